From an optimization exercise on the open Yosys and OpenROAD flow, aimed at small area; shortcuts taken in it are not production practice. RTL that was checked went through simulation tests only; none was proved equivalent to the original. Order is by start time. A run may have started before the one above it ended, and the first run may already hold edits. Some runs may be left out. An edit can pass the tests and still lose a function that they never use. Only the layout flow was run in runs 2 and 8 to 10; the RTL was not checked for function there. Power figures rest on the tool's default switching activity, not on a simulated workload.

**flow/run.sh**
```bash
#!/bin/bash
# synth_recipe.tcl (not shown) runs the flow's synth.tcl, then flattens the netlist and writes it again
# the make line also repeats each setting of config.mk as NAME=value (left out here)
make -C /OpenROAD-flow-scripts/flow DESIGN_CONFIG=/design/flow/config.mk WORK_HOME=/design/flow/orfs CLKGATE_MAP_FILE= SYNTH_SCRIPT=/design/flow/synth_recipe.tcl finish
```
**flow/config.mk**
```make
export PLATFORM = sky130hd
export DESIGN_NAME = ap2_core
export DESIGN_NICKNAME = ap2_core
export VERILOG_FILES = /design/flow/design.v
export SDC_FILE = /design/flow/constraint.sdc
export NUM_CORES = 4
export LEC_CHECK = 0
export CAP_MARGIN = 20
export CORE_MARGIN = 2
export CORE_UTILIZATION = 40
export SLEW_MARGIN = 20
```
**flow/constraint.sdc**
```tcl
create_clock -name core_clock -period 10.0 [get_ports {clk}]
set_input_delay 2.0000 -clock core_clock [delete_from_list [all_inputs] [get_ports {clk}]]
set_output_delay 2.0000 -clock core_clock [all_outputs]
set_load 0.01 [all_outputs]
```
**flow/design.v**
```verilog
module ap2_alu (
    input  wire [15:0] s,
    input  wire [15:0] y,
    input  wire        xen,
    input  wire        cin,
    input  wire [2:0]  op,
    output reg  [15:0] r,
    output wire        cout
);
    wire [15:0] x = s & {16{xen}};
    wire [15:0] p = x ^ y;
    wire [15:0] g = x & y;
    wire [16:0] cy;
    wire [15:0] sum;
    assign cy[0] = cin;
    genvar i;
    generate
        for (i = 0; i < 16; i = i + 1) begin : g_add
            assign sum[i]   = p[i] ^ cy[i];
            assign cy[i+1]  = g[i] | (p[i] & cy[i]);
        end
    endgenerate
    assign cout = cy[16];
    always @(*) begin
        case (op)
            3'd1:    r = x & y;
            3'd2:    r = x | y;
            3'd3:    r = x ^ y;
            3'd4:    r = ~x;
            default: r = sum;
        endcase
    end
endmodule
module ap2_core (
    input  wire        clk,
    input  wire        rst,           
    input  wire        start,         
    input  wire [16:0] image_end,     
    output reg         mem_req,
    output reg         mem_we,
    output wire [15:0] mem_addr,
    output wire [15:0] mem_wdata,
    input  wire [15:0] mem_rdata,
    input  wire        mem_ready,
    output wire        done,          
    output wire [1:0]  stop_reason,   
    output wire [15:0] r0,
    output wire [15:0] r1,
    output wire [15:0] r2,
    output wire [15:0] r3,
    output wire [15:0] r4,
    output wire [15:0] r5,
    output wire [15:0] r6,
    output wire [15:0] r7,
    output wire [15:0] pc_out,
    output wire [15:0] sp_out,
    output wire        flag_c,
    output wire        flag_ov,
    output wire        flag_z,
    output wire        flag_s
);
    localparam [2:0] ST_IDLE  = 3'd0,
                     ST_DONE  = 3'd1,
                     ST_CLR   = 3'd2,
                     ST_FETCH = 3'd3,
                     ST_EXEC  = 3'd4;
    localparam [2:0] PH_B     = 3'd0,    
                     PH_M     = 3'd1,    
                     PH_D     = 3'd2,    
                     PH_PC    = 3'd3,    
                     PH_SHIFT = 3'd4,
                     PH_MUL   = 3'd5;
    localparam [3:0] Y_ZERO = 4'd0,
                     Y_T    = 4'd1,
                     Y_TL   = 4'd2,      
                     Y_TR   = 4'd3,      
                     Y_MEM  = 4'd4,
                     Y_IMM8 = 4'd5,      
                     Y_IMMS = 4'd6,      
                     Y_IMM9 = 4'd7,      
                     Y_TWO  = 4'd8;
    localparam [2:0] OP_ADD = 3'd0, OP_AND = 3'd1, OP_OR = 3'd2,
                     OP_XOR = 3'd3, OP_NOT = 3'd4;
    reg [143:0] ring;
    reg [15:0]  T, U, ir;
    reg [3:0]   o;
    reg [3:0]   c;
    reg         fc, fov, fz, fs;
    reg [1:0]   reason;
    reg [2:0]   st, ph;
    wire [15:0] S = ring[15:0];
    wire [3:0] cls    = ir[15:12];
    wire       is_nop = (ir == 16'h0000);
    wire       is_c0  = (cls == 4'h0) && !is_nop;
    wire       is_jmp = is_c0 && ir[11];
    wire       is_psh = is_c0 && !ir[11] && (ir[1:0] == 2'b01);
    wire       is_pop = is_c0 && !ir[11] && (ir[1:0] == 2'b10);
    wire       is_cmp = is_c0 && !ir[11] && (ir[1:0] == 2'b11);
    wire       is_rsv = is_c0 && !ir[11] && (ir[1:0] == 2'b00);
    wire       is_mov = (cls == 4'h1);
    wire       is_str = (cls == 4'h2);
    wire       is_ldr = (cls == 4'h3);
    wire       is_add = (cls == 4'h4);
    wire       is_sub = (cls == 4'h5);
    wire       is_mul = (cls == 4'h6);
    wire       is_and = (cls == 4'h7);
    wire       is_orr = (cls == 4'h8);
    wire       is_not = (cls == 4'h9);
    wire       is_xor = (cls == 4'hA);
    wire       is_shr = (cls == 4'hB);
    wire       is_shl = (cls == 4'hC);
    wire       is_ror = (cls == 4'hD);
    wire       is_rol = (cls == 4'hE);
    wire       is_hlt = (cls == 4'hF);
    wire       is_alu = (cls >= 4'h4) && (cls <= 4'hE);
    wire       is_rot = is_ror || is_rol;
    wire       is_shf = is_shr || is_shl || is_rot;
    wire       is_two = is_add || is_sub || is_mul || is_and || is_orr || is_xor || is_cmp;
    wire [4:0] k = ir[4:0];
    wire push_ok = (c != 4'd0);
    wire pop_ok  = !c[3];
    wire at_n  = (o == {1'b0, ir[4:2]});
    wire at_m  = (o == {1'b0, ir[7:5]});
    wire at_d  = is_pop ? (o == {2'b00, ir[9:8]}) : (o == {1'b0, ir[10:8]});
    wire at_pc = (o == 4'd8);
    reg jump_taken;
    always @(*) begin
        case (ir[1:0])
            2'b00:   jump_taken = 1'b1;
            2'b01:   jump_taken = fz && !fs;
            2'b10:   jump_taken = !fz && fs;
            default: jump_taken = !fz && !fs;
        endcase
    end
    wire [16:0] bw;
    assign bw[0] = 1'b0;
    genvar gi;
    generate
        for (gi = 0; gi < 16; gi = gi + 1) begin : g_cmp
            assign bw[gi+1] = (!S[gi] && image_end[gi]) || (!(S[gi] ^ image_end[gi]) && bw[gi]);
        end
    endgenerate
    wire at_end = !image_end[16] && !bw[16];
    wire [3:0] o_inc = (o == 4'd8) ? 4'd0 :
                       {o[3] ^ (o[2] & o[1] & o[0]), o[2] ^ (o[1] & o[0]), o[1] ^ o[0], !o[0]};
    wire [3:0] c_inc = {c[3] ^ (c[2] & c[1] & c[0]), c[2] ^ (c[1] & c[0]), c[1] ^ c[0], !c[0]};
    wire [3:0] c_dec = {c[3] ^ !(c[2] | c[1] | c[0]), c[2] ^ !(c[1] | c[0]), c[1] ^ !c[0], !c[0]};
    wire [4:0] k_dec_v = {ir[4] ^ !(ir[3] | ir[2] | ir[1] | ir[0]), ir[3] ^ !(ir[2] | ir[1] | ir[0]),
                          ir[2] ^ !(ir[1] | ir[0]), ir[1] ^ !ir[0], !ir[0]};
    wire [15:0] sp_addr = c[3] ? 16'h8200 : {12'h81F, c[2:0], 1'b0};
    reg  [3:0] ysel;
    reg        xen, cin;
    reg  [2:0] op;
    reg  [15:0] Y;
    wire [15:0] R;
    wire        cout;
    wire fill_l = is_rol && T[15];
    wire fill_r = is_ror && T[0];
    always @(*) begin
        case (ysel)
            Y_T:     Y = T;
            Y_TL:    Y = {T[14:0], fill_l};
            Y_TR:    Y = {fill_r, T[15:1]};
            Y_MEM:   Y = mem_rdata;
            Y_IMM8:  Y = {8'b0, ir[7:0]};
            Y_IMMS:  Y = {8'b0, ir[10:8], ir[4:0]};
            Y_IMM9:  Y = {7'b0, ir[10:2]};
            Y_TWO:   Y = 16'd2;
            default: Y = 16'd0;
        endcase
    end
    ap2_alu u_alu (
        .s    (S),
        .y    (Y),
        .xen  (xen),
        .cin  (cin),
        .op   (op),
        .r    (R),
        .cout (cout)
    );
    wire zero_r = (R == 16'h0000);
    wire sh_out = is_shl || is_rol ? T[15] : T[0];
    reg        rot, t_en, ir_ld, k_dec, k_set;
    reg        use_sp;
    reg [2:0]  st_n, ph_n;
    reg [3:0]  c_n;
    reg        fc_n, fov_n, fz_n, fs_n;
    reg [1:0]  reason_n;
    reg        o_home;
    always @(*) begin
        rot      = 1'b0;
        t_en     = 1'b0;
        ir_ld    = 1'b0;
        k_dec    = 1'b0;
        k_set    = 1'b0;
        o_home   = 1'b0;
        ysel     = Y_ZERO;
        xen      = 1'b1;
        cin      = 1'b0;
        op       = OP_ADD;
        mem_req  = 1'b0;
        mem_we   = 1'b0;
        use_sp   = 1'b0;
        st_n     = st;
        ph_n     = ph;
        c_n      = c;
        fc_n     = fc;
        fov_n    = fov;
        fz_n     = fz;
        fs_n     = fs;
        reason_n = reason;
        case (st)
            ST_IDLE, ST_DONE: begin
                if (start) begin
                    st_n     = ST_CLR;
                    o_home   = 1'b1;
                    c_n      = 4'd8;
                    fc_n     = 1'b0;
                    fov_n    = 1'b0;
                    fz_n     = 1'b0;
                    fs_n     = 1'b0;
                    reason_n = 2'd0;
                end
            end
            ST_CLR: begin
                xen = 1'b0;              
                rot = 1'b1;
                if (o == 4'd7)
                    st_n = ST_FETCH;
            end
            ST_FETCH: begin
                if (!at_pc) begin
                    rot = 1'b1;
                end else if (at_end) begin
                    rot      = 1'b1;     
                    reason_n = 2'd3;
                    st_n     = ST_DONE;
                end else begin
                    mem_req = 1'b1;
                    if (mem_ready) begin
                        ir_ld = 1'b1;
                        ysel  = Y_TWO;
                        rot   = 1'b1;
                        st_n  = ST_EXEC;
                        ph_n  = PH_B;
                    end
                end
            end
            default: begin  
                case (ph)
                    PH_B: begin
                        if (is_hlt) begin
                            reason_n = 2'd1;
                            st_n     = ST_DONE;
                        end else if (is_rsv) begin
                            reason_n = 2'd2;
                            st_n     = ST_DONE;
                        end else if (is_mov && ir[11]) begin
                            xen  = 1'b0;
                            ysel = Y_IMM8;
                            t_en = 1'b1;
                            ph_n = PH_D;
                        end else if (is_str && ir[11]) begin
                            xen  = 1'b0;
                            ysel = Y_IMMS;
                            t_en = 1'b1;
                            ph_n = PH_M;
                        end else if (is_pop) begin
                            if (pop_ok) begin
                                c_n  = c_inc;
                                ph_n = PH_M;
                            end else begin
                                ph_n = PH_PC;
                            end
                        end else if (is_psh && !push_ok) begin
                            ph_n = PH_PC;
                        end else if (is_two || is_str || is_psh) begin
                            if (!at_n) begin
                                rot = 1'b1;
                            end else begin
                                if (is_sub || is_cmp)
                                    op = OP_NOT;
                                t_en = 1'b1;
                                ph_n = PH_M;
                            end
                        end else begin
                            ph_n = PH_M;
                        end
                    end
                    PH_M: begin
                        if (is_psh) begin
                            mem_req = 1'b1;
                            mem_we  = 1'b1;
                            use_sp  = 1'b1;
                            if (mem_ready) begin
                                c_n  = c_dec;
                                ph_n = PH_PC;
                            end
                        end else if (is_pop) begin
                            mem_req = 1'b1;
                            use_sp  = 1'b1;
                            xen     = 1'b0;
                            ysel    = Y_MEM;
                            if (mem_ready) begin
                                t_en = 1'b1;
                                ph_n = PH_D;
                            end
                        end else if (is_mov || is_ldr || is_str || is_alu || is_cmp) begin
                            if (!at_m) begin
                                rot = 1'b1;
                            end else if (is_mov) begin
                                t_en = 1'b1;         
                                ph_n = PH_D;
                            end else if (is_ldr) begin
                                mem_req = 1'b1;
                                xen     = 1'b0;
                                ysel    = Y_MEM;
                                if (mem_ready) begin
                                    t_en = 1'b1;
                                    ph_n = PH_D;
                                end
                            end else if (is_str) begin
                                mem_req = 1'b1;
                                mem_we  = 1'b1;
                                if (mem_ready)
                                    ph_n = PH_PC;
                            end else if (is_add || is_sub) begin
                                ysel  = Y_T;
                                cin   = is_sub;
                                t_en  = 1'b1;
                                fc_n  = cout ^ is_sub;
                                fov_n = (S[15] == T[15]) && (R[15] != S[15]);
                                ph_n  = PH_D;
                            end else if (is_cmp) begin
                                ysel = Y_T;
                                cin  = 1'b1;
                                fz_n = zero_r;
                                fs_n = !cout;
                                ph_n = PH_PC;
                            end else if (is_mul) begin
                                ysel  = Y_T;
                                fc_n  = cout;
                                fov_n = (S[15] == T[15]);
                                k_set = 1'b1;
                                ph_n  = PH_MUL;
                            end else if (is_and || is_orr || is_xor) begin
                                ysel = Y_T;
                                op   = is_and ? OP_AND : is_orr ? OP_OR : OP_XOR;
                                t_en = 1'b1;
                                ph_n = PH_D;
                            end else if (is_not) begin
                                op   = OP_NOT;
                                t_en = 1'b1;
                                ph_n = PH_D;
                            end else begin  
                                t_en = 1'b1;
                                fc_n = 1'b0;
                                if (is_shl)
                                    fov_n = 1'b0;
                                ph_n = PH_SHIFT;
                            end
                        end else begin
                            ph_n = PH_PC;
                        end
                    end
                    PH_SHIFT: begin
                        xen  = 1'b0;
                        ysel = (is_shl || is_rol) ? Y_TL : Y_TR;
                        if (!is_rot && k == 5'd0) begin
                            ph_n = PH_D;
                        end else begin
                            t_en  = 1'b1;
                            k_dec = 1'b1;
                            fc_n  = sh_out;
                            if (is_shl)
                                fov_n = sh_out;
                            if (is_rot || k == 5'd1 || (zero_r && !sh_out))
                                ph_n = PH_D;
                        end
                    end
                    PH_MUL: begin
                        xen   = U[15];
                        ysel  = ir[4] ? Y_ZERO : Y_TL;
                        t_en  = 1'b1;
                        k_dec = 1'b1;
                        if (k == 5'd1) begin
                            fov_n = fov && (S[15] != R[15]);
                            ph_n  = PH_D;
                        end
                    end
                    PH_D: begin
                        if (is_mov || is_ldr || is_pop || is_alu) begin
                            xen  = 1'b0;
                            ysel = Y_T;
                            rot  = 1'b1;
                            if (at_d) begin
                                if (is_alu) begin
                                    fz_n = zero_r;
                                    fs_n = R[15];
                                end
                                ph_n = PH_PC;
                            end else begin
                                ysel = Y_ZERO;
                                xen  = 1'b1;
                            end
                        end else begin
                            ph_n = PH_PC;
                        end
                    end
                    default: begin  
                        if (is_jmp && jump_taken) begin
                            rot = 1'b1;
                            if (at_pc) begin
                                ysel = Y_IMM9;
                                st_n = ST_FETCH;
                            end
                        end else begin
                            st_n = ST_FETCH;
                        end
                    end
                endcase
            end
        endcase
    end
    always @(posedge clk) begin
        if (rot)
            ring <= {R, ring[143:16]};
        if (t_en)
            T <= R;
        U <= (ph == PH_MUL) ? {U[14:0], 1'b0} : T;
        if (ir_ld)
            ir <= mem_rdata;
        else if (k_set)
            ir[4:0] <= 5'd16;
        else if (k_dec)
            ir[4:0] <= k_dec_v;
        if (o_home)
            o <= 4'd8;
        else if (rot)
            o <= o_inc;
        c      <= c_n;
        fc     <= fc_n;
        fov    <= fov_n;
        fz     <= fz_n;
        fs     <= fs_n;
        reason <= reason_n;
        ph     <= ph_n;
        if (rst)
            st <= ST_IDLE;
        else
            st <= st_n;
    end
    assign mem_addr  = use_sp ? sp_addr : S;
    assign mem_wdata = T;
    assign done        = (st == ST_DONE);
    assign stop_reason = reason;
    assign r0      = ring[15:0];
    assign r1      = ring[31:16];
    assign r2      = ring[47:32];
    assign r3      = ring[63:48];
    assign r4      = ring[79:64];
    assign r5      = ring[95:80];
    assign r6      = ring[111:96];
    assign r7      = ring[127:112];
    assign pc_out  = ring[143:128];
    assign sp_out  = sp_addr;
    assign flag_c  = fc;
    assign flag_ov = fov;
    assign flag_z  = fz;
    assign flag_s  = fs;
endmodule
```
==> results of run 1 <==
worst paths after layout:
| kind | startpoint | endpoint | slack, ps |
|---|---|---|---|
| hold reg to reg | ring[77] | ring[61] | 440 |
| setup / recovery | image_end[5] | ph[0] | -170 |
| setup reg to reg | ir[1] | ph[0] | -130 |
| hold / removal | ring[77] | ring[61] | 440 |
logic make-up after synthesis:
family / synth area share, %
other: 0.0644
AOI/OAI and AO/OA: 15.4
and+or+nand+nor: 14.4
muxes: 2.84
buffers and inverters: 4.73
DFF: 52.6
xor gates and xnor gates: 1.20
adders and majority gates: 8.74
layout make-up:
cell class	count	share of cell area [%]
sequential	212	37.8
inverter	54	1.28
clock buffer	33	4.04
clock inverter	13	0.849
timing repair buffer	363	20.4
multi-input combinational	699	32.6
tap	384	2.96
layer usage:
layer | routed length [um] | up-vias
met5 | 13 | -
met4 | 1630 | 2
met3 | 3650 | 86
met2 | 18900 | 485
met1 | 16800 | 4847
li1 | - | 4527
critical path: cells and delay by family:
family,cells,cell delay (ps)
and+or+nand+nor,5,1020
adders and majority gates,16,5800
AOI/OAI and AO/OA,5,1040
buffers and inverters,1,410
muxes,1,140
placed cells by master, fill, tap and decap left out, drive strengths merged, types with 23 or more instances in the layout:
cell and instances:
inv 56, dfxtp 23, clkbuf 35, o21ai 38, and2 35, a21oi 51, buf 133, nor2 81
edfxtp 189, ha 55, clkdlybuf4s50 218, nand2 68
report_power, final:
part | total (mW) | switching [mW] | internal (mW)
Combinational | 1.83 | 0.995 | 0.830
Sequential | 1.61 | 0.177 | 1.43
Clock | 0.894 | 0.377 | 0.517
Total | 4.33 | 1.55 | 2.78
flip-flops by register name, indices dropped and copies added, names as in the netlist:
name	cells
fs	1
fov	1
T	16
U	16
c	4
st	3
o	4
fz	1
ir	16
fc	1
ring	144
ph	3
reason	2
repair_timing:
action,4_1_cts,5_1_grt
setup buffers,6,3
hold buffers,0,0
gates resized for setup,31,25
pin swaps,14,25
endpoints found under the setup margin,5,8
==> flow_summary.ini, run 1 <==
[outcome]
status = failed layout checks
so_faults = setup timing

[clock_network]
cts.sinks = 212
cts_buffers = 25
h-tree-depth = 1
insertion_delay_ps = 550
cts.path.max_buffers = 3
cts_tree = done
clk_pin_slew_ps = 60
cts-root-buf = clkbuf_16

[logic_synthesis]
netlist.area_leader.share_pct = 48.7
synth_commonest_cells = 189 x edfxtp_1, 81 x nor2_1, 67 x nand2_1
synth_cell_type_count = 87
synth_most_common_cell = edfxtp_1
synthFlopType = edfxtp_1
async_flop_share_pct = 0
synth_cells = 1030
seq_area_frac_synth_pct = 52.6
synth_edf_count = 189
yosys-top-cells-area = edfxtp_1 49%, ha_1 5.9%, dfxtp_1 3.9%, fa_1 2.7%, nor2_1 2.6%
avgSynthCellArea_um2 = 11.3
yosysWarnings = 2
synth_area_leader_cell = edfxtp_1
syn_area_um2 = 11700
synth_seq_cells = 212

[cells_and_area]
ff_latch_area_um2 = 6140
finalNonFillerCells = 1758
nFillCells = 2479
area_growth_syn_to_layout_pct = 39.1
postLayoutCellArea_um2 = 16200
multiInputGateArea_um2 = 5290
drive_gt1_share_pct = 19.3
n_antenna_cell = 0
final_core_util_pct = 56.5
nNetsFinal = 1463

[setup_path]
ff2ff_path_depth = 36
required_ps = 10250
crit_slowest_cell = fa_1
path_class = input pin to flip-flop
arrival_ps = 10410
critical_path.max_fanout = 3
cp_common_cell = fa_2
start_kind = input pin
cp-end-kind = flip-flop
max_stage_delay_ps = 510

[grt]
grtUsageMet2_pct = 41.6
antenna_found_initial = 2
use_met1_pct = 34.9
met3_usage_pct = 6.16
grt_max_degree = 101
gr-usage-all-layers_pct = 26.2
grt-ovfl-total = 0
grt_pass1_wl_mm = 60.5
grt_pass1_vias = 9760
gr-max-usage-layer = met2

[timing]
slew_headroom_pct = 29.0
worst_slew_pin_slew_ps = 1060
worst_clock_skew_ps = 24.3
timing.final.ws_setup_ps = -166
setup_tns_ps = -552
rsz0062_at_grt = true
hold_slack_ps = 444
setup_viol = 4
fin_crit_ps = 10170
finalHoldViolCount = 0
fmax_ghz = 0.0984
period_share_pct = 102
slew_violations = 0

[place]
placed_area_um2 = 15100
gp_congestion = 0.952
post-dp-hpwl_mm = 31.0
numPortBuffers = 230
dp_cells = 1702
pre_cts_ws_ps = -1060

[floorplanning]
die_area_um2 = 30500
ios = 238
die_height_um = 175
die_w_um = 175
core_um2 = 28700
start_util_pct = 40.6
rows = 62

[pwr]
leakage_nw = 6.15
peakVddDrop_mv = 0.159
power.total_mw = 4.33
p_per_area_nw_per_um2 = 267

[hold_path]
min_path_cells = 0
min_path_type = flip-flop to flip-flop

[route]
drc = 0
wire_per_inst_um = 23.4
dr.pass1.iters = 5
via_count = 9947
drtAntennaViolNets = 0
drt-vias-per-instance = 5.66
routed_wirelength_mm = 41.1
drt-initial-drc-count = 817

[job]
maxCapViolCount = 0
==> inputs of run 2 (changes only) <==
--- a/flow/design.v
+++ b/flow/design.v
@@ -3,32 +3,28 @@
     input  wire [15:0] y,
     input  wire        xen,
+    input  wire        ce,
+    input  wire        fv,
     input  wire        cin,
-    input  wire [2:0]  op,
-    output reg  [15:0] r,
+    input  wire        lsel,
+    output wire [15:0] r,
     output wire        cout
 );
     wire [15:0] x = s & {16{xen}};
-    wire [15:0] p = x ^ y;
-    wire [15:0] g = x & y;
-    wire [16:0] cy;
-    wire [15:0] sum;
-    assign cy[0] = cin;
+    wire [15:0] ci;
+    wire [15:0] co;
+    wire [15:0] sm;
+    assign ci[0] = (ce & cin) | fv;
     genvar i;
     generate
-        for (i = 0; i < 16; i = i + 1) begin : g_add
-            assign sum[i]   = p[i] ^ cy[i];
-            assign cy[i+1]  = g[i] | (p[i] & cy[i]);
+        for (i = 0; i < 16; i = i + 1) begin : g_bit
+            if (i > 0) begin : g_c
+                assign ci[i] = (ce & co[i-1]) | fv;
+            end
+            assign sm[i] = x[i] ^ y[i] ^ ci[i];
+            assign co[i] = (x[i] & y[i]) | (ci[i] & (x[i] ^ y[i]));
         end
     endgenerate
-    assign cout = cy[16];
-    always @(*) begin
-        case (op)
-            3'd1:    r = x & y;
-            3'd2:    r = x | y;
-            3'd3:    r = x ^ y;
-            3'd4:    r = ~x;
-            default: r = sum;
-        endcase
-    end
+    assign r    = lsel ? co : sm;
+    assign cout = co[15];
 endmodule
 module ap2_core (
@@ -64,5 +60,6 @@
                      ST_CLR   = 3'd2,
                      ST_FETCH = 3'd3,
-                     ST_EXEC  = 3'd4;
+                     ST_EXEC  = 3'd4,
+                     ST_HOME  = 3'd5;
     localparam [2:0] PH_B     = 3'd0,    
                      PH_M     = 3'd1,    
@@ -71,15 +68,4 @@
                      PH_SHIFT = 3'd4,
                      PH_MUL   = 3'd5;
-    localparam [3:0] Y_ZERO = 4'd0,
-                     Y_T    = 4'd1,
-                     Y_TL   = 4'd2,      
-                     Y_TR   = 4'd3,      
-                     Y_MEM  = 4'd4,
-                     Y_IMM8 = 4'd5,      
-                     Y_IMMS = 4'd6,      
-                     Y_IMM9 = 4'd7,      
-                     Y_TWO  = 4'd8;
-    localparam [2:0] OP_ADD = 3'd0, OP_AND = 3'd1, OP_OR = 3'd2,
-                     OP_XOR = 3'd3, OP_NOT = 3'd4;
     reg [143:0] ring;
     reg [15:0]  T, U, ir;
@@ -149,35 +135,30 @@
                           ir[2] ^ !(ir[1] | ir[0]), ir[1] ^ !ir[0], !ir[0]};
     wire [15:0] sp_addr = c[3] ? 16'h8200 : {12'h81F, c[2:0], 1'b0};
-    reg  [3:0] ysel;
-    reg        xen, cin;
-    reg  [2:0] op;
-    reg  [15:0] Y;
+    reg        yT, yTL, yTR, yM, yI8, yIS, yI9, y2;
+    reg        xen, ce, fv, cin, lsel;
     wire [15:0] R;
     wire        cout;
     wire fill_l = is_rol && T[15];
     wire fill_r = is_ror && T[0];
-    always @(*) begin
-        case (ysel)
-            Y_T:     Y = T;
-            Y_TL:    Y = {T[14:0], fill_l};
-            Y_TR:    Y = {fill_r, T[15:1]};
-            Y_MEM:   Y = mem_rdata;
-            Y_IMM8:  Y = {8'b0, ir[7:0]};
-            Y_IMMS:  Y = {8'b0, ir[10:8], ir[4:0]};
-            Y_IMM9:  Y = {7'b0, ir[10:2]};
-            Y_TWO:   Y = 16'd2;
-            default: Y = 16'd0;
-        endcase
-    end
+    wire [15:0] Y = ({16{yT}}  & T)
+                  | ({16{yTL}} & {T[14:0], fill_l})
+                  | ({16{yTR}} & {fill_r, T[15:1]})
+                  | ({16{yM}}  & mem_rdata)
+                  | ({16{yI8}} & {8'b0, ir[7:0]})
+                  | ({16{yIS}} & {8'b0, ir[10:8], ir[4:0]})
+                  | ({16{yI9}} & {7'b0, ir[10:2]})
+                  | {14'b0, y2, 1'b0};
     ap2_alu u_alu (
         .s    (S),
         .y    (Y),
         .xen  (xen),
+        .ce   (ce),
+        .fv   (fv),
         .cin  (cin),
-        .op   (op),
+        .lsel (lsel),
         .r    (R),
         .cout (cout)
     );
-    wire zero_r = (R == 16'h0000);
+    wire zero_t = (T == 16'h0000);
     wire sh_out = is_shl || is_rol ? T[15] : T[0];
     reg        rot, t_en, ir_ld, k_dec, k_set;
@@ -195,8 +176,17 @@
         k_set    = 1'b0;
         o_home   = 1'b0;
-        ysel     = Y_ZERO;
+        yT       = 1'b0;
+        yTL      = 1'b0;
+        yTR      = 1'b0;
+        yM       = 1'b0;
+        yI8      = 1'b0;
+        yIS      = 1'b0;
+        yI9      = 1'b0;
+        y2       = 1'b0;
         xen      = 1'b1;
+        ce       = 1'b0;
+        fv       = 1'b0;
         cin      = 1'b0;
-        op       = OP_ADD;
+        lsel     = 1'b0;
         mem_req  = 1'b0;
         mem_we   = 1'b0;
@@ -232,19 +222,25 @@
                 if (!at_pc) begin
                     rot = 1'b1;
-                end else if (at_end) begin
-                    rot      = 1'b1;     
-                    reason_n = 2'd3;
-                    st_n     = ST_DONE;
                 end else begin
-                    mem_req = 1'b1;
-                    if (mem_ready) begin
-                        ir_ld = 1'b1;
-                        ysel  = Y_TWO;
-                        rot   = 1'b1;
-                        st_n  = ST_EXEC;
-                        ph_n  = PH_B;
+                    y2 = 1'b1;
+                    ce = 1'b1;
+                    if (at_end) begin
+                        reason_n = 2'd3;
+                        st_n     = ST_HOME;
+                    end else begin
+                        mem_req = 1'b1;
+                        if (mem_ready) begin
+                            ir_ld = 1'b1;
+                            rot   = 1'b1;
+                            st_n  = ST_EXEC;
+                            ph_n  = PH_B;
+                        end
                     end
                 end
             end
+            ST_HOME: begin
+                rot  = 1'b1;             
+                st_n = ST_DONE;
+            end
             default: begin  
                 case (ph)
@@ -258,10 +254,10 @@
                         end else if (is_mov && ir[11]) begin
                             xen  = 1'b0;
-                            ysel = Y_IMM8;
+                            yI8  = 1'b1;
                             t_en = 1'b1;
                             ph_n = PH_D;
                         end else if (is_str && ir[11]) begin
                             xen  = 1'b0;
-                            ysel = Y_IMMS;
+                            yIS  = 1'b1;
                             t_en = 1'b1;
                             ph_n = PH_M;
@@ -280,5 +276,5 @@
                             end else begin
                                 if (is_sub || is_cmp)
-                                    op = OP_NOT;
+                                    fv = 1'b1;       
                                 t_en = 1'b1;
                                 ph_n = PH_M;
@@ -301,5 +297,5 @@
                             use_sp  = 1'b1;
                             xen     = 1'b0;
-                            ysel    = Y_MEM;
+                            yM      = 1'b1;
                             if (mem_ready) begin
                                 t_en = 1'b1;
@@ -315,5 +311,5 @@
                                 mem_req = 1'b1;
                                 xen     = 1'b0;
-                                ysel    = Y_MEM;
+                                yM      = 1'b1;
                                 if (mem_ready) begin
                                     t_en = 1'b1;
@@ -326,5 +322,6 @@
                                     ph_n = PH_PC;
                             end else if (is_add || is_sub) begin
-                                ysel  = Y_T;
+                                yT    = 1'b1;
+                                ce    = 1'b1;
                                 cin   = is_sub;
                                 t_en  = 1'b1;
@@ -333,11 +330,13 @@
                                 ph_n  = PH_D;
                             end else if (is_cmp) begin
-                                ysel = Y_T;
+                                yT   = 1'b1;
+                                ce   = 1'b1;
                                 cin  = 1'b1;
-                                fz_n = zero_r;
+                                t_en = 1'b1;         
                                 fs_n = !cout;
-                                ph_n = PH_PC;
+                                ph_n = PH_D;
                             end else if (is_mul) begin
-                                ysel  = Y_T;
+                                yT    = 1'b1;
+                                ce    = 1'b1;
                                 fc_n  = cout;
                                 fov_n = (S[15] == T[15]);
@@ -345,10 +344,11 @@
                                 ph_n  = PH_MUL;
                             end else if (is_and || is_orr || is_xor) begin
-                                ysel = Y_T;
-                                op   = is_and ? OP_AND : is_orr ? OP_OR : OP_XOR;
+                                yT   = 1'b1;
+                                lsel = !is_xor;
+                                fv   = is_orr;
                                 t_en = 1'b1;
                                 ph_n = PH_D;
                             end else if (is_not) begin
-                                op   = OP_NOT;
+                                fv   = 1'b1;
                                 t_en = 1'b1;
                                 ph_n = PH_D;
@@ -366,6 +366,12 @@
                     PH_SHIFT: begin
                         xen  = 1'b0;
-                        ysel = (is_shl || is_rol) ? Y_TL : Y_TR;
-                        if (!is_rot && k == 5'd0) begin
+                        yTL  = is_shl || is_rol;
+                        yTR  = !(is_shl || is_rol);
+                        if (!is_rot && (k == 5'd0 || zero_t)) begin
+                            if (zero_t) begin
+                                fc_n = 1'b0;
+                                if (is_shl)
+                                    fov_n = 1'b0;
+                            end
                             ph_n = PH_D;
                         end else begin
@@ -375,5 +381,5 @@
                             if (is_shl)
                                 fov_n = sh_out;
-                            if (is_rot || k == 5'd1 || (zero_r && !sh_out))
+                            if (is_rot || k == 5'd1)
                                 ph_n = PH_D;
                         end
@@ -381,5 +387,6 @@
                     PH_MUL: begin
                         xen   = U[15];
-                        ysel  = ir[4] ? Y_ZERO : Y_TL;
+                        yTL   = !ir[4];
+                        ce    = 1'b1;
                         t_en  = 1'b1;
                         k_dec = 1'b1;
@@ -391,18 +398,17 @@
                     PH_D: begin
                         if (is_mov || is_ldr || is_pop || is_alu) begin
-                            xen  = 1'b0;
-                            ysel = Y_T;
                             rot  = 1'b1;
                             if (at_d) begin
+                                xen  = 1'b0;
+                                yT   = 1'b1;
                                 if (is_alu) begin
-                                    fz_n = zero_r;
-                                    fs_n = R[15];
+                                    fz_n = zero_t;
+                                    fs_n = T[15];
                                 end
                                 ph_n = PH_PC;
-                            end else begin
-                                ysel = Y_ZERO;
-                                xen  = 1'b1;
                             end
                         end else begin
+                            if (is_cmp)
+                                fz_n = zero_t;
                             ph_n = PH_PC;
                         end
@@ -412,5 +418,6 @@
                             rot = 1'b1;
                             if (at_pc) begin
-                                ysel = Y_IMM9;
+                                yI9  = 1'b1;
+                                ce   = 1'b1;
                                 st_n = ST_FETCH;
                             end
--- a/flow/config.mk
+++ b/flow/config.mk
@@ -6,6 +6,7 @@
 export NUM_CORES = 4
 export LEC_CHECK = 0
+export ABC_AREA = 1
 export CAP_MARGIN = 20
 export CORE_MARGIN = 2
-export CORE_UTILIZATION = 40
+export CORE_UTILIZATION = 60
 export SLEW_MARGIN = 20
==> run 2 against run 1 <==
Net effect: still fails the layout checks on setup timing; synthesized cell count fell by 4.0%; cell area fell by 10%; register-to-register slack got worse by 910 ps; sequential power rose by 15%; critical path type is now flip-flop to flip-flop; highest routed layer unchanged.
==> flow_summary.ini, run 2 <==
[setup_path]
r2r_end = fov
required_ps = 10250
ff2ff_path_depth = 60
r2r_slack_ps = -1040
arrival_ps = 11290
cp-end-kind = flip-flop
r2r_start = ir[0]
crit_family = adder cells
cp_common_cell = nand2_2
start_kind = flip-flop
critical_path.max_fanout = 4
crit_start = ir[0]
crit_slowest_cell = fa_2
crit_buf_inv = 3
max_stage_delay_ps = 470
path_class = flip-flop to flip-flop

[logic_synthesis]
netlist.area_leader.share_pct = 54.6
seq_area_frac_synth_pct = 59.0
yosys-top-cells-area = edfxtp_1 55%, nand2_1 6.5%, inv_1 5.3%, dfxtp_1 4.4%, nor2_1 3.5%
synth_area_leader_cell = edfxtp_1
synth_cells = 989
synth_seq_cells = 212
async_flop_share_pct = 0
yosysWarnings = 1
synth_most_common_cell = edfxtp_1
syn_area_um2 = 10400
synth_cell_type_count = 52
synth_commonest_cells = 189 x edfxtp_1, 179 x nand2_1, 148 x inv_1
synth_edf_count = 189
avgSynthCellArea_um2 = 10.5
synthFlopType = edfxtp_1

[clock_network]
h-tree-depth = 1
cts.path.max_buffers = 3
cts_buffers = 23
clk_pin_slew_ps = 60
cts.sinks = 212
insertion_delay_ps = 550
cts_tree = done
cts-root-buf = clkbuf_16

[place]
pre_cts_ws_ps = -1210
dp_cells = 1501
post-dp-hpwl_mm = 24.8
gp_congestion = 1.01
numPortBuffers = 230

[timing]
period_share_pct = 110
slew_violations = 0
slew_headroom_pct = 41.5
rsz0062_at_grt = true
worst_clock_skew_ps = 38.0
setup_viol = 7
timing.final.ws_setup_ps = -1040
fin_crit_ps = 11040
worst_slew_pin_slew_ps = 877
finalHoldViolCount = 0
fmax_ghz = 0.0906

[outcome]
status = failed layout checks
so_faults = setup timing

[cells_and_area]
largest_register_ffs = 144
finalNonFillerCells = 1564
drive_gt1_share_pct = 16.8
layout.cells.most_common_list = 229 x clkdlybuf4s50_1, 189 x edfxtp_1, 159 x nand2_1
layout_commonest_cell = clkdlybuf4s50_1
nFillCells = 890
area_growth_syn_to_layout_pct = 40.0
top_register = ring
nNetsFinal = 1397

[grt]
grtUsageMet2_pct = 68.6
use_met1_pct = 48.3
grt-ovfl-total = 0
grt_max_degree = 58
grt_pass1_wl_mm = 54.8
gr-max-usage-layer = met2
gr-usage-all-layers_pct = 40.3
met3_usage_pct = 9.28
antenna_found_initial = 2
grt_pass1_vias = 9266

[floorplanning]
die_w_um = 136
die_area_um2 = 18400
core_um2 = 17100
die_height_um = 136
start_util_pct = 60.8
ios = 238
rows = 48

[hold_path]
hold-path-endpoint = ring[51]
min_path_cells = 0
min_path_type = flip-flop to flip-flop
hold_start = ring[67]

[route]
via_count = 9602
wire_per_inst_um = 24.6
drc = 0
drt-vias-per-instance = 6.14
routed_wirelength_mm = 38.5
drt-initial-drc-count = 1642
dr.pass1.iters = 11
drtAntennaViolNets = 0

[pwr]
leakage_nw = 5.82
p_per_area_nw_per_um2 = 323
power.total_mw = 4.70
peakVddDrop_mv = 0.263

[job]
maxCapViolCount = 0
-- run 2: cell types whose count changed after synthesis, moves of 13 or more --
cell / delta
nand2_1: +112
inv_1: +94
and2_1: -33
ha_1: -32
a21o_1: -13
clkbuf_1: -33
a22oi_1: -22
nor2_1: +17
nor2b_1: -13
a21oi_1: -15
mux2_2: -13
o21ai_0: +14
-- run 2: stage by stage --
stage               area, um^2  utilization, %  setup TNS (ps)  hold WS [ps]
floorplan                10500               -           -92.7           403
global placement         13500            78.6           -1860           409
detailed placement       13500            78.6           -4590           417
CTS                      14400            84.2           -1340           447
global route             14600            85.0           -6020           448
finish                   14600            85.1           -3880           442
-- run 2: cell families (layout without fill, tap and decap cells) --
| logic type | Yosys count | in the layout | synth area share, % |
|---|---|---|---|
| adder cells (fa/ha/maj) | 39 | 39 | 5.85 |
| flip-flops | 212 | 212 | 59.0 |
| AND/OR/NAND/NOR | 360 | 360 | 15.2 |
| other | 2 | 9 | 0.0722 |
| multiplexers | 16 | 16 | 1.59 |
| buffers and inverters | 190 | 533 | 7.78 |
| XOR/XNOR | 9 | 9 | 0.758 |
| AO/OA/AOI/OAI | 161 | 161 | 9.71 |
-- run 2: repair_timing --
action	4_1_cts	5_1_grt
setup buffers	12	8
setup endpoints to repair	5	9
hold buffers	0	0
gates resized for setup	26	21
pin swaps	26	2
gates cloned	0	0
-- run 2: worst max-delay path by stage --
stage	to	cells after the start
after floorplan	fov	49
after global placement	fov	50
after detailed placement	fov	50
after CTS	fov	60
after global routing	fov	60
final	fov	60
-- run 2: power breakdown --
group          total (mW)  internal (mW)  switching, mW
Sequential           1.85           1.57          0.277
Clock               0.914          0.528          0.386
Combinational        1.94          0.870           1.06
-- run 2: worst register-to-register path, delay by kind of cell (launching register included) --
| family | cells | cell delay [ps] |
|---|---|---|
| AOI/OAI and AO/OA | 11 | 1310 |
| xor gates and xnor gates | 1 | 160 |
| adders and majority gates | 17 | 5930 |
| buffers and inverters | 3 | 270 |
| DFF | 1 | 360 |
| muxes | 1 | 290 |
| and+or+nand+nor | 27 | 2450 |
-- run 2: layout make-up --
| type | instances | area [um^2] | share of cell area, % |
|---|---|---|---|
| Multi-Input combinational cell | 592 | 3670 | 25.2 |
| Antenna cell | 2 | 5.00 | 0.0344 |
| Timing Repair Buffer | 331 | 3080 | 21.1 |
| Inverter | 161 | 606 | 4.16 |
| Clock buffer | 25 | 583 | 4.01 |
| Sequential cell | 212 | 6140 | 42.1 |
| Clock inverter | 16 | 196 | 1.35 |
| Tap cell | 225 | 282 | 1.93 |
-- run 2: layer usage --
metal / up-vias / wire (um)
li1: 4057 / -
met1: 4488 / 12700
met2: 817 / 18400
met3: 238 / 4650
met4: 2 / 2750
met5: - / 67
==> inputs of run 3 (changes only) <==
--- a/flow/design.v
+++ b/flow/design.v
@@ -1,30 +1,19 @@
 module ap2_alu (
-    input  wire [15:0] s,
+    input  wire [15:0] x,
     input  wire [15:0] y,
-    input  wire        xen,
-    input  wire        ce,
-    input  wire        fv,
     input  wire        cin,
-    input  wire        lsel,
     output wire [15:0] r,
     output wire        cout
 );
-    wire [15:0] x = s & {16{xen}};
-    wire [15:0] ci;
-    wire [15:0] co;
-    wire [15:0] sm;
-    assign ci[0] = (ce & cin) | fv;
+    wire [16:0] cy;
+    assign cy[0] = cin;
     genvar i;
     generate
         for (i = 0; i < 16; i = i + 1) begin : g_bit
-            if (i > 0) begin : g_c
-                assign ci[i] = (ce & co[i-1]) | fv;
-            end
-            assign sm[i] = x[i] ^ y[i] ^ ci[i];
-            assign co[i] = (x[i] & y[i]) | (ci[i] & (x[i] ^ y[i]));
+            assign r[i]    = x[i] ^ y[i] ^ cy[i];
+            assign cy[i+1] = (x[i] & y[i]) | (cy[i] & (x[i] ^ y[i]));
         end
     endgenerate
-    assign r    = lsel ? co : sm;
-    assign cout = co[15];
+    assign cout = cy[16];
 endmodule
 module ap2_core (
@@ -135,6 +124,6 @@
                           ir[2] ^ !(ir[1] | ir[0]), ir[1] ^ !ir[0], !ir[0]};
     wire [15:0] sp_addr = c[3] ? 16'h8200 : {12'h81F, c[2:0], 1'b0};
-    reg        yT, yTL, yTR, yM, yI8, yIS, yI9, y2;
-    reg        xen, ce, fv, cin, lsel;
+    reg        yT, yTL, yTR, yM, yI8, yIS, yI9, y2, yNS, yNA;
+    reg        xa, xb, cin;
     wire [15:0] R;
     wire        cout;
@@ -148,13 +137,11 @@
                   | ({16{yIS}} & {8'b0, ir[10:8], ir[4:0]})
                   | ({16{yI9}} & {7'b0, ir[10:2]})
+                  | ({16{yNS}} & ~S & (T | {16{yNA}}))
                   | {14'b0, y2, 1'b0};
+    wire [15:0] X = S & ((T & {16{xa}}) | (~T & {16{xb}}));
     ap2_alu u_alu (
-        .s    (S),
+        .x    (X),
         .y    (Y),
-        .xen  (xen),
-        .ce   (ce),
-        .fv   (fv),
         .cin  (cin),
-        .lsel (lsel),
         .r    (R),
         .cout (cout)
@@ -184,9 +171,9 @@
         yI9      = 1'b0;
         y2       = 1'b0;
-        xen      = 1'b1;
-        ce       = 1'b0;
-        fv       = 1'b0;
+        yNS      = 1'b0;
+        yNA      = 1'b0;
+        xa       = 1'b1;
+        xb       = 1'b1;
         cin      = 1'b0;
-        lsel     = 1'b0;
         mem_req  = 1'b0;
         mem_we   = 1'b0;
@@ -214,5 +201,5 @@
             end
             ST_CLR: begin
-                xen = 1'b0;              
+                xa = 1'b0; xb = 1'b0;     
                 rot = 1'b1;
                 if (o == 4'd7)
@@ -224,5 +211,4 @@
                 end else begin
                     y2 = 1'b1;
-                    ce = 1'b1;
                     if (at_end) begin
                         reason_n = 2'd3;
@@ -253,10 +239,10 @@
                             st_n     = ST_DONE;
                         end else if (is_mov && ir[11]) begin
-                            xen  = 1'b0;
+                            xa  = 1'b0; xb = 1'b0;
                             yI8  = 1'b1;
                             t_en = 1'b1;
                             ph_n = PH_D;
                         end else if (is_str && ir[11]) begin
-                            xen  = 1'b0;
+                            xa  = 1'b0; xb = 1'b0;
                             yIS  = 1'b1;
                             t_en = 1'b1;
@@ -275,6 +261,10 @@
                                 rot = 1'b1;
                             end else begin
-                                if (is_sub || is_cmp)
-                                    fv = 1'b1;       
+                                if (is_sub || is_cmp) begin
+                                    xa  = 1'b0;      
+                                    xb  = 1'b0;
+                                    yNS = 1'b1;
+                                    yNA = 1'b1;
+                                end
                                 t_en = 1'b1;
                                 ph_n = PH_M;
@@ -296,5 +286,5 @@
                             mem_req = 1'b1;
                             use_sp  = 1'b1;
-                            xen     = 1'b0;
+                            xa     = 1'b0; xb = 1'b0;
                             yM      = 1'b1;
                             if (mem_ready) begin
@@ -310,5 +300,5 @@
                             end else if (is_ldr) begin
                                 mem_req = 1'b1;
-                                xen     = 1'b0;
+                                xa     = 1'b0; xb = 1'b0;
                                 yM      = 1'b1;
                                 if (mem_ready) begin
@@ -323,5 +313,4 @@
                             end else if (is_add || is_sub) begin
                                 yT    = 1'b1;
-                                ce    = 1'b1;
                                 cin   = is_sub;
                                 t_en  = 1'b1;
@@ -331,5 +320,4 @@
                             end else if (is_cmp) begin
                                 yT   = 1'b1;
-                                ce   = 1'b1;
                                 cin  = 1'b1;
                                 t_en = 1'b1;         
@@ -338,5 +326,4 @@
                             end else if (is_mul) begin
                                 yT    = 1'b1;
-                                ce    = 1'b1;
                                 fc_n  = cout;
                                 fov_n = (S[15] == T[15]);
@@ -344,11 +331,14 @@
                                 ph_n  = PH_MUL;
                             end else if (is_and || is_orr || is_xor) begin
-                                yT   = 1'b1;
-                                lsel = !is_xor;
-                                fv   = is_orr;
+                                xa   = !is_xor;
+                                xb   = !is_and;
+                                yNS  = !is_and;
                                 t_en = 1'b1;
                                 ph_n = PH_D;
                             end else if (is_not) begin
-                                fv   = 1'b1;
+                                xa   = 1'b0;         
+                                xb   = 1'b0;
+                                yNS  = 1'b1;
+                                yNA  = 1'b1;
                                 t_en = 1'b1;
                                 ph_n = PH_D;
@@ -365,5 +355,5 @@
                     end
                     PH_SHIFT: begin
-                        xen  = 1'b0;
+                        xa  = 1'b0; xb = 1'b0;
                         yTL  = is_shl || is_rol;
                         yTR  = !(is_shl || is_rol);
@@ -386,7 +376,7 @@
                     end
                     PH_MUL: begin
-                        xen   = U[15];
+                        xa    = U[15];
+                        xb    = U[15];
                         yTL   = !ir[4];
-                        ce    = 1'b1;
                         t_en  = 1'b1;
                         k_dec = 1'b1;
@@ -400,5 +390,5 @@
                             rot  = 1'b1;
                             if (at_d) begin
-                                xen  = 1'b0;
+                                xa  = 1'b0; xb = 1'b0;
                                 yT   = 1'b1;
                                 if (is_alu) begin
@@ -419,5 +409,4 @@
                             if (at_pc) begin
                                 yI9  = 1'b1;
-                                ce   = 1'b1;
                                 st_n = ST_FETCH;
                             end
==> flow/flow/run.sh (new file) <==
#!/bin/bash
# Layout flow: the standard ORFS flow (standard.sh, unchanged synthesis,
# floorplan, power grid, taps, placement, CTS and routing), with two knobs
# that ORFS reads from the environment:
#  - port buffers use the smallest buffer cell (buffer_ports -buffer_cell)
#    instead of the 10 um2 delay buffer ORFS picks on its own; every input
#    and output port still gets its own buffer;
#  - CTS does not add dummy load cells.
set -euo pipefail
export BUFFER_PORTS_ARGS="-buffer_cell sky130_fd_sc_hd__buf_1"
export CTS_ARGS="-sink_clustering_enable -repair_clock_nets -dont_use_dummy_load"
bash standard.sh > standard_make.log 2>&1
==> flow/standard.sh (new file) <==
#!/bin/bash
# synth_recipe.tcl (not shown) runs the flow's synth.tcl, then flattens the netlist and writes it again
# the make line also repeats each setting of config.mk as NAME=value (left out here)
make -C /OpenROAD-flow-scripts/flow DESIGN_CONFIG=/design/flow/config.mk WORK_HOME=/design/flow/orfs CLKGATE_MAP_FILE= SYNTH_SCRIPT=/design/flow/synth_recipe.tcl "${@:-finish}"
--- a/flow/config.mk
+++ b/flow/config.mk
@@ -9,4 +9,4 @@
 export CAP_MARGIN = 20
 export CORE_MARGIN = 2
-export CORE_UTILIZATION = 60
+export CORE_UTILIZATION = 45
 export SLEW_MARGIN = 20
removed: flow/run.sh
==> run 3 against run 2 <==
Net effect: now clean on timing, DRC and antenna; worst hold slack got worse by 33 ps; die area increased by 33%; critical path type unchanged; clock power decreased by 22%; sequential power decreased by 3%; cell area decreased by 14%; synthesized cell count increased by 2.3%; via count decreased by 9.9%; non-clock buffer count decreased by 40; first-iteration DRC count decreased by 56%; sequential share of layout area increased by 6.7 points.
==> flow_summary.ini, run 3 <==
[floorplanning]
ios = 238
core_um2 = 22700
rows = 55
die_height_um = 156
die_area_um2 = 24400
start_util_pct = 46.0
die_w_um = 156

[grt]
use_met1_pct = 36.1
grtUsageMet2_pct = 43.9
grt_max_degree = 62
gr-usage-all-layers_pct = 26.6
gr-max-usage-layer = met2
met3_usage_pct = 5.18
grt_pass1_vias = 8499
grt-ovfl-total = 0
grt_pass1_wl_mm = 49.4
antenna_found_initial = 0

[route]
drt-initial-drc-count = 730
drc = 0
drtAntennaViolNets = 0
dr.pass1.iters = 5
via_count = 8649
drt-vias-per-instance = 5.45
routed_wirelength_mm = 32.8
wire_per_inst_um = 20.7

[logic_synthesis]
yosys-top-cells-area = edfxtp_1 54%, nand2_1 6.0%, inv_1 5.4%, dfxtp_1 4.4%, nor2_1 3.1%
synth_seq_cells = 212
netlist.area_leader.share_pct = 54.4
synth_edf_count = 189
synth_cell_type_count = 48
syn_area_um2 = 10400
avgSynthCellArea_um2 = 10.3
synth_most_common_cell = edfxtp_1
synth_area_leader_cell = edfxtp_1
yosysWarnings = 1
synthFlopType = edfxtp_1
seq_area_frac_synth_pct = 58.8
synth_commonest_cells = 189 x edfxtp_1, 166 x nand2_1, 151 x inv_1
synth_cells = 1012
async_flop_share_pct = 0

[setup_path]
path_class = flip-flop to flip-flop
critical_path.max_fanout = 7
required_ps = 10260
max_stage_delay_ps = 510
cp_common_cell = fa_1
start_kind = flip-flop
arrival_ps = 9830
crit_slowest_cell = fa_1
cp-end-kind = flip-flop

[cells_and_area]
largest_register_ffs = 144
top_register = ring
nNetsFinal = 1380
layout.cells.most_common_list = 230 x buf_1, 189 x edfxtp_1, 166 x nand2_1
drive_gt1_share_pct = 10.3
area_growth_syn_to_layout_pct = 20.4
layout_commonest_cell = buf_1
n_antenna_cell = 0
nFillCells = 2098

[timing]
setup_tns_ps = 0
finalHoldViolCount = 0
worst_slew_pin_slew_ps = 1010
timing.final.ws_setup_ps = 433
fmax_ghz = 0.105
slew_headroom_pct = 32.7
slew_violations = 0
period_share_pct = 95.7
fin_crit_ps = 9570
worst_clock_skew_ps = 55.1
setup_viol = 0
hold_slack_ps = 410

[place]
pre_cts_ws_ps = -62.7
gp_congestion = 0.968
post-dp-hpwl_mm = 25.2
numPortBuffers = 230

[pwr]
peakVddDrop_mv = 0.249
p_per_area_nw_per_um2 = 311
leakage_nw = 4.86

[clock_network]
insertion_delay_ps = 520
cts-root-buf = clkbuf_16
cts.sinks = 212
h-tree-depth = 1
cts_tree = done
cts_buffers = 23
clk_pin_slew_ps = 60
cts_hold_repair.buffers = 0
cts.path.max_buffers = 3

[hold_path]
min_path_type = flip-flop to flip-flop

[job]
maxCapViolCount = 0

[outcome]
status = no timing/DRC/antenna violations
==> run 3: changes by cell type in the layout (fill, tap and decap cells not counted), moves of 10 or more <==
cell	change
o21ai_1	+17
buf_1	+230
fa_2	-12
a31oi_1	+12
o21ai_0	+12
nand2_2	-22
fa_1	+12
clkdlybuf4s50_1	-229
mux2i_1	-12
buf_4	-35
nor2_1	-10
a21oi_1	+10
==> run 3: layer usage <==
| metal | part of all wire, % | vias to the layer above |
|---|---|---|
| li1 | - | 4067 |
| met1 | 43 | 4187 |
| met2 | 47 | 343 |
| met3 | 7.7 | 52 |
| met4 | 2.5 | 0 |
| met5 | 0 | - |
==> run 3: cells by family after synthesis <==
kind of cell             synth area share (%)
AO/OA/AOI/OAI                            12.6
XOR/XNOR                                0.671
adder cells (fa/ha/maj)                  5.82
buffers and inverters                    7.94
flip-flops                               58.8
other                                  0.0719
AND/OR/NAND/NOR                          14.1
==> run 3: where the power goes <==
group / switching (mW) / internal, mW / total (mW)
logic: 1.02 / 0.392 / 1.41
clock network: 0.308 / 0.401 / 0.709
registers: 0.209 / 1.58 / 1.79
total: 1.54 / 2.38 / 3.91
==> run 3: stage by stage <==
step / utilization, % / power, mW / instance area (um^2) / cells
final: 55.4 / 3.91 / 12600 / 1587
after global routing: 55.4 / 4.17 / 12600 / 1587
after CTS: 55.0 / 3.94 / 12500 / 1579
after detailed placement: 52.4 / 3.21 / 11900 / 1556
after global placement: 52.4 / 3.20 / 11900 / 1556
after floorplan: - / 2.62 / 10500 / 1017
==> run 3: worst paths after layout <==
check / from / to / slack [ps] / depth (start not counted)
worst min-delay path: U[7] / U[8] / 410 / 2
worst max register to register: ir[1] / fov / 430 / 43
worst max-delay path: ir[1] / fov / 430 / 43
worst min register to register: U[7] / U[8] / 410 / 2
==> run 3: final cells by class <==
type	instances	area (um^2)	area share [%]
timing repair buffer	291	1320	10.5
sequential	212	6140	48.8
tap	285	357	2.84
clock buffer	23	576	4.58
inverter	172	651	5.18
multi-input combinational	604	3530	28.1
==> run 3: worst max-delay path, delay by kind of cell (launching register included) <==
kind                     cells  cell delay (ps)
adder cells (fa/ha/maj)     17             6310
AND/OR/NAND/NOR             10              970
AO/OA/AOI/OAI                8              930
buffers and inverters        7              520
flip-flops                   1              390
XOR/XNOR                     1              200
==> run 3: what timing repair did <==
| item | CTS | global route |
|---|---|---|
| gates resized for setup | 0 | 10 |
| endpoints found under the hold margin | 0 | 0 |
| setup buffers | 0 | 8 |
| setup endpoints to repair | 0 | 2 |
==> inputs of run 4 (changes only) <==
==> flow/run.sh (new file) <==
#!/bin/bash
# synth_recipe.tcl (not shown) runs the flow's synth.tcl, then flattens the netlist and writes it again
# the make line also repeats each setting of config.mk as NAME=value (left out here)
make -C /OpenROAD-flow-scripts/flow DESIGN_CONFIG=/design/flow/config.mk WORK_HOME=/design/flow/orfs CLKGATE_MAP_FILE= SYNTH_SCRIPT=/design/flow/synth_recipe.tcl finish
removed: flow/flow/run.sh
removed: flow/standard.sh
==> run 4 against run 3 <==
Net effect: clock-buffer cell count increased by 7; combinational power increased by 33%; final cell count is 0.63% higher; core utilization up 7.1 points; critical path depth shrank 6; sequential share of layout area fell by 5.5 points; die area unchanged; via count decreased by 0.28%; register-to-register slack improved by 70 ps; sequential power about the same; clock power rose by 27%; maximum frequency is 0.76% higher; critical path type unchanged; largest cell class unchanged; largest power group is now combinational cells; highest routed layer unchanged.
==> flow_summary.ini, run 4 <==
[clock_network]
cts.path.max_buffers = 3
cts_hold_repair.buffers = 0
cts.sinks = 212
cts_tree = done
h-tree-depth = 1
cts-root-buf = clkbuf_16
cts_buffers = 25
clk_pin_slew_ps = 60
insertion_delay_ps = 530

[floorplanning]
rows = 55
start_util_pct = 46.0
die_area_um2 = 24400
core_um2 = 22700
die_w_um = 156
ios = 238
die_height_um = 156

[place]
gp_congestion = 0.996
post-dp-hpwl_mm = 24.7
numPortBuffers = 230
pre_cts_ws_ps = -144

[cells_and_area]
layout.cells.most_common_list = 230 x clkdlybuf4s50_1, 189 x edfxtp_1, 166 x nand2_1
top_register = ring
nNetsFinal = 1371
layout_commonest_cell = clkdlybuf4s50_1
drive_gt1_share_pct = 11.0
n_antenna_cell = 0
largest_register_ffs = 144
final_core_util_pct = 62.4
area_growth_syn_to_layout_pct = 35.8

[setup_path]
start_kind = flip-flop
path_class = flip-flop to flip-flop
crit_slowest_cell = fa_2
crit_buf_inv = 4
r2r_slack_ps = 510
max_stage_delay_ps = 560
required_ps = 10260
critical_path.max_fanout = 7
crit_family = adder cells
cp-end-kind = flip-flop
arrival_ps = 9760

[route]
routed_wirelength_mm = 32.6
wire_per_inst_um = 20.4
drt-initial-drc-count = 606
drc = 0
dr.pass1.iters = 5
drt-vias-per-instance = 5.40
drtAntennaViolNets = 0
via_count = 8625

[logic_synthesis]
synthMuxAreaShare_pct = 0
synth_xor_area_share_pct = 0.671
synth_compound_area_share_pct = 12.6
synthFlopType = edfxtp_1
synth_commonest_cells = 189 x edfxtp_1, 166 x nand2_1, 151 x inv_1
async_flop_share_pct = 0
synth_most_common_cell = edfxtp_1
synth_area_leader_cell = edfxtp_1
syn_area_um2 = 10400
synth_edf_count = 189
synth_seq_cells = 212
yosysWarnings = 1
synth_cells = 1012
synth_comb_area_leader = simple AND/OR/NAND/NOR gates
avgSynthCellArea_um2 = 10.3
yosys.area_share.simple_pct = 14.1
seq_area_frac_synth_pct = 58.8
synthAdderAreaFrac_pct = 5.82
netlist.area_leader.share_pct = 54.4
yosys-top-cells-area = edfxtp_1 54%, nand2_1 6.0%, inv_1 5.4%, dfxtp_1 4.4%, nor2_1 3.1%
synth_cell_type_count = 48

[pwr]
power.total_mw = 4.58
leakage_nw = 5.54
peakVddDrop_mv = 0.234
p_per_area_nw_per_um2 = 323

[grt]
gr-usage-all-layers_pct = 26.3
grt_pass1_wl_mm = 48.6
antenna_found_initial = 0
grt_pass1_vias = 8520
grt-ovfl-total = 0
grt_max_degree = 54

[timing]
timing.final.ws_setup_ps = 505
finalHoldViolCount = 0
slew_violations = 0
slew_headroom_pct = 28.2
fmax_ghz = 0.105
setup_tns_ps = 0
period_share_pct = 94.9
worst_slew_pin_slew_ps = 1070
hold_slack_ps = 429
setup_viol = 0
worst_clock_skew_ps = 15.8
fin_crit_ps = 9490

[job]
maxCapViolCount = 0

[hold_path]
min_path_type = flip-flop to flip-flop

[outcome]
status = no timing/DRC/antenna violations
[run 4: cell counts after synthesis]
Identical to the previous run, type by type.
[run 4: what timing repair did]
action,4_1_cts,5_1_grt
setup endpoints to repair,1,3
pin swaps,1,5
gates resized for setup,0,17
setup buffers,2,3
[run 4: cell families (layout without fill, tap and decap cells)]
kind of cell	count (synthesis)	in the layout
adders and majority gates	39	39
buffers and inverters	201	496
and+or+nand+nor	338	338
other	2	7
xor gates and xnor gates	8	8
AOI/OAI and AO/OA	212	212
DFF	212	212
[run 4: area by class of cell]
class	instances	area [um^2]
Clock buffer	30	644
Tap cell	285	357
Timing Repair Buffer	280	2680
Inverter	172	651
Multi-Input combinational cell	604	3560
Fill cell	1895	8530
Sequential cell	212	6140
Clock inverter	14	153
[run 4: final timing paths]
kind         startpoint    end  cells after the start
min               U[12]  U[13]                      2
max reg2reg       ir[5]    fov                     37
min reg2reg       U[12]  U[13]                      2
max               ir[5]    fov                     37
[run 4: power breakdown]
part	switching [mW]	internal [mW]
logic	1.03	0.851
registers	0.213	1.58
clock network	0.361	0.537
total	1.61	2.97
[run 4: worst min-delay path: cells and delay by family, from the launching register on]
| kind | cells | cell delay, ps |
|---|---|---|
| simple gates | 1 | 40 |
| flops | 1 | 310 |
| compound gates | 1 | 50 |
[run 4: through the flow]
| stage | instance area [um^2] | std cells |
|---|---|---|
| floorplan | 10500 | 1017 |
| global placement | 13300 | 1548 |
| detailed placement | 13300 | 1548 |
| CTS | 14100 | 1594 |
| global route | 14200 | 1597 |
| finish | 14200 | 1597 |
[run 4: routing by layer]
layer	track usage, %	vias to the layer above	routed length, um
li1	-	4071	-
met1	34.7	4100	13700
met2	42.6	392	14900
met3	7.37	62	3050
met4	7.51	0	966
met5	0	-	0
==> inputs of run 5 (changes only) <==
==> flow/design.v (replaced) <==
module ap2_alu (
    input  wire [15:0] s,
    input  wire [15:0] t,
    input  wire [15:0] md,       
    input  wire [10:0] ir,
    input  wire        fill_l,   
    input  wire        fill_r,   
    input  wire        yT, yTL, yTR, yM, yI8, yIS, yI9, y2, yNS, yNA,
    input  wire        xa, xb,
    input  wire        cin,
    output wire [15:0] r,
    output wire        cout
);
    wire [15:0] x = s & ((t & {16{xa}}) | (~t & {16{xb}}));
    wire [15:0] y = ({16{yT}}  & t)
                  | ({16{yTL}} & {t[14:0], fill_l})
                  | ({16{yTR}} & {fill_r, t[15:1]})
                  | ({16{yM}}  & md)
                  | ({16{yI8}} & {8'b0, ir[7:0]})
                  | ({16{yIS}} & {8'b0, ir[10:8], ir[4:0]})
                  | ({16{yI9}} & {7'b0, ir[10:2]})
                  | ({16{yNS}} & ~s & (t | {16{yNA}}))
                  | {14'b0, y2, 1'b0};
    wire [16:0] cy;
    assign cy[0] = cin;
    genvar i;
    generate
        for (i = 0; i < 16; i = i + 1) begin : g_bit
            assign r[i]    = x[i] ^ y[i] ^ cy[i];
            assign cy[i+1] = (x[i] & y[i]) | (cy[i] & (x[i] ^ y[i]));
        end
    endgenerate
    assign cout = cy[16];
endmodule
module ap2_core (
    input  wire        clk,
    input  wire        rst,           
    input  wire        start,         
    input  wire [16:0] image_end,     
    output reg         mem_req,
    output reg         mem_we,
    output wire [15:0] mem_addr,
    output wire [15:0] mem_wdata,
    input  wire [15:0] mem_rdata,
    input  wire        mem_ready,
    output wire        done,          
    output wire [1:0]  stop_reason,   
    output wire [15:0] r0,
    output wire [15:0] r1,
    output wire [15:0] r2,
    output wire [15:0] r3,
    output wire [15:0] r4,
    output wire [15:0] r5,
    output wire [15:0] r6,
    output wire [15:0] r7,
    output wire [15:0] pc_out,
    output wire [15:0] sp_out,
    output wire        flag_c,
    output wire        flag_ov,
    output wire        flag_z,
    output wire        flag_s
);
    localparam [3:0] S_CLR   = 4'd0,
                     S_FETCH = 4'd1,
                     S_HOME  = 4'd2,     
                     S_B     = 4'd4,     
                     S_M     = 4'd5,     
                     S_D     = 4'd6,     
                     S_P     = 4'd7,     
                     S_SHIFT = 4'd8,
                     S_MUL   = 4'd9,
                     S_IDLE  = 4'd12,
                     S_HALT  = 4'd13,    
                     S_RSVD  = 4'd14,    
                     S_END   = 4'd15;    
    reg [143:0] ring;
    reg [15:0]  T, U, ir;
    reg [3:0]   o;
    reg [3:0]   c;
    reg         fc, fov, fz, fs;
    reg [3:0]   st;
    wire [15:0] S = ring[15:0];
    wire [3:0] cls    = ir[15:12];
    wire       is_nop = (ir == 16'h0000);
    wire       is_c0  = (cls == 4'h0) && !is_nop;
    wire       is_jmp = is_c0 && ir[11];
    wire       is_psh = is_c0 && !ir[11] && (ir[1:0] == 2'b01);
    wire       is_pop = is_c0 && !ir[11] && (ir[1:0] == 2'b10);
    wire       is_cmp = is_c0 && !ir[11] && (ir[1:0] == 2'b11);
    wire       is_rsv = is_c0 && !ir[11] && (ir[1:0] == 2'b00);
    wire       is_mov = (cls == 4'h1);
    wire       is_str = (cls == 4'h2);
    wire       is_ldr = (cls == 4'h3);
    wire       is_add = (cls == 4'h4);
    wire       is_sub = (cls == 4'h5);
    wire       is_mul = (cls == 4'h6);
    wire       is_and = (cls == 4'h7);
    wire       is_orr = (cls == 4'h8);
    wire       is_not = (cls == 4'h9);
    wire       is_xor = (cls == 4'hA);
    wire       is_shl = (cls == 4'hC);
    wire       is_ror = (cls == 4'hD);
    wire       is_rol = (cls == 4'hE);
    wire       is_hlt = (cls == 4'hF);
    wire       is_alu = (cls >= 4'h4) && (cls <= 4'hE);
    wire       is_rot = is_ror || is_rol;
    wire       is_shf = (cls >= 4'hB) && (cls <= 4'hE);
    wire       is_two = is_add || is_sub || is_mul || is_and || is_orr || is_xor || is_cmp;
    wire       left   = is_shl || is_rol;
    wire [4:0] k = ir[4:0];
    wire push_ok = (c != 4'd0);
    wire pop_ok  = !c[3];
    wire at_n  = (o == {1'b0, ir[4:2]});
    wire at_m  = (o == {1'b0, ir[7:5]});
    wire at_d  = is_pop ? (o == {2'b00, ir[9:8]}) : (o == {1'b0, ir[10:8]});
    wire at_pc = (o == 4'd8);
    reg jump_taken;
    always @(*) begin
        case (ir[1:0])
            2'b00:   jump_taken = 1'b1;
            2'b01:   jump_taken = fz && !fs;
            2'b10:   jump_taken = !fz && fs;
            default: jump_taken = !fz && !fs;
        endcase
    end
    wire [16:0] bw;
    assign bw[0] = 1'b0;
    genvar gi;
    generate
        for (gi = 0; gi < 16; gi = gi + 1) begin : g_cmp
            assign bw[gi+1] = (!S[gi] && image_end[gi]) || (!(S[gi] ^ image_end[gi]) && bw[gi]);
        end
    endgenerate
    wire at_end = !image_end[16] && !bw[16];
    wire [3:0] o_inc = (o == 4'd8) ? 4'd0 :
                       {o[3] ^ (o[2] & o[1] & o[0]), o[2] ^ (o[1] & o[0]), o[1] ^ o[0], !o[0]};
    wire [3:0] c_inc = {c[3] ^ (c[2] & c[1] & c[0]), c[2] ^ (c[1] & c[0]), c[1] ^ c[0], !c[0]};
    wire [3:0] c_dec = {c[3] ^ !(c[2] | c[1] | c[0]), c[2] ^ !(c[1] | c[0]), c[1] ^ !c[0], !c[0]};
    wire [4:0] k_dec_v = {ir[4] ^ !(ir[3] | ir[2] | ir[1] | ir[0]), ir[3] ^ !(ir[2] | ir[1] | ir[0]),
                          ir[2] ^ !(ir[1] | ir[0]), ir[1] ^ !ir[0], !ir[0]};
    wire [15:0] sp_addr = {1'b1, 5'b0, c[3], {5{!c[3]}}, c[2:0], 1'b0};
    reg        yT, yTL, yTR, yM, yI8, yIS, yI9, y2, yNS, yNA;
    reg        xa, xb, cin;
    wire [15:0] R;
    wire        cout;
    wire fill_l = is_rol && T[15];
    wire fill_r = is_ror && T[0];
    ap2_alu u_alu (
        .s     (S),
        .t     (T),
        .md    (mem_rdata),
        .ir    (ir[10:0]),
        .fill_l(fill_l),
        .fill_r(fill_r),
        .yT    (yT),
        .yTL   (yTL),
        .yTR   (yTR),
        .yM    (yM),
        .yI8   (yI8),
        .yIS   (yIS),
        .yI9   (yI9),
        .y2    (y2),
        .yNS   (yNS),
        .yNA   (yNA),
        .xa    (xa),
        .xb    (xb),
        .cin   (cin),
        .r     (R),
        .cout  (cout)
    );
    wire zero_t = (T == 16'h0000);
    wire sh_out = left ? T[15] : T[0];
    wire k_nz   = (k != 5'd0);
    wire ov_b15 = is_mul ? U[14] : T[15];
    wire ov     = (S[15] == ov_b15) && (R[15] != S[15]);
    reg        rot, t_en, ir_ld, k_dec, k_set, o_set;
    reg        use_sp;
    reg [3:0]  st_n;
    reg        c_up, c_dn;
    reg        fc_we, fov_we, fz_we, fs_we, fl_clr;
    reg        fc_v, fov_v, fs_v;
    always @(*) begin
        rot    = 1'b0;
        t_en   = 1'b0;
        ir_ld  = 1'b0;
        k_dec  = 1'b0;
        k_set  = 1'b0;
        o_set  = 1'b0;
        yT     = 1'b0;
        yTL    = 1'b0;
        yTR    = 1'b0;
        yM     = 1'b0;
        yI8    = 1'b0;
        yIS    = 1'b0;
        yI9    = 1'b0;
        y2     = 1'b0;
        yNS    = 1'b0;
        yNA    = 1'b0;
        xa     = 1'b1;
        xb     = 1'b1;
        cin    = 1'b0;
        mem_req = 1'b0;
        mem_we  = 1'b0;
        use_sp  = 1'b0;
        st_n    = st;
        c_up    = 1'b0;
        c_dn    = 1'b0;
        fc_we   = 1'b0;
        fov_we  = 1'b0;
        fz_we   = 1'b0;
        fs_we   = 1'b0;
        fl_clr  = 1'b0;
        fc_v    = cout;
        fov_v   = ov;
        fs_v    = T[15];
        case (st)
            S_CLR: begin
                xa  = 1'b0;              
                xb  = 1'b0;
                rot = 1'b1;
                if (o == 4'd7)
                    st_n = S_FETCH;
            end
            S_FETCH: begin
                if (!at_pc) begin
                    rot = 1'b1;
                end else begin
                    y2 = 1'b1;           
                    if (at_end) begin
                        st_n = S_HOME;
                    end else begin
                        mem_req = 1'b1;
                        if (mem_ready) begin
                            ir_ld = 1'b1;
                            rot   = 1'b1;
                            st_n  = S_B;
                        end
                    end
                end
            end
            S_HOME: begin
                rot  = 1'b1;             
                st_n = S_END;
            end
            S_B: begin
                if (is_hlt) begin
                    st_n = S_HALT;
                end else if (is_rsv) begin
                    st_n = S_RSVD;
                end else if (is_mov && ir[11]) begin
                    xa   = 1'b0;
                    xb   = 1'b0;
                    yI8  = 1'b1;
                    t_en = 1'b1;
                    st_n = S_D;
                end else if (is_str && ir[11]) begin
                    xa   = 1'b0;
                    xb   = 1'b0;
                    yIS  = 1'b1;
                    t_en = 1'b1;
                    st_n = S_M;
                end else if (is_pop) begin
                    c_up = pop_ok;
                    st_n = pop_ok ? S_M : S_P;
                end else if (is_psh && !push_ok) begin
                    st_n = S_P;
                end else if (is_two || is_str || is_psh) begin
                    if (!at_n) begin
                        rot = 1'b1;
                    end else begin
                        if (is_sub || is_cmp) begin
                            xa  = 1'b0;
                            xb  = 1'b0;
                            yNS = 1'b1;
                            yNA = 1'b1;
                        end
                        t_en = 1'b1;
                        st_n = S_M;
                    end
                end else begin
                    st_n = S_M;
                end
            end
            S_M: begin
                if (is_psh) begin
                    mem_req = 1'b1;
                    mem_we  = 1'b1;
                    use_sp  = 1'b1;
                    if (mem_ready) begin
                        c_dn = 1'b1;
                        st_n = S_P;
                    end
                end else if (is_pop) begin
                    mem_req = 1'b1;
                    use_sp  = 1'b1;
                    xa      = 1'b0;
                    xb      = 1'b0;
                    yM      = 1'b1;
                    if (mem_ready) begin
                        t_en = 1'b1;
                        st_n = S_D;
                    end
                end else if (is_mov || is_ldr || is_str || is_alu || is_cmp) begin
                    if (!at_m) begin
                        rot = 1'b1;
                    end else if (is_mov) begin
                        t_en = 1'b1;         
                        st_n = S_D;
                    end else if (is_ldr) begin
                        mem_req = 1'b1;
                        xa      = 1'b0;
                        xb      = 1'b0;
                        yM      = 1'b1;
                        if (mem_ready) begin
                            t_en = 1'b1;
                            st_n = S_D;
                        end
                    end else if (is_str) begin
                        mem_req = 1'b1;
                        mem_we  = 1'b1;
                        if (mem_ready)
                            st_n = S_P;
                    end else if (is_add || is_sub || is_cmp) begin
                        yT     = 1'b1;
                        cin    = !is_add;
                        t_en   = 1'b1;
                        fc_we  = !is_cmp;
                        fc_v   = cout ^ is_sub;
                        fov_we = !is_cmp;
                        fs_we  = is_cmp;
                        fs_v   = !cout;
                        st_n   = S_D;
                    end else if (is_mul) begin
                        yT    = 1'b1;        
                        fc_we = 1'b1;
                        k_set = 1'b1;
                        st_n  = S_MUL;
                    end else if (is_and || is_orr || is_xor) begin
                        xa   = !is_xor;
                        xb   = !is_and;
                        yNS  = !is_and;
                        t_en = 1'b1;
                        st_n = S_D;
                    end else if (is_not) begin
                        xa   = 1'b0;         
                        xb   = 1'b0;
                        yNS  = 1'b1;
                        yNA  = 1'b1;
                        t_en = 1'b1;
                        st_n = S_D;
                    end else begin           
                        t_en = 1'b1;
                        st_n = S_SHIFT;
                    end
                end else begin
                    st_n = S_P;
                end
            end
            S_SHIFT: begin
                xa     = 1'b0;
                xb     = 1'b0;
                yTL    = left;
                yTR    = !left;
                fc_we  = 1'b1;
                fc_v   = (k_nz || is_rot) && sh_out;
                fov_we = is_shl;
                fov_v  = k_nz && sh_out;
                if (k_nz || is_rot) begin
                    t_en  = 1'b1;
                    k_dec = 1'b1;
                end
                if (!k_nz || is_rot || k == 5'd1)
                    st_n = S_D;
            end
            S_MUL: begin
                xa     = U[15];
                xb     = U[15];
                yTL    = !ir[4];
                t_en   = 1'b1;
                k_dec  = 1'b1;
                if (k == 5'd1) begin
                    fov_we = 1'b1;
                    st_n   = S_D;
                end
            end
            S_D: begin
                if (is_mov || is_ldr || is_pop || is_alu) begin
                    rot = 1'b1;
                    if (at_d) begin
                        xa    = 1'b0;
                        xb    = 1'b0;
                        yT    = 1'b1;
                        fz_we = is_alu;
                        fs_we = is_alu;
                        st_n  = S_P;
                    end
                end else begin
                    fz_we = is_cmp;
                    st_n  = S_P;
                end
            end
            S_P: begin
                if (is_jmp && jump_taken) begin
                    rot = 1'b1;
                    if (at_pc) begin
                        yI9  = 1'b1;
                        st_n = S_FETCH;
                    end
                end else begin
                    st_n = S_FETCH;
                end
            end
            default: begin  
                if (start) begin
                    st_n   = S_CLR;
                    o_set  = 1'b1;
                    fl_clr = 1'b1;
                end
            end
        endcase
    end
    always @(posedge clk) begin
        if (rot)
            ring <= {R, ring[143:16]};
        if (t_en)
            T <= R;
        U <= (st == S_MUL) ? {U[14:0], U[15]} : T;
        if (ir_ld)
            ir <= mem_rdata;
        else if (k_set)
            ir[4:0] <= 5'd16;
        else if (k_dec)
            ir[4:0] <= k_dec_v;
        if (o_set)
            o <= 4'd8;
        else if (rot)
            o <= o_inc;
        if (fl_clr)
            c <= 4'd8;
        else if (c_up)
            c <= c_inc;
        else if (c_dn)
            c <= c_dec;
        if (fl_clr || fc_we)
            fc <= fc_v && !fl_clr;
        if (fl_clr || fov_we)
            fov <= fov_v && !fl_clr;
        if (fl_clr || fz_we)
            fz <= zero_t && !fl_clr;
        if (fl_clr || fs_we)
            fs <= fs_v && !fl_clr;
        if (rst)
            st <= S_IDLE;
        else
            st <= st_n;
    end
    assign mem_addr  = use_sp ? sp_addr : S;
    assign mem_wdata = T;
    assign done        = st[3] && st[2] && (st[1] || st[0]);
    assign stop_reason = st[1:0];
    assign r0      = ring[15:0];
    assign r1      = ring[31:16];
    assign r2      = ring[47:32];
    assign r3      = ring[63:48];
    assign r4      = ring[79:64];
    assign r5      = ring[95:80];
    assign r6      = ring[111:96];
    assign r7      = ring[127:112];
    assign pc_out  = ring[143:128];
    assign sp_out  = sp_addr;
    assign flag_c  = fc;
    assign flag_ov = fov;
    assign flag_z  = fz;
    assign flag_s  = fs;
endmodule
==> flow/flow/run.sh (new file) <==
#!/bin/bash
# Layout flow: the standard ORFS flow (standard.sh: the standard
# synthesis, floorplan, power grid, taps, placement, CTS and routing), with
# knobs that ORFS reads from the environment:
#  - port buffers use the smallest buffer cell (buffer_ports -buffer_cell)
#    instead of the 10 um2 delay buffer ORFS picks on its own; every input
#    and output port still gets its own buffer;
#  - CTS builds the clock tree from small clock buffers and adds no dummy
#    load cells.
# standard.sh's full output goes to standard_make.log here; each ORFS step
# keeps its own log under orfs/logs/.
set -euo pipefail
export BUFFER_PORTS_ARGS="-buffer_cell sky130_fd_sc_hd__buf_1"
export CTS_ARGS="-sink_clustering_enable -repair_clock_nets -dont_use_dummy_load -buf_list {sky130_fd_sc_hd__clkbuf_4 sky130_fd_sc_hd__clkbuf_8}"
bash standard.sh > standard_make.log 2>&1
==> flow/standard.sh (new file) <==
#!/bin/bash
# synth_recipe.tcl (not shown) runs the flow's synth.tcl, then flattens the netlist and writes it again
# the make line also repeats each setting of config.mk as NAME=value (left out here)
make -C /OpenROAD-flow-scripts/flow DESIGN_CONFIG=/design/flow/config.mk WORK_HOME=/design/flow/orfs CLKGATE_MAP_FILE= SYNTH_SCRIPT=/design/flow/synth_recipe.tcl "${@:-finish}"
--- a/flow/config.mk
+++ b/flow/config.mk
@@ -10,3 +10,4 @@
 export CORE_MARGIN = 2
 export CORE_UTILIZATION = 45
+export GPL_TIMING_DRIVEN = 0
 export SLEW_MARGIN = 20
removed: flow/run.sh
==> run 5 against run 4 <==
Net effect: synthesized cell count fell by 8.3%; largest cell class unchanged; register-to-register slack worse by 230 ps; still clean on timing, DRC and antenna; worst setup slack worse by 230 ps; highest routed layer unchanged; clock skew grew 17 ps; sequential power hardly changed.
==> flow_summary.ini, run 5 <==
[timing]
finalHoldViolCount = 0
worst_slew_pin_slew_ps = 864
timing.final.ws_setup_ps = 271
fin_crit_ps = 9730
setup_viol = 0
slew_headroom_pct = 42.0
fmax_ghz = 0.103
slew_violations = 0
hold_slack_ps = 431
setup_tns_ps = 0
period_share_pct = 97.3
worst_clock_skew_ps = 32.9

[route]
drt-vias-per-instance = 5.27
drc = 0
wire_per_inst_um = 19.4
routed_wirelength_mm = 29.5
dr.pass1.iters = 5
via_count = 8010
drt-initial-drc-count = 554
drtAntennaViolNets = 0

[logic_synthesis]
seq_area_frac_synth_pct = 59.6
synthFlopType = edfxtp_1
synth_most_common_cell = edfxtp_1
synth_seq_cells = 208
netlist.area_leader.share_pct = 54.0
synth_edf_count = 180
synth_cells = 928
async_flop_share_pct = 0
yosys-top-cells-area = edfxtp_1 54%, dfxtp_1 5.6%, nand2_1 5.6%, inv_1 4.7%, fa_1 3.2%
avgSynthCellArea_um2 = 10.8
synth_cell_type_count = 55
synth_area_leader_cell = edfxtp_1
yosysWarnings = 1
syn_area_um2 = 10000
synth_commonest_cells = 180 x edfxtp_1, 149 x nand2_1, 124 x inv_1

[clock_network]
cts_buffers = 36
cts.sinks = 208
cts_hold_repair.buffers = 0
clk_pin_slew_ps = 60
cts_tree = done
h-tree-depth = 2
insertion_delay_ps = 520
cts-root-buf = clkbuf_8
cts.path.max_buffers = 3

[cells_and_area]
largest_register_ffs = 144
top_register = ring
multiInputGateArea_um2 = 3540
layout_commonest_cell = buf_1
area_growth_syn_to_layout_pct = 22.8
layout.cells.most_common_list = 230 x buf_1, 180 x edfxtp_1, 148 x nand2_1
drive_gt1_share_pct = 14.2
ff_latch_area_um2 = 5970
nNetsFinal = 1316
nFillCells = 2006
n_antenna_cell = 0

[setup_path]
crit_slowest_cell = fa_2
cp-end-kind = flip-flop
max_stage_delay_ps = 500
critical_path.max_fanout = 7
required_ps = 10300
cp_common_cell = fa_2
path_class = flip-flop to flip-flop
start_kind = flip-flop
arrival_ps = 10030
r2r_slack_ps = 270
ff2ff_path_depth = 37
r2r_end = fov
r2r_start = ir[1]

[grt]
grt_max_degree = 83
grt_pass1_vias = 7793
antenna_found_initial = 0
grt-ovfl-total = 0
grt_pass1_wl_mm = 44.8
gr-usage-all-layers_pct = 24.6

[job]
maxCapViolCount = 0

[floorplanning]
die_w_um = 153
ios = 238
rows = 54
die_area_um2 = 23400
die_height_um = 153
core_um2 = 21800
start_util_pct = 45.8

[place]
numPortBuffers = 230
gp_congestion = 0.946
post-dp-hpwl_mm = 22.1
pre_cts_ws_ps = -585

[hold_path]
min_path_cells = 2
hold-path-endpoint = U[11]
hold_start = U[10]
min_path_type = flip-flop to flip-flop

[pwr]
p_per_area_nw_per_um2 = 328
cellInternalPower_mw = 2.41
switching_power_mw = 1.63
pwr-share-clk_pct = 15.3
leakage_nw = 4.61
peakVddDrop_mv = 0.194
p_seq_share_pct = 44.8
comb_power_share_pct = 40.0
swShare_pct = 40.3

[outcome]
status = no timing/DRC/antenna violations
run 5: cell count changes in the layout (fill, tap and decap cells not counted), moves of 9 or more:
cell / change
a221oi_1: +12
a31oi_1: -20
buf_1: +230
clkbuf_16: -25
clkbuf_8: +36
clkdlybuf4s50_1: -230
edfxtp_1: -9
inv_1: -28
nand2_1: -18
nand4_1: -13
nor2_1: -9
o211ai_1: +10
o21ai_1: -11
run 5: metrics by stage:
| step | utilization, % | power (mW) | instances | cell area [um^2] |
|---|---|---|---|---|
| final | 56.3 | 4.03 | 1520 | 12300 |
| after CTS | 54.4 | 3.97 | 1487 | 11900 |
| after global routing | 56.3 | 4.31 | 1520 | 12300 |
| after global placement | 51.5 | 3.30 | 1443 | 11200 |
| after detailed placement | 51.8 | 3.30 | 1446 | 11300 |
| after floorplan | - | 2.68 | 933 | 10000 |
run 5: logic make-up (layout without fill, tap and decap cells):
group	after synthesis	count (layout)	share of synthesized area [%]
xor gates and xnor gates	7	7	0.613
other	2	7	0.0751
DFF	208	208	59.6
adders and majority gates	37	37	5.83
buffers and inverters	168	475	7.10
AOI/OAI and AO/OA	198	198	13.0
and+or+nand+nor	308	308	13.7
run 5: how the worst max path moves through the flow:
stage | startpoint | to | slack (ps) | cells after the start
2_1_floorplan | ir[0] | fov | 740 | 40
3_3_place_gp | ir[0] | fov | -540 | 40
3_5_place_dp | ir[0] | fov | -580 | 40
4_1_cts | ir[2] | fov | 30 | 39
5_1_grt | ir[1] | fov | -30 | 39
6_report | ir[1] | fov | 270 | 37
run 5: power by group through the flow:
stage	Combinational [mW]	Clock (mW)	Sequential [mW]
5_1_grt	1.78	0.665	1.86
3_3_place_gp	1.45	0	1.85
2_1_floorplan	0.742	0	1.94
3_5_place_dp	1.48	0	1.82
4_1_cts	1.52	0.637	1.81
6_report	1.61	0.616	1.81
run 5: critical path, delay by kind of cell (launching register included):
family                   cells  cell delay (ps)
adder cells (fa/ha/maj)     17             6260
buffers and inverters        8              850
flip-flops                   1              420
AND/OR/NAND/NOR              8              910
AO/OA/AOI/OAI                4             1040
run 5: repair_timing:
item                       4_1_cts  5_1_grt
hold endpoints to repair         0        0
resized for setup               12       35
setup endpoints to repair        5        3
setup buffers                    5       35
pin swaps                        1       31
run 5: cell type report:
type                            instances  share of cell area [%]
Tap cell                              280                    2.85
Clock buffer                           36                    4.03
Multi-Input combinational cell        557                    28.8
Timing Repair Buffer                  273                    10.0
Buffer                                 28                    1.38
Sequential cell                       208                    48.5
Inverter                              138                    4.38
run 5: metal layers:
layer  share of wire (%)  vias up  track usage (%)
met5                   0        -                0
met2                  47      283             40.0
met1                  43     3829             33.2
li1                    -     3854                -
met4                 2.3        0             6.57
met3                 7.1       44             6.15
==> inputs of run 6 (changes only) <==
--- a/flow/design.v
+++ b/flow/design.v
@@ -22,14 +22,27 @@
                   | ({16{yNS}} & ~s & (t | {16{yNA}}))
                   | {14'b0, y2, 1'b0};
-    wire [16:0] cy;
+    wire [12:0] cy;
     assign cy[0] = cin;
     genvar i;
     generate
-        for (i = 0; i < 16; i = i + 1) begin : g_bit
+        for (i = 0; i < 12; i = i + 1) begin : g_bit
             assign r[i]    = x[i] ^ y[i] ^ cy[i];
             assign cy[i+1] = (x[i] & y[i]) | (cy[i] & (x[i] ^ y[i]));
         end
     endgenerate
-    assign cout = cy[16];
+    wire [4:0] c0, c1;
+    wire [3:0] s0, s1;
+    assign c0[0] = 1'b0;
+    assign c1[0] = 1'b1;
+    generate
+        for (i = 0; i < 4; i = i + 1) begin : g_hi
+            assign s0[i]   = x[12+i] ^ y[12+i] ^ c0[i];
+            assign c0[i+1] = (x[12+i] & y[12+i]) | (c0[i] & (x[12+i] ^ y[12+i]));
+            assign s1[i]   = x[12+i] ^ y[12+i] ^ c1[i];
+            assign c1[i+1] = (x[12+i] & y[12+i]) | (c1[i] & (x[12+i] ^ y[12+i]));
+        end
+    endgenerate
+    assign r[15:12] = cy[12] ? s1 : s0;
+    assign cout     = cy[12] ? c1[4] : c0[4];
 endmodule
 module ap2_core (
@@ -82,11 +95,10 @@
     wire [15:0] S = ring[15:0];
     wire [3:0] cls    = ir[15:12];
-    wire       is_nop = (ir == 16'h0000);
-    wire       is_c0  = (cls == 4'h0) && !is_nop;
+    wire       is_c0  = (cls == 4'h0);
     wire       is_jmp = is_c0 && ir[11];
     wire       is_psh = is_c0 && !ir[11] && (ir[1:0] == 2'b01);
     wire       is_pop = is_c0 && !ir[11] && (ir[1:0] == 2'b10);
     wire       is_cmp = is_c0 && !ir[11] && (ir[1:0] == 2'b11);
-    wire       is_rsv = is_c0 && !ir[11] && (ir[1:0] == 2'b00);
+    wire       is_rsv = is_c0 && !ir[11] && (ir[1:0] == 2'b00) && (ir[10:2] != 9'd0);
     wire       is_mov = (cls == 4'h1);
     wire       is_str = (cls == 4'h2);
--- a/flow/flow/run.sh
+++ b/flow/flow/run.sh
@@ -12,4 +12,4 @@
 set -euo pipefail
 export BUFFER_PORTS_ARGS="-buffer_cell sky130_fd_sc_hd__buf_1"
-export CTS_ARGS="-sink_clustering_enable -repair_clock_nets -dont_use_dummy_load -buf_list {sky130_fd_sc_hd__clkbuf_4 sky130_fd_sc_hd__clkbuf_8}"
+export CTS_ARGS="-sink_clustering_enable -repair_clock_nets -dont_use_dummy_load -buf_list {sky130_fd_sc_hd__clkbuf_8} -sink_clustering_size 20 -sink_clustering_max_diameter 60"
 bash standard.sh > standard_make.log 2>&1
==> run 6 against run 5 <==
Net effect: still clean on timing, DRC and antenna; non-clock buffer count fell by 26; die area is essentially flat; clock power is 31% lower; sequential share of layout area is 2.3 points higher; final cell count decreased by 1.8%; via count down 0.84%; first-iteration DRC count grew 8.1%; combinational power fell by 5%; power shrank 7.9%; worst setup slack better by 160 ps; worst hold slack got worse by 8.6 ps; critical path type unchanged; largest power group unchanged.
==> flow_summary.ini, run 6 <==
[timing]
fin_crit_ps = 9570
slew_headroom_pct = 50.6
setup_viol = 0
slew_violations = 0
finalHoldViolCount = 0
rsz0062_at_grt = false
period_share_pct = 95.7
fmax_ghz = 0.105
setup_tns_ps = 0
worst_clock_skew_ps = 79.2
worst_slew_pin_slew_ps = 731

[floorplanning]
die_area_um2 = 23400
rows = 54
start_util_pct = 45.9
core_um2 = 21800
ios = 238
die_height_um = 153
die_w_um = 153

[place]
gp_congestion = 0.913
post-dp-hpwl_mm = 21.8
placed_area_um2 = 11300
dp_cells = 1459
numPortBuffers = 229

[route]
drtAntennaViolNets = 0
wire_per_inst_um = 19.3
via_count = 7943
dr.pass1.iters = 5
routed_wirelength_mm = 28.9
drc = 0
drt-vias-per-instance = 5.32
drt-initial-drc-count = 599

[clock_network]
cts_tree = done
cts-root-buf = clkbuf_8
cts_buffers = 18
h-tree-depth = 1
cts.sinks = 208
cts.path.max_buffers = 3
cts_hold_repair.buffers = 0
clk_pin_slew_ps = 100
insertion_delay_ps = 550

[setup_path]
arrival_ps = 9850
required_ps = 10280
start_kind = flip-flop
crit_family = adder cells
crit_buf_inv = 7
path_class = flip-flop to flip-flop
cp_common_cell = fa_2
cp-end-kind = flip-flop
critical_path.max_fanout = 10
max_stage_delay_ps = 500
crit_slowest_cell = fa_1

[cells_and_area]
largest_register_ffs = 144
multiInputGateArea_um2 = 3390
layout_commonest_cell = buf_1
layout.cells.most_common_list = 229 x buf_1, 180 x edfxtp_1, 140 x inv_1
drive_gt1_share_pct = 9.16
nNetsFinal = 1289
nFillCells = 2047
finalNonFillerCells = 1492
area_growth_syn_to_layout_pct = 17.1
top_register = ring
n_antenna_cell = 0
postLayoutCellArea_um2 = 11700
ff_latch_area_um2 = 5970

[pwr]
power.total_mw = 3.72
peakVddDrop_mv = 0.200
leakage_nw = 4.43
p_per_area_nw_per_um2 = 317

[grt]
grt_max_degree = 102
antenna_found_initial = 0
grt_pass1_vias = 7668
gr-usage-all-layers_pct = 24.0
grt-ovfl-total = 0
grt_pass1_wl_mm = 44.0

[logic_synthesis]
seq_area_frac_synth_pct = 59.6
async_flop_share_pct = 0
synth_cell_type_count = 57
synth_most_common_cell = edfxtp_1
synth_seq_cells = 208
yosysWarnings = 1
synth_area_leader_cell = edfxtp_1
synth_commonest_cells = 180 x edfxtp_1, 140 x inv_1, 126 x nand2_1
synthFlopType = edfxtp_1
synth_edf_count = 180
yosys-top-cells-area = edfxtp_1 54%, dfxtp_1 5.6%, inv_1 5.3%, nand2_1 4.7%, nor2_1 3.4%
avgSynthCellArea_um2 = 10.6
netlist.area_leader.share_pct = 54.0
synth_cells = 944
syn_area_um2 = 10000

[outcome]
status = no timing/DRC/antenna violations

[job]
maxCapViolCount = 0

[hold_path]
min_path_type = flip-flop to flip-flop
==> run 6: cell count changes in the layout (fill, tap and decap cells not counted), moves of 10 or more <==
cell,delta
buf_4,-25
nand2_1,-22
clkbuf_8,-18
inv_1,+18
a31oi_1,+14
nor2_1,+10
==> run 6: metrics by stage <==
stage | worst slack, ps | util [%] | hold WS, ps
after floorplan | 764 | - | 406
after global placement | -585 | 51.5 | 408
after detailed placement | -571 | 51.7 | 416
after CTS | 30.8 | 53.4 | 423
after global routing | 34.9 | 53.7 | 427
final | 434 | 53.7 | 422
==> run 6: worst reg2reg max path, delay by kind of cell, from the launching register on <==
family,cells,cell delay (ps)
AND/OR/NAND/NOR,8,1480
adder cells (fa/ha/maj),15,6000
flip-flops,1,440
AO/OA/AOI/OAI,5,690
buffers and inverters,7,730
==> run 6: layout make-up <==
| cell class | count | share of cell area [%] |
|---|---|---|
| buffer | 30 | 1.57 |
| inverter | 154 | 4.96 |
| timing repair buffer | 245 | 8.53 |
| sequential | 208 | 50.9 |
| multi-input combinational | 557 | 28.9 |
| tap | 280 | 2.99 |
| clock buffer | 18 | 2.11 |
==> run 6: worst paths after layout <==
path | from | to | slack, ps | cells past startpoint
setup / recovery | ir[14] | fov | 430 | 35
hold reg to reg | ring[115] | ring[99] | 420 | 0
setup reg to reg | ir[14] | fov | 430 | 35
hold / removal | ring[115] | ring[99] | 420 | 0
==> run 6: metal layers <==
| layer | global-route usage (%) | share of wire, % |
|---|---|---|
| met1 | 32.9 | 43 |
| met2 | 38.1 | 46 |
| met3 | 5.56 | 7.7 |
| met4 | 7.41 | 3.1 |
| met5 | 0 | 0 |
==> run 6: what timing repair did <==
item                       CTS  global route
cloned                       0             0
setup buffers               10             5
setup endpoints to repair    3             3
pin swaps                    7             6
resized for setup           16             7
==> run 6: power breakdown <==
part | internal (mW) | switching (mW) | leakage, nW
Sequential | 1.55 | 0.221 | 1.91
Combinational | 0.449 | 1.08 | 2.39
Clock | 0.162 | 0.261 | 0.129
==> run 6: cell families after synthesis <==
family / synth area share (%)
xor+xnor: 0.525
other cells: 0.0750
simple gates: 14.1
compound gates: 12.2
flops: 59.6
fa+ha+maj: 5.88
buf+inv: 7.60
==> inputs of run 7 (changes only) <==
--- a/flow/flow/run.sh
+++ b/flow/flow/run.sh
@@ -12,4 +12,4 @@
 set -euo pipefail
 export BUFFER_PORTS_ARGS="-buffer_cell sky130_fd_sc_hd__buf_1"
-export CTS_ARGS="-sink_clustering_enable -repair_clock_nets -dont_use_dummy_load -buf_list {sky130_fd_sc_hd__clkbuf_8} -sink_clustering_size 20 -sink_clustering_max_diameter 60"
+export CTS_ARGS="-sink_clustering_enable -repair_clock_nets -dont_use_dummy_load -buf_list {sky130_fd_sc_hd__clkbuf_8} -sink_clustering_size 24 -sink_clustering_max_diameter 50"
 bash standard.sh > standard_make.log 2>&1
==> run 7 against run 6 <==
Net effect: worst setup slack worse by 27 ps; sequential cell count unchanged; global-route usage up 0.086 points; clock skew up 25 ps; sequential share of layout area down 0.31 points; highest routed layer unchanged; sequential power about the same; still clean on timing, DRC and antenna; combinational power about the same; non-clock buffer count down 1; final cell count up 0.34%; critical path depth unchanged; register-to-register slack worse by 30 ps; routed wire length up 0.32%.
==> flow_summary.ini, run 7 <==
[outcome]
status = no timing/DRC/antenna violations

[floorplanning]
start_util_pct = 45.9
die_area_um2 = 23400
rows = 54
die_height_um = 153
die_w_um = 153
core_um2 = 21800
ios = 238

[logic_synthesis]
synth_cell_type_count = 57
synth_most_common_cell = edfxtp_1
synth_seq_cells = 208
async_flop_share_pct = 0
synth_area_leader_cell = edfxtp_1
synth_edf_count = 180
syn_area_um2 = 10000
synthFlopType = edfxtp_1
avgSynthCellArea_um2 = 10.6
yosys-top-cells-area = edfxtp_1 54%, dfxtp_1 5.6%, inv_1 5.3%, nand2_1 4.7%, nor2_1 3.4%
synth_cells = 944
yosysWarnings = 1
seq_area_frac_synth_pct = 59.6
synth_commonest_cells = 180 x edfxtp_1, 140 x inv_1, 126 x nand2_1
netlist.area_leader.share_pct = 54.0

[timing]
fin_crit_ps = 9590
rsz0062_at_grt = false
setup_tns_ps = 0
period_share_pct = 95.9
worst_slew_pin_slew_ps = 724
slew_violations = 0
setup_viol = 0
fmax_ghz = 0.104
finalHoldViolCount = 0
worst_clock_skew_ps = 104
slew_headroom_pct = 51.6

[clock_network]
cts_hold_repair.buffers = 0
cts.path.max_buffers = 3
cts.sinks = 208
clk_pin_slew_ps = 100
insertion_delay_ps = 580
cts_buffers = 24
cts-root-buf = clkbuf_8
cts_tree = done
h-tree-depth = 1

[route]
drt-vias-per-instance = 5.32
drc = 0
wire_per_inst_um = 19.3
drtAntennaViolNets = 0
dr.pass1.iters = 5
drt-initial-drc-count = 676
via_count = 7971
routed_wirelength_mm = 29.0

[grt]
grt_max_degree = 102
use_met1_pct = 32.8
grtUsageMet2_pct = 37.7
met3_usage_pct = 6.24
grt_pass1_wl_mm = 44.1
gr-max-usage-layer = met2
antenna_found_initial = 0
grt_pass1_vias = 7731
gr-usage-all-layers_pct = 24.0
grt-ovfl-total = 0

[place]
numPortBuffers = 229
gp_congestion = 0.913
post-dp-hpwl_mm = 21.8

[cells_and_area]
nFillCells = 2034
nNetsFinal = 1294
top_register = ring
final_core_util_pct = 54.0
layout.cells.most_common_list = 229 x buf_1, 180 x edfxtp_1, 140 x inv_1
area_growth_syn_to_layout_pct = 17.9
largest_register_ffs = 144
n_antenna_cell = 0
drive_gt1_share_pct = 9.53
layout_commonest_cell = buf_1

[setup_path]
cp_common_cell = fa_2
path_class = flip-flop to flip-flop
required_ps = 10300
critical_path.max_fanout = 10
crit_slowest_cell = fa_1
cp-end-kind = flip-flop
start_kind = flip-flop
max_stage_delay_ps = 500
arrival_ps = 9900

[pwr]
peakVddDrop_mv = 0.176
switching_power_mw = 1.57
p_seq_share_pct = 46.8
leakage_nw = 4.46
p_per_area_nw_per_um2 = 320
cellInternalPower_mw = 2.21
pwr-share-clk_pct = 12.9
swShare_pct = 41.6
comb_power_share_pct = 40.3

[hold_path]
min_path_type = flip-flop to flip-flop

[job]
maxCapViolCount = 0
-- run 7: stage by stage --
stage                     instance area, um^2  hold WS (ps)  std cells  total power, mW  worst slack, ps
final                                   11800           419       1497             3.78              406
after global routing                    11800           418       1497             4.05             1.23
after CTS                               11700           414       1492             3.80             51.4
after detailed placement                11300           416       1459             3.27             -571
after global placement                  11200           408       1458             3.26             -585
after floorplan                         10000           406        949             2.66              764
-- run 7: layer usage --
layer / share of wire [%] / wire length, um / up-vias
met2: 46 / 13200 / 341
met3: 8.0 / 2310 / 55
met4: 3.4 / 991 / 0
met1: 43 / 12500 / 3754
met5: 0 / 0 / -
li1: - / - / 3821
-- run 7: worst max-delay path, delay by kind of cell (launching register included) --
family                     cells  cell delay [ps]
AOI/OAI and AO/OA              5              690
adders and majority gates     15             5990
buffers and inverters          7              720
DFF                            1              450
and+or+nand+nor                8             1470
-- run 7: final timing paths --
check                           endpoint      start  cells after the start  slack (ps)
worst min-delay path            ring[98]  ring[114]                      0         420
worst min register to register  ring[98]  ring[114]                      0         420
worst max register to register       fov     ir[14]                     35         410
worst max-delay path                 fov     ir[14]                     35         410
-- run 7: power groups by stage --
stage,Combinational (mW),Clock (mW),Sequential [mW]
after floorplan,0.756,0,1.90
after global placement,1.47,0,1.79
after detailed placement,1.49,0,1.78
after CTS,1.53,0.503,1.77
after global routing,1.70,0.530,1.82
final,1.52,0.487,1.77
-- run 7: layout make-up --
class,count,area (um^2),share of cell area (%)
repair buffers,244,992,8.41
well taps,280,350,2.97
plain buffers,30,181,1.54
flip-flops and latches,208,5970,50.6
clock buffers,24,330,2.80
inverters,154,582,4.93
multi-input cells,557,3390,28.8
-- run 7: logic make-up after synthesis --
group,synth area share (%)
flip-flops,59.6
XOR/XNOR,0.525
AND/OR/NAND/NOR,14.1
adder cells (fa/ha/maj),5.88
AO/OA/AOI/OAI,12.2
other,0.0750
buffers and inverters,7.60
-- run 7: repair_timing --
item,in CTS,in global routing
setup buffers,9,5
endpoints found under the setup margin,3,3
gates resized for setup,15,7
pin swaps,7,6
hold endpoints to repair,0,0
==> inputs of run 8 (changes only) <==
--- a/flow/design.v
+++ b/flow/design.v
@@ -76,5 +76,4 @@
     localparam [3:0] S_CLR   = 4'd0,
                      S_FETCH = 4'd1,
-                     S_HOME  = 4'd2,     
                      S_B     = 4'd4,     
                      S_M     = 4'd5,     
@@ -186,5 +185,5 @@
     wire ov_b15 = is_mul ? U[14] : T[15];
     wire ov     = (S[15] == ov_b15) && (R[15] != S[15]);
-    reg        rot, t_en, ir_ld, k_dec, k_set, o_set;
+    reg        rot, wsel, t_en, ir_ld, k_dec, k_set, o_set;
     reg        use_sp;
     reg [3:0]  st_n;
@@ -193,23 +192,86 @@
     reg        fc_v, fov_v, fs_v;
     always @(*) begin
-        rot    = 1'b0;
-        t_en   = 1'b0;
-        ir_ld  = 1'b0;
-        k_dec  = 1'b0;
-        k_set  = 1'b0;
-        o_set  = 1'b0;
-        yT     = 1'b0;
-        yTL    = 1'b0;
-        yTR    = 1'b0;
-        yM     = 1'b0;
-        yI8    = 1'b0;
-        yIS    = 1'b0;
-        yI9    = 1'b0;
-        y2     = 1'b0;
-        yNS    = 1'b0;
-        yNA    = 1'b0;
-        xa     = 1'b1;
-        xb     = 1'b1;
-        cin    = 1'b0;
+        yT  = 1'b0;
+        yTL = 1'b0;
+        yTR = 1'b0;
+        yM  = 1'b0;
+        yI8 = 1'b0;
+        yIS = 1'b0;
+        yI9 = 1'b0;
+        y2  = 1'b0;
+        yNS = 1'b0;
+        yNA = 1'b0;
+        xa  = 1'b1;
+        xb  = 1'b1;
+        cin = 1'b0;
+        case (st)
+            S_CLR: begin                 
+                xa = 1'b0;
+                xb = 1'b0;
+            end
+            S_FETCH: y2 = 1'b1;          
+            S_B: begin
+                if (is_mov) begin        
+                    xa  = 1'b0;
+                    xb  = 1'b0;
+                    yI8 = 1'b1;
+                end else if (is_str && ir[11]) begin  
+                    xa  = 1'b0;
+                    xb  = 1'b0;
+                    yIS = 1'b1;
+                end else if (is_sub || is_cmp) begin  
+                    xa  = 1'b0;
+                    xb  = 1'b0;
+                    yNS = 1'b1;
+                    yNA = 1'b1;
+                end
+            end
+            S_M: begin
+                if (is_pop || is_ldr) begin  
+                    xa = 1'b0;
+                    xb = 1'b0;
+                    yM = 1'b1;
+                end else if (is_add || is_sub || is_cmp || is_mul) begin
+                    yT  = 1'b1;
+                    cin = is_sub || is_cmp;
+                end else if (is_and || is_orr || is_xor) begin
+                    xa  = !is_xor;
+                    xb  = !is_and;
+                    yNS = !is_and;
+                end else if (is_not) begin
+                    xa  = 1'b0;
+                    xb  = 1'b0;
+                    yNS = 1'b1;
+                    yNA = 1'b1;
+                end
+            end
+            S_SHIFT: begin
+                xa  = 1'b0;
+                xb  = 1'b0;
+                yTL = left;
+                yTR = !left;
+            end
+            S_MUL: begin
+                xa  = U[15];
+                xb  = U[15];
+                yTL = !ir[4];
+            end
+            S_D: begin                   
+                xa = 1'b0;
+                xb = 1'b0;
+                yT = 1'b1;
+            end
+            S_P: yI9 = 1'b1;             
+            default: ;
+        endcase
+    end
+    always @(*) begin
+        rot     = 1'b0;
+        wsel    = 1'b0;
+        t_en    = 1'b0;
+        ir_ld   = 1'b0;
+        k_dec   = 1'b0;
+        k_set   = 1'b0;
+        o_set   = 1'b0;
         mem_req = 1'b0;
         mem_we  = 1'b0;
@@ -228,7 +290,6 @@
         case (st)
             S_CLR: begin
-                xa  = 1'b0;              
-                xb  = 1'b0;
-                rot = 1'b1;
+                rot  = 1'b1;
+                wsel = 1'b1;
                 if (o == 4'd7)
                     st_n = S_FETCH;
@@ -237,22 +298,17 @@
                 if (!at_pc) begin
                     rot = 1'b1;
+                end else if (at_end) begin
+                    rot  = 1'b1;         
+                    st_n = S_END;
                 end else begin
-                    y2 = 1'b1;           
-                    if (at_end) begin
-                        st_n = S_HOME;
-                    end else begin
-                        mem_req = 1'b1;
-                        if (mem_ready) begin
-                            ir_ld = 1'b1;
-                            rot   = 1'b1;
-                            st_n  = S_B;
-                        end
+                    mem_req = 1'b1;
+                    if (mem_ready) begin
+                        ir_ld = 1'b1;
+                        rot   = 1'b1;
+                        wsel  = 1'b1;
+                        st_n  = S_B;
                     end
                 end
             end
-            S_HOME: begin
-                rot  = 1'b1;             
-                st_n = S_END;
-            end
             S_B: begin
                 if (is_hlt) begin
@@ -260,16 +316,7 @@
                 end else if (is_rsv) begin
                     st_n = S_RSVD;
-                end else if (is_mov && ir[11]) begin
-                    xa   = 1'b0;
-                    xb   = 1'b0;
-                    yI8  = 1'b1;
-                    t_en = 1'b1;
-                    st_n = S_D;
-                end else if (is_str && ir[11]) begin
-                    xa   = 1'b0;
-                    xb   = 1'b0;
-                    yIS  = 1'b1;
-                    t_en = 1'b1;
-                    st_n = S_M;
+                end else if ((is_mov || is_str) && ir[11]) begin
+                    t_en = 1'b1;         
+                    st_n = is_mov ? S_D : S_M;
                 end else if (is_pop) begin
                     c_up = pop_ok;
@@ -278,14 +325,7 @@
                     st_n = S_P;
                 end else if (is_two || is_str || is_psh) begin
-                    if (!at_n) begin
-                        rot = 1'b1;
-                    end else begin
-                        if (is_sub || is_cmp) begin
-                            xa  = 1'b0;
-                            xb  = 1'b0;
-                            yNS = 1'b1;
-                            yNA = 1'b1;
-                        end
-                        t_en = 1'b1;
+                    rot = 1'b1;
+                    if (at_n) begin
+                        t_en = 1'b1;     
                         st_n = S_M;
                     end
@@ -295,73 +335,35 @@
             end
             S_M: begin
-                if (is_psh) begin
-                    mem_req = 1'b1;
-                    mem_we  = 1'b1;
-                    use_sp  = 1'b1;
-                    if (mem_ready) begin
-                        c_dn = 1'b1;
-                        st_n = S_P;
-                    end
-                end else if (is_pop) begin
+                if (is_psh || is_pop) begin
                     mem_req = 1'b1;
+                    mem_we  = is_psh;
                     use_sp  = 1'b1;
-                    xa      = 1'b0;
-                    xb      = 1'b0;
-                    yM      = 1'b1;
                     if (mem_ready) begin
-                        t_en = 1'b1;
-                        st_n = S_D;
+                        c_dn = is_psh;
+                        t_en = is_pop;
+                        st_n = is_psh ? S_P : S_D;
                     end
                 end else if (is_mov || is_ldr || is_str || is_alu || is_cmp) begin
                     if (!at_m) begin
                         rot = 1'b1;
-                    end else if (is_mov) begin
-                        t_en = 1'b1;         
-                        st_n = S_D;
-                    end else if (is_ldr) begin
+                    end else if (is_ldr || is_str) begin
                         mem_req = 1'b1;
-                        xa      = 1'b0;
-                        xb      = 1'b0;
-                        yM      = 1'b1;
+                        mem_we  = is_str;
                         if (mem_ready) begin
-                            t_en = 1'b1;
-                            st_n = S_D;
+                            t_en = is_ldr;
+                            st_n = is_ldr ? S_D : S_P;
                         end
-                    end else if (is_str) begin
-                        mem_req = 1'b1;
-                        mem_we  = 1'b1;
-                        if (mem_ready)
-                            st_n = S_P;
-                    end else if (is_add || is_sub || is_cmp) begin
-                        yT     = 1'b1;
-                        cin    = !is_add;
+                    end else if (is_mul) begin
+                        fc_we = 1'b1;    
+                        k_set = 1'b1;
+                        st_n  = S_MUL;
+                    end else begin
                         t_en   = 1'b1;
-                        fc_we  = !is_cmp;
+                        fc_we  = is_add || is_sub;
                         fc_v   = cout ^ is_sub;
-                        fov_we = !is_cmp;
+                        fov_we = is_add || is_sub;
                         fs_we  = is_cmp;
                         fs_v   = !cout;
-                        st_n   = S_D;
-                    end else if (is_mul) begin
-                        yT    = 1'b1;        
-                        fc_we = 1'b1;
-                        k_set = 1'b1;
-                        st_n  = S_MUL;
-                    end else if (is_and || is_orr || is_xor) begin
-                        xa   = !is_xor;
-                        xb   = !is_and;
-                        yNS  = !is_and;
-                        t_en = 1'b1;
-                        st_n = S_D;
-                    end else if (is_not) begin
-                        xa   = 1'b0;         
-                        xb   = 1'b0;
-                        yNS  = 1'b1;
-                        yNA  = 1'b1;
-                        t_en = 1'b1;
-                        st_n = S_D;
-                    end else begin           
-                        t_en = 1'b1;
-                        st_n = S_SHIFT;
+                        st_n   = is_shf ? S_SHIFT : S_D;
                     end
                 end else begin
@@ -370,8 +372,4 @@
             end
             S_SHIFT: begin
-                xa     = 1'b0;
-                xb     = 1'b0;
-                yTL    = left;
-                yTR    = !left;
                 fc_we  = 1'b1;
                 fc_v   = (k_nz || is_rot) && sh_out;
@@ -386,9 +384,6 @@
             end
             S_MUL: begin
-                xa     = U[15];
-                xb     = U[15];
-                yTL    = !ir[4];
-                t_en   = 1'b1;
-                k_dec  = 1'b1;
+                t_en  = 1'b1;
+                k_dec = 1'b1;
                 if (k == 5'd1) begin
                     fov_we = 1'b1;
@@ -400,7 +395,5 @@
                     rot = 1'b1;
                     if (at_d) begin
-                        xa    = 1'b0;
-                        xb    = 1'b0;
-                        yT    = 1'b1;
+                        wsel  = 1'b1;
                         fz_we = is_alu;
                         fs_we = is_alu;
@@ -416,5 +409,5 @@
                     rot = 1'b1;
                     if (at_pc) begin
-                        yI9  = 1'b1;
+                        wsel = 1'b1;
                         st_n = S_FETCH;
                     end
@@ -434,5 +427,5 @@
     always @(posedge clk) begin
         if (rot)
-            ring <= {R, ring[143:16]};
+            ring <= {wsel ? R : S, ring[143:16]};
         if (t_en)
             T <= R;
==> run 8 against run 7 <==
Net effect: synthesized cell count fell by 0.42%; largest power group unchanged; still clean; routed wire length increased by 3.1%; clock-buffer cell count is the same; final cell count decreased by 0.87%; critical endpoint unchanged.
==> flow_summary.ini, run 8 <==
[cells_and_area]
area_growth_syn_to_layout_pct = 17.4
largest_register_ffs = 144
multiInputGateArea_um2 = 3400
n_antenna_cell = 0
finalNonFillerCells = 1484
top_register = ring
drive_gt1_share_pct = 8.72
nNetsFinal = 1281
ff_latch_area_um2 = 5970
final_core_util_pct = 53.9
layout_commonest_cell = buf_1
nFillCells = 2039
layout.cells.most_common_list = 230 x buf_1, 180 x edfxtp_1, 144 x inv_1

[setup_path]
crit_cells = 33
critical_path.max_fanout = 10
ff2ff_path_depth = 33
crit_family = adder cells
max_stage_delay_ps = 590
crit_buf_inv = 6
cp-end-kind = flip-flop
crit_slowest_cell = fa_2
arrival_ps = 9800
r2r_slack_ps = 420
r2r_end = fov
path_class = flip-flop to flip-flop
required_ps = 10220
crit_start = ir[14]
r2r_start = ir[14]
start_kind = flip-flop
crit_end = fov
cp_common_cell = fa_1

[logic_synthesis]
synth_edf_count = 180
synth_cells = 940
synth_cell_type_count = 50
syn_area_um2 = 10000
async_flop_share_pct = 0
seq_area_frac_synth_pct = 59.5
netlist.area_leader.share_pct = 53.9
yosysWarnings = 1
avgSynthCellArea_um2 = 10.7
yosys-top-cells-area = edfxtp_1 54%, dfxtp_1 5.6%, inv_1 5.5%, nand2_1 5.1%, nor2_1 3.0%
synth_area_leader_cell = edfxtp_1
synth_most_common_cell = edfxtp_1
synth_commonest_cells = 180 x edfxtp_1, 147 x inv_1, 136 x nand2_1
synth_seq_cells = 208
synthFlopType = edfxtp_1

[route]
drc = 0
dr.pass1.iters = 5
drtAntennaViolNets = 0
drt-vias-per-instance = 5.39
wire_per_inst_um = 20.1
via_count = 7992
routed_wirelength_mm = 29.9
drt-initial-drc-count = 676

[grt]
gr-usage-all-layers_pct = 25.0
grt-ovfl-total = 0
grt_pass1_vias = 7822
antenna_found_initial = 0
grt_max_degree = 90
grt_pass1_wl_mm = 45.4

[outcome]
status = no timing/DRC/antenna violations

[place]
post-dp-hpwl_mm = 22.8
numPortBuffers = 230
dp_cells = 1456
gp_congestion = 0.935

[timing]
worst_slew_pin_slew_ps = 952
worst_clock_skew_ps = 124
hold_slack_ps = 413
fmax_ghz = 0.104
slew_headroom_pct = 36.4
rsz0062_at_grt = false
period_share_pct = 95.8
slew_violations = 0
setup_viol = 0
fin_crit_ps = 9580
finalHoldViolCount = 0
setup_tns_ps = 0

[clock_network]
clk_pin_slew_ps = 90
cts.path.max_buffers = 3
cts_tree = done
h-tree-depth = 1
cts.sinks = 208
cts-root-buf = clkbuf_8
cts_buffers = 24
insertion_delay_ps = 600

[job]
maxCapViolCount = 0

[floorplanning]
core_um2 = 21800
rows = 54
die_area_um2 = 23500
die_height_um = 153
die_w_um = 153
start_util_pct = 45.9
ios = 238

[pwr]
p_per_area_nw_per_um2 = 328
power.total_mw = 3.86
peakVddDrop_mv = 0.251
leakage_nw = 4.37

[hold_path]
min_path_type = flip-flop to flip-flop
## run 8: changes by cell type in the layout (fill, tap and decap cells not counted), moves of 6 or more
cell,delta
o21ai_2,+16
o211ai_1,+14
a21oi_1,-11
nor2_1,-11
a211oi_1,+9
nand2_1,+9
nand3_1,-9
o21ai_0,-9
a221oi_1,-8
buf_4,-8
fa_1,+7
fa_2,-7
inv_2,-6
## run 8: final cells by class
| type | instances | area share [%] |
|---|---|---|
| Buffer | 31 | 1.82 |
| Tap cell | 280 | 2.98 |
| Multi-Input combinational cell | 552 | 28.9 |
| Inverter | 152 | 4.88 |
| Sequential cell | 208 | 50.7 |
| Timing Repair Buffer | 237 | 7.95 |
| Clock buffer | 24 | 2.81 |
## run 8: layer usage
layer | up-vias | share of wire, % | track usage (%)
met5 | - | 0 | 0
met4 | 0 | 4.4 | 10.5
met3 | 66 | 9.0 | 5.90
met2 | 401 | 45 | 38.6
met1 | 3747 | 41 | 34.1
li1 | 3778 | - | -
## run 8: power breakdown
| group | internal, mW | leakage [nW] | switching [mW] |
|---|---|---|---|
| clock | 0.212 | 0.173 | 0.278 |
| combinational | 0.490 | 2.30 | 1.14 |
| sequential | 1.50 | 1.90 | 0.231 |
| total | 2.21 | 4.37 | 1.65 |
## run 8: how the worst min path moves through the flow
stage / startpoint / end / cells past startpoint
floorplan: U[9] / U[10] / 2
global placement: U[4] / U[5] / 2
detailed placement: U[4] / U[5] / 2
CTS: U[0] / U[1] / 2
global route: ring[95] / ring[79] / 0
finish: U[7] / U[8] / 2
## run 8: cells by family after synthesis
group                    synth area share (%)
buffers and inverters                    7.83
AND/OR/NAND/NOR                          12.5
flip-flops                               59.5
XOR/XNOR                                0.699
AO/OA/AOI/OAI                            13.5
adder cells (fa/ha/maj)                  5.87
other                                  0.0749
## run 8: stage by stage
step / instance area (um^2) / setup slack [ps]
CTS: 11700 / 31.9
detailed placement: 11300 / -253
global placement: 11300 / -229
global route: 11800 / 12.1
finish: 11800 / 416
floorplan: 10000 / 1000
## run 8: what timing repair did
action                                  4_1_cts  5_1_grt
pin swaps                                     0        1
resized for setup                             6       19
hold buffers                                  0        0
endpoints found under the setup margin        4        4
setup buffers                                 0        6
## run 8: tightest hold or removal path, delay by kind of cell, from the launching register on
kind,cells,cell delay [ps]
AND/OR/NAND/NOR,1,40
flip-flops,1,310
AO/OA/AOI/OAI,1,60
==> inputs of run 9 (changes only) <==
--- a/flow/flow/run.sh
+++ b/flow/flow/run.sh
@@ -12,4 +12,4 @@
 set -euo pipefail
 export BUFFER_PORTS_ARGS="-buffer_cell sky130_fd_sc_hd__buf_1"
-export CTS_ARGS="-sink_clustering_enable -repair_clock_nets -dont_use_dummy_load -buf_list {sky130_fd_sc_hd__clkbuf_8} -sink_clustering_size 24 -sink_clustering_max_diameter 50"
+export CTS_ARGS="-sink_clustering_enable -repair_clock_nets -dont_use_dummy_load -buf_list {sky130_fd_sc_hd__clkbuf_4} -sink_clustering_size 10 -sink_clustering_max_diameter 30"
 bash standard.sh > standard_make.log 2>&1
==> run 9 against run 8 <==
Net effect: critical path type unchanged; sequential share of layout area decreased by 0.075 points; via count increased by 1.7%; maximum frequency decreased by 0.42%; sequential cell count unchanged.
==> flow_summary.ini, run 9 <==
[cells_and_area]
drive_gt1_share_pct = 10.3
area_growth_syn_to_layout_pct = 17.6
largest_register_ffs = 144
layout_commonest_cell = buf_1
nFillCells = 2052
nNetsFinal = 1304
multiInputGateArea_um2 = 3390
layout.cells.most_common_list = 230 x buf_1, 180 x edfxtp_1, 145 x inv_1
postLayoutCellArea_um2 = 11800
top_register = ring
ff_latch_area_um2 = 5970

[timing]
setup_viol = 0
slew_headroom_pct = 36.4
slew_violations = 0
setup_tns_ps = 0
worst_slew_pin_slew_ps = 952
finalHoldViolCount = 0
timing.final.ws_setup_ps = 376
rsz0062_at_grt = false
fmax_ghz = 0.104
hold_slack_ps = 413
fin_crit_ps = 9620
period_share_pct = 96.2
worst_clock_skew_ps = 85.8

[grt]
gr-max-usage-layer = met2
met3_usage_pct = 6.58
antenna_found_initial = 1
grt_pass1_wl_mm = 45.9
grt-ovfl-total = 0
grtUsageMet2_pct = 39.5
use_met1_pct = 34.2
gr-usage-all-layers_pct = 25.4
grt_max_degree = 90
grt_pass1_vias = 7938

[clock_network]
cts-root-buf = clkbuf_4
cts_buffers = 45
cts_tree = done
cts.path.max_buffers = 3
h-tree-depth = 2
clk_pin_slew_ps = 80
insertion_delay_ps = 670
cts.sinks = 208
cts_hold_repair.buffers = 0

[logic_synthesis]
synth_edf_count = 180
synth_most_common_cell = edfxtp_1
yosysWarnings = 1
syn_area_um2 = 10000
async_flop_share_pct = 0
synth_commonest_cells = 180 x edfxtp_1, 147 x inv_1, 136 x nand2_1
seq_area_frac_synth_pct = 59.5
synth_seq_cells = 208
synth_cell_type_count = 50
synth_cells = 940
synth_area_leader_cell = edfxtp_1
avgSynthCellArea_um2 = 10.7
synthFlopType = edfxtp_1
netlist.area_leader.share_pct = 53.9
yosys-top-cells-area = edfxtp_1 54%, dfxtp_1 5.6%, inv_1 5.5%, nand2_1 5.1%, nor2_1 3.0%

[setup_path]
max_stage_delay_ps = 610
arrival_ps = 9960
start_kind = flip-flop
critical_path.max_fanout = 10
cp-end-kind = flip-flop
crit_slowest_cell = fa_2
r2r_slack_ps = 380
cp_common_cell = fa_1
required_ps = 10340
path_class = flip-flop to flip-flop

[route]
dr.pass1.iters = 5
drc = 0
drt-vias-per-instance = 5.39
drtAntennaViolNets = 0
routed_wirelength_mm = 30.1
drt-initial-drc-count = 658
via_count = 8129
wire_per_inst_um = 20.0

[floorplanning]
die_height_um = 153
ios = 238
start_util_pct = 45.9
die_w_um = 153
core_um2 = 21800
rows = 54
die_area_um2 = 23500

[place]
placed_area_um2 = 11300
gp_congestion = 0.935
post-dp-hpwl_mm = 22.8
numPortBuffers = 230
pre_cts_ws_ps = -253

[outcome]
status = no timing/DRC/antenna violations

[pwr]
p_per_area_nw_per_um2 = 329
leakage_nw = 4.42
peakVddDrop_mv = 0.250

[hold_path]
min_path_type = flip-flop to flip-flop

[job]
maxCapViolCount = 0
-- run 9: cell count changes in the layout (fill, tap and decap cells not counted) --
cell	previous run	this run
inv_1	144	145
nor3_2	2	3
buf_4	21	23
inv_2	6	5
clkbuf_8	24	0
nor2_2	0	1
clkbuf_4	2	46
nor3_1	14	13
diode_2	0	1
fa_1	12	14
fa_2	3	1
buf_2	1	2
nor2_4	6	5
-- run 9: logic make-up after synthesis --
kind of cell,after synthesis,synth area share (%)
AO/OA/AOI/OAI,209,13.5
other,2,0.0749
XOR/XNOR,8,0.699
adder cells (fa/ha/maj),38,5.87
buffers and inverters,185,7.83
flip-flops,208,59.5
AND/OR/NAND/NOR,290,12.5
-- run 9: worst max-delay path: cells and delay by family, from the launching register on --
kind	cells	cell delay, ps
DFF	1	470
adders and majority gates	15	6460
and+or+nand+nor	7	1090
buffers and inverters	6	720
AOI/OAI and AO/OA	5	600
-- run 9: through the flow --
step	instances	total power [mW]	utilization (%)
6_report	1508	3.88	54.0
5_1_grt	1508	4.15	54.0
4_1_cts	1501	3.86	53.5
3_5_place_dp	1456	3.35	51.9
3_3_place_gp	1455	3.34	51.6
2_1_floorplan	945	2.71	-
-- run 9: routing by layer --
metal	part of all wire [%]	routed length, um
met4	3.8	1130
met1	41	12400
met5	0	0
met2	46	13700
met3	9.5	2850
-- run 9: area by class of cell --
class	count	area share [%]
sequential	208	50.6
buffer	31	1.79
antenna	1	0.0212
tap	280	2.97
timing repair buffer	239	8.07
clock buffer	45	2.87
multi-input combinational	552	28.8
inverter	152	4.87
-- run 9: where the power goes --
group / switching, mW / leakage [nW] / internal, mW / total (mW)
Sequential: 0.230 / 1.90 / 1.51 / 1.74
Combinational: 1.15 / 2.31 / 0.497 / 1.65
Clock: 0.289 / 0.207 / 0.204 / 0.493
Total: 1.67 / 4.42 / 2.21 / 3.88
-- run 9: path summary, 6_finish.rpt --
| check | startpoint | end | cells past startpoint |
|---|---|---|---|
| hold reg to reg | ring[60] | ring[44] | 0 |
| setup reg to reg | ir[14] | fov | 33 |
| hold / removal | ring[60] | ring[44] | 0 |
| setup / recovery | ir[14] | fov | 33 |
-- run 9: repair_timing --
item / 4_1_cts / 5_1_grt
gates resized for setup: 4 / 18
setup buffers: 0 / 8
setup endpoints to repair: 3 / 4
pin swaps: 0 / 1
==> inputs of run 10 (changes only) <==
--- a/flow/flow/run.sh
+++ b/flow/flow/run.sh
@@ -12,4 +12,4 @@
 set -euo pipefail
 export BUFFER_PORTS_ARGS="-buffer_cell sky130_fd_sc_hd__buf_1"
-export CTS_ARGS="-sink_clustering_enable -repair_clock_nets -dont_use_dummy_load -buf_list {sky130_fd_sc_hd__clkbuf_4} -sink_clustering_size 10 -sink_clustering_max_diameter 30"
+export CTS_ARGS="-sink_clustering_enable -repair_clock_nets -dont_use_dummy_load -buf_list {sky130_fd_sc_hd__clkbuf_16} -sink_clustering_size 40 -sink_clustering_max_diameter 80"
 bash standard.sh > standard_make.log 2>&1
==> run 10 against run 9 <==
Net effect: still clean; clock skew fell by 27 ps; area after synthesis unchanged; core utilization is 0.14 points lower; die area unchanged; final cell count down 2.3%; clock-buffer cell count decreased by 32; synthesized cell count unchanged; routed wire length fell by 1.4%; largest cell class unchanged.
==> flow_summary.ini, run 10 <==
[cells_and_area]
finalNonFillerCells = 1473
n_antenna_cell = 0
layout_commonest_cell = buf_1
area_growth_syn_to_layout_pct = 17.3
nFillCells = 2034
largest_register_ffs = 144
layout.cells.most_common_list = 230 x buf_1, 180 x edfxtp_1, 144 x inv_1
top_register = ring
drive_gt1_share_pct = 7.80
nNetsFinal = 1270

[grt]
antenna_found_initial = 0
grt_pass1_vias = 7649
grt-ovfl-total = 0
gr-usage-all-layers_pct = 24.8
grt_max_degree = 90
grt_pass1_wl_mm = 45.2

[logic_synthesis]
synth_edf_count = 180
seq_area_frac_synth_pct = 59.5
synth_cells = 940
synth_commonest_cells = 180 x edfxtp_1, 147 x inv_1, 136 x nand2_1
yosys-top-cells-area = edfxtp_1 54%, dfxtp_1 5.6%, inv_1 5.5%, nand2_1 5.1%, nor2_1 3.0%
yosysWarnings = 1
synth_most_common_cell = edfxtp_1
syn_area_um2 = 10000
synth_area_leader_cell = edfxtp_1
avgSynthCellArea_um2 = 10.7
netlist.area_leader.share_pct = 53.9
synthFlopType = edfxtp_1
synth_seq_cells = 208
synth_cell_type_count = 50
async_flop_share_pct = 0

[clock_network]
h-tree-depth = 1
cts.sinks = 208
cts-root-buf = clkbuf_16
cts.path.max_buffers = 3
cts_tree = done
cts_buffers = 13
insertion_delay_ps = 500
clk_pin_slew_ps = 110

[place]
dp_cells = 1456
post-dp-hpwl_mm = 22.8
numPortBuffers = 230
gp_congestion = 0.935
pre_cts_ws_ps = -253

[route]
routed_wirelength_mm = 29.7
drt-vias-per-instance = 5.39
drt-initial-drc-count = 686
dr.pass1.iters = 5
wire_per_inst_um = 20.2
via_count = 7946
drc = 0
drtAntennaViolNets = 0

[setup_path]
crit_buf_inv = 6
required_ps = 10190
arrival_ps = 9830
cp_common_cell = fa_1
crit_family = adder cells
path_class = flip-flop to flip-flop
cp-end-kind = flip-flop
max_stage_delay_ps = 610
start_kind = flip-flop
critical_path.max_fanout = 10
crit_slowest_cell = fa_2

[pwr]
p_per_area_nw_per_um2 = 329
peakVddDrop_mv = 0.253
leakage_nw = 4.36

[timing]
fmax_ghz = 0.104
slew_violations = 0
rsz0062_at_grt = false
finalHoldViolCount = 0
slew_headroom_pct = 37.4
fin_crit_ps = 9640
worst_slew_pin_slew_ps = 937
timing.final.ws_setup_ps = 360
setup_viol = 0
worst_clock_skew_ps = 58.5
period_share_pct = 96.4

[floorplanning]
die_area_um2 = 23500
start_util_pct = 45.9
die_w_um = 153
die_height_um = 153
core_um2 = 21800
ios = 238
rows = 54

[outcome]
status = no timing/DRC/antenna violations

[job]
maxCapViolCount = 0

[hold_path]
min_path_type = flip-flop to flip-flop
==> run 10: changes by cell type in the layout (fill, tap and decap cells not counted), sizes merged <==
cell    delta
diode      -1
buf        -2
clkbuf    -32
==> run 10: per-stage QoR <==
step	power [mW]	hold WS, ps	TNS, ps	util, %	instance area [um^2]
global route	4.13	409	0	53.9	11800
global placement	3.34	410	-436	51.6	11300
detailed placement	3.35	419	-476	51.9	11300
CTS	3.86	403	0	53.4	11600
finish	3.87	403	0	53.9	11800
floorplan	2.71	406	0	-	10000
==> run 10: final cells by class <==
type                       count  area [um^2]  share of cell area (%)
clock buffer                  13          325                    2.77
buffer                        31          211                    1.80
inverter                     152          574                    4.89
sequential                   208         5970                    50.7
multi-input combinational    552         3390                    28.9
timing repair buffer         237          936                    7.96
tap                          280          350                    2.98
==> run 10: cell families after synthesis <==
family,after synthesis,synth area share [%]
AOI/OAI and AO/OA,209,13.5
xor gates and xnor gates,8,0.699
adders and majority gates,38,5.87
buffers and inverters,185,7.83
DFF,208,59.5
other,2,0.0749
and+or+nand+nor,290,12.5
==> run 10: power by group <==
group	switching (mW)	internal (mW)	leakage (nW)	total [mW]
combinational	1.15	0.487	2.30	1.64
clock	0.264	0.233	0.160	0.497
sequential	0.230	1.50	1.90	1.73
==> run 10: final timing paths <==
| path | start | to | slack, ps | cells past startpoint |
|---|---|---|---|---|
| worst max-delay path | ir[14] | fov | 360 | 33 |
| worst min-delay path | ring[71] | ring[55] | 400 | 0 |
| worst max register to register | ir[14] | fov | 360 | 33 |
| worst min register to register | ring[71] | ring[55] | 400 | 0 |
==> run 10: timing repair <==
| action | in CTS | in global routing |
|---|---|---|
| setup endpoints to repair | 4 | 4 |
| gates resized for setup | 4 | 19 |
| setup buffers | 0 | 6 |
| hold buffers | 0 | 0 |
| pin swaps | 0 | 1 |
| gates cloned | 0 | 0 |
==> run 10: per-layer routing <==
metal  track usage, %  routed length, um  share of wire, %  vias to the layer above
met1             34.7              12600                42                     3767
met4             7.36                892               3.0                        0
met2             39.5              13700                46                      372
met5                0                  0                 0                        -
li1                 -                  -                 -                     3765
met3             5.02               2550               8.6                       42
==> inputs of run 11 (changes only) <==
--- a/flow/design.v
+++ b/flow/design.v
@@ -140,5 +140,5 @@
     generate
         for (gi = 0; gi < 16; gi = gi + 1) begin : g_cmp
-            assign bw[gi+1] = (!S[gi] && image_end[gi]) || (!(S[gi] ^ image_end[gi]) && bw[gi]);
+            assign bw[gi+1] = (!S[gi] & image_end[gi]) | (!S[gi] & bw[gi]) | (image_end[gi] & bw[gi]);
         end
     endgenerate
--- a/flow/flow/run.sh
+++ b/flow/flow/run.sh
@@ -12,4 +12,4 @@
 set -euo pipefail
 export BUFFER_PORTS_ARGS="-buffer_cell sky130_fd_sc_hd__buf_1"
-export CTS_ARGS="-sink_clustering_enable -repair_clock_nets -dont_use_dummy_load -buf_list {sky130_fd_sc_hd__clkbuf_16} -sink_clustering_size 40 -sink_clustering_max_diameter 80"
+export CTS_ARGS="-sink_clustering_enable -repair_clock_nets -dont_use_dummy_load -buf_list {sky130_fd_sc_hd__clkbuf_16} -sink_clustering_size 30 -sink_clustering_max_diameter 60"
 bash standard.sh > standard_make.log 2>&1
==> run 11 against run 10 <==
Net effect: critical path type unchanged; area after synthesis fell by 1.0%; worst setup slack got worse by 48 ps; maximum frequency fell by 0.49%; sequential power barely moved; synthesized cell count rose by 0.64%; combinational power fell by 7%; clock skew fell by 6.6 ps; still clean on timing, DRC and antenna; worst hold slack improved by 10 ps; largest cell class unchanged; critical path depth did not move; final cell count rose by 1.0%; power rose by 0.91%.
==> flow_summary.ini, run 11 <==
[route]
drtAntennaViolNets = 0
drt-vias-per-instance = 5.36
dr.pass1.iters = 5
wire_per_inst_um = 20.0
routed_wirelength_mm = 29.8
drc = 0
via_count = 7983
drt-initial-drc-count = 585

[setup_path]
critical_path.max_fanout = 10
required_ps = 10380
crit_buf_inv = 7
start_kind = flip-flop
path_class = flip-flop to flip-flop
crit_family = adder cells
cp-end-kind = flip-flop
crit_slowest_cell = fa_1
cp_common_cell = fa_1
max_stage_delay_ps = 500
arrival_ps = 10060

[grt]
gr-usage-all-layers_pct = 24.8
grt_pass1_vias = 7675
grt_pass1_wl_mm = 44.9
grt-ovfl-total = 0
antenna_found_initial = 1
grt_max_degree = 82

[pwr]
leakage_nw = 4.42
p_per_area_nw_per_um2 = 330
peakVddDrop_mv = 0.173

[clock_network]
insertion_delay_ps = 520
cts_buffers = 21
cts_hold_repair.buffers = 0
clk_pin_slew_ps = 80
h-tree-depth = 1
cts.sinks = 208
cts.path.max_buffers = 3
cts-root-buf = clkbuf_16
cts_tree = done

[logic_synthesis]
synth_most_common_cell = edfxtp_1
synth_commonest_cells = 180 x edfxtp_1, 146 x nand2_1, 141 x inv_1
seq_area_frac_synth_pct = 60.1
netlist.area_leader.share_pct = 54.5
async_flop_share_pct = 0
synth_area_leader_cell = edfxtp_1
synth_cell_type_count = 55
yosysWarnings = 1
syn_area_um2 = 9920
avgSynthCellArea_um2 = 10.5
synth_seq_cells = 208
synth_edf_count = 180
yosys-top-cells-area = edfxtp_1 54%, dfxtp_1 5.7%, nand2_1 5.5%, inv_1 5.3%, o21ai_0 3.3%
synth_cells = 946
synthFlopType = edfxtp_1

[floorplanning]
die_w_um = 152
ios = 238
die_height_um = 152
start_util_pct = 45.6
die_area_um2 = 23200
core_um2 = 21800
rows = 54

[place]
numPortBuffers = 230
post-dp-hpwl_mm = 22.7
gp_congestion = 0.921
dp_cells = 1464
pre_cts_ws_ps = -80.5

[timing]
rsz0062_at_grt = false
worst_clock_skew_ps = 51.8
fmax_ghz = 0.103
slew_headroom_pct = 32.5
timing.final.ws_setup_ps = 312
worst_slew_pin_slew_ps = 987
setup_viol = 0
period_share_pct = 96.9
fin_crit_ps = 9690
slew_violations = 0
finalHoldViolCount = 0
hold_slack_ps = 413

[hold_path]
min_path_type = flip-flop to flip-flop

[cells_and_area]
layout_commonest_cell = buf_1
finalNonFillerCells = 1488
final_core_util_pct = 54.3
drive_gt1_share_pct = 8.62
layout.cells.most_common_list = 230 x buf_1, 180 x edfxtp_1, 145 x nand2_1
largest_register_ffs = 144
nNetsFinal = 1269
area_growth_syn_to_layout_pct = 19.1
top_register = ring

[job]
maxCapViolCount = 0

[outcome]
status = no timing/DRC/antenna violations
## run 11: changes by cell type in the layout (fill, tap and decap cells not counted), moves of 8 or more
cell	change
nand3_1	+8
nand2_1	+10
a21oi_1	+8
o21ai_2	-10
ha_1	-15
o21ai_0	+8
clkbuf_16	+8
nor2_1	-8
## run 11: final cells by class
cell class	instances	area [um^2]
inverters	152	578
flip-flops and latches	208	5970
fillers	2043	9940
well taps	280	350
repair buffers	235	921
plain buffers	33	205
multi-input cells	558	3260
clock buffers	21	526
diodes	1	2.50
## run 11: path summary, 6_finish.rpt
| path | startpoint | endpoint | slack (ps) | cells past startpoint |
|---|---|---|---|---|
| setup / recovery | ir[0] | fov | 310 | 33 |
| hold / removal | ring[91] | ring[75] | 410 | 0 |
| setup reg to reg | ir[0] | fov | 310 | 33 |
| hold reg to reg | ring[91] | ring[75] | 410 | 0 |
## run 11: logic make-up after synthesis
logic type	after synthesis	synth area share, %
simple gates	298	13.0
flops	208	60.1
xor+xnor	8	0.706
other cells	2	0.0757
buf+inv	185	7.78
fa+ha+maj	23	4.04
compound gates	222	14.2
## run 11: what timing repair did
| item | CTS | global route |
|---|---|---|
| setup endpoints to repair | 1 | 2 |
| pin swaps | 0 | 1 |
| setup buffers | 0 | 2 |
| hold endpoints to repair | 0 | 0 |
| resized for setup | 3 | 16 |
## run 11: layer usage
| metal | part of all wire (%) | global-route usage, % | vias up |
|---|---|---|---|
| li1 | - | - | 3792 |
| met1 | 42 | 33.5 | 3828 |
| met2 | 47 | 40.3 | 312 |
| met3 | 7.6 | 5.72 | 51 |
| met4 | 3.0 | 7.54 | 0 |
| met5 | 0 | 0 | - |
## run 11: metrics by stage
step           setup TNS, ps  area (um^2)  total power [mW]
6_report                   0        11800              3.90
5_1_grt                    0        11800              4.14
4_1_cts                    0        11700              3.91
3_5_place_dp           -80.5        11200              3.21
3_3_place_gp           -57.0        11200              3.20
2_1_floorplan              0         9940              2.60
## run 11: power breakdown
part | switching (mW) | internal (mW) | leakage, nW
combinational | 1.07 | 0.455 | 2.26
sequential | 0.230 | 1.47 | 1.90
clock | 0.304 | 0.368 | 0.259
total | 1.61 | 2.30 | 4.42
==> inputs of run 12 (changes only) <==
--- a/flow/flow/run.sh
+++ b/flow/flow/run.sh
@@ -12,4 +12,4 @@
 set -euo pipefail
 export BUFFER_PORTS_ARGS="-buffer_cell sky130_fd_sc_hd__buf_1"
-export CTS_ARGS="-sink_clustering_enable -repair_clock_nets -dont_use_dummy_load -buf_list {sky130_fd_sc_hd__clkbuf_16} -sink_clustering_size 30 -sink_clustering_max_diameter 60"
+export CTS_ARGS="-sink_clustering_enable -repair_clock_nets -dont_use_dummy_load -buf_list {sky130_fd_sc_hd__clkbuf_8} -sink_clustering_size 24 -sink_clustering_max_diameter 50"
 bash standard.sh > standard_make.log 2>&1
==> run 12 against run 11 <==
Net effect: routed wire length down 0.20%; synthesized cell count unchanged; largest power group unchanged; critical endpoint unchanged; worst hold slack better by 7.4 ps; largest cell class unchanged; via count about the same; sequential share of layout area up 0.70 points; still clean; clock-buffer cell count up 6; critical path type unchanged; clock skew up 16 ps.
==> flow_summary.ini, run 12 <==
[floorplanning]
rows = 54
die_w_um = 152
ios = 238
core_um2 = 21800
die_height_um = 152
die_area_um2 = 23200
start_util_pct = 45.6

[clock_network]
cts_tree = done
cts-root-buf = clkbuf_8
cts_hold_repair.buffers = 0
cts.sinks = 208
clk_pin_slew_ps = 90
cts_buffers = 27
h-tree-depth = 1
cts.path.max_buffers = 3
insertion_delay_ps = 570

[grt]
grt_max_degree = 82
grt_pass1_wl_mm = 45.0
antenna_found_initial = 1
gr-usage-all-layers_pct = 24.8
grt_pass1_vias = 7740
grt-ovfl-total = 0

[setup_path]
cp-end-kind = flip-flop
crit_start = ir[0]
arrival_ps = 10110
cp_common_cell = fa_1
max_stage_delay_ps = 500
start_kind = flip-flop
required_ps = 10430
path_class = flip-flop to flip-flop
crit_slowest_cell = fa_1
r2r_start = ir[0]
critical_path.max_fanout = 10

[logic_synthesis]
synthFlopType = edfxtp_1
async_flop_share_pct = 0
synth_commonest_cells = 180 x edfxtp_1, 146 x nand2_1, 141 x inv_1
synth_cell_type_count = 55
yosys-top-cells-area = edfxtp_1 54%, dfxtp_1 5.7%, nand2_1 5.5%, inv_1 5.3%, o21ai_0 3.3%
syn_area_um2 = 9920
synth_edf_count = 180
synth_seq_cells = 208
netlist.area_leader.share_pct = 54.5
yosysWarnings = 1
synth_most_common_cell = edfxtp_1
synth_area_leader_cell = edfxtp_1
avgSynthCellArea_um2 = 10.5
synth_cells = 946
seq_area_frac_synth_pct = 60.1

[place]
pre_cts_ws_ps = -80.5
post-dp-hpwl_mm = 22.7
numPortBuffers = 230
gp_congestion = 0.921

[timing]
fin_crit_ps = 9680
worst_clock_skew_ps = 68.2
setup_viol = 0
rsz0062_at_grt = false
slew_headroom_pct = 33.4
finalHoldViolCount = 0
worst_slew_pin_slew_ps = 974
slew_violations = 0
timing.final.ws_setup_ps = 323
period_share_pct = 96.8
fmax_ghz = 0.103
setup_tns_ps = 0

[pwr]
cellInternalPower_mw = 2.16
leakage_nw = 4.35
pwr-share-clk_pct = 14.0
power.total_mw = 3.75
switching_power_mw = 1.59
swShare_pct = 42.3
comb_power_share_pct = 40.6
peakVddDrop_mv = 0.190
p_per_area_nw_per_um2 = 322
p_seq_share_pct = 45.4

[route]
drc = 0
drt-vias-per-instance = 5.35
dr.pass1.iters = 5
wire_per_inst_um = 19.9
via_count = 7981
routed_wirelength_mm = 29.7
drtAntennaViolNets = 0
drt-initial-drc-count = 543

[outcome]
status = no timing/DRC/antenna violations

[job]
maxCapViolCount = 0

[cells_and_area]
final_core_util_pct = 53.6
nNetsFinal = 1274
area_growth_syn_to_layout_pct = 17.5
layout.cells.most_common_list = 230 x buf_1, 180 x edfxtp_1, 145 x nand2_1
top_register = ring
largest_register_ffs = 144
drive_gt1_share_pct = 8.99
layout_commonest_cell = buf_1

[hold_path]
hold_start = ring[91]
min_path_type = flip-flop to flip-flop
run 12: what timing repair did:
| action | 4_1_cts | 5_1_grt |
|---|---|---|
| setup endpoints to repair | 1 | 3 |
| setup buffers | 0 | 1 |
| pin swaps | 0 | 1 |
| resized for setup | 2 | 17 |
| gates cloned | 0 | 0 |
run 12: power by group through the flow:
stage          Sequential, mW  Clock, mW  Combinational [mW]
2_1_floorplan            1.79          0               0.806
3_3_place_gp             1.73          0                1.47
3_5_place_dp             1.71          0                1.50
4_1_cts                  1.70      0.544                1.52
5_1_grt                  1.75      0.572                1.67
6_report                 1.70      0.527                1.52
run 12: kinds of logic (layout without fill, tap and decap cells):
family                     count (synthesis)  count (layout)  share of synthesized area (%)
buffers and inverters                    185             446                           7.78
DFF                                      208             208                           60.1
AOI/OAI and AO/OA                        222             222                           14.2
xor gates and xnor gates                   8               8                          0.706
other                                      2               8                         0.0757
and+or+nand+nor                          298             298                           13.0
adders and majority gates                 23              23                           4.04
run 12: metal layers:
layer	GRT usage, %	up-vias	part of all wire, %
met5	0	-	0
met4	7.72	0	3.1
met3	5.86	56	7.8
met2	40.1	318	46
met1	33.5	3808	43
li1	-	3799	-
run 12: area by class of cell:
class	instances	area [um^2]
tap	280	350
antenna	1	2.50
timing repair buffer	234	913
inverter	152	578
buffer	33	205
clock buffer	27	372
fill	2060	10100
multi-input combinational	558	3260
sequential	208	5970
run 12: critical path: cells and delay by family, from the launching register on:
kind | cells | cell delay [ps]
AOI/OAI and AO/OA | 4 | 630
and+or+nand+nor | 6 | 920
buffers and inverters | 7 | 780
DFF | 1 | 410
adders and majority gates | 16 | 6810
run 12: worst paths after layout:
path / end / cells past startpoint / slack (ps)
max: fov / 33 / 320
min: ring[75] / 0 / 420
max reg2reg: fov / 33 / 320
min reg2reg: ring[75] / 0 / 420
run 12: through the flow:
stage	std cells	instance area, um^2	hold slack, ps
after floorplan	951	9940	406
after global placement	1461	11200	409
after detailed placement	1464	11200	417
after CTS	1491	11600	420
after global routing	1493	11700	430
final	1493	11700	421
==> inputs of run 13 (changes only) <==
--- a/flow/design.v
+++ b/flow/design.v
@@ -22,27 +22,14 @@
                   | ({16{yNS}} & ~s & (t | {16{yNA}}))
                   | {14'b0, y2, 1'b0};
-    wire [12:0] cy;
+    wire [16:0] cy;
     assign cy[0] = cin;
     genvar i;
     generate
-        for (i = 0; i < 12; i = i + 1) begin : g_bit
+        for (i = 0; i < 16; i = i + 1) begin : g_bit
             assign r[i]    = x[i] ^ y[i] ^ cy[i];
             assign cy[i+1] = (x[i] & y[i]) | (cy[i] & (x[i] ^ y[i]));
         end
     endgenerate
-    wire [4:0] c0, c1;
-    wire [3:0] s0, s1;
-    assign c0[0] = 1'b0;
-    assign c1[0] = 1'b1;
-    generate
-        for (i = 0; i < 4; i = i + 1) begin : g_hi
-            assign s0[i]   = x[12+i] ^ y[12+i] ^ c0[i];
-            assign c0[i+1] = (x[12+i] & y[12+i]) | (c0[i] & (x[12+i] ^ y[12+i]));
-            assign s1[i]   = x[12+i] ^ y[12+i] ^ c1[i];
-            assign c1[i+1] = (x[12+i] & y[12+i]) | (c1[i] & (x[12+i] ^ y[12+i]));
-        end
-    endgenerate
-    assign r[15:12] = cy[12] ? s1 : s0;
-    assign cout     = cy[12] ? c1[4] : c0[4];
+    assign cout = cy[16];
 endmodule
 module ap2_core (
==> run 13 against run 12 <==
Net effect: still clean; worst setup slack better by 92 ps; combinational power about the same; clock power fell by 3%; global-route usage is 0.24 points higher; core utilization fell by 0.081 points; first-iteration DRC count rose by 12%; non-clock buffer count down 1; clock-buffer cell count fell by 1; worst hold slack lost 14 ps; cell area is 0.46% lower; critical path type unchanged; highest routed layer unchanged.
==> flow_summary.ini, run 13 <==
[outcome]
status = no timing/DRC/antenna violations

[pwr]
swShare_pct = 42.4
p_per_area_nw_per_um2 = 325
leakage_nw = 4.28
peakVddDrop_mv = 0.200
switching_power_mw = 1.60
p_seq_share_pct = 45.8
comb_power_share_pct = 40.6
cellInternalPower_mw = 2.17
pwr-share-clk_pct = 13.6

[route]
dr.max_layer_used = met4
dr.pass1.iters = 5
wire_per_inst_um = 20.2
via_count = 7931
drt-initial-drc-count = 607
wl_met3_mm = 2.75
drtAntennaViolNets = 0
routed_wirelength_mm = 29.8
route.layer.met1.wl_mm = 12.3
wl_met2_mm = 13.9
drc = 0
drt-vias-per-instance = 5.37

[timing]
period_share_pct = 95.9
fin_crit_ps = 9590
finalHoldViolCount = 0
slew_headroom_pct = 40.6
worst_slew_pin_slew_ps = 889
slew_violations = 0
timing.final.ws_setup_ps = 415
setup_viol = 0
worst_clock_skew_ps = 53.8
fmax_ghz = 0.104

[clock_network]
cts_tree = done
cts-root-buf = clkbuf_8
cts.path.max_buffers = 3
clk_pin_slew_ps = 80
cts.sinks = 208
insertion_delay_ps = 570
cts_buffers = 26
h-tree-depth = 1

[setup_path]
crit_family = adder cells
arrival_ps = 9870
required_ps = 10280
r2r_slack_ps = 410
cp-end-kind = flip-flop
crit_buf_inv = 4
cp_common_cell = fa_1
start_kind = flip-flop
critical_path.max_fanout = 10
path_class = flip-flop to flip-flop
max_stage_delay_ps = 490
crit_slowest_cell = fa_1

[place]
post-dp-hpwl_mm = 22.7
dp_cells = 1448
gp_congestion = 0.938
numPortBuffers = 230
pre_cts_ws_ps = 59.7

[grt]
antenna_found_initial = 2
grt_pass1_vias = 7642
grt-ovfl-total = 0
grt_pass1_wl_mm = 45.2
grt_max_degree = 88
gr-usage-all-layers_pct = 25.0

[floorplanning]
ios = 238
start_util_pct = 45.7
die_area_um2 = 23200
die_w_um = 152
die_height_um = 152
rows = 54
core_um2 = 21700

[logic_synthesis]
synth_most_common_cell = edfxtp_1
synth_xor_area_share_pct = 0.442
synth_area_leader_cell = edfxtp_1
syn_area_um2 = 9910
synth_cells = 931
yosysWarnings = 1
synthMuxAreaShare_pct = 0
synth_seq_cells = 208
synth_edf_count = 180
yosys.area_share.simple_pct = 13.0
synth_compound_area_share_pct = 14.4
synth_cell_type_count = 56
seq_area_frac_synth_pct = 60.2
avgSynthCellArea_um2 = 10.6
netlist.area_leader.share_pct = 54.6
synth_commonest_cells = 180 x edfxtp_1, 144 x nand2_1, 140 x inv_1
synthFlopType = edfxtp_1
yosys-top-cells-area = edfxtp_1 55%, dfxtp_1 5.7%, nand2_1 5.5%, inv_1 5.3%, o21ai_0 3.4%
async_flop_share_pct = 0
synth_comb_area_leader = compound AO/OA/AOI/OAI gates
synthAdderAreaFrac_pct = 3.99

[cells_and_area]
area_growth_syn_to_layout_pct = 17.0
layout_commonest_cell = buf_1
largest_register_ffs = 144
layout.cells.most_common_list = 230 x buf_1, 180 x edfxtp_1, 143 x nand2_1
nNetsFinal = 1256
finalNonFillerCells = 1477
top_register = ring
drive_gt1_share_pct = 9.12

[hold_path]
min_path_type = flip-flop to flip-flop

[job]
maxCapViolCount = 0
-- run 13: cell types whose count changed in the layout (fill, tap and decap cells not counted), sizes merged, moves of 3 or more --
cell and change:
o21ai -9, nand4 +5, o22ai +5, a211oi +8, a2111oi +10, a221oi -3
o221ai -4, buf -3, inv +5, a31oi -6, a21oi -15, nand3 -8
nor3 +3, xor2 -4
-- run 13: kinds of logic after synthesis --
logic type,Yosys count
buf+inv,188
fa+ha+maj,22
simple gates,294
xor+xnor,5
compound gates,212
flops,208
other cells,2
-- run 13: area by class of cell --
type / instances / area (um^2)
antenna: 2 / 5.00
buffer: 33 / 194
clock buffer: 26 / 358
fill: 2076 / 10100
inverter: 155 / 582
multi-input combinational: 540 / 3230
sequential: 208 / 5970
tap: 280 / 350
timing repair buffer: 233 / 910
-- run 13: timing repair --
| action | in CTS | in global routing |
|---|---|---|
| setup buffers | 0 | 1 |
| gates resized for setup | 0 | 9 |
| setup endpoints to repair | 0 | 3 |
| hold buffers | 0 | 0 |
-- run 13: worst paths after layout --
path              startpoint  endpoint  depth (start not counted)
setup reg to reg      ir[13]       fov                         29
setup / recovery      ir[13]       fov                         29
hold reg to reg        U[10]     U[11]                          2
hold / removal         U[10]     U[11]                          2
-- run 13: per-stage QoR --
stage	hold WS [ps]	total power, mW	setup TNS (ps)	util [%]	area (um^2)
4_1_cts	414	3.79	0	53.3	11600
5_1_grt	420	4.04	-1.22	53.4	11600
3_5_place_dp	417	3.26	0	51.6	11200
2_1_floorplan	406	2.64	0	-	9930
6_report	407	3.77	0	53.5	11600
3_3_place_gp	408	3.26	0	51.4	11100
-- run 13: tightest hold or removal path: cells and delay by family (launching register included) --
| family | cells | cell delay [ps] |
|---|---|---|
| AO/OA/AOI/OAI | 1 | 50 |
| AND/OR/NAND/NOR | 1 | 40 |
| flip-flops | 1 | 300 |
-- run 13: power groups by stage --
| stage | logic [mW] | registers, mW | clock network [mW] |
|---|---|---|---|
| floorplan | 0.802 | 1.83 | 0 |
| global placement | 1.49 | 1.77 | 0 |
| detailed placement | 1.51 | 1.74 | 0 |
| CTS | 1.53 | 1.73 | 0.533 |
| global route | 1.70 | 1.77 | 0.564 |
| finish | 1.53 | 1.73 | 0.512 |
-- run 13: layer usage --
| metal | vias to the layer above | track usage (%) |
|---|---|---|
| met2 | 354 | 40.5 |
| met1 | 3777 | 33.1 |
| met5 | - | 0 |
| li1 | 3752 | - |
| met3 | 48 | 7.28 |
| met4 | 0 | 7.21 |
==> inputs of run 14 (changes only) <==
--- a/flow/config.mk
+++ b/flow/config.mk
@@ -9,5 +9,5 @@
 export CAP_MARGIN = 20
 export CORE_MARGIN = 2
-export CORE_UTILIZATION = 45
+export CORE_UTILIZATION = 55
 export GPL_TIMING_DRIVEN = 0
 export SLEW_MARGIN = 20
==> run 14 against run 13 <==
Net effect: clock-buffer cell count decreased by 6; highest routed layer unchanged; clock power decreased by 13%; still clean; global-route usage grew 4.5 points; power shrank 2.0%; sequential share of layout area grew 0.54 points; clock skew is 57 ps higher.
==> flow_summary.ini, run 14 <==
[outcome]
status = no timing/DRC/antenna violations

[logic_synthesis]
avgSynthCellArea_um2 = 10.6
seq_area_frac_synth_pct = 60.2
synthFlopType = edfxtp_1
syn_area_um2 = 9910
synth_area_leader_cell = edfxtp_1
synth_cells = 931
synthAdderAreaFrac_pct = 3.99
synth_comb_area_leader = compound AO/OA/AOI/OAI gates
synth_most_common_cell = edfxtp_1
yosys-top-cells-area = edfxtp_1 55%, dfxtp_1 5.7%, nand2_1 5.5%, inv_1 5.3%, o21ai_0 3.4%
synth_cell_type_count = 56
yosysWarnings = 1
synth_compound_area_share_pct = 14.4
synth_commonest_cells = 180 x edfxtp_1, 144 x nand2_1, 140 x inv_1
synthMuxAreaShare_pct = 0
synth_seq_cells = 208
synth_edf_count = 180
yosys.area_share.simple_pct = 13.0
netlist.area_leader.share_pct = 54.6
synth_xor_area_share_pct = 0.442
async_flop_share_pct = 0

[grt]
grt_pass1_wl_mm = 44.2
grt_pass1_vias = 7765
antenna_found_initial = 0
grt_max_degree = 80
gr-usage-all-layers_pct = 29.5
grt-ovfl-total = 0

[timing]
fmax_ghz = 0.103
hold_slack_ps = 412
setup_tns_ps = 0
slew_violations = 0
rsz0062_at_grt = false
worst_clock_skew_ps = 111
timing.final.ws_setup_ps = 303
slew_headroom_pct = 43.9
finalHoldViolCount = 0
period_share_pct = 97.0
worst_slew_pin_slew_ps = 821
setup_viol = 0
fin_crit_ps = 9700

[route]
dr.pass1.iters = 6
drtAntennaViolNets = 0
via_count = 8042
drt-initial-drc-count = 748
drc = 0
routed_wirelength_mm = 28.8
drt-vias-per-instance = 5.66
wire_per_inst_um = 20.3

[cells_and_area]
top_register = ring
final_core_util_pct = 64.3
drive_gt1_share_pct = 8.80
layout_commonest_cell = buf_1
multiInputGateArea_um2 = 3230
nFillCells = 1544
ff_latch_area_um2 = 5970
nNetsFinal = 1254
area_growth_syn_to_layout_pct = 15.8
postLayoutCellArea_um2 = 11500
layout.cells.most_common_list = 230 x buf_1, 180 x edfxtp_1, 143 x nand2_1
finalNonFillerCells = 1422
n_antenna_cell = 0
largest_register_ffs = 144

[setup_path]
arrival_ps = 9970
critical_path.max_fanout = 10
r2r_slack_ps = 300
crit_slowest_cell = edfxtp_1
r2r_end = fov
required_ps = 10270
start_kind = flip-flop
max_stage_delay_ps = 480
path_class = flip-flop to flip-flop
ff2ff_path_depth = 29
r2r_start = ir[12]
cp_common_cell = fa_1
cp-end-kind = flip-flop

[floorplanning]
start_util_pct = 55.5
ios = 238
die_area_um2 = 19100
core_um2 = 17800
rows = 49
die_w_um = 138
die_height_um = 138

[pwr]
p_seq_share_pct = 46.6
cellInternalPower_mw = 2.12
switching_power_mw = 1.58
leakage_nw = 4.26
power.total_mw = 3.70
pwr-share-clk_pct = 12.0
p_per_area_nw_per_um2 = 322
peakVddDrop_mv = 0.294
swShare_pct = 42.7
comb_power_share_pct = 41.3

[place]
pre_cts_ws_ps = -58.4
placed_area_um2 = 11100
gp_congestion = 0.965
dp_cells = 1397
numPortBuffers = 230
post-dp-hpwl_mm = 21.8

[clock_network]
cts_tree = done
cts.sinks = 208
clk_pin_slew_ps = 120
cts.path.max_buffers = 3
cts_buffers = 20
insertion_delay_ps = 580
cts-root-buf = clkbuf_8
h-tree-depth = 1

[hold_path]
min_path_cells = 2
hold_start = U[2]
hold-path-endpoint = U[3]
min_path_type = flip-flop to flip-flop

[job]
maxCapViolCount = 0
==> run 14: how the worst max path moves through the flow <==
stage	start	end	slack [ps]
after CTS	st[0]	fov	110
after floorplan	mem_rdata[0]	fov	860
after global routing	ir[12]	fov	10
after detailed placement	st[1]	fov	-60
final	ir[12]	fov	300
after global placement	st[1]	fov	70
==> run 14: timing repair <==
item | in CTS | in global routing
setup buffers | 0 | 6
endpoints found under the setup margin | 1 | 1
gates resized for setup | 1 | 7
pin swaps | 0 | 1
hold buffers | 0 | 0
==> run 14: critical path: cells and delay by family (launching register included) <==
kind,cells,cell delay (ps)
adder cells (fa/ha/maj),16,6640
AND/OR/NAND/NOR,6,1090
AO/OA/AOI/OAI,3,440
buffers and inverters,4,720
flip-flops,1,480
==> run 14: layer usage <==
metal  share of wire, %  GRT usage (%)
met3                8.6           6.93
met1                 41           38.9
met2                 47           49.0
met4                3.2           9.40
met5                  0              0
==> run 14: cell families (layout without fill, tap and decap cells) <==
logic type / Yosys count / count (layout)
AND/OR/NAND/NOR: 294 / 294
AO/OA/AOI/OAI: 212 / 212
flip-flops: 208 / 208
buffers and inverters: 188 / 445
adder cells (fa/ha/maj): 22 / 22
XOR/XNOR: 5 / 5
other: 2 / 7
==> run 14: final cells by class <==
cell class	instances	share of cell area (%)
Timing Repair Buffer	238	8.26
Buffer	32	1.65
Sequential cell	208	52.0
Inverter	155	5.07
Tap cell	229	2.50
Multi-Input combinational cell	540	28.1
Clock buffer	20	2.40
==> run 14: power groups by stage <==
stage               logic [mW]  clock network (mW)  registers (mW)
floorplan                0.802                   0            1.83
global placement          1.46                   0            1.77
detailed placement        1.51                   0            1.74
CTS                       1.52               0.452            1.72
global route              1.68               0.477            1.76
finish                    1.53               0.445            1.72
==> inputs of run 15 (changes only) <==
--- a/flow/flow/run.sh
+++ b/flow/flow/run.sh
@@ -12,4 +12,4 @@
 set -euo pipefail
 export BUFFER_PORTS_ARGS="-buffer_cell sky130_fd_sc_hd__buf_1"
-export CTS_ARGS="-sink_clustering_enable -repair_clock_nets -dont_use_dummy_load -buf_list {sky130_fd_sc_hd__clkbuf_8} -sink_clustering_size 24 -sink_clustering_max_diameter 50"
+export CTS_ARGS="-sink_clustering_enable -repair_clock_nets -dont_use_dummy_load -buf_list {sky130_fd_sc_hd__clkbuf_8} -sink_clustering_size 30 -sink_clustering_max_diameter 45"
 bash standard.sh > standard_make.log 2>&1
--- a/flow/config.mk
+++ b/flow/config.mk
@@ -9,5 +9,5 @@
 export CAP_MARGIN = 20
 export CORE_MARGIN = 2
-export CORE_UTILIZATION = 55
+export CORE_UTILIZATION = 45
 export GPL_TIMING_DRIVEN = 0
 export SLEW_MARGIN = 20
==> run 15 against run 14 <==
Net effect: final cell count rose by 4.1%; synthesized cell count did not move; global-route usage shrank 4.5 points; first-iteration DRC count fell by 15%; still clean on timing, DRC and antenna; area after synthesis unchanged; largest power group unchanged; non-clock buffer count down 5; worst setup slack improved by 85 ps.
==> flow_summary.ini, run 15 <==
[outcome]
status = no timing/DRC/antenna violations

[setup_path]
cp-end-kind = flip-flop
cp_common_cell = fa_1
required_ps = 10250
start_kind = flip-flop
path_class = flip-flop to flip-flop
critical_path.max_fanout = 10
max_stage_delay_ps = 490
crit_slowest_cell = fa_2
arrival_ps = 9860

[logic_synthesis]
synth_edf_count = 180
async_flop_share_pct = 0
netlist.area_leader.share_pct = 54.6
seq_area_frac_synth_pct = 60.2
synth_cells = 931
yosysWarnings = 1
synth_cell_type_count = 56
synth_commonest_cells = 180 x edfxtp_1, 144 x nand2_1, 140 x inv_1
syn_area_um2 = 9910
synthFlopType = edfxtp_1
synth_area_leader_cell = edfxtp_1
synth_most_common_cell = edfxtp_1
avgSynthCellArea_um2 = 10.6
synth_seq_cells = 208
yosys-top-cells-area = edfxtp_1 55%, dfxtp_1 5.7%, nand2_1 5.5%, inv_1 5.3%, o21ai_0 3.4%

[cells_and_area]
finalNonFillerCells = 1481
drive_gt1_share_pct = 9.51
nFillCells = 2069
layout_commonest_cell = buf_1
largest_register_ffs = 144
final_core_util_pct = 53.8
postLayoutCellArea_um2 = 11700
layout.cells.most_common_list = 230 x buf_1, 180 x edfxtp_1, 143 x nand2_1
nNetsFinal = 1260
area_growth_syn_to_layout_pct = 17.7
top_register = ring

[floorplanning]
die_w_um = 152
die_area_um2 = 23200
die_height_um = 152
start_util_pct = 45.7
ios = 238
core_um2 = 21700
rows = 54

[job]
maxCapViolCount = 0

[pwr]
switching_power_mw = 1.61
p_per_area_nw_per_um2 = 328
leakage_nw = 4.31
swShare_pct = 42.2
cellInternalPower_mw = 2.21
comb_power_share_pct = 40.1
p_seq_share_pct = 45.2
pwr-share-clk_pct = 14.7
peakVddDrop_mv = 0.200

[grt]
antenna_found_initial = 2
grt-ovfl-total = 0
grt_pass1_wl_mm = 45.2
grt_max_degree = 88
gr-usage-all-layers_pct = 25.0
grt_pass1_vias = 7711

[clock_network]
cts-root-buf = clkbuf_8
cts_buffers = 31
cts_tree = done
cts.sinks = 208
h-tree-depth = 1
cts_hold_repair.buffers = 0
cts.path.max_buffers = 3
clk_pin_slew_ps = 60
insertion_delay_ps = 620

[timing]
worst_clock_skew_ps = 115
hold_slack_ps = 405
finalHoldViolCount = 0
slew_headroom_pct = 44.3
period_share_pct = 96.1
fmax_ghz = 0.104
slew_violations = 0
setup_viol = 0
worst_slew_pin_slew_ps = 834
fin_crit_ps = 9610

[place]
gp_congestion = 0.938
dp_cells = 1448
numPortBuffers = 230
placed_area_um2 = 11200
post-dp-hpwl_mm = 22.7

[route]
routed_wirelength_mm = 29.8
via_count = 7999
wire_per_inst_um = 20.2
dr.pass1.iters = 5
drc = 0
drt-initial-drc-count = 639
drt-vias-per-instance = 5.40
drtAntennaViolNets = 0

[hold_path]
min_path_type = flip-flop to flip-flop
==> run 15: cell counts after synthesis <==
Identical to the previous run, type by type.
==> run 15: cells by family (layout without fill, tap and decap cells) <==
logic type	count (synthesis)	in the layout	synth area share, %
flip-flops	208	208	60.2
other	2	9	0.0758
AND/OR/NAND/NOR	294	294	13.0
buffers and inverters	188	451	7.80
adder cells (fa/ha/maj)	22	22	3.99
AO/OA/AOI/OAI	212	212	14.4
XOR/XNOR	5	5	0.442
==> run 15: power by group through the flow <==
stage	clock, mW	sequential (mW)	combinational (mW)
final	0.562	1.73	1.54
after global routing	0.612	1.77	1.70
after CTS	0.581	1.73	1.53
after detailed placement	0	1.74	1.51
after global placement	0	1.77	1.49
after floorplan	0	1.83	0.802
==> run 15: layout make-up <==
class | count | area, um^2 | share of cell area [%]
Sequential cell | 208 | 5970 | 51.2
Multi-Input combinational cell | 540 | 3230 | 27.7
Timing Repair Buffer | 232 | 902 | 7.74
Inverter | 155 | 582 | 4.99
Clock buffer | 31 | 427 | 3.66
Tap cell | 280 | 350 | 3.00
Buffer | 33 | 194 | 1.66
Antenna cell | 2 | 5.00 | 0.0429
==> run 15: what timing repair did <==
| action | 4_1_cts | 5_1_grt |
|---|---|---|
| gates resized for setup | 0 | 11 |
| setup endpoints to repair | 0 | 2 |
| setup buffers | 0 | 0 |
==> run 15: layer usage <==
| metal | vias up | part of all wire, % | global-route usage (%) |
|---|---|---|---|
| met5 | - | 0 | 0 |
| met1 | 3802 | 41 | 33.0 |
| li1 | 3761 | - | - |
| met4 | 0 | 2.9 | 7.48 |
| met2 | 378 | 46 | 40.5 |
| met3 | 58 | 9.4 | 7.08 |
==> run 15: final timing paths <==
path / start / end / slack [ps] / cells after the start
setup / recovery: ir[13] / fov / 390 / 29
hold / removal: U[1] / U[2] / 410 / 2
hold reg to reg: U[1] / U[2] / 410 / 2
setup reg to reg: ir[13] / fov / 390 / 29
==> run 15: worst max-delay path: cells and delay by family, from the launching register on <==
family / cells / cell delay, ps
simple gates: 6 / 1060
compound gates: 3 / 450
fa+ha+maj: 16 / 6520
flops: 1 / 470
buf+inv: 4 / 740
==> run 15: per-stage QoR <==
step | TNS [ps] | worst slack [ps] | power, mW
6_report | 0 | 388 | 3.83
5_1_grt | -6.19 | -6.19 | 4.08
4_1_cts | 0 | 50.6 | 3.84
3_5_place_dp | 0 | 59.7 | 3.26
3_3_place_gp | 0 | 16.9 | 3.26
2_1_floorplan | 0 | 862 | 2.64
==> inputs of run 16 (changes only) <==
--- a/flow/flow/run.sh
+++ b/flow/flow/run.sh
@@ -12,4 +12,4 @@
 set -euo pipefail
 export BUFFER_PORTS_ARGS="-buffer_cell sky130_fd_sc_hd__buf_1"
-export CTS_ARGS="-sink_clustering_enable -repair_clock_nets -dont_use_dummy_load -buf_list {sky130_fd_sc_hd__clkbuf_8} -sink_clustering_size 30 -sink_clustering_max_diameter 45"
+export CTS_ARGS="-sink_clustering_enable -repair_clock_nets -dont_use_dummy_load -buf_list {sky130_fd_sc_hd__clkbuf_8} -sink_clustering_size 24 -sink_clustering_max_diameter 50"
 bash standard.sh > standard_make.log 2>&1
--- a/flow/config.mk
+++ b/flow/config.mk
@@ -11,3 +11,4 @@
 export CORE_UTILIZATION = 45
 export GPL_TIMING_DRIVEN = 0
+export PLACE_DENSITY = 0.45
 export SLEW_MARGIN = 20
==> run 16 against run 15 <==
Net effect: clock skew shrank 46 ps; register-to-register slack better by 20 ps; sequential cell count did not move; cell area about the same; area after synthesis unchanged; routed wire length grew 1.6%; non-clock buffer count up 9; power shrank 1.1%; highest routed layer unchanged; sequential share of layout area about the same; clock power fell by 6.6%; sequential power barely moved; critical path depth did not move.
==> flow_summary.ini, run 16 <==
[route]
drt-vias-per-instance = 5.42
via_count = 8043
routed_wirelength_mm = 30.3
drtAntennaViolNets = 0
drt-initial-drc-count = 524
wire_per_inst_um = 20.4
dr.pass1.iters = 5
drc = 0

[timing]
setup_tns_ps = 0
hold_slack_ps = 412
slew_violations = 0
worst_clock_skew_ps = 69.5
finalHoldViolCount = 0
period_share_pct = 95.9
timing.final.ws_setup_ps = 407
fmax_ghz = 0.104
setup_viol = 0
fin_crit_ps = 9590
slew_headroom_pct = 27.9
worst_slew_pin_slew_ps = 1050

[setup_path]
crit_slowest_cell = fa_1
crit_buf_inv = 4
required_ps = 10320
arrival_ps = 9920
cp-end-kind = flip-flop
cp_common_cell = fa_1
path_class = flip-flop to flip-flop
max_stage_delay_ps = 490
crit_family = adder cells
critical_path.max_fanout = 10
crit_cells = 29
ff2ff_path_depth = 29
start_kind = flip-flop

[pwr]
switching_power_mw = 1.61
peakVddDrop_mv = 0.172
power.total_mw = 3.79
leakage_nw = 4.33
swShare_pct = 42.4
comb_power_share_pct = 40.6
cellInternalPower_mw = 2.18
p_seq_share_pct = 45.5
pwr-share-clk_pct = 13.9
p_per_area_nw_per_um2 = 325

[logic_synthesis]
synth_xor_area_share_pct = 0.442
synthAdderAreaFrac_pct = 3.99
avgSynthCellArea_um2 = 10.6
synth_seq_cells = 208
synth_comb_area_leader = compound AO/OA/AOI/OAI gates
yosys-top-cells-area = edfxtp_1 55%, dfxtp_1 5.7%, nand2_1 5.5%, inv_1 5.3%, o21ai_0 3.4%
synth_most_common_cell = edfxtp_1
async_flop_share_pct = 0
synth_commonest_cells = 180 x edfxtp_1, 144 x nand2_1, 140 x inv_1
synth_cells = 931
synth_cell_type_count = 56
synth_area_leader_cell = edfxtp_1
synthFlopType = edfxtp_1
synth_edf_count = 180
seq_area_frac_synth_pct = 60.2
yosys.area_share.simple_pct = 13.0
syn_area_um2 = 9910
synthMuxAreaShare_pct = 0
netlist.area_leader.share_pct = 54.6
synth_compound_area_share_pct = 14.4
yosysWarnings = 1

[place]
placed_area_um2 = 11200
pre_cts_ws_ps = -56.2
gp_congestion = 0.935
numPortBuffers = 230
post-dp-hpwl_mm = 23.0
dp_cells = 1448

[floorplanning]
die_area_um2 = 23200
rows = 54
die_w_um = 152
die_height_um = 152
core_um2 = 21700
ios = 238
start_util_pct = 45.7

[cells_and_area]
area_growth_syn_to_layout_pct = 17.7
layout_commonest_cell = buf_1
finalNonFillerCells = 1485
top_register = ring
nNetsFinal = 1265
drive_gt1_share_pct = 9.72
largest_register_ffs = 144
postLayoutCellArea_um2 = 11700
final_core_util_pct = 53.8
layout.cells.most_common_list = 230 x buf_1, 180 x edfxtp_1, 143 x nand2_1

[grt]
grt_max_degree = 81
antenna_found_initial = 1
grt-ovfl-total = 0
grt_pass1_wl_mm = 45.6
grt_pass1_vias = 7855
gr-usage-all-layers_pct = 25.4

[clock_network]
insertion_delay_ps = 580
cts-root-buf = clkbuf_8
clk_pin_slew_ps = 100
cts.path.max_buffers = 3
h-tree-depth = 1
cts_buffers = 27
cts.sinks = 208
cts_tree = done

[hold_path]
min_path_type = flip-flop to flip-flop
min_path_cells = 0

[job]
maxCapViolCount = 0

[outcome]
status = no timing/DRC/antenna violations
run 16: cell counts after synthesis:
Identical to the previous run, type by type.
run 16: cell families (layout without fill, tap and decap cells):
group / Yosys count / in the layout
AND/OR/NAND/NOR: 294 / 294
AO/OA/AOI/OAI: 212 / 212
flip-flops: 208 / 208
buffers and inverters: 188 / 456
adder cells (fa/ha/maj): 22 / 22
XOR/XNOR: 5 / 5
other: 2 / 8
run 16: layer usage:
metal	share of wire, %	track usage [%]	vias up
met4	4.0	8.86	0
met2	46	41.3	329
li1	-	-	3775
met1	41	32.8	3867
met3	8.3	7.08	72
met5	0	0	-
run 16: area by class of cell:
type                       count  area (um^2)
inverter                     155          582
sequential                   208         5970
antenna                        1         2.50
tap                          280          350
clock buffer                  27          372
multi-input combinational    540         3230
buffer                        33          194
fill                        2057        10000
timing repair buffer         241          970
run 16: worst register-to-register path, delay by kind of cell, from the launching register on:
kind | cells | cell delay [ps]
AOI/OAI and AO/OA | 3 | 440
adders and majority gates | 16 | 6660
buffers and inverters | 4 | 740
and+or+nand+nor | 6 | 1090
DFF | 1 | 450
run 16: power groups by stage:
| stage | sequential (mW) | clock [mW] | combinational (mW) |
|---|---|---|---|
| 6_report | 1.72 | 0.525 | 1.54 |
| 4_1_cts | 1.73 | 0.544 | 1.54 |
| 5_1_grt | 1.77 | 0.572 | 1.70 |
| 2_1_floorplan | 1.83 | 0 | 0.802 |
| 3_5_place_dp | 1.74 | 0 | 1.53 |
| 3_3_place_gp | 1.77 | 0 | 1.50 |
run 16: timing repair:
item                       4_1_cts  5_1_grt
resized for setup                1        8
hold buffers                     0        0
pin swaps                        0        1
setup buffers                    0        9
setup endpoints to repair        1        1
gates cloned                     0        0
run 16: path summary, 6_finish.rpt:
path                               start       to  slack [ps]
worst max-delay path              ir[13]      fov         410
worst min-delay path            ring[18]  ring[2]         410
worst max register to register    ir[13]      fov         410
worst min register to register  ring[18]  ring[2]         410
==> inputs of run 17 (changes only) <==
--- a/flow/config.mk
+++ b/flow/config.mk
@@ -11,4 +11,4 @@
 export CORE_UTILIZATION = 45
 export GPL_TIMING_DRIVEN = 0
-export PLACE_DENSITY = 0.45
+export PLACE_DENSITY = 0.8
 export SLEW_MARGIN = 20
==> run 17 against run 16 <==
Net effect: clock power fell by 2%; sequential share of layout area rose by 0.27 points; routed wire length rose by 0.48%; maximum frequency barely moved; die area did not move; combinational power barely moved; core utilization fell by 0.28 points; via count rose by 1.4%; power rose by 0.58%; largest cell class unchanged; largest power group unchanged; highest routed layer unchanged.
==> flow_summary.ini, run 17 <==
[cells_and_area]
final_core_util_pct = 53.5
nNetsFinal = 1258
layout.cells.most_common_list = 230 x buf_1, 180 x edfxtp_1, 143 x nand2_1
largest_register_ffs = 144
area_growth_syn_to_layout_pct = 17.1
top_register = ring
drive_gt1_share_pct = 9.19
layout_commonest_cell = buf_1

[logic_synthesis]
syn_area_um2 = 9910
seq_area_frac_synth_pct = 60.2
synth_seq_cells = 208
synth_cell_type_count = 56
synth_most_common_cell = edfxtp_1
yosys-top-cells-area = edfxtp_1 55%, dfxtp_1 5.7%, nand2_1 5.5%, inv_1 5.3%, o21ai_0 3.4%
avgSynthCellArea_um2 = 10.6
async_flop_share_pct = 0
synth_edf_count = 180
synth_commonest_cells = 180 x edfxtp_1, 144 x nand2_1, 140 x inv_1
synth_area_leader_cell = edfxtp_1
synthFlopType = edfxtp_1
yosysWarnings = 1
netlist.area_leader.share_pct = 54.6
synth_cells = 931

[timing]
slew_violations = 0
worst_slew_pin_slew_ps = 829
rsz0062_at_grt = false
finalHoldViolCount = 0
slew_headroom_pct = 43.3
setup_tns_ps = 0
fmax_ghz = 0.104
worst_clock_skew_ps = 88.9
timing.final.ws_setup_ps = 415
period_share_pct = 95.8
setup_viol = 0
fin_crit_ps = 9580

[place]
pre_cts_ws_ps = 68.1
gp_congestion = 0.947
post-dp-hpwl_mm = 23.5
numPortBuffers = 230

[setup_path]
start_kind = flip-flop
crit_slowest_cell = fa_1
max_stage_delay_ps = 500
path_class = flip-flop to flip-flop
required_ps = 10250
critical_path.max_fanout = 10
arrival_ps = 9830
cp_common_cell = fa_1
crit_buf_inv = 6
crit_family = adder cells
cp-end-kind = flip-flop

[clock_network]
insertion_delay_ps = 580
clk_pin_slew_ps = 70
cts_buffers = 26
cts-root-buf = clkbuf_8
cts_tree = done
cts.path.max_buffers = 3
cts.sinks = 208
cts_hold_repair.buffers = 0
h-tree-depth = 1

[floorplanning]
die_w_um = 152
rows = 54
ios = 238
start_util_pct = 45.7
core_um2 = 21700
die_height_um = 152
die_area_um2 = 23200

[job]
maxCapViolCount = 0

[hold_path]
min_path_type = flip-flop to flip-flop

[route]
drc = 0
drt-vias-per-instance = 5.52
via_count = 8155
routed_wirelength_mm = 30.5
wire_per_inst_um = 20.6
dr.pass1.iters = 5
drt-initial-drc-count = 738
drtAntennaViolNets = 0

[pwr]
peakVddDrop_mv = 0.235
leakage_nw = 4.29
p_per_area_nw_per_um2 = 328

[grt]
grt_max_degree = 77
grt_pass1_vias = 7836
grt-ovfl-total = 0
grt_pass1_wl_mm = 46.1
antenna_found_initial = 1
gr-usage-all-layers_pct = 25.5

[outcome]
status = no timing/DRC/antenna violations
==> run 17: logic make-up after synthesis <==
group	Yosys count	share of synthesized area [%]
XOR/XNOR	5	0.442
adder cells (fa/ha/maj)	22	3.99
AND/OR/NAND/NOR	294	13.0
other	2	0.0758
AO/OA/AOI/OAI	212	14.4
flip-flops	208	60.2
buffers and inverters	188	7.80
==> run 17: metrics by stage <==
stage,hold slack (ps),instance area (um^2),total power [mW],instances
6_report,397,11600,3.81,1478
4_1_cts,396,11500,3.80,1473
2_1_floorplan,406,9930,2.64,936
3_3_place_gp,410,11100,3.25,1446
5_1_grt,401,11600,4.04,1478
3_5_place_dp,430,11200,3.27,1447
==> run 17: worst min-delay path: cells and delay by family (launching register included) <==
kind	cells	cell delay, ps
AO/OA/AOI/OAI	1	60
flip-flops	1	310
AND/OR/NAND/NOR	1	40
==> run 17: repair_timing <==
item,CTS,global route
setup buffers,0,3
setup endpoints to repair,0,1
gates resized for setup,0,8
==> run 17: path summary, 6_finish.rpt <==
kind | start | to | slack, ps | depth (start not counted)
worst max-delay path | ir[13] | fov | 420 | 32
worst min-delay path | U[2] | U[3] | 400 | 2
worst max register to register | ir[13] | fov | 420 | 32
worst min register to register | U[2] | U[3] | 400 | 2
==> run 17: final cells by class <==
| class | count | area [um^2] |
|---|---|---|
| Fill cell | 1948 | 10100 |
| Sequential cell | 208 | 5970 |
| Multi-Input combinational cell | 540 | 3220 |
| Timing Repair Buffer | 235 | 928 |
| Inverter | 155 | 582 |
| Clock buffer | 26 | 358 |
| Tap cell | 280 | 350 |
| Buffer | 33 | 191 |
| Antenna cell | 1 | 2.50 |
==> run 17: per-layer routing <==
metal,global-route usage (%),vias up,share of wire [%]
li1,-,3761,-
met1,34.1,3854,41
met2,41.4,476,47
met3,6.09,64,9.1
met4,8.32,0,3.0
met5,0,-,0
==> run 17: where the power goes <==
group / leakage, nW / internal (mW) / total [mW] / switching, mW
logic: 2.20 / 0.444 / 1.54 / 1.10
clock network: 0.187 / 0.229 / 0.514 / 0.285
registers: 1.90 / 1.50 / 1.75 / 0.251
==> inputs of run 18 (changes only) <==
--- a/flow/design.v
+++ b/flow/design.v
@@ -240,7 +240,7 @@
             end
             S_MUL: begin
-                xa  = U[15];
-                xb  = U[15];
-                yTL = !ir[4];
+                xa  = !ir[4] && U[15];
+                xb  = !ir[4] && U[15];
+                yTL = 1'b1;
             end
             S_D: begin                   
@@ -373,5 +373,5 @@
                 t_en  = 1'b1;
                 k_dec = 1'b1;
-                if (k == 5'd1) begin
+                if (k == 5'd0) begin
                     fov_we = 1'b1;
                     st_n   = S_D;
@@ -417,9 +417,9 @@
         if (t_en)
             T <= R;
-        U <= (st == S_MUL) ? {U[14:0], U[15]} : T;
+        U <= {U[14:0], (st == S_MUL && !ir[4]) ? U[15] : T[15]};
         if (ir_ld)
             ir <= mem_rdata;
         else if (k_set)
-            ir[4:0] <= 5'd16;
+            ir[4:0] <= 5'd31;
         else if (k_dec)
             ir[4:0] <= k_dec_v;
--- a/flow/config.mk
+++ b/flow/config.mk
@@ -11,4 +11,3 @@
 export CORE_UTILIZATION = 45
 export GPL_TIMING_DRIVEN = 0
-export PLACE_DENSITY = 0.8
 export SLEW_MARGIN = 20
==> run 18 against run 17 <==
Net effect: still clean; area after synthesis decreased by 1.7%; clock skew increased by 29 ps; global-route usage decreased by 0.74 points; routed wire length decreased by 5.5%; cell area decreased by 1.8%; power decreased by 0.13%; die area decreased by 1.7%; register-to-register slack got worse by 60 ps; final cell count decreased by 2.4%; maximum frequency decreased by 0.60%; combinational power about the same; sequential share of layout area increased by 0.93 points; largest power group unchanged; highest routed layer unchanged.
==> flow_summary.ini, run 18 <==
[setup_path]
arrival_ps = 9920
crit_slowest_cell = edfxtp_1
path_class = flip-flop to flip-flop
required_ps = 10280
r2r_slack_ps = 360
start_kind = flip-flop
ff2ff_path_depth = 31
crit_buf_inv = 4
cp-end-kind = flip-flop
r2r_start = ir[13]
critical_path.max_fanout = 10
crit_family = adder cells
cp_common_cell = fa_1
r2r_end = fov
max_stage_delay_ps = 520

[route]
routed_wirelength_mm = 28.8
drt-initial-drc-count = 515
drt-vias-per-instance = 5.33
wire_per_inst_um = 20.0
via_count = 7692
drtAntennaViolNets = 0
drc = 0
dr.pass1.iters = 7

[logic_synthesis]
avgSynthCellArea_um2 = 10.8
yosysWarnings = 1
async_flop_share_pct = 0
synth_cell_type_count = 57
synth_area_leader_cell = edfxtp_1
synth_most_common_cell = edfxtp_1
netlist.area_leader.share_pct = 55.5
synthFlopType = edfxtp_1
synth_commonest_cells = 180 x edfxtp_1, 142 x inv_1, 142 x nand2_1
synth_edf_count = 180
syn_area_um2 = 9740
synth_cells = 904
seq_area_frac_synth_pct = 61.3
synth_seq_cells = 208
yosys-top-cells-area = edfxtp_1 56%, dfxtp_1 5.8%, inv_1 5.5%, nand2_1 5.5%, o21ai_0 3.8%

[grt]
antenna_found_initial = 1
grt_pass1_wl_mm = 42.2
gr-usage-all-layers_pct = 24.8
grt_max_degree = 101
grt-ovfl-total = 0
grt_pass1_vias = 7328

[cells_and_area]
ff_latch_area_um2 = 5970
multiInputGateArea_um2 = 3070
top_register = ring
layout_commonest_cell = buf_1
nNetsFinal = 1228
layout.cells.most_common_list = 230 x buf_1, 180 x edfxtp_1, 140 x inv_1, 140 x nand2_1, 71 x o21ai_0
area_growth_syn_to_layout_pct = 17.1
drive_gt1_share_pct = 8.57
nFillCells = 1966
largest_register_ffs = 144

[timing]
worst_clock_skew_ps = 118
finalHoldViolCount = 0
setup_tns_ps = 0
setup_viol = 0
fin_crit_ps = 9640
slew_violations = 0
hold_slack_ps = 287
worst_slew_pin_slew_ps = 1080
fmax_ghz = 0.104
period_share_pct = 96.4
slew_headroom_pct = 28.0

[place]
numPortBuffers = 230
post-dp-hpwl_mm = 21.9
gp_congestion = 0.913

[floorplanning]
core_um2 = 21200
die_w_um = 151
ios = 238
rows = 53
die_area_um2 = 22800
start_util_pct = 46.0
die_height_um = 151

[hold_path]
min_path_type = flip-flop to flip-flop
hold-path-endpoint = U[1]
min_path_cells = 0
hold_start = U[0]

[clock_network]
cts_tree = done
cts.sinks = 208
cts_buffers = 24
clk_pin_slew_ps = 120
cts_hold_repair.buffers = 0
cts.path.max_buffers = 3
h-tree-depth = 1
insertion_delay_ps = 600
cts-root-buf = clkbuf_8

[job]
maxCapViolCount = 0

[pwr]
p_per_area_nw_per_um2 = 334
peakVddDrop_mv = 0.192
leakage_nw = 4.23

[outcome]
status = no timing/DRC/antenna violations
==> run 18: cell types whose count changed in the layout (fill, tap and decap cells not counted), moves of 4 or more <==
| cell | before | now |
|---|---|---|
| nor2_1 | 70 | 58 |
| clkbuf_1 | 9 | 5 |
| a2111oi_2 | 9 | 0 |
| o221ai_1 | 3 | 10 |
| o22ai_1 | 22 | 11 |
| a2111oi_1 | 0 | 4 |
| a211oi_1 | 14 | 9 |
| a31oi_1 | 4 | 9 |
==> run 18: worst max path at each step <==
stage,cells past startpoint,startpoint,slack [ps],end
2_1_floorplan,23,mem_rdata[0],870,fov
3_3_place_gp,30,st[0],-60,fov
3_5_place_dp,30,st[0],-30,fov
4_1_cts,31,ir[12],40,fov
5_1_grt,34,ir[13],-3,fov
6_report,31,ir[13],360,fov
==> run 18: per-layer routing <==
metal / vias to the layer above / part of all wire, % / track usage [%]
met4: 0 / 3.3 / 8.69
met1: 3653 / 42 / 33.2
met3: 55 / 8.7 / 6.96
met5: - / 0 / 0
li1: 3657 / - / -
met2: 327 / 46 / 39.0
==> run 18: stage by stage <==
step | cells | area [um^2] | worst slack [ps] | power [mW] | util, %
detailed placement | 1415 | 11000 | -31.2 | 3.31 | 52.0
finish | 1443 | 11400 | 358 | 3.80 | 53.9
global placement | 1414 | 11000 | -63.0 | 3.31 | 51.8
global route | 1443 | 11400 | -3.10 | 4.06 | 53.9
floorplan | 909 | 9760 | 866 | 2.69 | -
CTS | 1439 | 11300 | 40.0 | 3.82 | 53.6
==> run 18: what timing repair did <==
action	CTS	global route
endpoints found under the setup margin	1	2
resized for setup	1	16
setup buffers	0	3
pin swaps	0	1
cloned	0	0
==> run 18: cell type report <==
| cell class | count | area share (%) |
|---|---|---|
| antenna | 1 | 0.0220 |
| buffer | 29 | 1.65 |
| clock buffer | 24 | 2.90 |
| inverter | 155 | 5.13 |
| multi-input combinational | 517 | 26.9 |
| sequential | 208 | 52.4 |
| tap | 275 | 3.02 |
| timing repair buffer | 234 | 8.01 |
==> run 18: cells by family after synthesis <==
logic type,share of synthesized area [%]
xor+xnor,0.450
fa+ha+maj,4.06
flops,61.3
compound gates,13.3
other cells,0.0771
simple gates,13.0
buf+inv,7.90
==> run 18: worst reg2reg max path: cells and delay by family, from the launching register on <==
| kind | cells | cell delay [ps] |
|---|---|---|
| buffers and inverters | 4 | 560 |
| flip-flops | 1 | 520 |
| AND/OR/NAND/NOR | 7 | 1070 |
| adder cells (fa/ha/maj) | 16 | 6570 |
| AO/OA/AOI/OAI | 4 | 640 |
==> run 18: where the power goes <==
part | internal [mW] | switching (mW) | total (mW)
Sequential | 1.54 | 0.240 | 1.78
Combinational | 0.444 | 1.09 | 1.54
Clock | 0.212 | 0.279 | 0.491
Total | 2.19 | 1.61 | 3.80
==> inputs of run 19 (changes only) <==
--- a/flow/flow/run.sh
+++ b/flow/flow/run.sh
@@ -12,4 +12,4 @@
 set -euo pipefail
 export BUFFER_PORTS_ARGS="-buffer_cell sky130_fd_sc_hd__buf_1"
-export CTS_ARGS="-sink_clustering_enable -repair_clock_nets -dont_use_dummy_load -buf_list {sky130_fd_sc_hd__clkbuf_8} -sink_clustering_size 24 -sink_clustering_max_diameter 50"
+export CTS_ARGS="-sink_clustering_enable -repair_clock_nets -dont_use_dummy_load -buf_list {sky130_fd_sc_hd__clkbuf_8} -sink_clustering_size 20 -sink_clustering_max_diameter 40"
 bash standard.sh > standard_make.log 2>&1
==> run 19 against run 18 <==
Net effect: still clean on timing, DRC and antenna; area after synthesis did not move; global-route usage barely moved; first-iteration DRC count fell by 0.78%; sequential cell count did not move; core utilization rose by 0.35 points; critical endpoint unchanged; routed wire length barely moved; clock skew fell by 26 ps; worst setup slack improved by 48 ps; maximum frequency rose by 0.50%; via count rose by 0.64%.
==> flow_summary.ini, run 19 <==
[outcome]
status = no timing/DRC/antenna violations

[floorplanning]
ios = 238
rows = 53
die_w_um = 151
core_um2 = 21200
die_height_um = 151
die_area_um2 = 22800
start_util_pct = 46.0

[setup_path]
cp_common_cell = fa_1
r2r_end = fov
path_class = flip-flop to flip-flop
start_kind = flip-flop
cp-end-kind = flip-flop
r2r_start = ir[13]
arrival_ps = 9890
r2r_slack_ps = 410
required_ps = 10300
max_stage_delay_ps = 510
ff2ff_path_depth = 31
critical_path.max_fanout = 10
crit_slowest_cell = edfxtp_1

[timing]
period_share_pct = 95.9
hold_slack_ps = 322
slew_violations = 0
worst_slew_pin_slew_ps = 1130
slew_headroom_pct = 24.7
fin_crit_ps = 9590
worst_clock_skew_ps = 91.7
finalHoldViolCount = 0
setup_tns_ps = 0
rsz0062_at_grt = false
setup_viol = 0
fmax_ghz = 0.104

[job]
maxCapViolCount = 0

[hold_path]
min_path_type = flip-flop to flip-flop
hold_start = U[13]
min_path_cells = 0
hold-path-endpoint = U[14]

[logic_synthesis]
synth_edf_count = 180
synth_cell_type_count = 57
synth_commonest_cells = 180 x edfxtp_1, 142 x inv_1, 142 x nand2_1
synth_most_common_cell = edfxtp_1
async_flop_share_pct = 0
synthFlopType = edfxtp_1
synth_area_leader_cell = edfxtp_1
netlist.area_leader.share_pct = 55.5
synth_seq_cells = 208
yosysWarnings = 1
syn_area_um2 = 9740
yosys-top-cells-area = edfxtp_1 56%, dfxtp_1 5.8%, inv_1 5.5%, nand2_1 5.5%, o21ai_0 3.8%
seq_area_frac_synth_pct = 61.3
synth_cells = 904
avgSynthCellArea_um2 = 10.8

[cells_and_area]
ff_latch_area_um2 = 5970
final_core_util_pct = 54.2
top_register = ring
nNetsFinal = 1233
layout.cells.most_common_list = 230 x buf_1, 180 x edfxtp_1, 140 x inv_1, 140 x nand2_1, 71 x o21ai_0
area_growth_syn_to_layout_pct = 17.8
finalNonFillerCells = 1448
multiInputGateArea_um2 = 3070
layout_commonest_cell = buf_1
drive_gt1_share_pct = 8.96
largest_register_ffs = 144
nFillCells = 1959

[clock_network]
insertion_delay_ps = 610
h-tree-depth = 1
cts.sinks = 208
cts.path.max_buffers = 3
cts_hold_repair.buffers = 0
cts_tree = done
clk_pin_slew_ps = 70
cts_buffers = 30
cts-root-buf = clkbuf_8

[route]
drtAntennaViolNets = 0
drc = 0
drt-initial-drc-count = 511
routed_wirelength_mm = 28.8
via_count = 7741
drt-vias-per-instance = 5.35
dr.pass1.iters = 5
wire_per_inst_um = 19.9

[place]
gp_congestion = 0.913
dp_cells = 1415
numPortBuffers = 230
post-dp-hpwl_mm = 21.9

[grt]
antenna_found_initial = 1
grt_pass1_vias = 7352
gr-usage-all-layers_pct = 24.8
grt-ovfl-total = 0
grt_pass1_wl_mm = 42.3
grt_max_degree = 101

[pwr]
p_per_area_nw_per_um2 = 337
peakVddDrop_mv = 0.185
leakage_nw = 4.27
## run 19: cell counts after synthesis
Identical to the previous run, type by type.
## run 19: worst max-delay path, delay by kind of cell (launching register included)
family | cells | cell delay [ps]
adders and majority gates | 16 | 6560
DFF | 1 | 510
buffers and inverters | 4 | 550
AOI/OAI and AO/OA | 4 | 640
and+or+nand+nor | 7 | 1060
## run 19: per-stage QoR
| stage | cell area, um^2 | worst slack (ps) | power, mW |
|---|---|---|---|
| floorplan | 9760 | 866 | 2.69 |
| finish | 11500 | 406 | 3.87 |
| global route | 11500 | 0.449 | 4.13 |
| global placement | 11000 | -63.0 | 3.31 |
| CTS | 11400 | 59.9 | 3.88 |
| detailed placement | 11000 | -31.2 | 3.31 |
## run 19: per-layer routing
layer  share of wire [%]  wire length (um)  track usage, %
met1                  42             12200            33.2
met3                 8.4              2430            7.17
met5                   0                 0               0
met2                  46             13300            39.2
met4                 2.8               801            8.04
## run 19: final cells by class
type                    count  area share [%]
flip-flops and latches    208            52.0
multi-input cells         517            26.7
repair buffers            233            7.90
inverters                 155            5.09
clock buffers              30            3.60
well taps                 275            3.00
plain buffers              29            1.64
diodes                      1          0.0218
## run 19: kinds of logic after synthesis
group                      after synthesis  share of synthesized area (%)
DFF                                    208                           61.3
xor gates and xnor gates                 5                          0.450
adders and majority gates               22                           4.06
other                                    2                         0.0771
AOI/OAI and AO/OA                      201                           13.3
and+or+nand+nor                        282                           13.0
buffers and inverters                  184                           7.90
## run 19: report_power, final
| group | switching (mW) | internal (mW) |
|---|---|---|
| logic | 1.09 | 0.443 |
| clock network | 0.290 | 0.262 |
| registers | 0.241 | 1.54 |
## run 19: what timing repair did
action	CTS	global route
setup buffers	0	2
resized for setup	1	16
setup endpoints to repair	1	2
pin swaps	0	1
## run 19: worst max-delay path by stage
stage / slack [ps] / end / startpoint
final: 410 / fov / ir[13]
after global routing: 0.4 / fov / st[0]
after CTS: 60 / fov / ir[12]
after detailed placement: -30 / fov / st[0]
after global placement: -60 / fov / st[0]
after floorplan: 870 / fov / mem_rdata[0]
==> inputs of run 20 (changes only) <==
--- a/flow/flow/run.sh
+++ b/flow/flow/run.sh
@@ -12,4 +12,4 @@
 set -euo pipefail
 export BUFFER_PORTS_ARGS="-buffer_cell sky130_fd_sc_hd__buf_1"
-export CTS_ARGS="-sink_clustering_enable -repair_clock_nets -dont_use_dummy_load -buf_list {sky130_fd_sc_hd__clkbuf_8} -sink_clustering_size 20 -sink_clustering_max_diameter 40"
+export CTS_ARGS="-sink_clustering_enable -repair_clock_nets -dont_use_dummy_load -buf_list {sky130_fd_sc_hd__clkbuf_4 sky130_fd_sc_hd__clkbuf_8} -sink_clustering_size 16 -sink_clustering_max_diameter 40"
 bash standard.sh > standard_make.log 2>&1
==> run 20 against run 19 <==
Net effect: still clean; register-to-register slack hardly changed; worst hold slack unchanged; clock power is essentially flat; worst setup slack unchanged; non-clock buffer count unchanged; synthesized cell count unchanged; largest power group unchanged.
==> flow_summary.ini, run 20 <==
[route]
drc = 0
dr.pass1.iters = 5
via_count = 7741
wire_per_inst_um = 19.9
drt-initial-drc-count = 511
routed_wirelength_mm = 28.8
drt-vias-per-instance = 5.35
drtAntennaViolNets = 0

[cells_and_area]
postLayoutCellArea_um2 = 11500
layout_commonest_cell = buf_1
final_core_util_pct = 54.2
largest_register_ffs = 144
top_register = ring
nNetsFinal = 1233
drive_gt1_share_pct = 8.96
layout.cells.most_common_list = 230 x buf_1, 180 x edfxtp_1, 140 x inv_1, 140 x nand2_1, 71 x o21ai_0
area_growth_syn_to_layout_pct = 17.8

[timing]
worst_clock_skew_ps = 91.7
slew_violations = 0
period_share_pct = 95.9
worst_slew_pin_slew_ps = 1130
timing.final.ws_setup_ps = 406
setup_viol = 0
fmax_ghz = 0.104
slew_headroom_pct = 24.7
setup_tns_ps = 0
fin_crit_ps = 9590
rsz0062_at_grt = false
finalHoldViolCount = 0

[pwr]
peakVddDrop_mv = 0.185
power.total_mw = 3.87
p_per_area_nw_per_um2 = 337
leakage_nw = 4.27

[logic_synthesis]
synth_most_common_cell = edfxtp_1
synth_cells = 904
synth_edf_count = 180
synthFlopType = edfxtp_1
yosysWarnings = 1
async_flop_share_pct = 0
netlist.area_leader.share_pct = 55.5
synth_area_leader_cell = edfxtp_1
synth_commonest_cells = 180 x edfxtp_1, 142 x inv_1, 142 x nand2_1
synth_cell_type_count = 57
avgSynthCellArea_um2 = 10.8
syn_area_um2 = 9740
synth_seq_cells = 208
seq_area_frac_synth_pct = 61.3
yosys-top-cells-area = edfxtp_1 56%, dfxtp_1 5.8%, inv_1 5.5%, nand2_1 5.5%, o21ai_0 3.8%

[floorplanning]
die_area_um2 = 22800
ios = 238
rows = 53
core_um2 = 21200
die_height_um = 151
start_util_pct = 46.0
die_w_um = 151

[place]
pre_cts_ws_ps = -31.2
post-dp-hpwl_mm = 21.9
gp_congestion = 0.913
placed_area_um2 = 11000
numPortBuffers = 230

[setup_path]
arrival_ps = 9890
max_stage_delay_ps = 510
ff2ff_path_depth = 31
crit_cells = 31
start_kind = flip-flop
required_ps = 10300
crit_family = adder cells
cp_common_cell = fa_1
crit_slowest_cell = edfxtp_1
crit_buf_inv = 4
critical_path.max_fanout = 10
cp-end-kind = flip-flop
path_class = flip-flop to flip-flop

[outcome]
status = no timing/DRC/antenna violations

[clock_network]
cts_tree = done
cts.sinks = 208
cts_buffers = 30
insertion_delay_ps = 610
cts-root-buf = clkbuf_8
clk_pin_slew_ps = 70
cts.path.max_buffers = 3
h-tree-depth = 1
cts_hold_repair.buffers = 0

[grt]
grt-ovfl-total = 0
antenna_found_initial = 1
grt_pass1_vias = 7352
grt_pass1_wl_mm = 42.3
grt_max_degree = 101
gr-usage-all-layers_pct = 24.8

[hold_path]
min_path_type = flip-flop to flip-flop
min_path_cells = 0

[job]
maxCapViolCount = 0
## run 20: worst paths after layout
kind / startpoint / slack [ps] / end
worst max-delay path: ir[13] / 410 / fov
worst min register to register: U[13] / 320 / U[14]
worst min-delay path: U[13] / 320 / U[14]
worst max register to register: ir[13] / 410 / fov
## run 20: per-layer routing
layer	vias to the layer above	GRT usage, %	routed length (um)
li1	3667	-	-
met2	340	39.2	13300
met5	-	0	0
met4	0	8.04	801
met1	3682	33.2	12200
met3	52	7.17	2430
## run 20: area by class of cell
class,instances,area (um^2)
diodes,1,2.50
plain buffers,29,188
clock buffers,30,413
fillers,1959,9680
inverters,155,584
multi-input cells,517,3070
flip-flops and latches,208,5970
well taps,275,344
repair buffers,233,906
## run 20: logic make-up after synthesis
group                    count (synthesis)  synth area share, %
AO/OA/AOI/OAI                          201                 13.3
XOR/XNOR                                 5                0.450
adder cells (fa/ha/maj)                 22                 4.06
buffers and inverters                  184                 7.90
flip-flops                             208                 61.3
other                                    2               0.0771
AND/OR/NAND/NOR                        282                 13.0
## run 20: stage by stage
| stage | instances | hold WS, ps |
|---|---|---|
| 2_1_floorplan | 909 | 310 |
| 3_3_place_gp | 1414 | 310 |
| 3_5_place_dp | 1415 | 312 |
| 4_1_cts | 1445 | 326 |
| 5_1_grt | 1448 | 334 |
| 6_report | 1448 | 322 |
## run 20: timing repair
action | in CTS | in global routing
gates resized for setup | 1 | 16
pin swaps | 0 | 1
setup buffers | 0 | 2
setup endpoints to repair | 1 | 2
## run 20: where the power goes
group / switching, mW / leakage [nW] / internal (mW)
clock: 0.290 / 0.216 / 0.262
sequential: 0.241 / 1.90 / 1.54
combinational: 1.09 / 2.15 / 0.443
total: 1.62 / 4.27 / 2.24
==> inputs of run 21 (changes only) <==
--- a/flow/flow/run.sh
+++ b/flow/flow/run.sh
@@ -12,4 +12,4 @@
 set -euo pipefail
 export BUFFER_PORTS_ARGS="-buffer_cell sky130_fd_sc_hd__buf_1"
-export CTS_ARGS="-sink_clustering_enable -repair_clock_nets -dont_use_dummy_load -buf_list {sky130_fd_sc_hd__clkbuf_4 sky130_fd_sc_hd__clkbuf_8} -sink_clustering_size 16 -sink_clustering_max_diameter 40"
+export CTS_ARGS="-sink_clustering_enable -repair_clock_nets -dont_use_dummy_load -buf_list {sky130_fd_sc_hd__clkbuf_8} -sink_clustering_size 24 -sink_clustering_max_diameter 50"
 bash standard.sh > standard_make.log 2>&1
--- a/flow/config.mk
+++ b/flow/config.mk
@@ -7,7 +7,7 @@
 export LEC_CHECK = 0
 export ABC_AREA = 1
-export CAP_MARGIN = 20
+export CAP_MARGIN = 0
 export CORE_MARGIN = 2
 export CORE_UTILIZATION = 45
 export GPL_TIMING_DRIVEN = 0
-export SLEW_MARGIN = 20
+export SLEW_MARGIN = 0
==> run 21 against run 20 <==
Net effect: still clean on timing, DRC and antenna; cell area fell by 0.72%; register-to-register slack got worse by 60 ps; critical path depth is 1 higher; first-iteration DRC count shrank 2.5%; global-route usage grew 0.16 points; non-clock buffer count is 3 higher; clock power fell by 12%; largest power group unchanged.
==> flow_summary.ini, run 21 <==
[setup_path]
path_class = flip-flop to flip-flop
crit_slowest_cell = fa_1
start_kind = flip-flop
required_ps = 10290
critical_path.max_fanout = 10
max_stage_delay_ps = 510
ff2ff_path_depth = 32
arrival_ps = 9940
cp-end-kind = flip-flop
cp_common_cell = fa_1

[grt]
grt-ovfl-total = 0
grt_pass1_wl_mm = 42.4
grt_pass1_vias = 7377
gr-usage-all-layers_pct = 25.0
antenna_found_initial = 2
grt_max_degree = 109

[clock_network]
cts-root-buf = clkbuf_8
insertion_delay_ps = 590
cts.path.max_buffers = 3
clk_pin_slew_ps = 90
h-tree-depth = 1
cts.sinks = 208
cts_tree = done
cts_buffers = 23

[pwr]
peakVddDrop_mv = 0.202
leakage_nw = 4.23
p_per_area_nw_per_um2 = 333

[cells_and_area]
postLayoutCellArea_um2 = 11400
nNetsFinal = 1229
ff_latch_area_um2 = 5970
drive_gt1_share_pct = 8.39
largest_register_ffs = 144
final_core_util_pct = 53.8
top_register = ring
nFillCells = 1989
multiInputGateArea_um2 = 3060
layout.cells.most_common_list = 230 x buf_1, 180 x edfxtp_1, 142 x nand2_1
layout_commonest_cell = buf_1
area_growth_syn_to_layout_pct = 17.0

[logic_synthesis]
yosys-top-cells-area = edfxtp_1 56%, dfxtp_1 5.8%, inv_1 5.5%, nand2_1 5.5%, o21ai_0 3.8%
seq_area_frac_synth_pct = 61.3
async_flop_share_pct = 0
syn_area_um2 = 9740
avgSynthCellArea_um2 = 10.8
synth_area_leader_cell = edfxtp_1
synth_commonest_cells = 180 x edfxtp_1, 142 x inv_1, 142 x nand2_1
synth_cell_type_count = 57
synthFlopType = edfxtp_1
synth_edf_count = 180
synth_seq_cells = 208
synth_cells = 904
yosysWarnings = 1
netlist.area_leader.share_pct = 55.5
synth_most_common_cell = edfxtp_1

[hold_path]
min_path_cells = 0
min_path_type = flip-flop to flip-flop

[timing]
fmax_ghz = 0.104
period_share_pct = 96.5
hold_slack_ps = 332
setup_viol = 0
finalHoldViolCount = 0
slew_violations = 0
worst_slew_pin_slew_ps = 1080
worst_clock_skew_ps = 98.2
fin_crit_ps = 9650
slew_headroom_pct = 28.0

[route]
wire_per_inst_um = 20.0
drt-vias-per-instance = 5.32
via_count = 7677
drt-initial-drc-count = 498
routed_wirelength_mm = 28.9
drtAntennaViolNets = 0
drc = 0
dr.pass1.iters = 5

[floorplanning]
ios = 238
rows = 53
core_um2 = 21200
die_height_um = 151
start_util_pct = 46.0
die_w_um = 151
die_area_um2 = 22800

[place]
post-dp-hpwl_mm = 21.9
gp_congestion = 0.913
numPortBuffers = 230
placed_area_um2 = 11000

[job]
maxCapViolCount = 0

[outcome]
status = no timing/DRC/antenna violations
-- run 21: cell counts after synthesis --
Identical to the previous run, type by type.
-- run 21: final cells by class --
cell class,count,share of cell area [%]
repair buffers,236,8.15
clock buffers,23,2.78
well taps,275,3.02
diodes,1,0.0220
plain buffers,29,1.65
inverters,155,5.13
multi-input cells,517,26.9
flip-flops and latches,208,52.4
-- run 21: repair_timing --
action	in CTS	in global routing
endpoints found under the setup margin	1	2
resized for setup	1	12
setup buffers	0	5
hold buffers	0	0
-- run 21: critical path: cells and delay by family (launching register included) --
kind,cells,cell delay [ps]
fa+ha+maj,16,6560
simple gates,7,1020
flops,1,470
compound gates,3,590
buf+inv,6,740
-- run 21: path summary, 6_finish.rpt --
kind,from,endpoint,slack [ps]
max,ir[13],fov,350
min,U[5],U[6],330
max reg2reg,ir[13],fov,350
min reg2reg,U[5],U[6],330
-- run 21: cells by family after synthesis --
| family | count (synthesis) | share of synthesized area [%] |
|---|---|---|
| simple gates | 282 | 13.0 |
| flops | 208 | 61.3 |
| compound gates | 201 | 13.3 |
| buf+inv | 184 | 7.90 |
| fa+ha+maj | 22 | 4.06 |
| xor+xnor | 5 | 0.450 |
| other cells | 2 | 0.0771 |
-- run 21: layer usage --
layer	up-vias	wire length (um)	global-route usage, %
met5	-	14	0
met1	3671	12000	33.4
li1	3655	-	-
met3	53	2440	7.02
met4	2	910	8.22
met2	296	13500	39.6
-- run 21: where the power goes --
group	total [mW]	switching, mW	internal (mW)
combinational	1.53	1.09	0.442
sequential	1.78	0.239	1.54
clock	0.485	0.282	0.203
-- run 21: stage by stage --
| stage | setup WS (ps) | instances | setup TNS [ps] | total power [mW] |
|---|---|---|---|---|
| global placement | -63.0 | 1414 | -63.0 | 3.31 |
| CTS | 43.4 | 1438 | 0 | 3.82 |
| detailed placement | -111 | 1415 | -115 | 3.31 |
| finish | 350 | 1444 | 0 | 3.79 |
| floorplan | 866 | 909 | 0 | 2.69 |
| global route | -2.04 | 1444 | -2.04 | 4.06 |

separate check: timing with driven ports:
The flow's constraints put no driver on any port. The routed layouts listed below were extracted and timed again, unchanged, in two steps. Step 1 assumes that a clkbuf_16 drives the clock port and a buf_2 every other input. Step 2 adds t to the input delays and takes it off the output delays; t is the mean of the earliest and latest rising clock arrival at the registers after step 1. Input paths then give back, and output paths get back, about the clock's delay inside the block. a / b / c = ideal ports / drivers / drivers and shift; a / b = the first two.
run	t, ns	slack for setup (ns)	worst setup path after step 2	latest minus earliest clock arrival (ns)	slew at the worst register clock pin (ns)
run 1	0.591	-0.166 / -0.143 / -0.734	input to register	0.024 / 0.024	0.07 / 0.07
run 2	0.576	-1.042 / -1.042 / -1.463	input to register	0.038 / 0.038	0.08 / 0.08
run 3	0.541	0.433 / 0.433 / 0.433	register to register	0.055 / 0.055	0.06 / 0.06
run 4	0.565	0.505 / 0.505 / 0.192	input to register	0.016 / 0.016	0.06 / 0.06
run 5	0.547	0.271 / 0.271 / 0.271	register to register	0.033 / 0.033	0.06 / 0.06
run 6	0.549	0.434 / 0.434 / 0.434	register to register	0.080 / 0.079	0.12 / 0.12
run 7	0.575	0.406 / 0.406 / 0.406	register to register	0.104 / 0.104	0.11 / 0.11
run 8	0.578	0.416 / 0.416 / 0.237	input to register	0.126 / 0.127	0.12 / 0.12
run 9	0.671	0.376 / 0.376 / 0.207	input to register	0.085 / 0.086	0.11 / 0.11
run 10	0.510	0.360 / 0.360 / 0.221	input to register	0.058 / 0.059	0.12 / 0.12
run 11	0.540	0.312 / 0.312 / -0.008	input to register	0.052 / 0.052	0.08 / 0.08
run 12	0.583	0.323 / 0.323 / -0.003	input to register	0.068 / 0.068	0.09 / 0.09
run 13	0.582	0.415 / 0.415 / 0.238	input to register	0.054 / 0.053	0.10 / 0.10
run 14	0.568	0.303 / 0.303 / 0.161	input to register	0.111 / 0.112	0.12 / 0.12
run 15	0.605	0.388 / 0.388 / 0.249	input to register	0.116 / 0.116	0.10 / 0.10
run 16	0.586	0.407 / 0.407 / 0.195	input to register	0.070 / 0.070	0.10 / 0.10
run 17	0.581	0.415 / 0.415 / 0.113	input to register	0.089 / 0.089	0.09 / 0.09
run 18	0.591	0.358 / 0.358 / 0.166	input to register	0.117 / 0.118	0.12 / 0.12
run 19	0.601	0.406 / 0.406 / 0.178	input to register	0.092 / 0.091	0.09 / 0.09
run 20	0.601	0.406 / 0.406 / 0.178	input to register	0.092 / 0.091	0.09 / 0.09
run 21	0.584	0.350 / 0.350 / 0.201	input to register	0.099 / 0.098	0.12 / 0.12
With both steps, setup timing fails in run 11 and run 12, where it was met with ideal ports. For run 1, which loses most, drivers alone change the setup slack by +0.023 ns; drivers and shift together by -0.568 ns.
